Context: an optimization exercise on an open-source flow, tuned for small area, a short achievable clock period and few clock cycles per item. The choices shown serve that exercise and are no tape-out recipe. At most, simulation tests tie the RTL to the original design; equivalence was not proved. Order is by start time. A run may have started before the one above it ended, and the first run may already hold edits. Not every run is shown, and edits may drop behaviour that the tests do not exercise. For run 2, only the layout was checked, not whether the RTL still works.

--- design/flow/constraint.sdc ---
create_clock -name core_clock -period 45.0 [get_ports {clk}]
set_input_delay 9.0000 -clock core_clock [delete_from_list [all_inputs] [get_ports {clk}]]
set_output_delay 9.0000 -clock core_clock [all_outputs]
set_load 0.01 [all_outputs]
--- design/flow/run.sh ---
#!/bin/bash
# synth_recipe.tcl (not shown) runs the flow's synth.tcl, then flattens the netlist and writes it again
# the make line also repeats each setting of config.mk as NAME=value (left out here)
make -C /OpenROAD-flow-scripts/flow DESIGN_CONFIG=/design/flow/config.mk WORK_HOME=/design/flow/orfs CLKGATE_MAP_FILE= SYNTH_SCRIPT=/design/flow/synth_recipe.tcl finish
--- design/flow/config.mk ---
export PLATFORM = sky130hd
export DESIGN_NAME = tremcore
export DESIGN_NICKNAME = tremcore
export VERILOG_FILES = /design/flow/design.v
export SDC_FILE = /design/flow/constraint.sdc
export NUM_CORES = 4
export LEC_CHECK = 0
export CAP_MARGIN = 20
export CORE_MARGIN = 2
export CORE_UTILIZATION = 40
export PLACE_DENSITY = 0.6
export SLEW_MARGIN = 20
export SYNTH_MEMORY_MAX_BITS = 16384
--- design/flow/design.v ---
module tremcore (
  input             clk,
  input             rst,         
  input             cmd_valid,
  input      [31:0] cmd_data,
  output            cmd_ready,
  output            out_valid,
  input             out_ready,
  output     [31:0] out_data,
  output     [31:0] status,
  output            idle
);
  localparam [31:0] C_ZERO   = 32'h00000000;
  localparam [31:0] C_ONE    = 32'h3F800000;
  localparam [31:0] C_MONE   = 32'hBF800000;
  localparam [31:0] C_HALF   = 32'h3F000000;
  localparam [31:0] C_SMOOTH = 32'h3DCCCCCD;
  localparam [31:0] FREQ_MIN = 32'h34000000;
  localparam [1:0] UNBUILT = 2'd0, INACTIVE = 2'd1, ACTIVE = 2'd2;
  localparam [3:0] OP_CONSTRUCT = 4'h1, OP_ACTIVATE = 4'h2, OP_BEGIN = 4'h3,
                   OP_SAMPLE = 4'h4, OP_BLOCK = 4'h5, OP_DEACTIVATE = 4'h6,
                   OP_DESTROY = 4'h7;
  localparam [4:0] S_IDLE = 5'd0,  S_W1 = 5'd1,   S_W2 = 5'd2,   S_W3 = 5'd3,
                   S_EXEC = 5'd4,  S_DISCARD = 5'd5,
                   S_BU0 = 5'd6,   S_BU1 = 5'd7,  S_BU2 = 5'd8,  S_BU3 = 5'd9,
                   S_BU4 = 5'd10,  S_BU5 = 5'd11, S_BU6 = 5'd12, S_DIV = 5'd13,
                   S_DIVW = 5'd14, S_XIN = 5'd15,
                   S_SS0 = 5'd16,  S_SS1 = 5'd17, S_SS2 = 5'd18, S_SS3 = 5'd19,
                   S_SS4 = 5'd20,  S_SS5 = 5'd21, S_OUT = 5'd22;
  reg  [4:0]  state;
  reg  [1:0]  life;
  reg         mode_sel;
  reg         cfg_err, seq_err, ill_cmd;
  reg  [3:0]  op;
  reg  [23:0] nfield;
  reg  [31:0] w1, w2, w3;
  reg  [23:0] remaining;
  reg  [31:0] srate;
  reg  [3:0]  tlog;           
  reg  [31:0] phase, pinc, gcur, gtgt, fact, ftgt;
  reg  [31:0] xin;            
  reg  [31:0] wv;             
  reg  [31:0] ra, rb, rt;     
  reg  [31:0] yout;
  wire [3:0]  h_op  = cmd_data[31:28];
  wire [3:0]  h_rsv = cmd_data[27:24];
  wire [23:0] h_n   = cmd_data[23:0];
  wire        h_ill = (h_op == 4'h0) || (h_op >= 4'h8) || (h_rsv != 4'h0) ||
                      ((h_op != OP_CONSTRUCT) && (h_op != OP_BLOCK) && (h_n != 24'd0));
  wire [31:0] mode_w  = (op == OP_BLOCK) ? w3 : w2;
  wire        m_nan   = (mode_w[30:23] == 8'hFF) && (mode_w[22:0] != 0);
  wire        m_sel   = m_nan ? 1'b1 :
                        mode_w[31] ? 1'b0 :
                        (mode_w[30:0] < C_HALF[30:0]) ? 1'b0 : 1'b1;
  wire        g_nan   = (w1[30:23] == 8'hFF) && (w1[22:0] != 0);
  wire [31:0] g_clamp = w1[31] ? C_ZERO :
                        (w1[30:0] > C_ONE[30:0]) ? C_ONE : w1;
  wire        f_fin   = (w2[30:23] != 8'hFF);
  wire        f_low   = w2[31] || (w2[30:0] < FREQ_MIN[30:0]);
  wire [31:0] f_san   = f_low ? FREQ_MIN : w2;
  wire [7:0]  ph_e    = phase[30:23];
  wire [8:0]  ph_ek   = {1'b0, ph_e} + {5'd0, tlog};
  wire [23:0] ph_m    = {ph_e != 8'd0, phase[22:0]};
  wire [23:0] ph_int  = ph_m >> (9'd150 - ph_ek);
  wire [7:0]  idx     = (ph_ek < 9'd127) ? 8'd0 : ph_int[7:0];
  wire [7:0]  rom_adr = idx << (4'd8 - tlog);
  wire [31:0] sine_w;
  tc_sine_rom u_rom (.a(rom_adr), .y(sine_w));
  wire        sine_pos = ~sine_w[31] && (sine_w[30:0] != 31'd0);
  wire [31:0] square_w = sine_pos ? C_ONE : C_MONE;
  reg  [31:0] add_a, add_b, mul_a, mul_b;
  wire [31:0] add_y, mul_y;
  tc_fadd u_add (.a(add_a), .b(add_b), .y(add_y));
  tc_fmul u_mul (.a(mul_a), .b(mul_b), .y(mul_y));
  always @* begin
    add_a = phase;
    add_b = pinc;
    mul_a = C_HALF;
    mul_b = rt;
    case (state)
      S_BU1: begin add_a = gtgt; add_b = {~gcur[31], gcur[30:0]}; end
      S_BU2: begin mul_a = C_SMOOTH; mul_b = rt; end
      S_BU3: begin add_a = gcur; add_b = rt; end
      S_BU4: begin add_a = ftgt; add_b = {~fact[31], fact[30:0]}; end
      S_BU5: begin mul_a = C_SMOOTH; mul_b = rt; end
      S_BU6: begin add_a = fact; add_b = rt; end
      S_SS0: begin add_a = C_ONE; add_b = gcur; end
      S_SS1: begin add_a = C_ONE; add_b = {~gcur[31], gcur[30:0]};
                   mul_a = C_HALF; mul_b = rt; end
      S_SS2: begin mul_a = C_HALF; mul_b = rt; end
      S_SS3: begin mul_a = rb; mul_b = wv; end
      S_SS4: begin add_a = ra; add_b = rt; end
      S_SS5: begin add_a = phase; add_b = pinc;
                   mul_a = xin; mul_b = rt; end
      default: ;
    endcase
  end
  wire [7:0]  s_e  = add_y[30:23];
  wire [23:0] s_m  = {s_e != 8'd0, add_y[22:0]};
  reg  [23:0] fr;
  reg  [23:0] frs;
  reg  [4:0]  fr_lz;
  reg         fr_found;
  reg  [31:0] frac_y;
  integer     k;
  always @* begin
    fr = 24'd0;
    frs = 24'd0;
    fr_lz = 5'd0;
    fr_found = 1'b0;
    frac_y = add_y;
    if (s_e < 8'd127) begin
      frac_y = add_y;                        
    end else if (s_e >= 8'd150) begin
      frac_y = C_ZERO;                       
    end else begin
      fr = s_m & ((24'd1 << (8'd150 - s_e)) - 24'd1);
      for (k = 23; k >= 0; k = k - 1)
        if (!fr_found) begin
          if (fr[k]) fr_found = 1'b1;
          else       fr_lz = fr_lz + 5'd1;
        end
      frs = fr << fr_lz;
      if (fr == 24'd0) frac_y = C_ZERO;
      else             frac_y = {1'b0, s_e - {3'd0, fr_lz}, frs[22:0]};
    end
  end
  reg         div_start;
  wire        div_busy, div_done;
  wire [31:0] div_q;
  tc_fdiv u_div (.clk(clk), .rst(rst), .start(div_start), .a(fact), .b(srate),
                 .busy(div_busy), .done(div_done), .q(div_q));
  assign cmd_ready = ((state == S_IDLE) && !ill_cmd) ||
                     (state == S_W1) || (state == S_W2) || (state == S_W3) ||
                     ((state == S_DISCARD) && (remaining != 24'd0)) ||
                     ((state == S_XIN) && (remaining != 24'd0));
  wire take = cmd_valid && cmd_ready;
  assign out_valid = (state == S_OUT);
  assign out_data  = yout;
  assign idle      = (state == S_IDLE);
  assign status    = {25'd0, ill_cmd, seq_err, cfg_err, 1'b0, mode_sel, life};
  wire        n_pow2 = (nfield != 24'd0) && ((nfield & (nfield - 24'd1)) == 24'd0) &&
                       (nfield <= 24'd256);
  reg  [3:0]  n_log;
  always @* begin
    case (nfield[8:0])
      9'h001:  n_log = 4'd0;
      9'h002:  n_log = 4'd1;
      9'h004:  n_log = 4'd2;
      9'h008:  n_log = 4'd3;
      9'h010:  n_log = 4'd4;
      9'h020:  n_log = 4'd5;
      9'h040:  n_log = 4'd6;
      9'h080:  n_log = 4'd7;
      default: n_log = 4'd8;
    endcase
  end
  wire        sr_ok = ~w1[31] && (w1[30:23] != 8'hFF) && (w1[30:0] != 31'd0);
  always @(posedge clk) begin
    div_start <= 1'b0;
    if (rst) begin
      state    <= S_IDLE;
      life     <= UNBUILT;
      mode_sel <= 1'b0;
      cfg_err  <= 1'b0;
      seq_err  <= 1'b0;
      ill_cmd  <= 1'b0;
    end else begin
      case (state)
        S_IDLE: if (take) begin
          op     <= h_op;
          nfield <= h_n;
          if (h_ill) begin
            ill_cmd <= 1'b1;
          end else if (h_op == OP_DEACTIVATE) begin
            if (life == ACTIVE) life <= INACTIVE;
            else                seq_err <= 1'b1;
          end else if (h_op == OP_DESTROY) begin
            if (life != UNBUILT) life <= UNBUILT;
            else                 seq_err <= 1'b1;
          end else begin
            state <= S_W1;
          end
        end
        S_W1: if (take) begin
          w1 <= cmd_data;
          state <= (op == OP_CONSTRUCT) ? S_EXEC : S_W2;
        end
        S_W2: if (take) begin
          w2 <= cmd_data;
          state <= (op == OP_BLOCK) ? S_W3 : S_EXEC;
        end
        S_W3: if (take) begin
          w3 <= cmd_data;
          state <= S_EXEC;
        end
        S_EXEC: begin
          state <= S_IDLE;
          case (op)
            OP_CONSTRUCT:
              if (life != UNBUILT) seq_err <= 1'b1;
              else if (!n_pow2 || !sr_ok) cfg_err <= 1'b1;
              else begin
                tlog  <= n_log;
                srate <= w1;
                life  <= INACTIVE;
              end
            OP_ACTIVATE:
              if (life == UNBUILT) seq_err <= 1'b1;
              else begin
                phase    <= C_ZERO;
                pinc     <= C_ZERO;
                gcur     <= g_nan ? C_ONE : g_clamp;
                gtgt     <= g_nan ? C_ONE : g_clamp;
                fact     <= f_fin ? f_san : FREQ_MIN;
                ftgt     <= f_fin ? f_san : FREQ_MIN;
                mode_sel <= 1'b0;
                life     <= ACTIVE;
              end
            OP_BEGIN:
              if (life != ACTIVE) seq_err <= 1'b1;
              else state <= S_BU0;
            OP_SAMPLE:
              if (life != ACTIVE) seq_err <= 1'b1;
              else begin
                xin   <= w1;
                state <= S_SS0;
              end
            OP_BLOCK: begin
              remaining <= nfield;
              if (life != ACTIVE) begin
                seq_err <= 1'b1;
                state   <= S_DISCARD;
              end else begin
                state   <= S_BU0;
              end
            end
            default: ;
          endcase
        end
        S_DISCARD: begin
          if (remaining == 24'd0) state <= S_IDLE;
          else if (take) remaining <= remaining - 24'd1;
        end
        S_BU0: begin
          if (!g_nan) gtgt <= g_clamp;
          if (f_fin)  ftgt <= f_san;
          state <= S_BU1;
        end
        S_BU1: begin rt <= add_y; state <= S_BU2; end         
        S_BU2: begin rt <= mul_y; state <= S_BU3; end         
        S_BU3: begin gcur <= add_y; state <= S_BU4; end       
        S_BU4: begin rt <= add_y; state <= S_BU5; end         
        S_BU5: begin rt <= mul_y; state <= S_BU6; end         
        S_BU6: begin fact <= add_y; state <= S_DIV; end       
        S_DIV: begin
          div_start <= 1'b1;
          state <= S_DIVW;
        end
        S_DIVW: if (div_done) begin
          if (div_q[30:23] != 8'hFF) pinc <= div_q;
          state <= (op == OP_BLOCK) ? S_XIN : S_IDLE;
        end
        S_XIN: begin
          if (remaining == 24'd0) state <= S_IDLE;
          else if (take) begin
            xin <= cmd_data;
            remaining <= remaining - 24'd1;
            state <= S_SS0;
          end
        end
        S_SS0: begin
          mode_sel <= m_sel;
          wv       <= m_sel ? square_w : sine_w;
          rt       <= add_y;                                  
          state    <= S_SS1;
        end
        S_SS1: begin ra <= mul_y; rt <= add_y; state <= S_SS2; end   
        S_SS2: begin rb <= mul_y; state <= S_SS3; end                
        S_SS3: begin rt <= mul_y; state <= S_SS4; end                
        S_SS4: begin rt <= add_y; state <= S_SS5; end                
        S_SS5: begin
          yout  <= mul_y;                                            
          phase <= frac_y;                                           
          state <= S_OUT;
        end
        S_OUT: if (out_ready) begin
          state <= (op == OP_BLOCK) ? S_XIN : S_IDLE;
        end
        default: state <= S_IDLE;
      endcase
    end
  end
endmodule
module tc_sine_rom (
  input      [7:0]  a,
  output reg [31:0] y
);
  always @* begin
    case (a)
      8'd0: y = 32'h00000000;
      8'd1: y = 32'h3cc90ab0;
      8'd2: y = 32'h3d48fb30;
      8'd3: y = 32'h3d96a905;
      8'd4: y = 32'h3dc8bd36;
      8'd5: y = 32'h3dfab273;
      8'd6: y = 32'h3e164083;
      8'd7: y = 32'h3e2f10a2;
      8'd8: y = 32'h3e47c5c2;
      8'd9: y = 32'h3e605c13;
      8'd10: y = 32'h3e78cfcc;
      8'd11: y = 32'h3e888e93;
      8'd12: y = 32'h3e94a031;
      8'd13: y = 32'h3ea09ae5;
      8'd14: y = 32'h3eac7cd4;
      8'd15: y = 32'h3eb8442a;
      8'd16: y = 32'h3ec3ef15;
      8'd17: y = 32'h3ecf7bca;
      8'd18: y = 32'h3edae880;
      8'd19: y = 32'h3ee63375;
      8'd20: y = 32'h3ef15aea;
      8'd21: y = 32'h3efc5d27;
      8'd22: y = 32'h3f039c3d;
      8'd23: y = 32'h3f08f59b;
      8'd24: y = 32'h3f0e39da;
      8'd25: y = 32'h3f13682a;
      8'd26: y = 32'h3f187fc0;
      8'd27: y = 32'h3f1d7fd1;
      8'd28: y = 32'h3f226799;
      8'd29: y = 32'h3f273656;
      8'd30: y = 32'h3f2beb4a;
      8'd31: y = 32'h3f3085bb;
      8'd32: y = 32'h3f3504f3;
      8'd33: y = 32'h3f396842;
      8'd34: y = 32'h3f3daef9;
      8'd35: y = 32'h3f41d870;
      8'd36: y = 32'h3f45e403;
      8'd37: y = 32'h3f49d112;
      8'd38: y = 32'h3f4d9f02;
      8'd39: y = 32'h3f514d3d;
      8'd40: y = 32'h3f54db31;
      8'd41: y = 32'h3f584853;
      8'd42: y = 32'h3f5b941a;
      8'd43: y = 32'h3f5ebe05;
      8'd44: y = 32'h3f61c598;
      8'd45: y = 32'h3f64aa59;
      8'd46: y = 32'h3f676bd8;
      8'd47: y = 32'h3f6a09a7;
      8'd48: y = 32'h3f6c835e;
      8'd49: y = 32'h3f6ed89e;
      8'd50: y = 32'h3f710908;
      8'd51: y = 32'h3f731447;
      8'd52: y = 32'h3f74fa0b;
      8'd53: y = 32'h3f76ba07;
      8'd54: y = 32'h3f7853f8;
      8'd55: y = 32'h3f79c79d;
      8'd56: y = 32'h3f7b14be;
      8'd57: y = 32'h3f7c3b28;
      8'd58: y = 32'h3f7d3aac;
      8'd59: y = 32'h3f7e1324;
      8'd60: y = 32'h3f7ec46d;
      8'd61: y = 32'h3f7f4e6d;
      8'd62: y = 32'h3f7fb10f;
      8'd63: y = 32'h3f7fec43;
      8'd64: y = 32'h3f800000;
      8'd65: y = 32'h3f7fec43;
      8'd66: y = 32'h3f7fb10f;
      8'd67: y = 32'h3f7f4e6d;
      8'd68: y = 32'h3f7ec46d;
      8'd69: y = 32'h3f7e1324;
      8'd70: y = 32'h3f7d3aac;
      8'd71: y = 32'h3f7c3b28;
      8'd72: y = 32'h3f7b14be;
      8'd73: y = 32'h3f79c79d;
      8'd74: y = 32'h3f7853f8;
      8'd75: y = 32'h3f76ba07;
      8'd76: y = 32'h3f74fa0b;
      8'd77: y = 32'h3f731447;
      8'd78: y = 32'h3f710908;
      8'd79: y = 32'h3f6ed89e;
      8'd80: y = 32'h3f6c835e;
      8'd81: y = 32'h3f6a09a7;
      8'd82: y = 32'h3f676bd8;
      8'd83: y = 32'h3f64aa59;
      8'd84: y = 32'h3f61c598;
      8'd85: y = 32'h3f5ebe05;
      8'd86: y = 32'h3f5b941a;
      8'd87: y = 32'h3f584853;
      8'd88: y = 32'h3f54db31;
      8'd89: y = 32'h3f514d3d;
      8'd90: y = 32'h3f4d9f02;
      8'd91: y = 32'h3f49d112;
      8'd92: y = 32'h3f45e403;
      8'd93: y = 32'h3f41d870;
      8'd94: y = 32'h3f3daef9;
      8'd95: y = 32'h3f396842;
      8'd96: y = 32'h3f3504f3;
      8'd97: y = 32'h3f3085bb;
      8'd98: y = 32'h3f2beb4a;
      8'd99: y = 32'h3f273656;
      8'd100: y = 32'h3f226799;
      8'd101: y = 32'h3f1d7fd1;
      8'd102: y = 32'h3f187fc0;
      8'd103: y = 32'h3f13682a;
      8'd104: y = 32'h3f0e39da;
      8'd105: y = 32'h3f08f59b;
      8'd106: y = 32'h3f039c3d;
      8'd107: y = 32'h3efc5d27;
      8'd108: y = 32'h3ef15aea;
      8'd109: y = 32'h3ee63375;
      8'd110: y = 32'h3edae880;
      8'd111: y = 32'h3ecf7bca;
      8'd112: y = 32'h3ec3ef15;
      8'd113: y = 32'h3eb8442a;
      8'd114: y = 32'h3eac7cd4;
      8'd115: y = 32'h3ea09ae5;
      8'd116: y = 32'h3e94a031;
      8'd117: y = 32'h3e888e93;
      8'd118: y = 32'h3e78cfcc;
      8'd119: y = 32'h3e605c13;
      8'd120: y = 32'h3e47c5c2;
      8'd121: y = 32'h3e2f10a2;
      8'd122: y = 32'h3e164083;
      8'd123: y = 32'h3dfab273;
      8'd124: y = 32'h3dc8bd36;
      8'd125: y = 32'h3d96a905;
      8'd126: y = 32'h3d48fb30;
      8'd127: y = 32'h3cc90ab0;
      8'd128: y = 32'h00000000;
      8'd129: y = 32'hbcc90ab0;
      8'd130: y = 32'hbd48fb30;
      8'd131: y = 32'hbd96a905;
      8'd132: y = 32'hbdc8bd36;
      8'd133: y = 32'hbdfab273;
      8'd134: y = 32'hbe164083;
      8'd135: y = 32'hbe2f10a2;
      8'd136: y = 32'hbe47c5c2;
      8'd137: y = 32'hbe605c13;
      8'd138: y = 32'hbe78cfcc;
      8'd139: y = 32'hbe888e93;
      8'd140: y = 32'hbe94a031;
      8'd141: y = 32'hbea09ae5;
      8'd142: y = 32'hbeac7cd4;
      8'd143: y = 32'hbeb8442a;
      8'd144: y = 32'hbec3ef15;
      8'd145: y = 32'hbecf7bca;
      8'd146: y = 32'hbedae880;
      8'd147: y = 32'hbee63375;
      8'd148: y = 32'hbef15aea;
      8'd149: y = 32'hbefc5d27;
      8'd150: y = 32'hbf039c3d;
      8'd151: y = 32'hbf08f59b;
      8'd152: y = 32'hbf0e39da;
      8'd153: y = 32'hbf13682a;
      8'd154: y = 32'hbf187fc0;
      8'd155: y = 32'hbf1d7fd1;
      8'd156: y = 32'hbf226799;
      8'd157: y = 32'hbf273656;
      8'd158: y = 32'hbf2beb4a;
      8'd159: y = 32'hbf3085bb;
      8'd160: y = 32'hbf3504f3;
      8'd161: y = 32'hbf396842;
      8'd162: y = 32'hbf3daef9;
      8'd163: y = 32'hbf41d870;
      8'd164: y = 32'hbf45e403;
      8'd165: y = 32'hbf49d112;
      8'd166: y = 32'hbf4d9f02;
      8'd167: y = 32'hbf514d3d;
      8'd168: y = 32'hbf54db31;
      8'd169: y = 32'hbf584853;
      8'd170: y = 32'hbf5b941a;
      8'd171: y = 32'hbf5ebe05;
      8'd172: y = 32'hbf61c598;
      8'd173: y = 32'hbf64aa59;
      8'd174: y = 32'hbf676bd8;
      8'd175: y = 32'hbf6a09a7;
      8'd176: y = 32'hbf6c835e;
      8'd177: y = 32'hbf6ed89e;
      8'd178: y = 32'hbf710908;
      8'd179: y = 32'hbf731447;
      8'd180: y = 32'hbf74fa0b;
      8'd181: y = 32'hbf76ba07;
      8'd182: y = 32'hbf7853f8;
      8'd183: y = 32'hbf79c79d;
      8'd184: y = 32'hbf7b14be;
      8'd185: y = 32'hbf7c3b28;
      8'd186: y = 32'hbf7d3aac;
      8'd187: y = 32'hbf7e1324;
      8'd188: y = 32'hbf7ec46d;
      8'd189: y = 32'hbf7f4e6d;
      8'd190: y = 32'hbf7fb10f;
      8'd191: y = 32'hbf7fec43;
      8'd192: y = 32'hbf800000;
      8'd193: y = 32'hbf7fec43;
      8'd194: y = 32'hbf7fb10f;
      8'd195: y = 32'hbf7f4e6d;
      8'd196: y = 32'hbf7ec46d;
      8'd197: y = 32'hbf7e1324;
      8'd198: y = 32'hbf7d3aac;
      8'd199: y = 32'hbf7c3b28;
      8'd200: y = 32'hbf7b14be;
      8'd201: y = 32'hbf79c79d;
      8'd202: y = 32'hbf7853f8;
      8'd203: y = 32'hbf76ba07;
      8'd204: y = 32'hbf74fa0b;
      8'd205: y = 32'hbf731447;
      8'd206: y = 32'hbf710908;
      8'd207: y = 32'hbf6ed89e;
      8'd208: y = 32'hbf6c835e;
      8'd209: y = 32'hbf6a09a7;
      8'd210: y = 32'hbf676bd8;
      8'd211: y = 32'hbf64aa59;
      8'd212: y = 32'hbf61c598;
      8'd213: y = 32'hbf5ebe05;
      8'd214: y = 32'hbf5b941a;
      8'd215: y = 32'hbf584853;
      8'd216: y = 32'hbf54db31;
      8'd217: y = 32'hbf514d3d;
      8'd218: y = 32'hbf4d9f02;
      8'd219: y = 32'hbf49d112;
      8'd220: y = 32'hbf45e403;
      8'd221: y = 32'hbf41d870;
      8'd222: y = 32'hbf3daef9;
      8'd223: y = 32'hbf396842;
      8'd224: y = 32'hbf3504f3;
      8'd225: y = 32'hbf3085bb;
      8'd226: y = 32'hbf2beb4a;
      8'd227: y = 32'hbf273656;
      8'd228: y = 32'hbf226799;
      8'd229: y = 32'hbf1d7fd1;
      8'd230: y = 32'hbf187fc0;
      8'd231: y = 32'hbf13682a;
      8'd232: y = 32'hbf0e39da;
      8'd233: y = 32'hbf08f59b;
      8'd234: y = 32'hbf039c3d;
      8'd235: y = 32'hbefc5d27;
      8'd236: y = 32'hbef15aea;
      8'd237: y = 32'hbee63375;
      8'd238: y = 32'hbedae880;
      8'd239: y = 32'hbecf7bca;
      8'd240: y = 32'hbec3ef15;
      8'd241: y = 32'hbeb8442a;
      8'd242: y = 32'hbeac7cd4;
      8'd243: y = 32'hbea09ae5;
      8'd244: y = 32'hbe94a031;
      8'd245: y = 32'hbe888e93;
      8'd246: y = 32'hbe78cfcc;
      8'd247: y = 32'hbe605c13;
      8'd248: y = 32'hbe47c5c2;
      8'd249: y = 32'hbe2f10a2;
      8'd250: y = 32'hbe164083;
      8'd251: y = 32'hbdfab273;
      8'd252: y = 32'hbdc8bd36;
      8'd253: y = 32'hbd96a905;
      8'd254: y = 32'hbd48fb30;
      8'd255: y = 32'hbcc90ab0;
      default: y = 32'h00000000;
    endcase
  end
endmodule
module tc_round_pack (
  input             s,
  input  signed [11:0] e,
  input      [26:0] m,
  output reg [31:0] y
);
  reg  [26:0] ms;        
  reg  [11:0] sh;
  reg  [26:0] lost;
  reg         inc;
  reg  [24:0] mr;
  reg  signed [11:0] ef;
  integer k;
  always @* begin
    sh = 12'd0;
    lost = 27'd0;
    if (e >= 12'sd1) begin
      ms = m;
      ef = e;
    end else begin
      sh = 12'd1 - e;
      if (sh >= 12'd27) begin
        ms = {26'd0, |m};
      end else begin
        ms = m >> sh;
        lost = 27'd0;
        for (k = 0; k < 27; k = k + 1)
          if (k < sh) lost[k] = m[k];
        ms[0] = ms[0] | (|lost);
      end
      ef = 12'sd0;
    end
    inc = ms[2] & (ms[1] | ms[0] | ms[3]);
    mr  = {1'b0, ms[26:3]} + {24'd0, inc};
    if (ef == 12'sd0) begin
      y = {s, 7'd0, mr[23], mr[22:0]};
    end else if (mr[24]) begin
      if (ef + 12'sd1 >= 12'sd255) y = {s, 8'hFF, 23'd0};
      else                        y = {s, ef[7:0] + 8'd1, 23'd0};
    end else begin
      if (ef >= 12'sd255) y = {s, 8'hFF, 23'd0};
      else                y = {s, ef[7:0], mr[22:0]};
    end
  end
endmodule
module tc_fadd (
  input  [31:0] a,
  input  [31:0] b,
  output reg [31:0] y
);
  wire        a_nan = (a[30:23] == 8'hFF) && (a[22:0] != 0);
  wire        b_nan = (b[30:23] == 8'hFF) && (b[22:0] != 0);
  wire        a_inf = (a[30:23] == 8'hFF) && (a[22:0] == 0);
  wire        b_inf = (b[30:23] == 8'hFF) && (b[22:0] == 0);
  wire        swap  = (b[30:0] > a[30:0]);
  wire [31:0] x     = swap ? b : a;    
  wire [31:0] z     = swap ? a : b;
  wire [7:0]  ex = (x[30:23] == 8'd0) ? 8'd1 : x[30:23];
  wire [7:0]  ez = (z[30:23] == 8'd0) ? 8'd1 : z[30:23];
  wire [23:0] mx = {x[30:23] != 8'd0, x[22:0]};
  wire [23:0] mz = {z[30:23] != 8'd0, z[22:0]};
  wire [7:0]  d  = ex - ez;
  reg  [26:0] zal;
  reg  [26:0] lost;
  reg  [27:0] sum;
  reg  [26:0] mn;
  reg  [4:0]  lz;
  reg  signed [11:0] en;
  reg         found;
  integer     k;
  wire [31:0] rp;
  tc_round_pack u_rp (.s(x[31]), .e(en), .m(mn), .y(rp));
  always @* begin
    lost = 27'd0;
    lz = 5'd0;
    found = 1'b0;
    if (d >= 8'd27) begin
      zal = {26'd0, |mz};
    end else begin
      zal = {mz, 3'b000} >> d;
      lost = 27'd0;
      for (k = 0; k < 27; k = k + 1)
        if (k < d) lost[k] = (k < 3) ? 1'b0 : mz[k - 3];
      zal[0] = zal[0] | (|lost);
    end
    if (x[31] == z[31]) sum = {1'b0, mx, 3'b000} + {1'b0, zal};
    else                sum = {1'b0, mx, 3'b000} - {1'b0, zal};
    if (sum[27]) begin
      mn = {sum[27:2], sum[1] | sum[0]};
      en = $signed({4'd0, ex}) + 12'sd1;
    end else begin
      lz = 5'd0;
      found = 1'b0;
      for (k = 26; k >= 0; k = k - 1)
        if (!found) begin
          if (sum[k]) found = 1'b1;
          else        lz = lz + 5'd1;
        end
      mn = sum[26:0] << lz;
      en = $signed({4'd0, ex}) - $signed({7'd0, lz});
    end
    if (a_nan || b_nan || (a_inf && b_inf && (a[31] != b[31])))
      y = 32'h7FC00000;
    else if (a_inf)
      y = a;
    else if (b_inf)
      y = b;
    else if (sum == 28'd0)
      y = {a[31] & b[31], 31'd0};    
    else
      y = rp;
  end
endmodule
module tc_fmul (
  input  [31:0] a,
  input  [31:0] b,
  output reg [31:0] y
);
  wire        s     = a[31] ^ b[31];
  wire        a_nan = (a[30:23] == 8'hFF) && (a[22:0] != 0);
  wire        b_nan = (b[30:23] == 8'hFF) && (b[22:0] != 0);
  wire        a_inf = (a[30:23] == 8'hFF) && (a[22:0] == 0);
  wire        b_inf = (b[30:23] == 8'hFF) && (b[22:0] == 0);
  wire        a_zero = (a[30:0] == 0);
  wire        b_zero = (b[30:0] == 0);
  wire [7:0]  ea = (a[30:23] == 8'd0) ? 8'd1 : a[30:23];
  wire [7:0]  eb = (b[30:23] == 8'd0) ? 8'd1 : b[30:23];
  wire [23:0] ma = {a[30:23] != 8'd0, a[22:0]};
  wire [23:0] mb = {b[30:23] != 8'd0, b[22:0]};
  wire [47:0] p  = ma * mb;
  reg  [5:0]  lz;
  reg         found;
  reg  [47:0] pn;
  reg  [26:0] mn;
  reg  signed [11:0] en;
  integer     k;
  wire [31:0] rp;
  tc_round_pack u_rp (.s(s), .e(en), .m(mn), .y(rp));
  always @* begin
    lz = 6'd0;
    found = 1'b0;
    for (k = 47; k >= 0; k = k - 1)
      if (!found) begin
        if (p[k]) found = 1'b1;
        else      lz = lz + 6'd1;
      end
    pn = p << lz;
    mn = {pn[47:22], |pn[21:0]};
    en = $signed({4'd0, ea}) + $signed({4'd0, eb}) - 12'sd126 - $signed({6'd0, lz});
    if (a_nan || b_nan || (a_inf && b_zero) || (b_inf && a_zero))
      y = 32'h7FC00000;
    else if (a_inf || b_inf)
      y = {s, 8'hFF, 23'd0};
    else if (a_zero || b_zero)
      y = {s, 31'd0};
    else
      y = rp;
  end
endmodule
module tc_fdiv (
  input             clk,
  input             rst,
  input             start,
  input      [31:0] a,
  input      [31:0] b,
  output reg        busy,
  output reg        done,
  output     [31:0] q
);
  reg  [24:0] rem;
  reg  [23:0] div;
  reg  [27:0] quo;
  reg  [4:0]  cnt;
  reg  signed [11:0] eq;
  reg         zero;
  reg  [4:0]  lza, lzb;
  reg         fa, fb;
  reg  [23:0] ma, mb;
  integer     k;
  always @* begin
    ma = {a[30:23] != 8'd0, a[22:0]};
    mb = {b[30:23] != 8'd0, b[22:0]};
    lza = 5'd0; fa = 1'b0;
    lzb = 5'd0; fb = 1'b0;
    for (k = 23; k >= 0; k = k - 1) begin
      if (!fa) begin
        if (ma[k]) fa = 1'b1;
        else       lza = lza + 5'd1;
      end
      if (!fb) begin
        if (mb[k]) fb = 1'b1;
        else       lzb = lzb + 5'd1;
      end
    end
  end
  wire [7:0] ea = (a[30:23] == 8'd0) ? 8'd1 : a[30:23];
  wire [7:0] eb = (b[30:23] == 8'd0) ? 8'd1 : b[30:23];
  wire [24:0] diff = rem - {1'b0, div};
  wire        ge   = ~diff[24];
  always @(posedge clk) begin
    if (rst) begin
      busy <= 1'b0;
      done <= 1'b0;
    end else begin
      done <= 1'b0;
      if (!busy) begin
        if (start) begin
          rem  <= {1'b0, ma << lza};
          div  <= mb << lzb;
          quo  <= 28'd0;
          cnt  <= 5'd27;
          eq   <= $signed({4'd0, ea}) - $signed({7'd0, lza})
                - $signed({4'd0, eb}) + $signed({7'd0, lzb}) + 12'sd127;
          zero <= (a[30:0] == 31'd0);
          busy <= 1'b1;
        end
      end else begin
        quo <= {quo[26:0], ge};
        rem <= ge ? {diff[23:0], 1'b0} : {rem[23:0], 1'b0};
        if (cnt == 5'd0) begin
          busy <= 1'b0;
          done <= 1'b1;
        end else begin
          cnt <= cnt - 5'd1;
        end
      end
    end
  end
  wire        sticky = (rem != 25'd0);
  wire [26:0] mn = quo[27] ? {quo[27:2], quo[1] | quo[0] | sticky}
                           : {quo[26:1], quo[0] | sticky};
  wire signed [11:0] en = quo[27] ? eq : eq - 12'sd1;
  wire [31:0] rp;
  tc_round_pack u_rp (.s(1'b0), .e(en), .m(mn), .y(rp));
  assign q = zero ? 32'd0 : rp;
endmodule
==> key figures, run 1 <==
Outcome
  – Status: finished clean

Floorplan
  – Die Span Y: 504 um
  – Row cnt: between 150 and 200
  – # IOs: between 100 and 150
  – DIE AREA: between 200000 and 300000 sq um
  – Die X: 504 um
  – Starting density of the core: 0.403
  – Core area: between 200000 and 250000 sq um

CTS
  – CTS tree: built
  – Worst-path clk slew: roughly 0.070 ns
  – CTS Hold Bufs: 0
  – CTS root buf: clkbuf_16
  – Clock sinks: 670
  – CTS buffer count: 69
  – CTS Buffer Depth: 3
  – Clk Latency, worst-skew pair: about 0.7 ns
  – H-tree depth: 3

Yosys
  – Yosys warns: 6
  – Synth Flop Type: edfxtp_1
  – Post-synth top area cell: edfxtp_1
  – Number of flops mapped to enable cells by yosys: about 660
  – Yosys cell types: approximately 140
  – Largest cells by area after synthesis: edfxtp_1, fa_1, nand2_1
  – Mapped Cells: ~13k
  – Mapped cell area: between 100000 and 150000 sq um
  – Yosys reg bits: 670
  – Area share of the largest cell type after synthesis: 0.197
  – Async S/R FF share, synth: 0
  – Sequential fraction of the synthesis area: 0.200
  – Average size of a mapped cell: just under 8 sq um

STA
  – Slew @ Worst Pin: approximately 1.3 ns
  – Final period util: 0.953
  – Hold slack: around 0.5 ns
  – Slew headroom: 0.128
  – Final number of hold-violating endpoints: 0
  – Count of final setup violators: 0
  – Fmax: about 0.023 GHz
  – Fin. max-slew vios: 0
  – Clock Skew: roughly 0.063 ns
  – Minimum clock period: 42.90 ns

Global route
  – Gr usage total: 0.325
  – Vias in the first global route: 93.6k
  – Antenna violations before repair: 22
  – Largest net degree at the start of global routing: between 80 and 90
  – Grt ovf: 0
  – First-pass GRT wire length: 632000 um

Drt
  – 1st-iter DRT viols: around 14k
  – # DRC: 0
  – Drt first pass iters: 10
  – Vias/cell: 6.28
  – Vias: approximately 100k
  – Detail Route Antenna Nets: 0
  – Avg WL per Cell: around 27 um
  – Post-Route WL: roughly 430000 um

Setup path
  – Slowest cell delay on critical path: 0.93 ns
  – CP arrival: 43.31 ns
  – WP buf/inv: 16
  – Worst EP required: ~45 ns
  – CP endpoint kind: flop
  – R2R Setup Slk: 2.10 ns
  – Highest net fanout along the worst path: 15
  – Startpoint Class: flop
  – Most used cell, CP: ha_1
  – Crit-path slowest cell: o311ai_0
  – Crit path kind: flop to flop
  – Top delay family on crit path: adder cells

Placed design
  – Post-DP HPWL: 341000 um
  – Port Buffers: 76
  – Gpl congestion: between 1 and 1.5
  – Placed Area: approximately 110000 sq um

Finish
  – Nets: 14.0k
  – Area growth syn-to-layout: 12.0%
  – Final Util: 0.451
  – Final Cell Area: between 100000 and 150000 sq um
  – Share of cells above drive strength 1: 0.117

Flow run
  – Max Cap Viol: 0

Hold path
  – Hold Crit Class: flop to flop
stage by stage:
step / setup WS (ns) / cells / TNS, ns
global placement: 0.437 / 16145 / 0
finish: 2.10 / 16347 / 0
floorplan: 0.104 / 12835 / 0
detailed placement: -0.00243 / 16146 / -0.00243
CTS: 0.0793 / 16274 / 0
global route: -0.416 / 16341 / -32.12
cells in the final DEF (no fill, tap or decap), types with 209 or more instances in the layout:
cell type  instances
a21oi_1          802
and2_1           209
buf_4            695
edfxtp_1         656
fa_1             494
ha_1             504
inv_1            871
mux2i_1          409
nand2_1         1730
nand3_1          298
nor2_1          1319
nor3_1           286
o21ai_0          701
xnor2_1          360
logic make-up after synthesis:
kind of cell,share of synthesized area
flip-flops,0.200
adder cells (fa/ha/maj),0.166
XOR/XNOR,0.0601
AO/OA/AOI/OAI,0.212
multiplexers,0.0672
buffers and inverters,0.0642
other,0.0000375
AND/OR/NAND/NOR,0.231
worst register-to-register path, delay by kind of cell (launching register included):
kind,cells,cell delay [ns]
buffers and inverters,16,1.56
adders and majority gates,54,16.84
and+or+nand+nor,57,7.78
AOI/OAI and AO/OA,72,12.24
muxes,13,2.93
xor gates and xnor gates,4,0.82
DFF,1,0.39
sequential cells by signal (all words and copies together) (netlist names), 12 cells and up:
name       cells
fact          32
ftgt          32
gcur          32
phase         32
ra            32
rb            32
rt            32
w1            32
w2            32
w3            32
xin           32
yout          32
gtgt          31
pinc          31
srate         31
u_div.quo     28
wv            28
u_div.rem     25
nfield        24
remaining     24
u_div.div     24
u_div.eq      12
cell usage after synthesis, types with 300 or more instances:
master and n:
xnor2_1 375, a21oi_1 837, nand3_1 300, nor2_1 1366, nand2_1 1748, ha_1 515
o21ai_0 735, mux2i_1 425, edfxtp_1 656, fa_1 494, clkbuf_1 615, inv_1 874
per-layer routing:
layer | vias up | global-route usage | wire length (um)
li1 | 46180 | - | -
met1 | 49163 | 0.462 | 183000
met2 | 6174 | 0.472 | 178000
met3 | 1053 | 0.0682 | 48200
met4 | 12 | 0.143 | 24500
met5 | - | 0 | 91
timing repair:
action,in CTS,in global routing
pin swaps,1,127
cloned,0,9
gates resized for setup,2,328
setup buffers,2,54
setup endpoints to repair,82,154
area by class of cell:
type / instances / area [sq um]
Fill cell: 25331 / 137000
Sequential cell: 670 / 20000
Antenna cell: 9 / 22.5
Tap cell: 3330 / 4170
Timing Repair Buffer: 808 / 6550
Inverter: 891 / 3350
Clock buffer: 76 / 1750
Clock inverter: 50 / 699
Multi-Input combinational cell: 10513 / 75600
path summary, 6_finish.rpt:
check | end | cells past startpoint | from
setup / recovery | rt[17]$_DFFE_PP_ | 216 | state[0]$_SDFFE_PP0P_
hold / removal | u_div.done$_SDFF_PP0_ | 1 | u_div.cnt[4]$_SDFFCE_PN1P_
setup reg to reg | rt[17]$_DFFE_PP_ | 216 | state[0]$_SDFFE_PP0P_
hold reg to reg | u_div.done$_SDFF_PP0_ | 1 | u_div.cnt[4]$_SDFFCE_PN1P_
Testbench counts, summed over its fixed seeds: cycles 27,760, items 2,905.
Power of run 1 is not shown: the default activity estimate is doubtful for this run.
==> run 2: changes to the inputs <==
==> design/flow/design.v (replaced) <==
module tremcore (
  input             clk,
  input             rst,         
  input             cmd_valid,
  input      [31:0] cmd_data,
  output            cmd_ready,
  output            out_valid,
  input             out_ready,
  output     [31:0] out_data,
  output     [31:0] status,
  output            idle
);
  localparam [31:0] C_ZERO   = 32'h00000000;
  localparam [31:0] C_ONE    = 32'h3F800000;
  localparam [31:0] C_HALF   = 32'h3F000000;
  localparam [31:0] C_SMOOTH = 32'h3DCCCCCD;
  localparam [31:0] FREQ_MIN = 32'h34000000;
  localparam [1:0] UNBUILT = 2'd0, INACTIVE = 2'd1, ACTIVE = 2'd2;
  localparam [2:0] P_HDR = 3'd0, P_W1 = 3'd1, P_W2 = 3'd2, P_W3 = 3'd3,
                   P_SMP = 3'd4, P_DISC = 3'd5;
  localparam [2:0] AD_NONE = 3'd0, AD_A = 3'd1, AD_B = 3'd2, AD_GCUR = 3'd3,
                   AD_FACT = 3'd4, AD_AH = 3'd5, AD_BH = 3'd6, AD_MF = 3'd7;
  localparam [2:0] MD_NONE = 3'd0, MD_A = 3'd1, MD_B = 3'd2, MD_C = 3'd3,
                   MD_OUT = 3'd4;
  reg  [1:0]  life;
  reg         mode_sel;
  reg         cfg_err, seq_err, ill_cmd;
  reg  [7:0]  tmask;           
  reg  [23:0] sr_m;            
  reg  signed [11:0] sr_e;     
  reg  [31:0] ph, pinc, gcur, gtgt, fact, ftgt;
  reg  [31:0] a_r, b_r;        
  reg  [31:0] q0, q1;
  reg         q0v, q1v, q0h, q1h;
  reg         rdy_r;
  reg         exp_hdr, lock;
  reg  [1:0]  opl;
  reg  [23:0] nsl;
  wire        take = cmd_valid & rdy_r;
  assign cmd_ready = rdy_r;
  wire [3:0]  c_op  = cmd_data[31:28];
  wire        c_ill = (c_op == 4'h0) || c_op[3] || (cmd_data[27:24] != 4'h0) ||
                      ((c_op != 4'h1) && (c_op != 4'h5) && (cmd_data[23:0] != 24'd0));
  reg  [1:0]  c_nops;
  always @* begin
    case (c_op[2:0])
      3'd1:    c_nops = 2'd1;
      3'd2, 3'd3, 3'd4: c_nops = 2'd2;
      3'd5:    c_nops = 2'd3;
      default: c_nops = 2'd0;
    endcase
  end
  wire        pop;             
  reg         lock_n;
  always @* begin
    lock_n = lock | (take & exp_hdr & c_ill);
  end
  wire [1:0]  qcnt   = {1'b0, q0v} + {1'b0, q1v};
  wire [1:0]  qcnt_n = qcnt + {1'b0, take} - {1'b0, pop};
  always @(posedge clk) begin
    if (pop & q1v) begin
      q0 <= q1; q0h <= q1h;
    end else if (!q0v | pop) begin
      q0 <= cmd_data; q0h <= exp_hdr;
    end
    if ((q0v & ~pop & ~q1v) | (pop & q1v)) begin
      q1 <= cmd_data; q1h <= exp_hdr;
    end
    if (rst) begin
      q0v <= 1'b0; q1v <= 1'b0;
      rdy_r <= 1'b1;
      exp_hdr <= 1'b1; lock <= 1'b0;
      opl <= 2'd0; nsl <= 24'd0;
    end else begin
      case ({pop, take})
        2'b10: begin q0v <= q1v; q1v <= 1'b0; end
        2'b01: begin if (!q0v) q0v <= 1'b1; else q1v <= 1'b1; end
        2'b11: begin q0v <= 1'b1; q1v <= q1v; end
        default: ;
      endcase
      lock  <= lock_n;
      rdy_r <= ~lock_n & (qcnt_n <= 2'd1);
      if (take) begin
        if (exp_hdr) begin
          if (!c_ill) begin
            opl     <= c_nops;
            nsl     <= (c_op == 4'h5) ? cmd_data[23:0] : 24'd0;
            exp_hdr <= (c_nops == 2'd0);
          end
        end else if (opl != 2'd0) begin
          opl     <= opl - 2'd1;
          exp_hdr <= (opl == 2'd1) && (nsl == 24'd0);
        end else begin
          nsl     <= nsl - 24'd1;
          exp_hdr <= (nsl == 24'd1);
        end
      end
    end
  end
  wire [3:0]  h_op  = q0[31:28];
  wire [23:0] h_n   = q0[23:0];
  wire        h_ill = (h_op == 4'h0) || h_op[3] || (q0[27:24] != 4'h0) ||
                      ((h_op != 4'h1) && (h_op != 4'h5) && (h_n != 24'd0));
  wire        m_nan   = (q0[30:23] == 8'hFF) && (q0[22:0] != 0);
  wire        m_sel   = m_nan ? 1'b1 :
                        q0[31] ? 1'b0 :
                        (q0[30:0] < C_HALF[30:0]) ? 1'b0 : 1'b1;
  wire        g_nan   = (q0[30:23] == 8'hFF) && (q0[22:0] != 0);
  wire [31:0] g_clamp = q0[31] ? C_ZERO :
                        (q0[30:0] > C_ONE[30:0]) ? C_ONE : q0;
  wire        f_fin   = (q0[30:23] != 8'hFF);
  wire        f_low   = q0[31] || (q0[30:0] < FREQ_MIN[30:0]);
  wire [31:0] f_san   = f_low ? FREQ_MIN : q0;
  wire        sr_ok   = ~q0[31] && (q0[30:23] != 8'hFF) && (q0[30:0] != 31'd0);
  wire [23:0] sr_m0   = {q0[30:23] != 8'd0, q0[22:0]};
  wire [4:0]  sr_lz;
  tc_lzc32 u_srlz (.x({sr_m0, 8'hFF}), .n(sr_lz));
  reg         hn_ok;
  reg  [7:0]  hn_mask;
  always @* begin
    hn_ok = 1'b1;
    case (h_n)
      24'd1:   hn_mask = 8'h00;
      24'd2:   hn_mask = 8'h80;
      24'd4:   hn_mask = 8'hC0;
      24'd8:   hn_mask = 8'hE0;
      24'd16:  hn_mask = 8'hF0;
      24'd32:  hn_mask = 8'hF8;
      24'd64:  hn_mask = 8'hFC;
      24'd128: hn_mask = 8'hFE;
      24'd256: hn_mask = 8'hFF;
      default: begin hn_mask = 8'hFF; hn_ok = 1'b0; end
    endcase
  end
  reg  [31:0] add_a, add_b, mul_a, mul_b;
  reg  [2:0]  add_d, mul_d;       
  reg  [2:0]  add_dr, mul_dr;     
  wire [31:0] add_y, mul_y;
  tc_fadd2 u_add (.clk(clk), .a(add_a), .b(add_b), .y(add_y));
  tc_fmul2 u_mul (.clk(clk), .a(mul_a), .b(mul_b), .y(mul_y));
  wire        div_busy, div_done;
  wire [31:0] div_q;
  reg         div_start;
  tc_fdiv4 u_div (.clk(clk), .rst(rst), .start(div_start), .a(fact), .mb(sr_m), .eb(sr_e),
                  .busy(div_busy), .done(div_done), .q(div_q));
  function [31:0] halve(input [31:0] v);
    halve = (v[30:0] == 31'd0) ? v : {v[31], v[30:23] - 8'd1, v[22:0]};
  endfunction
  reg  [2:0]  ps;
  reg  [2:0]  op_r;
  reg         refused;
  reg         n_ok;
  reg  [7:0]  n_mask;
  reg  [23:0] gen_left;        
  reg  [31:0] xs;              
  reg         xs_v;
  reg         is_blk;          
  reg         msel_pkt;
  reg         bu_act;
  reg  [3:0]  bu_st;
  reg         bu_div;
  reg         ph_pend;
  reg         gv1, g1_sine;
  reg  [31:0] w_r;
  reg  [31:0] c_r;
  reg         cv;
  reg  [31:0] mff0, mff1, mff2, mff3;
  reg  [1:0]  mf_wp, mf_rp;
  reg  [2:0]  mf_cnt, mf_res;
  reg  [31:0] o0, o1, o2;
  reg         ov0, ov1, ov2;
  reg  [1:0]  out_res;
  wire        allowed_life;
  wire        hdr_wait = ((h_op == 4'h1) || (h_op == 4'h2) || (h_op == 4'h3) || (h_op == 4'h5)) &&
                         (bu_act || div_busy);
  assign allowed_life = (h_op == 4'h1) ? (life == UNBUILT) :
                        ((h_op == 4'h2) || (h_op == 4'h7)) ? (life != UNBUILT) :
                        (life == ACTIVE);
  wire        w2_go  = (ps == P_W2) && q0v && !refused && (op_r != 3'd4);
  wire        bu_go  = w2_go;
  wire        bu_ab  = (op_r == 3'd2);
  wire [3:0]  bu_cur = bu_go ? (bu_ab ? 4'd6 : 4'd0) : bu_st;
  wire        bu_on  = bu_go | bu_act;
  wire        ab_ok  = !bu_on;
  wire        pinc_ok = !div_busy && !bu_on;
  wire [31:0] ph_next;
  tc_phase u_ph (.p(ph), .q(pinc), .y(ph_next));
  wire [7:0]  ph_e  = ph[30:23];
  wire [7:0]  ph_t  = {1'b1, ph[22:16]} >> (3'd6 - ph_e[2:0]);
  wire [7:0]  a256  = (ph_e < 8'd119) ? 8'd0 : ph_t;
  wire [31:0] rom_w;
  tc_sine_rom u_rom (.a(a256 & tmask), .y(rom_w));
  wire        g0_go = (ps == P_SMP) && (gen_left != 24'd0) && ab_ok && !ph_pend &&
                      (mf_res < 3'd4);
  wire        x_av  = is_blk ? q0v : xs_v;
  reg  [31:0] mf_head;
  always @* begin
    case (mf_rp)
      2'd0: mf_head = mff0;
      2'd1: mf_head = mff1;
      2'd2: mf_head = mff2;
      default: mf_head = mff3;
    endcase
  end
  wire        y_go  = (ps == P_SMP) && x_av && (mf_cnt != 3'd0) && !(gv1 && g1_sine) &&
                      (out_res < 2'd3);
  wire [31:0] x_op  = is_blk ? q0 : xs;
  wire        smp_done = (ps == P_SMP) && (gen_left == 24'd0) && (mf_res == 3'd0);
  wire        w_pos = ~w_r[31] && (w_r[30:0] != 31'd0);
  always @* begin
    add_a = a_r; add_b = c_r; add_d = AD_NONE;
    mul_a = x_op; mul_b = mf_head; mul_d = MD_NONE;
    div_start = 1'b0;
    if (bu_on) begin
      case (bu_cur)
        4'd0: begin add_a = gtgt;  add_b = {~gcur[31], gcur[30:0]}; add_d = AD_A; end
        4'd1: begin add_a = ftgt;  add_b = {~fact[31], fact[30:0]}; add_d = AD_B; end
        4'd2: begin mul_a = C_SMOOTH; mul_b = a_r; mul_d = MD_A; end
        4'd3: begin mul_a = C_SMOOTH; mul_b = b_r; mul_d = MD_B; end
        4'd4: begin add_a = gcur;  add_b = a_r; add_d = AD_GCUR; end
        4'd5: begin add_a = fact;  add_b = b_r; add_d = AD_FACT; end
        4'd6: begin add_a = C_ONE; add_b = gcur; add_d = AD_AH; end
        4'd7: begin add_a = C_ONE; add_b = {~gcur[31], gcur[30:0]}; add_d = AD_BH;
                    div_start = bu_div; end
        default: ;
      endcase
    end else begin
      if (cv) begin
        add_a = a_r; add_b = c_r; add_d = AD_MF;
      end else if (gv1 && !g1_sine) begin
        add_a = a_r; add_b = {w_pos ? b_r[31] : ~b_r[31], b_r[30:0]}; add_d = AD_MF;
      end
      if (gv1 && g1_sine) begin
        mul_a = b_r; mul_b = w_r; mul_d = MD_C;
      end else if (y_go) begin
        mul_d = MD_OUT;
      end
    end
  end
  wire        hdr_go = (ps == P_HDR) && q0v && !hdr_wait;
  assign pop = hdr_go || (((ps == P_W1) || (ps == P_W2) || (ps == P_W3) || (ps == P_DISC)) && q0v) ||
               (y_go && is_blk);
  wire        opop = ov0 & out_ready;
  wire        oins = (mul_dr == MD_OUT);
  always @(posedge clk) begin
    if (add_dr == AD_A) a_r <= add_y;
    if (mul_dr == MD_A) a_r <= mul_y;
    if (add_dr == AD_AH) a_r <= halve(add_y);
    if (add_dr == AD_B) b_r <= add_y;
    if (mul_dr == MD_B) b_r <= mul_y;
    if (add_dr == AD_BH) b_r <= halve(add_y);
    if (add_dr == AD_GCUR) gcur <= add_y;
    if (add_dr == AD_FACT) fact <= add_y;
    if (mul_dr == MD_C) c_r <= mul_y;
    if (add_dr == AD_MF) begin
      case (mf_wp)
        2'd0: mff0 <= add_y;
        2'd1: mff1 <= add_y;
        2'd2: mff2 <= add_y;
        default: mff3 <= add_y;
      endcase
    end
    if (div_done && (div_q[30:23] != 8'hFF)) pinc <= div_q;
    if (g0_go) w_r <= rom_w;
    if (opop) begin
      o0 <= ov1 ? o1 : mul_y;
      o1 <= ov2 ? o2 : mul_y;
      o2 <= mul_y;
    end else begin
      if (!ov0) o0 <= mul_y;
      if (!ov1) o1 <= mul_y;
      if (!ov2) o2 <= mul_y;
    end
    if (rst) begin
      ps <= P_HDR;
      life <= UNBUILT;
      mode_sel <= 1'b0;
      cfg_err <= 1'b0; seq_err <= 1'b0; ill_cmd <= 1'b0;
      bu_act <= 1'b0; bu_st <= 4'd0; bu_div <= 1'b0;
      add_dr <= AD_NONE; mul_dr <= MD_NONE;
      ph_pend <= 1'b0; gv1 <= 1'b0; g1_sine <= 1'b0; cv <= 1'b0;
      mf_wp <= 2'd0; mf_rp <= 2'd0; mf_cnt <= 3'd0; mf_res <= 3'd0;
      ov0 <= 1'b0; ov1 <= 1'b0; ov2 <= 1'b0; out_res <= 2'd0;
      xs_v <= 1'b0; is_blk <= 1'b0; gen_left <= 24'd0;
    end else begin
      add_dr <= add_d;
      mul_dr <= mul_d;
      if (bu_go) begin
        bu_act <= 1'b1;
        bu_st  <= bu_ab ? 4'd7 : 4'd1;
        bu_div <= !bu_ab;
      end else if (bu_act) begin
        bu_st <= bu_st + 4'd1;
        if (bu_st == 4'd8) bu_act <= 1'b0;
      end
      gv1 <= g0_go;
      if (g0_go) g1_sine <= !msel_pkt;
      cv <= (mul_dr == MD_C);
      if (g0_go) begin
        gen_left <= gen_left - 24'd1;
        if (pinc_ok) ph <= ph_next;
        else         ph_pend <= 1'b1;
      end else if (ph_pend && pinc_ok) begin
        ph <= ph_next;
        ph_pend <= 1'b0;
      end
      if (add_dr == AD_MF) mf_wp <= mf_wp + 2'd1;
      if (y_go) mf_rp <= mf_rp + 2'd1;
      mf_cnt <= mf_cnt + {2'd0, add_dr == AD_MF} - {2'd0, y_go};
      mf_res <= mf_res + {2'd0, g0_go} - {2'd0, y_go};
      if (y_go && !is_blk) xs_v <= 1'b0;
      out_res <= out_res + {1'b0, y_go} - {1'b0, opop};
      if (opop) begin
        ov0 <= ov1 | oins;
        ov1 <= ov2 | (ov1 & oins);
        ov2 <= ov2 & oins;
      end else begin
        ov0 <= ov0 | oins;
        ov1 <= ov1 | (ov0 & oins);
        ov2 <= ov2 | (ov1 & oins);
      end
      case (ps)
        P_HDR: if (hdr_go) begin
          op_r    <= h_op[2:0];
          refused <= !allowed_life;
          n_ok    <= hn_ok;
          n_mask  <= hn_mask;
          gen_left <= (h_op == 4'h5) ? h_n : 24'd0;
          if (h_ill) begin
            ill_cmd <= 1'b1;
          end else if (h_op == 4'h6) begin
            if (allowed_life) life <= INACTIVE;
            else              seq_err <= 1'b1;
          end else if (h_op == 4'h7) begin
            if (allowed_life) life <= UNBUILT;
            else              seq_err <= 1'b1;
          end else begin
            if (!allowed_life) seq_err <= 1'b1;
            ps <= P_W1;
          end
        end
        P_W1: if (q0v) begin
          case (op_r)
            3'd1: begin
              if (!refused) begin
                if (n_ok && sr_ok) begin
                  tmask <= n_mask;
                  sr_m  <= sr_m0 << sr_lz;
                  sr_e  <= $signed({4'd0, (q0[30:23] == 8'd0) ? 8'd1 : q0[30:23]}) -
                           $signed({7'd0, sr_lz});
                  life  <= INACTIVE;
                end else begin
                  cfg_err <= 1'b1;
                end
              end
              ps <= P_HDR;
            end
            3'd2: begin
              if (!refused) begin
                gcur <= g_nan ? C_ONE : g_clamp;
                gtgt <= g_nan ? C_ONE : g_clamp;
              end
              ps <= P_W2;
            end
            3'd4: begin
              xs <= q0;
              ps <= P_W2;
            end
            default: begin    
              if (!refused && !g_nan) gtgt <= g_clamp;
              ps <= P_W2;
            end
          endcase
        end
        P_W2: if (q0v) begin
          case (op_r)
            3'd2: begin
              if (!refused) begin
                fact <= f_fin ? f_san : FREQ_MIN;
                ftgt <= f_fin ? f_san : FREQ_MIN;
                ph   <= C_ZERO;
                pinc <= C_ZERO;
                mode_sel <= 1'b0;
                life <= ACTIVE;
              end
              ps <= P_HDR;
            end
            3'd4: begin
              msel_pkt <= m_sel;
              if (!refused) begin
                mode_sel <= m_sel;
                gen_left <= 24'd1;
                xs_v     <= 1'b1;
                is_blk   <= 1'b0;
                ps <= P_SMP;
              end else begin
                ps <= P_HDR;
              end
            end
            3'd3: begin
              if (!refused && f_fin) ftgt <= f_san;
              ps <= P_HDR;
            end
            default: begin    
              if (!refused && f_fin) ftgt <= f_san;
              ps <= P_W3;
            end
          endcase
        end
        P_W3: if (q0v) begin
          msel_pkt <= m_sel;
          if (gen_left == 24'd0) begin
            ps <= P_HDR;
          end else if (refused) begin
            ps <= P_DISC;
          end else begin
            mode_sel <= m_sel;
            is_blk   <= 1'b1;
            ps <= P_SMP;
          end
        end
        P_SMP: if (smp_done) ps <= P_HDR;
        P_DISC: if (q0v) begin
          gen_left <= gen_left - 24'd1;
          if (gen_left == 24'd1) ps <= P_HDR;
        end
        default: ps <= P_HDR;
      endcase
    end
  end
  assign out_valid = ov0;
  assign out_data  = o0;
  assign status    = {25'd0, ill_cmd, seq_err, cfg_err, 1'b0, mode_sel, life};
  assign idle      = (ps == P_HDR) && !q0v && exp_hdr && !bu_act && !div_busy &&
                     (out_res == 2'd0);
endmodule
module tc_lzc8 (
  input      [7:0] x,
  output reg [3:0] n
);
  always @* begin
    casez (x)
      8'b1???????: n = 4'd0;
      8'b01??????: n = 4'd1;
      8'b001?????: n = 4'd2;
      8'b0001????: n = 4'd3;
      8'b00001???: n = 4'd4;
      8'b000001??: n = 4'd5;
      8'b0000001?: n = 4'd6;
      8'b00000001: n = 4'd7;
      default:     n = 4'd8;
    endcase
  end
endmodule
module tc_lzc32 (
  input  [31:0] x,
  output [4:0]  n
);
  wire [3:0] n3, n2, n1, n0;
  tc_lzc8 u3 (.x(x[31:24]), .n(n3));
  tc_lzc8 u2 (.x(x[23:16]), .n(n2));
  tc_lzc8 u1 (.x(x[15:8]),  .n(n1));
  tc_lzc8 u0 (.x(x[7:0]),   .n(n0));
  assign n = !n3[3] ? {2'd0, n3[2:0]} :
             !n2[3] ? {2'd1, n2[2:0]} :
             !n1[3] ? {2'd2, n1[2:0]} :
                      {2'd3, n0[2:0]};
endmodule
module tc_lzc48 (
  input  [47:0] x,
  output [5:0]  n
);
  wire [3:0] n5, n4, n3, n2, n1, n0;
  tc_lzc8 u5 (.x(x[47:40]), .n(n5));
  tc_lzc8 u4 (.x(x[39:32]), .n(n4));
  tc_lzc8 u3 (.x(x[31:24]), .n(n3));
  tc_lzc8 u2 (.x(x[23:16]), .n(n2));
  tc_lzc8 u1 (.x(x[15:8]),  .n(n1));
  tc_lzc8 u0 (.x(x[7:0]),   .n(n0));
  assign n = !n5[3] ? {3'd0, n5[2:0]} :
             !n4[3] ? {3'd1, n4[2:0]} :
             !n3[3] ? {3'd2, n3[2:0]} :
             !n2[3] ? {3'd3, n2[2:0]} :
             !n1[3] ? {3'd4, n1[2:0]} :
                      {3'd5, n0[2:0]};
endmodule
module tc_round_pack (
  input                s,
  input  signed [11:0] e,
  input         [26:0] m,
  output reg    [31:0] y
);
  reg  [11:0] sh;
  reg  [4:0]  sh5;
  reg  [26:0] ms;
  reg         inc;
  reg  [24:0] mr;
  reg         sub;
  always @* begin
    sub = (e < 12'sd1);
    sh  = 12'd1 - e;
    sh5 = sh[4:0];
    if (!sub) begin
      ms = m;
    end else if (sh >= 12'd27) begin
      ms = {26'd0, |m};
    end else begin
      ms = m >> sh5;
      ms[0] = ms[0] | (|(m & ~({27{1'b1}} << sh5)));
    end
    inc = ms[2] & (ms[1] | ms[0] | ms[3]);
    mr  = {1'b0, ms[26:3]} + {24'd0, inc};
    if (sub) begin
      y = {s, 7'd0, mr[23], mr[22:0]};
    end else if (mr[24]) begin
      if (e >= 12'sd254) y = {s, 8'hFF, 23'd0};
      else               y = {s, e[7:0] + 8'd1, 23'd0};
    end else begin
      if (e >= 12'sd255) y = {s, 8'hFF, 23'd0};
      else               y = {s, e[7:0], mr[22:0]};
    end
  end
endmodule
module tc_fmul2 (
  input         clk,
  input  [31:0] a,
  input  [31:0] b,
  output reg [31:0] y
);
  wire        s      = a[31] ^ b[31];
  wire        a_nan  = (a[30:23] == 8'hFF) && (a[22:0] != 0);
  wire        b_nan  = (b[30:23] == 8'hFF) && (b[22:0] != 0);
  wire        a_inf  = (a[30:23] == 8'hFF) && (a[22:0] == 0);
  wire        b_inf  = (b[30:23] == 8'hFF) && (b[22:0] == 0);
  wire        a_zero = (a[30:0] == 0);
  wire        b_zero = (b[30:0] == 0);
  wire [7:0]  ea = (a[30:23] == 8'd0) ? 8'd1 : a[30:23];
  wire [7:0]  eb = (b[30:23] == 8'd0) ? 8'd1 : b[30:23];
  wire [23:0] ma = {a[30:23] != 8'd0, a[22:0]};
  wire [23:0] mb = {b[30:23] != 8'd0, b[22:0]};
  reg  [47:0] p_r;
  reg  signed [11:0] e_r;
  reg         s_r;
  reg  [1:0]  k_r;    
  always @(posedge clk) begin
    p_r <= ma * mb;
    e_r <= $signed({4'd0, ea}) + $signed({4'd0, eb}) - 12'sd126;
    s_r <= s;
    k_r <= (a_nan || b_nan || (a_inf && b_zero) || (b_inf && a_zero)) ? 2'd1 :
           (a_inf || b_inf) ? 2'd2 :
           (a_zero || b_zero) ? 2'd3 : 2'd0;
  end
  wire [5:0]  lz;
  tc_lzc48 u_lz (.x(p_r), .n(lz));
  wire [47:0] pn = p_r << lz;
  wire [26:0] mn = {pn[47:22], |pn[21:0]};
  wire signed [11:0] en = e_r - $signed({6'd0, lz});
  wire [31:0] rp;
  tc_round_pack u_rp (.s(s_r), .e(en), .m(mn), .y(rp));
  always @* begin
    case (k_r)
      2'd1:    y = 32'h7FC00000;
      2'd2:    y = {s_r, 8'hFF, 23'd0};
      2'd3:    y = {s_r, 31'd0};
      default: y = rp;
    endcase
  end
endmodule
module tc_fadd2 (
  input         clk,
  input  [31:0] a,
  input  [31:0] b,
  output reg [31:0] y
);
  wire        a_nan = (a[30:23] == 8'hFF) && (a[22:0] != 0);
  wire        b_nan = (b[30:23] == 8'hFF) && (b[22:0] != 0);
  wire        a_inf = (a[30:23] == 8'hFF) && (a[22:0] == 0);
  wire        b_inf = (b[30:23] == 8'hFF) && (b[22:0] == 0);
  wire        swap  = (b[30:0] > a[30:0]);
  wire [31:0] x     = swap ? b : a;    
  wire [31:0] z     = swap ? a : b;
  wire [7:0]  ex = (x[30:23] == 8'd0) ? 8'd1 : x[30:23];
  wire [7:0]  ez = (z[30:23] == 8'd0) ? 8'd1 : z[30:23];
  wire [23:0] mx = {x[30:23] != 8'd0, x[22:0]};
  wire [23:0] mz = {z[30:23] != 8'd0, z[22:0]};
  wire [7:0]  d  = ex - ez;
  wire [4:0]  d5 = d[4:0];
  reg  [26:0] zal;
  always @* begin
    if (d >= 8'd27) begin
      zal = {26'd0, |mz};
    end else begin
      zal = {mz, 3'b000} >> d5;
      zal[0] = zal[0] | (|({mz, 3'b000} & ~({27{1'b1}} << d5)));
    end
  end
  wire [27:0] sum = (x[31] == z[31]) ? ({1'b0, mx, 3'b000} + {1'b0, zal})
                                     : ({1'b0, mx, 3'b000} - {1'b0, zal});
  reg  [27:0] sum_r;
  reg  [7:0]  ex_r;
  reg         sx_r, zs_r, is_r;
  reg  [1:0]  k_r;    
  always @(posedge clk) begin
    sum_r <= sum;
    ex_r  <= ex;
    sx_r  <= x[31];
    zs_r  <= a[31] & b[31];
    is_r  <= a_inf ? a[31] : b[31];
    k_r   <= (a_nan || b_nan || (a_inf && b_inf && (a[31] != b[31]))) ? 2'd1 :
             (a_inf || b_inf) ? 2'd2 : 2'd0;
  end
  wire [4:0]  lz;
  tc_lzc32 u_lz (.x({sum_r[26:0], 5'd0}), .n(lz));
  wire [26:0] sl = sum_r[26:0] << lz;
  wire [26:0] mn = sum_r[27] ? {sum_r[27:2], sum_r[1] | sum_r[0]} : sl;
  wire signed [11:0] en = sum_r[27] ? $signed({4'd0, ex_r}) + 12'sd1
                                    : $signed({4'd0, ex_r}) - $signed({7'd0, lz});
  wire [31:0] rp;
  tc_round_pack u_rp (.s(sx_r), .e(en), .m(mn), .y(rp));
  always @* begin
    if (k_r == 2'd1)       y = 32'h7FC00000;
    else if (k_r == 2'd2)  y = {is_r, 8'hFF, 23'd0};
    else if (sum_r == 28'd0) y = {zs_r, 31'd0};    
    else                   y = rp;
  end
endmodule
module tc_phase (
  input  [31:0] p,
  input  [31:0] q,
  output reg [31:0] y
);
  wire [7:0]  epx = (p[30:23] == 8'd0) ? 8'd1 : p[30:23];
  wire [7:0]  eqx = (q[30:23] == 8'd0) ? 8'd1 : q[30:23];
  wire [23:0] mp  = {p[30:23] != 8'd0, p[22:0]};
  wire [23:0] mq  = {q[30:23] != 8'd0, q[22:0]};
  wire        qb  = (eqx >= epx);
  wire [7:0]  eb  = qb ? eqx : epx;
  wire [23:0] mb  = qb ? mq : mp;
  wire [23:0] ms  = qb ? mp : mq;
  wire [7:0]  d   = qb ? (eqx - epx) : (epx - eqx);
  wire [4:0]  d5  = d[4:0];
  reg  [26:0] zal;
  always @* begin
    if (d >= 8'd27) begin
      zal = {26'd0, |ms};
    end else begin
      zal = {ms, 3'b000} >> d5;
      zal[0] = zal[0] | (|({ms, 3'b000} & ~({27{1'b1}} << d5)));
    end
  end
  wire [27:0] sum = {1'b0, mb, 3'b000} + {1'b0, zal};
  wire [26:0] m27 = sum[27] ? {sum[27:2], sum[1] | sum[0]} : sum[26:0];
  wire [8:0]  e1  = sum[27] ? {1'b0, eb} + 9'd1 : {1'b0, eb};
  wire        inc = m27[2] & (m27[1] | m27[0] | m27[3]);
  wire [24:0] mr  = {1'b0, m27[26:3]} + {24'd0, inc};
  wire [23:0] M   = mr[24] ? mr[24:1] : mr[23:0];
  wire [8:0]  E   = mr[24] ? e1 + 9'd1 : e1;
  wire [8:0]  kf   = 9'd150 - E;
  wire [23:0] mask = ~({24{1'b1}} << kf[4:0]);
  wire [23:0] fr   = M & mask;
  wire [4:0]  lz;
  tc_lzc32 u_lz (.x({fr, 8'd0}), .n(lz));
  wire [23:0] frs  = fr << lz;
  always @* begin
    if (E < 9'd127)       y = {1'b0, M[23] ? E[7:0] : 8'd0, M[22:0]};
    else if (E >= 9'd150) y = 32'd0;
    else if (fr == 24'd0) y = 32'd0;
    else                  y = {1'b0, E[7:0] - {3'd0, lz}, frs[22:0]};
  end
endmodule
module tc_fdiv4 (
  input             clk,
  input             rst,
  input             start,
  input      [31:0] a,
  input      [23:0] mb,
  input  signed [11:0] eb,
  output            busy,
  output            done,
  output     [31:0] q
);
  reg  [24:0] rem;
  reg  [23:0] dvs;
  reg  [27:0] quo;
  reg  [2:0]  cnt;
  reg  signed [11:0] eq;
  reg         zero;
  reg         run, fin;
  wire [23:0] ma0 = {a[30:23] != 8'd0, a[22:0]};
  wire [7:0]  ea  = (a[30:23] == 8'd0) ? 8'd1 : a[30:23];
  wire [4:0]  lza;
  tc_lzc32 u_lz (.x({ma0, 8'hFF}), .n(lza));
  reg  [24:0] r;
  reg  [24:0] df;
  reg  [3:0]  qb;
  integer     i;
  always @* begin
    r = rem;
    for (i = 3; i >= 0; i = i - 1) begin
      df = r - {1'b0, dvs};
      qb[i] = ~df[24];
      r = qb[i] ? {df[23:0], 1'b0} : {r[23:0], 1'b0};
    end
  end
  assign busy = run | fin;
  assign done = fin;
  always @(posedge clk) begin
    if (rst) begin
      run <= 1'b0;
      fin <= 1'b0;
    end else begin
      fin <= 1'b0;
      if (run) begin
        rem <= r;
        quo <= {quo[23:0], qb};
        cnt <= cnt - 3'd1;
        if (cnt == 3'd0) begin
          run <= 1'b0;
          fin <= 1'b1;
        end
      end else if (start && !fin) begin
        rem  <= {1'b0, ma0 << lza};
        dvs  <= mb;
        cnt  <= 3'd6;
        eq   <= $signed({4'd0, ea}) - $signed({7'd0, lza}) - eb + 12'sd127;
        zero <= (a[30:0] == 31'd0);
        run  <= 1'b1;
      end
    end
  end
  wire        sticky = (rem != 25'd0);
  wire [26:0] mn = quo[27] ? {quo[27:2], quo[1] | quo[0] | sticky}
                           : {quo[26:1], quo[0] | sticky};
  wire signed [11:0] en = quo[27] ? eq : eq - 12'sd1;
  wire [31:0] rp;
  tc_round_pack u_rp (.s(1'b0), .e(en), .m(mn), .y(rp));
  assign q = zero ? 32'd0 : rp;
endmodule
module tc_sine_rom (
  input      [7:0]  a,
  output     [31:0] y
);
  wire [6:0] j  = a[6:0];
  wire [6:0] jj = (j > 7'd64) ? (7'd0 - j) : j;    
  reg  [30:0] m;
  always @* begin
    case (jj)
      7'd0:  m = 31'h00000000;
      7'd1:  m = 31'h3cc90ab0;
      7'd2:  m = 31'h3d48fb30;
      7'd3:  m = 31'h3d96a905;
      7'd4:  m = 31'h3dc8bd36;
      7'd5:  m = 31'h3dfab273;
      7'd6:  m = 31'h3e164083;
      7'd7:  m = 31'h3e2f10a2;
      7'd8:  m = 31'h3e47c5c2;
      7'd9:  m = 31'h3e605c13;
      7'd10: m = 31'h3e78cfcc;
      7'd11: m = 31'h3e888e93;
      7'd12: m = 31'h3e94a031;
      7'd13: m = 31'h3ea09ae5;
      7'd14: m = 31'h3eac7cd4;
      7'd15: m = 31'h3eb8442a;
      7'd16: m = 31'h3ec3ef15;
      7'd17: m = 31'h3ecf7bca;
      7'd18: m = 31'h3edae880;
      7'd19: m = 31'h3ee63375;
      7'd20: m = 31'h3ef15aea;
      7'd21: m = 31'h3efc5d27;
      7'd22: m = 31'h3f039c3d;
      7'd23: m = 31'h3f08f59b;
      7'd24: m = 31'h3f0e39da;
      7'd25: m = 31'h3f13682a;
      7'd26: m = 31'h3f187fc0;
      7'd27: m = 31'h3f1d7fd1;
      7'd28: m = 31'h3f226799;
      7'd29: m = 31'h3f273656;
      7'd30: m = 31'h3f2beb4a;
      7'd31: m = 31'h3f3085bb;
      7'd32: m = 31'h3f3504f3;
      7'd33: m = 31'h3f396842;
      7'd34: m = 31'h3f3daef9;
      7'd35: m = 31'h3f41d870;
      7'd36: m = 31'h3f45e403;
      7'd37: m = 31'h3f49d112;
      7'd38: m = 31'h3f4d9f02;
      7'd39: m = 31'h3f514d3d;
      7'd40: m = 31'h3f54db31;
      7'd41: m = 31'h3f584853;
      7'd42: m = 31'h3f5b941a;
      7'd43: m = 31'h3f5ebe05;
      7'd44: m = 31'h3f61c598;
      7'd45: m = 31'h3f64aa59;
      7'd46: m = 31'h3f676bd8;
      7'd47: m = 31'h3f6a09a7;
      7'd48: m = 31'h3f6c835e;
      7'd49: m = 31'h3f6ed89e;
      7'd50: m = 31'h3f710908;
      7'd51: m = 31'h3f731447;
      7'd52: m = 31'h3f74fa0b;
      7'd53: m = 31'h3f76ba07;
      7'd54: m = 31'h3f7853f8;
      7'd55: m = 31'h3f79c79d;
      7'd56: m = 31'h3f7b14be;
      7'd57: m = 31'h3f7c3b28;
      7'd58: m = 31'h3f7d3aac;
      7'd59: m = 31'h3f7e1324;
      7'd60: m = 31'h3f7ec46d;
      7'd61: m = 31'h3f7f4e6d;
      7'd62: m = 31'h3f7fb10f;
      7'd63: m = 31'h3f7fec43;
      7'd64: m = 31'h3f800000;
      default: m = 31'h00000000;
    endcase
  end
  assign y = {a[7] & (j != 7'd0), m};
endmodule
--- a/design/flow/config.mk
+++ b/design/flow/config.mk
@@ -5,6 +5,7 @@
 export SDC_FILE = /design/flow/constraint.sdc
 export NUM_CORES = 4
 export LEC_CHECK = 0
+export ABC_CLOCK_PERIOD_IN_PS = 10000
 export CAP_MARGIN = 20
 export CORE_MARGIN = 2
 export CORE_UTILIZATION = 40
==> run 2 against run 1 <==
Synthesized area rose by 5.4%. First-iteration DRC count is 6.7% lower. Largest cell class unchanged. Critical endpoint is now u_div.rem[14]$_DFFE_PP_. Synthesized cell count up 1.6%. Still clean on timing, DRC and antenna. Fmax increased by 110%. Via count down 1.5%.
==> key figures, run 2 <==
Drt
  – Vias: between 100k and 150k
  – Detail Route Antenna Nets: 0
  – # DRC: 0
  – Avg WL per Cell: ~25 um
  – Drt first pass iters: 14
  – Vias/cell: between 6 and 7
  – Post-Route WL: between 300000 and 400000 um
  – 1st-iter DRT viols: between 10k and 15k

Yosys
  – Most common cell in the synthesized netlist: nand2_1
  – Average size of a mapped cell: 8.10 sq um
  – Yosys cell types: approximately 140
  – Async S/R FF share, synth: 0
  – Number of flops mapped to enable cells by yosys: 622
  – Largest cells by area after synthesis: edfxtp_1, fa_1, dfxtp_1
  – Post-synth top area cell: edfxtp_1
  – Area share of the largest cell type after synthesis: 0.177
  – Mapped cell area: 105000 sq um
  – Synth cell count leaders: nand2_1, nor2_1, inv_1
  – Synth Flop Type: edfxtp_1
  – Yosys warns: 8
  – Sequential fraction of the synthesis area: 0.246
  – Mapped Cells: between 10k and 15k
  – Yosys reg bits: slightly below 1k

Flow run
  – Max Cap Viol: 0

CTS
  – CTS tree: built
  – Clock sinks: slightly below 1k
  – Worst-path clk slew: ~0.060 ns
  – Post-CTS setup buffer count: 0
  – Clk Latency, worst-skew pair: ~0.81 ns
  – CTS resizes: 0
  – CTS buffer count: 108
  – CTS root buf: clkbuf_16
  – CTS Buffer Depth: 3
  – H-tree depth: 3
  – CTS Hold Bufs: 0

Floorplan
  – # IOs: around 100
  – Starting density of the core: 0.402
  – Row cnt: 188
  – Die Span Y: about 520 um
  – Core area: roughly 260000 sq um
  – DIE AREA: around 270000 sq um
  – Die X: between 500 and 600 um

Setup path
  – Startpoint Class: flop
  – Most used cell, CP: a21o_1
  – Highest net fanout along the worst path: 47
  – Crit-path slowest cell: a2111oi_0
  – Slowest cell delay on critical path: 0.67 ns
  – CP arrival: roughly 21 ns
  – Worst EP required: 45.54 ns
  – CP endpoint kind: flop
  – Crit path kind: flop to flop

STA
  – Slew headroom: 0.144
  – Slew @ Worst Pin: 1.27 ns
  – Fmax: just under 0.05 GHz
  – Fin. max-slew vios: 0
  – Count of final setup violators: 0
  – Minimum clock period: slightly above 20 ns
  – Final period util: 0.448
  – Final number of hold-violating endpoints: 0
  – Setup TNS: 0 ns
  – RSZ-0062 raised after global routing: no
  – Clock Skew: roughly 0.12 ns

Finish
  – Top reg by flops: u_mul.p_r
  – Commonest non-fill, non-tap cell in the layout: nand2_1
  – Most frequent cells in the layout: nand2_1, nor2_1, inv_1
  – Nets: 13.7k
  – Max reg flops: 48
  – Area growth syn-to-layout: 7.82%
  – Share of cells above drive strength 1: 0.0801

Placed design
  – Gpl congestion: roughly 1.0
  – Post-DP HPWL: slightly below 300000 um
  – Port Buffers: between 70 and 80

Global route
  – Vias in the first global route: ~94k
  – Gr usage total: 0.286
  – First-pass GRT wire length: 599000 um
  – Grt ovf: 0
  – Largest net degree at the start of global routing: 83
  – Antenna violations before repair: 17

Outcome
  – Status: finished clean

Hold path
  – Hold Crit Class: flop to flop
[run 2: cell types whose count changed after synthesis, sizes merged, moves of 47 or more]
cell,change
a21oi,+70
a221oi,+54
and2,-48
and3,-48
buf,+51
clkbuf,+47
dfxtp,+348
inv,+53
mux2i,+63
nand2,-53
nor2,-48
nor4,-62
xnor2,-134
xor2,-75
[run 2: through the flow]
step	worst slack (ns)	instance area (sq um)	cells	utilization	hold slack, ns
CTS	24.96	114000	16267	0.433	0.418
finish	24.83	114000	16270	0.434	0.417
global route	23.26	114000	16270	0.434	0.424
floorplan	28.13	106000	13043	-	0.400
global placement	25.05	110000	16062	0.419	0.402
detailed placement	25.17	110000	16062	0.419	0.405
[run 2: cell families after synthesis]
| logic type | share of synthesized area |
|---|---|
| and+or+nand+nor | 0.200 |
| AOI/OAI and AO/OA | 0.219 |
| buffers and inverters | 0.0679 |
| adders and majority gates | 0.159 |
| DFF | 0.246 |
| muxes | 0.0766 |
| xor gates and xnor gates | 0.0315 |
| other | 0.0000355 |
[run 2: critical path, delay by kind of cell (launching register included)]
family	cells	cell delay, ns
DFF	1	0.59
and+or+nand+nor	9	1.19
AOI/OAI and AO/OA	55	13.14
buffers and inverters	5	1.52
muxes	3	0.92
xor gates and xnor gates	4	0.82
adders and majority gates	5	1.62
[run 2: path summary, 6_finish.rpt]
check / startpoint / end / slack [ns] / cells after the start
max: u_div.dvs[0]$_DFFE_PP_ / u_div.rem[14]$_DFFE_PP_ / 24.83 / 81
min: n_mask[4]$_SDFFCE_PP1P_ / tmask[4]$_DFFE_PP_ / 0.42 / 0
max reg2reg: u_div.dvs[0]$_DFFE_PP_ / u_div.rem[14]$_DFFE_PP_ / 24.83 / 81
min reg2reg: n_mask[4]$_SDFFCE_PP1P_ / tmask[4]$_DFFE_PP_ / 0.42 / 0
[run 2: layer usage]
layer	vias up	track usage	part of all wire
met3	939	0.0712	0.12
met5	-	0	0.00024
met2	5630	0.416	0.41
met4	16	0.104	0.043
li1	46070	-	-
met1	48398	0.405	0.42
[run 2: final cells by class]
type                    count  area (sq um)
clock inverters            71           832
clock buffers             134          2880
diodes                      1          2.50
repair buffers            369          2970
multi-input cells       10242         73100
fillers                 26411        149000
flip-flops and latches    984         25900
inverters                 954          3590
well taps                3515          4400
Power of run 2 is not shown: the default activity estimate is doubtful for this run.
==> run 3: changes to the inputs <==
==> design/flow/design.v (replaced) <==
module tremcore (
  input             clk,
  input             rst,         
  input             cmd_valid,
  input      [31:0] cmd_data,
  output            cmd_ready,
  output            out_valid,
  input             out_ready,
  output     [31:0] out_data,
  output     [31:0] status,
  output            idle
);
  localparam [31:0] C_ZERO   = 32'h00000000;
  localparam [31:0] C_ONE    = 32'h3F800000;
  localparam [31:0] C_HALF   = 32'h3F000000;
  localparam [31:0] C_SMOOTH = 32'h3DCCCCCD;
  localparam [31:0] FREQ_MIN = 32'h34000000;
  localparam [1:0] UNBUILT = 2'd0, INACTIVE = 2'd1, ACTIVE = 2'd2;
  localparam [2:0] P_HDR = 3'd0, P_W1 = 3'd1, P_W2 = 3'd2, P_W3 = 3'd3,
                   P_SMP = 3'd4, P_DISC = 3'd5;
  localparam [2:0] AD_NONE = 3'd0, AD_A = 3'd1, AD_B = 3'd2, AD_GCUR = 3'd3,
                   AD_FACT = 3'd4, AD_AH = 3'd5, AD_BH = 3'd6, AD_MF = 3'd7;
  localparam [2:0] MD_NONE = 3'd0, MD_A = 3'd1, MD_B = 3'd2, MD_C = 3'd3,
                   MD_OUT = 3'd4;
  localparam [3:0] BU_LAST = 4'd13;
  reg  [1:0]  life;
  reg         mode_sel;
  reg         cfg_err, seq_err, ill_cmd;
  reg  [7:0]  tmask;           
  reg  [23:0] sr_m;            
  reg  signed [11:0] sr_e;     
  reg  [31:0] ph, pinc, gcur, gtgt, fact, ftgt;
  reg  [31:0] a_r, b_r;        
  reg  [31:0] q0, q1;
  reg         q0v, q1v;
  reg         rdy_r;
  reg         exp_hdr, lock;
  reg  [1:0]  opl;
  reg  [23:0] nsl;
  wire        take = cmd_valid & rdy_r;
  assign cmd_ready = rdy_r;
  wire [3:0]  c_op  = cmd_data[31:28];
  wire        c_ill = (c_op == 4'h0) || c_op[3] || (cmd_data[27:24] != 4'h0) ||
                      ((c_op != 4'h1) && (c_op != 4'h5) && (cmd_data[23:0] != 24'd0));
  reg  [1:0]  c_nops;
  always @* begin
    case (c_op[2:0])
      3'd1:    c_nops = 2'd1;
      3'd2, 3'd3, 3'd4: c_nops = 2'd2;
      3'd5:    c_nops = 2'd3;
      default: c_nops = 2'd0;
    endcase
  end
  wire        pop;             
  reg         lock_n, exp_hdr_n;
  reg  [1:0]  opl_n;
  reg  [23:0] nsl_n;
  reg         q0v_n, q1v_n;
  always @* begin
    lock_n    = lock | (take & exp_hdr & c_ill);
    exp_hdr_n = exp_hdr;
    opl_n     = opl;
    nsl_n     = nsl;
    if (take) begin
      if (exp_hdr) begin
        opl_n     = c_nops;
        nsl_n     = (c_op == 4'h5) ? cmd_data[23:0] : 24'd0;
        exp_hdr_n = (c_nops == 2'd0);
      end else if (opl != 2'd0) begin
        opl_n     = opl - 2'd1;
        exp_hdr_n = (opl == 2'd1) && (nsl == 24'd0);
      end else begin
        nsl_n     = nsl - 24'd1;
        exp_hdr_n = (nsl == 24'd1);
      end
    end
    q0v_n = q0v;
    q1v_n = q1v;
    case ({pop, take})
      2'b10: begin q0v_n = q1v;  q1v_n = 1'b0; end
      2'b01: begin q0v_n = 1'b1; q1v_n = q0v;  end
      2'b11: begin q0v_n = 1'b1; q1v_n = q1v;  end
      default: ;
    endcase
  end
  always @(posedge clk) begin
    if (pop & q1v)        q0 <= q1;
    else if (!q0v | pop)  q0 <= cmd_data;
    if ((q0v & ~pop & ~q1v) | (pop & q1v)) q1 <= cmd_data;
    if (rst) begin
      q0v <= 1'b0; q1v <= 1'b0;
      rdy_r <= 1'b1;
      exp_hdr <= 1'b1; lock <= 1'b0;
      opl <= 2'd0; nsl <= 24'd0;
    end else begin
      q0v <= q0v_n; q1v <= q1v_n;
      lock <= lock_n;
      rdy_r <= ~lock_n & ~(q0v_n & q1v_n);
      exp_hdr <= exp_hdr_n; opl <= opl_n; nsl <= nsl_n;
    end
  end
  wire [3:0]  h_op  = q0[31:28];
  wire [23:0] h_n   = q0[23:0];
  wire        h_ill = (h_op == 4'h0) || h_op[3] || (q0[27:24] != 4'h0) ||
                      ((h_op != 4'h1) && (h_op != 4'h5) && (h_n != 24'd0));
  wire        m_nan   = (q0[30:23] == 8'hFF) && (q0[22:0] != 0);
  wire        m_sel   = m_nan ? 1'b1 :
                        q0[31] ? 1'b0 :
                        (q0[30:0] < C_HALF[30:0]) ? 1'b0 : 1'b1;
  wire        g_nan   = (q0[30:23] == 8'hFF) && (q0[22:0] != 0);
  wire [31:0] g_clamp = q0[31] ? C_ZERO :
                        (q0[30:0] > C_ONE[30:0]) ? C_ONE : q0;
  wire        f_fin   = (q0[30:23] != 8'hFF);
  wire        f_low   = q0[31] || (q0[30:0] < FREQ_MIN[30:0]);
  wire [31:0] f_san   = f_low ? FREQ_MIN : q0;
  wire        sr_ok   = ~q0[31] && (q0[30:23] != 8'hFF) && (q0[30:0] != 31'd0);
  wire [23:0] sr_m0   = {q0[30:23] != 8'd0, q0[22:0]};
  wire [4:0]  sr_lz;
  tc_lzc32 u_srlz (.x({sr_m0, 8'hFF}), .n(sr_lz));
  reg         hn_ok;
  reg  [7:0]  hn_mask;
  always @* begin
    hn_ok = 1'b1;
    case (h_n)
      24'd1:   hn_mask = 8'h00;
      24'd2:   hn_mask = 8'h80;
      24'd4:   hn_mask = 8'hC0;
      24'd8:   hn_mask = 8'hE0;
      24'd16:  hn_mask = 8'hF0;
      24'd32:  hn_mask = 8'hF8;
      24'd64:  hn_mask = 8'hFC;
      24'd128: hn_mask = 8'hFE;
      24'd256: hn_mask = 8'hFF;
      default: begin hn_mask = 8'hFF; hn_ok = 1'b0; end
    endcase
  end
  reg  [31:0] add_a, add_b, mul_a, mul_b;
  reg  [2:0]  add_d, mul_d;       
  reg  [2:0]  add_d1, mul_d1;     
  reg  [2:0]  add_dr, mul_dr;     
  wire [31:0] add_y, mul_y;
  tc_fadd3 u_add (.clk(clk), .a(add_a), .b(add_b), .y(add_y));
  tc_fmul3 u_mul (.clk(clk), .a(mul_a), .b(mul_b), .y(mul_y));
  wire        div_busy, div_busy_n, div_done;
  wire [31:0] div_q;
  reg         div_start;
  tc_fdiv_srt u_div (.clk(clk), .rst(rst), .start(div_start), .a(fact), .mb(sr_m), .eb(sr_e),
                     .busy(div_busy), .busy_n(div_busy_n), .done(div_done), .q(div_q));
  wire        pinc_wr = div_done && (div_q[30:23] != 8'hFF);
  function [31:0] halve(input [31:0] v);
    halve = (v[30:0] == 31'd0) ? v : {v[31], v[30:23] - 8'd1, v[22:0]};
  endfunction
  reg  [2:0]  ps, ps_n;
  reg  [2:0]  op_r;
  reg         refused;
  reg         n_ok;
  reg  [7:0]  n_mask;
  reg  [23:0] gen_left;        
  reg  [31:0] xq0, xq1;        
  reg  [1:0]  xq_cnt;
  reg         sgen;            
  reg         is_blk;          
  reg         msel_pkt;
  reg         bu_act;
  reg  [3:0]  bu_st;
  reg         bu_div;
  reg         ph_pend;         
  reg  [2:0]  ph_st;           
  reg  [26:0] qal;             
  reg         cval;            
  reg  [27:0] pss_r;
  reg  [7:0]  pse_r;
  reg         gv1;
  reg  [31:0] w_r;
  reg  [31:0] c_r;
  reg         cv;
  reg  [31:0] mff0, mff1, mff2, mff3;
  reg  [1:0]  mf_wp, mf_rp;
  reg  [2:0]  mf_cnt, mf_res;
  reg  [31:0] oh, of0, of1, of2;
  reg         ohv;
  reg  [1:0]  of_wp, of_rp;
  reg  [1:0]  of_cnt;
  reg  [2:0]  out_res;
  reg         idle_r;
  wire        allowed_life = (h_op == 4'h1) ? (life == UNBUILT) :
                             ((h_op == 4'h2) || (h_op == 4'h7)) ? (life != UNBUILT) :
                             (life == ACTIVE);
  wire        hdr_wait = ((h_op == 4'h1) || (h_op == 4'h2) || (h_op == 4'h3) || (h_op == 4'h5)) &&
                         (bu_act || div_busy || (ph_st != 3'd0) || sgen || (mf_res != 3'd0) ||
                          (xq_cnt != 2'd0));
  wire        bu_go  = (ps == P_W2) && q0v && !refused && (op_r != 3'd4);
  wire        bu_ab  = (op_r == 3'd2);
  wire [3:0]  bu_cur = bu_go ? (bu_ab ? 4'd10 : 4'd0) : bu_st;
  wire [31:0] ftgt_w2 = f_fin ? f_san : ftgt;
  wire        bu_on  = bu_go | bu_act;
  wire        ab_ok  = !bu_on;
  wire        pinc_ok = !div_busy && !bu_on;
  wire [7:0]  ph_e  = ph[30:23];
  wire [7:0]  ph_t  = {1'b1, ph[22:16]} >> (3'd6 - ph_e[2:0]);
  wire [7:0]  a256  = ((ph_e < 8'd119) ? 8'd0 : ph_t) & tmask;
  wire        w_pos0 = ~a256[7] & (a256[6:0] != 7'd0);
  wire [31:0] rom_w;
  tc_sine_rom u_rom (.a(a256), .y(rom_w));
  wire [27:0] f_sum = {2'b01, ph[22:0], 3'b000} + {1'b0, qal};
  wire        f_inc = f_sum[2] & (f_sum[1] | f_sum[0] | f_sum[3]);
  wire [24:0] f_mr  = {1'b0, f_sum[26:3]} + {24'd0, f_inc};
  wire        f_ok  = cval && !f_sum[27] && !f_mr[24];
  wire [27:0] g_sum;
  wire [7:0]  g_eb;
  tc_phsum   u_phs (.p(ph), .q(pinc), .sum(g_sum), .eb(g_eb));
  wire [31:0] g_s;
  tc_phround u_phr (.sum(pss_r), .eb(pse_r), .y(g_s));
  wire [31:0] ph_frac;
  tc_frac    u_fr (.s(ph), .y(ph_frac));
  wire [7:0]  pq_e  = (pinc[30:23] == 8'd0) ? 8'd1 : pinc[30:23];
  wire [26:0] qal_n;
  tc_align   u_qal (.m({pinc[30:23] != 8'd0, pinc[22:0]}), .d(ph_e - pq_e), .y(qal_n));
  reg  [2:0]  sin_if;          
  wire        g0_go = ((ps == P_SMP) || sgen) && (gen_left != 24'd0) && ab_ok && !ph_pend &&
                      (!msel_pkt || (sin_if == 3'd0)) &&
                      (ph_st == 3'd0) && (mf_res < 3'd4);
  wire        ph_adv = pinc_ok && (ph_st == 3'd0) && (g0_go || ph_pend);
  wire        xq_ne = (xq_cnt != 2'd0);
  wire        x_blk = !xq_ne && (ps == P_SMP);
  wire        x_av  = xq_ne || (x_blk && q0v);
  reg  [31:0] mf_head;
  always @* begin
    case (mf_rp)
      2'd0: mf_head = mff0;
      2'd1: mf_head = mff1;
      2'd2: mf_head = mff2;
      default: mf_head = mff3;
    endcase
  end
  wire        y_go  = x_av && (mf_cnt != 3'd0) && !gv1 &&
                      (out_res < 3'd4);
  wire [31:0] x_op  = xq_ne ? xq0 : q0;
  wire        smp_done = (ps == P_SMP) && (gen_left == 24'd0) && (mf_res == 3'd0);
  always @* begin
    add_a = a_r; add_b = c_r; add_d = AD_NONE;
    mul_a = x_op; mul_b = mf_head; mul_d = MD_NONE;
    div_start = 1'b0;
    if (bu_on) begin
      case (bu_cur)
        4'd0:  begin add_a = ftgt_w2; add_b = {~fact[31], fact[30:0]}; add_d = AD_B; end
        4'd1:  begin add_a = gtgt;  add_b = {~gcur[31], gcur[30:0]}; add_d = AD_A; end
        4'd3:  begin mul_a = C_SMOOTH; mul_b = b_r; mul_d = MD_B; end
        4'd4:  begin mul_a = C_SMOOTH; mul_b = a_r; mul_d = MD_A; end
        4'd6:  begin add_a = fact;  add_b = b_r; add_d = AD_FACT; end
        4'd7:  begin add_a = gcur;  add_b = a_r; add_d = AD_GCUR; end
        4'd9:  div_start = bu_div;
        4'd10: begin add_a = C_ONE; add_b = gcur; add_d = AD_AH; end
        4'd11: begin add_a = C_ONE; add_b = {~gcur[31], gcur[30:0]}; add_d = AD_BH; end
        default: ;
      endcase
    end else begin
      if (cv) begin
        add_a = a_r; add_b = c_r; add_d = AD_MF;
      end else if (g0_go && msel_pkt) begin
        add_a = a_r; add_b = {w_pos0 ? b_r[31] : ~b_r[31], b_r[30:0]}; add_d = AD_MF;
      end
      if (gv1) begin
        mul_a = b_r; mul_b = w_r; mul_d = MD_C;
      end else if (y_go) begin
        mul_d = MD_OUT;
      end
    end
  end
  wire        hdr_go = (ps == P_HDR) && q0v && !hdr_wait;
  wire        w1_go  = (ps == P_W1) && q0v && ((op_r != 3'd4) || refused || (xq_cnt != 2'd2));
  wire        w2_go  = (ps == P_W2) && q0v && ((op_r != 3'd4) || refused || !sgen);
  wire        xq_push = w1_go && (op_r == 3'd4) && !refused;
  wire        sgen_set = w2_go && (op_r == 3'd4) && !refused;
  wire        w3_go  = (ps == P_W3) && q0v;
  assign pop = hdr_go || w1_go || w2_go || w3_go || ((ps == P_DISC) && q0v) ||
               (y_go && x_blk);
  always @* begin
    ps_n = ps;
    case (ps)
      P_HDR:  if (hdr_go && !h_ill && (h_op != 4'h6) && (h_op != 4'h7)) ps_n = P_W1;
      P_W1:   if (w1_go) ps_n = (op_r == 3'd1) ? P_HDR : P_W2;
      P_W2:   if (w2_go) ps_n = (op_r == 3'd5) ? P_W3 : P_HDR;
      P_W3:   if (q0v) ps_n = (gen_left == 24'd0) ? P_HDR : refused ? P_DISC : P_SMP;
      P_SMP:  if (smp_done) ps_n = P_HDR;
      P_DISC: if (q0v && (gen_left == 24'd1)) ps_n = P_HDR;
      default: ps_n = P_HDR;
    endcase
  end
  reg  [2:0]  ph_st_n;
  always @* begin
    ph_st_n = ph_st;
    case (ph_st)
      3'd0: if (ph_adv && !f_ok) ph_st_n = 3'd1;
            else if (pinc_wr) ph_st_n = 3'd4;
      3'd1: ph_st_n = 3'd2;
      3'd2: ph_st_n = (g_s[30:23] >= 8'd127) ? 3'd3 : 3'd4;
      3'd3: ph_st_n = 3'd4;
      default: ph_st_n = 3'd0;
    endcase
    if (w2_go && (op_r == 3'd2) && !refused) ph_st_n = 3'd0;
  end
  wire        opop  = ohv & out_ready;
  wire        oins  = (mul_dr == MD_OUT);
  wire        hload = ~ohv | out_ready;
  wire        of_ne = (of_cnt != 2'd0);
  wire        of_st = oins & ~(hload & ~of_ne);    
  reg  [31:0] of_head;
  always @* begin
    case (of_rp)
      2'd0: of_head = of0;
      2'd1: of_head = of1;
      default: of_head = of2;
    endcase
  end
  wire [2:0]  out_res_n = out_res + {2'd0, y_go} - {2'd0, opop};
  wire        bu_act_n  = bu_go | (bu_act & (bu_st != BU_LAST));
  wire [1:0]  xq_cnt_n  = xq_cnt + {1'b0, xq_push} - {1'b0, y_go && xq_ne};
  wire        sgen_n    = sgen_set | (sgen & !g0_go);
  wire [2:0]  mf_res_n  = mf_res + {2'd0, g0_go} - {2'd0, y_go};
  wire        out_zero_n = !y_go && ((out_res == 3'd0) || ((out_res == 3'd1) && opop));
  wire        idle_n    = (ps_n == P_HDR) && !(q0v & !(pop & !q1v)) && !take && (exp_hdr | lock) &&
                          !bu_act_n && !sgen_n && (mf_res_n == 3'd0) && (xq_cnt_n == 2'd0) &&
                          !div_busy_n && out_zero_n && (ph_st_n == 3'd0);
  always @(posedge clk) begin
    if (add_dr == AD_A) a_r <= add_y;
    if (mul_dr == MD_A) a_r <= mul_y;
    if (add_dr == AD_AH) a_r <= halve(add_y);
    if (add_dr == AD_B) b_r <= add_y;
    if (mul_dr == MD_B) b_r <= mul_y;
    if (add_dr == AD_BH) b_r <= halve(add_y);
    if (add_dr == AD_GCUR) gcur <= add_y;
    if (add_dr == AD_FACT) fact <= add_y;
    if (mul_dr == MD_C) c_r <= mul_y;
    if (add_dr == AD_MF) begin
      case (mf_wp)
        2'd0: mff0 <= add_y;
        2'd1: mff1 <= add_y;
        2'd2: mff2 <= add_y;
        default: mff3 <= add_y;
      endcase
    end
    if (pinc_wr) pinc <= div_q;
    if (g0_go) w_r <= rom_w;
    if (ph_st == 3'd0) begin
      if (ph_adv && f_ok) ph <= {1'b0, ph[30:23], f_mr[22:0]};
    end else if (ph_st == 3'd2) begin
      ph <= g_s;
    end else if (ph_st == 3'd3) begin
      ph <= ph_frac;
    end
    pss_r <= g_sum;
    pse_r <= g_eb;
    if (ph_st == 3'd4) qal <= qal_n;
    if (oins) begin
      case (of_wp)
        2'd0: of0 <= mul_y;
        2'd1: of1 <= mul_y;
        default: of2 <= mul_y;
      endcase
    end
    if (hload) oh <= of_ne ? of_head : mul_y;
    if (hdr_go) begin
      op_r    <= h_op[2:0];
      refused <= !allowed_life;
      n_ok    <= hn_ok;
      n_mask  <= hn_mask;
    end
    if (w1_go) begin
      case (op_r)
        3'd1: if (!refused && n_ok && sr_ok) begin
          tmask <= n_mask;
          sr_m  <= sr_m0 << sr_lz;
          sr_e  <= $signed({4'd0, (q0[30:23] == 8'd0) ? 8'd1 : q0[30:23]}) -
                   $signed({7'd0, sr_lz});
        end
        3'd2: if (!refused) begin
          gcur <= g_nan ? C_ONE : g_clamp;
          gtgt <= g_nan ? C_ONE : g_clamp;
        end
        3'd4: ;
        default: if (!refused && !g_nan) gtgt <= g_clamp;
      endcase
    end
    if (w2_go) begin
      case (op_r)
        3'd2: if (!refused) begin
          fact <= f_fin ? f_san : FREQ_MIN;
          ftgt <= f_fin ? f_san : FREQ_MIN;
          ph   <= C_ZERO;
          pinc <= C_ZERO;
        end
        3'd4: if (!refused) msel_pkt <= m_sel;
        default: if (!refused && f_fin) ftgt <= f_san;
      endcase
    end
    if (w3_go) msel_pkt <= m_sel;
    if (y_go && xq_ne) begin
      xq0 <= (xq_cnt == 2'd2) ? xq1 : q0;
      xq1 <= q0;
    end else begin
      if (xq_cnt == 2'd0) xq0 <= q0;
      if (xq_cnt == 2'd1) xq1 <= q0;
    end
    if (rst) begin
      ps <= P_HDR;
      life <= UNBUILT;
      mode_sel <= 1'b0;
      cfg_err <= 1'b0; seq_err <= 1'b0; ill_cmd <= 1'b0;
      bu_act <= 1'b0; bu_st <= 4'd0; bu_div <= 1'b0;
      add_d1 <= AD_NONE; mul_d1 <= MD_NONE;
      add_dr <= AD_NONE; mul_dr <= MD_NONE;
      ph_pend <= 1'b0; ph_st <= 3'd0; cval <= 1'b0;
      gv1 <= 1'b0; cv <= 1'b0; sin_if <= 3'd0;
      mf_wp <= 2'd0; mf_rp <= 2'd0; mf_cnt <= 3'd0; mf_res <= 3'd0;
      ohv <= 1'b0; of_wp <= 2'd0; of_rp <= 2'd0; of_cnt <= 2'd0; out_res <= 3'd0;
      xq_cnt <= 2'd0; sgen <= 1'b0; is_blk <= 1'b0; gen_left <= 24'd0;
      idle_r <= 1'b1;
    end else begin
      ps <= ps_n;
      idle_r <= idle_n;
      add_d1 <= add_d; add_dr <= add_d1;
      mul_d1 <= mul_d; mul_dr <= mul_d1;
      bu_act <= bu_act_n;
      if (bu_go) begin
        bu_st  <= bu_ab ? 4'd11 : 4'd1;
        bu_div <= !bu_ab;
      end else if (bu_act) begin
        bu_st <= bu_st + 4'd1;
      end
      ph_st <= ph_st_n;
      if (ph_adv)     ph_pend <= 1'b0;
      else if (g0_go) ph_pend <= 1'b1;
      if (ph_st == 3'd4) cval <= (ph_e != 8'd0) && (ph_e >= pq_e);
      if (pinc_wr) cval <= 1'b0;
      if (w2_go && (op_r == 3'd2) && !refused) cval <= 1'b0;
      gv1 <= g0_go && !msel_pkt;
      cv  <= (mul_dr == MD_C);
      sin_if <= sin_if + {2'd0, g0_go && !msel_pkt} - {2'd0, cv};
      if (g0_go) gen_left <= gen_left - 24'd1;
      if (add_dr == AD_MF) mf_wp <= mf_wp + 2'd1;
      if (y_go) mf_rp <= mf_rp + 2'd1;
      mf_cnt <= mf_cnt + {2'd0, add_dr == AD_MF} - {2'd0, y_go};
      mf_res <= mf_res + {2'd0, g0_go} - {2'd0, y_go};
      xq_cnt <= xq_cnt + {1'b0, xq_push} - {1'b0, y_go && xq_ne};
      if (sgen_set)   sgen <= 1'b1;
      else if (g0_go) sgen <= 1'b0;
      out_res <= out_res_n;
      if (of_st) of_wp <= (of_wp == 2'd2) ? 2'd0 : of_wp + 2'd1;
      if (hload & of_ne) of_rp <= (of_rp == 2'd2) ? 2'd0 : of_rp + 2'd1;
      of_cnt <= of_cnt + {1'b0, of_st} - {1'b0, hload & of_ne};
      if (hload) ohv <= of_ne | oins;
      case (ps)
        P_HDR: if (hdr_go) begin
          if (h_op == 4'h5) gen_left <= h_n;
          if (h_ill) begin
            ill_cmd <= 1'b1;
          end else if (h_op == 4'h6) begin
            if (allowed_life) life <= INACTIVE;
            else              seq_err <= 1'b1;
          end else if (h_op == 4'h7) begin
            if (allowed_life) life <= UNBUILT;
            else              seq_err <= 1'b1;
          end else begin
            if (!allowed_life) seq_err <= 1'b1;
          end
        end
        P_W1: if (q0v) begin
          if ((op_r == 3'd1) && !refused) begin
            if (n_ok && sr_ok) life <= INACTIVE;
            else               cfg_err <= 1'b1;
          end
        end
        P_W2: if (w2_go) begin
          if ((op_r == 3'd2) && !refused) begin
            mode_sel <= 1'b0;
            life <= ACTIVE;
          end
          if ((op_r == 3'd4) && !refused) begin
            mode_sel <= m_sel;
            gen_left <= 24'd1;
          end
        end
        P_W3: if (q0v) begin
          if ((gen_left != 24'd0) && !refused) begin
            mode_sel <= m_sel;
            is_blk   <= 1'b1;
          end
        end
        P_DISC: if (q0v) gen_left <= gen_left - 24'd1;
        default: ;
      endcase
    end
  end
  assign out_valid = ohv;
  assign out_data  = oh;
  assign status    = {25'd0, ill_cmd, seq_err, cfg_err, 1'b0, mode_sel, life};
  assign idle      = idle_r;
endmodule
module tc_lzc8 (
  input      [7:0] x,
  output reg [3:0] n
);
  always @* begin
    casez (x)
      8'b1???????: n = 4'd0;
      8'b01??????: n = 4'd1;
      8'b001?????: n = 4'd2;
      8'b0001????: n = 4'd3;
      8'b00001???: n = 4'd4;
      8'b000001??: n = 4'd5;
      8'b0000001?: n = 4'd6;
      8'b00000001: n = 4'd7;
      default:     n = 4'd8;
    endcase
  end
endmodule
module tc_lzc32 (
  input  [31:0] x,
  output [4:0]  n
);
  wire [3:0] n3, n2, n1, n0;
  tc_lzc8 u3 (.x(x[31:24]), .n(n3));
  tc_lzc8 u2 (.x(x[23:16]), .n(n2));
  tc_lzc8 u1 (.x(x[15:8]),  .n(n1));
  tc_lzc8 u0 (.x(x[7:0]),   .n(n0));
  assign n = !n3[3] ? {2'd0, n3[2:0]} :
             !n2[3] ? {2'd1, n2[2:0]} :
             !n1[3] ? {2'd2, n1[2:0]} :
                      {2'd3, n0[2:0]};
endmodule
module tc_lzc48 (
  input  [47:0] x,
  output [5:0]  n
);
  wire [3:0] n5, n4, n3, n2, n1, n0;
  tc_lzc8 u5 (.x(x[47:40]), .n(n5));
  tc_lzc8 u4 (.x(x[39:32]), .n(n4));
  tc_lzc8 u3 (.x(x[31:24]), .n(n3));
  tc_lzc8 u2 (.x(x[23:16]), .n(n2));
  tc_lzc8 u1 (.x(x[15:8]),  .n(n1));
  tc_lzc8 u0 (.x(x[7:0]),   .n(n0));
  assign n = !n5[3] ? {3'd0, n5[2:0]} :
             !n4[3] ? {3'd1, n4[2:0]} :
             !n3[3] ? {3'd2, n3[2:0]} :
             !n2[3] ? {3'd3, n2[2:0]} :
             !n1[3] ? {3'd4, n1[2:0]} :
                      {3'd5, n0[2:0]};
endmodule
module tc_round_pack (
  input                s,
  input  signed [11:0] e,
  input         [26:0] m,
  output reg    [31:0] y
);
  reg  [11:0] sh;
  reg  [4:0]  sh5;
  reg  [26:0] ms;
  reg         inc;
  reg  [24:0] mr;
  reg         sub;
  always @* begin
    sub = (e < 12'sd1);
    sh  = 12'd1 - e;
    sh5 = sh[4:0];
    if (!sub) begin
      ms = m;
    end else if (sh >= 12'd27) begin
      ms = {26'd0, |m};
    end else begin
      ms = m >> sh5;
      ms[0] = ms[0] | (|(m & ~({27{1'b1}} << sh5)));
    end
    inc = ms[2] & (ms[1] | ms[0] | ms[3]);
    mr  = {1'b0, ms[26:3]} + {24'd0, inc};
    if (sub) begin
      y = {s, 7'd0, mr[23], mr[22:0]};
    end else if (mr[24]) begin
      if (e >= 12'sd254) y = {s, 8'hFF, 23'd0};
      else               y = {s, e[7:0] + 8'd1, 23'd0};
    end else begin
      if (e >= 12'sd255) y = {s, 8'hFF, 23'd0};
      else               y = {s, e[7:0], mr[22:0]};
    end
  end
endmodule
module tc_fmul3 (
  input         clk,
  input  [31:0] a,
  input  [31:0] b,
  output reg [31:0] y
);
  wire        s      = a[31] ^ b[31];
  wire        a_nan  = (a[30:23] == 8'hFF) && (a[22:0] != 0);
  wire        b_nan  = (b[30:23] == 8'hFF) && (b[22:0] != 0);
  wire        a_inf  = (a[30:23] == 8'hFF) && (a[22:0] == 0);
  wire        b_inf  = (b[30:23] == 8'hFF) && (b[22:0] == 0);
  wire        a_zero = (a[30:0] == 0);
  wire        b_zero = (b[30:0] == 0);
  wire [7:0]  ea = (a[30:23] == 8'd0) ? 8'd1 : a[30:23];
  wire [7:0]  eb = (b[30:23] == 8'd0) ? 8'd1 : b[30:23];
  wire [23:0] ma = {a[30:23] != 8'd0, a[22:0]};
  wire [23:0] mb = {b[30:23] != 8'd0, b[22:0]};
  reg  [35:0] pl_r, ph_r;
  reg  signed [11:0] e1_r;
  reg         s1_r;
  reg  [1:0]  k1_r;    
  always @(posedge clk) begin
    pl_r <= ma * mb[11:0];
    ph_r <= ma * mb[23:12];
    e1_r <= $signed({4'd0, ea}) + $signed({4'd0, eb}) - 12'sd126;
    s1_r <= s;
    k1_r <= (a_nan || b_nan || (a_inf && b_zero) || (b_inf && a_zero)) ? 2'd1 :
            (a_inf || b_inf) ? 2'd2 :
            (a_zero || b_zero) ? 2'd3 : 2'd0;
  end
  wire [47:0] p = {12'd0, pl_r} + {ph_r, 12'd0};
  wire [5:0]  lz;
  tc_lzc48 u_lz (.x(p), .n(lz));
  reg  [47:0] p_r;
  reg  [5:0]  lz_r;
  reg  signed [11:0] e_r;
  reg         s_r;
  reg  [1:0]  k_r;
  always @(posedge clk) begin
    p_r  <= p;
    lz_r <= lz;
    e_r  <= e1_r;
    s_r  <= s1_r;
    k_r  <= k1_r;
  end
  wire [47:0] pn = p_r << lz_r;
  wire [26:0] mn = {pn[47:22], |pn[21:0]};
  wire signed [11:0] en = e_r - $signed({6'd0, lz_r});
  wire [31:0] rp;
  tc_round_pack u_rp (.s(s_r), .e(en), .m(mn), .y(rp));
  always @* begin
    case (k_r)
      2'd1:    y = 32'h7FC00000;
      2'd2:    y = {s_r, 8'hFF, 23'd0};
      2'd3:    y = {s_r, 31'd0};
      default: y = rp;
    endcase
  end
endmodule
module tc_fadd3 (
  input         clk,
  input  [31:0] a,
  input  [31:0] b,
  output reg [31:0] y
);
  wire        a_nan = (a[30:23] == 8'hFF) && (a[22:0] != 0);
  wire        b_nan = (b[30:23] == 8'hFF) && (b[22:0] != 0);
  wire        a_inf = (a[30:23] == 8'hFF) && (a[22:0] == 0);
  wire        b_inf = (b[30:23] == 8'hFF) && (b[22:0] == 0);
  wire        swap  = (b[30:0] > a[30:0]);
  wire [7:0]  ea = (a[30:23] == 8'd0) ? 8'd1 : a[30:23];
  wire [7:0]  eb = (b[30:23] == 8'd0) ? 8'd1 : b[30:23];
  wire [23:0] ma = {a[30:23] != 8'd0, a[22:0]};
  wire [23:0] mb = {b[30:23] != 8'd0, b[22:0]};
  wire [7:0]  dab = ea - eb;
  wire [7:0]  dba = eb - ea;
  wire [7:0]  ex = swap ? eb : ea;    
  wire [23:0] mx = swap ? mb : ma;
  wire [23:0] mz = swap ? ma : mb;
  wire [7:0]  d  = swap ? dba : dab;
  wire [4:0]  d5 = d[4:0];
  reg  [26:0] zal;
  always @* begin
    if (d >= 8'd27) begin
      zal = {26'd0, |mz};
    end else begin
      zal = {mz, 3'b000} >> d5;
      zal[0] = zal[0] | (|({mz, 3'b000} & ~({27{1'b1}} << d5)));
    end
  end
  reg  [23:0] mx1_r;
  reg  [26:0] zal_r;
  reg  [7:0]  ex1_r;
  reg         sx1_r, sub1_r, zs1_r, is1_r;
  reg  [1:0]  k1_r;    
  always @(posedge clk) begin
    mx1_r  <= mx;
    zal_r  <= zal;
    ex1_r  <= ex;
    sx1_r  <= swap ? b[31] : a[31];
    sub1_r <= a[31] ^ b[31];
    zs1_r  <= a[31] & b[31];
    is1_r  <= a_inf ? a[31] : b[31];
    k1_r   <= (a_nan || b_nan || (a_inf && b_inf && (a[31] != b[31]))) ? 2'd1 :
              (a_inf || b_inf) ? 2'd2 : 2'd0;
  end
  wire [27:0] sum = sub1_r ? ({1'b0, mx1_r, 3'b000} - {1'b0, zal_r})
                           : ({1'b0, mx1_r, 3'b000} + {1'b0, zal_r});
  wire [4:0]  lz;
  tc_lzc32 u_lz (.x({sum[26:0], 5'd0}), .n(lz));
  reg  [27:0] sum_r;
  reg  [4:0]  lz_r;
  reg  [7:0]  ex_r;
  reg         sx_r, zs_r, is_r;
  reg  [1:0]  k_r;
  always @(posedge clk) begin
    sum_r <= sum;
    lz_r  <= lz;
    ex_r  <= ex1_r;
    sx_r  <= sx1_r;
    zs_r  <= zs1_r;
    is_r  <= is1_r;
    k_r   <= k1_r;
  end
  wire [26:0] sl = sum_r[26:0] << lz_r;
  wire [26:0] mn = sum_r[27] ? {sum_r[27:2], sum_r[1] | sum_r[0]} : sl;
  wire signed [11:0] en = sum_r[27] ? $signed({4'd0, ex_r}) + 12'sd1
                                    : $signed({4'd0, ex_r}) - $signed({7'd0, lz_r});
  wire [31:0] rp;
  tc_round_pack u_rp (.s(sx_r), .e(en), .m(mn), .y(rp));
  always @* begin
    if (k_r == 2'd1)         y = 32'h7FC00000;
    else if (k_r == 2'd2)    y = {is_r, 8'hFF, 23'd0};
    else if (sum_r == 28'd0) y = {zs_r, 31'd0};    
    else                     y = rp;
  end
endmodule
module tc_align (
  input  [23:0] m,
  input  [7:0]  d,
  output reg [26:0] y
);
  wire [4:0] d5 = d[4:0];
  always @* begin
    if (d >= 8'd27) begin
      y = {26'd0, |m};
    end else begin
      y = {m, 3'b000} >> d5;
      y[0] = y[0] | (|({m, 3'b000} & ~({27{1'b1}} << d5)));
    end
  end
endmodule
module tc_phsum (
  input  [31:0] p,
  input  [31:0] q,
  output [27:0] sum,
  output [7:0]  eb
);
  wire [7:0]  epx = (p[30:23] == 8'd0) ? 8'd1 : p[30:23];
  wire [7:0]  eqx = (q[30:23] == 8'd0) ? 8'd1 : q[30:23];
  wire [23:0] mp  = {p[30:23] != 8'd0, p[22:0]};
  wire [23:0] mq  = {q[30:23] != 8'd0, q[22:0]};
  wire [8:0]  dq  = {1'b0, eqx} - {1'b0, epx};
  wire        qb  = ~dq[8];
  wire [23:0] mb  = qb ? mq : mp;
  wire [23:0] ms  = qb ? mp : mq;
  wire [7:0]  d   = qb ? dq[7:0] : (8'd0 - dq[7:0]);
  wire [26:0] zal;
  tc_align u_al (.m(ms), .d(d), .y(zal));
  assign eb  = qb ? eqx : epx;
  assign sum = {1'b0, mb, 3'b000} + {1'b0, zal};
endmodule
module tc_phround (
  input  [27:0] sum,
  input  [7:0]  eb,
  output [31:0] y
);
  wire [26:0] m27 = sum[27] ? {sum[27:2], sum[1] | sum[0]} : sum[26:0];
  wire [7:0]  e1  = sum[27] ? eb + 8'd1 : eb;
  wire        inc = m27[2] & (m27[1] | m27[0] | m27[3]);
  wire [24:0] mr  = {1'b0, m27[26:3]} + {24'd0, inc};
  wire [23:0] M   = mr[24] ? mr[24:1] : mr[23:0];
  wire [7:0]  E   = mr[24] ? e1 + 8'd1 : e1;
  assign y = {1'b0, M[23] ? E : 8'd0, M[22:0]};
endmodule
module tc_frac (
  input  [31:0] s,
  output reg [31:0] y
);
  wire [7:0]  E    = s[30:23];
  wire [23:0] M    = {E != 8'd0, s[22:0]};
  wire [7:0]  kf   = 8'd150 - E;
  wire [23:0] mask = ~({24{1'b1}} << kf[4:0]);
  wire [23:0] fr   = M & mask;
  wire [4:0]  lz;
  tc_lzc32 u_lz (.x({fr, 8'd0}), .n(lz));
  wire [23:0] frs  = fr << lz;
  always @* begin
    if (E < 8'd127)       y = s;
    else if (E >= 8'd150) y = 32'd0;
    else if (fr == 24'd0) y = 32'd0;
    else                  y = {1'b0, E - {3'd0, lz}, frs[22:0]};
  end
endmodule
module tc_fdiv_srt #(parameter K = 4) (
  input             clk,
  input             rst,
  input             start,
  input      [31:0] a,
  input      [23:0] mb,
  input  signed [11:0] eb,
  output            busy,
  output            busy_n,       
  output            done,
  output     [31:0] q
);
  reg  [27:0] ws, wc;
  wire [27:0] dv = {3'd0, mb, 1'b0};    
  reg  [27:0] qp, qn;     
  reg  [2:0]  cnt;
  reg  signed [11:0] eq;
  reg  [27:0] quo;
  reg         stk;
  reg         zero;
  reg         run, cor, fin;
  wire [23:0] ma0 = {a[30:23] != 8'd0, a[22:0]};
  wire [7:0]  ea  = (a[30:23] == 8'd0) ? 8'd1 : a[30:23];
  wire [4:0]  lza;
  tc_lzc32 u_lz (.x({ma0, 8'hFF}), .n(lza));
  reg  [27:0] s, c, s2, c2, v, m;
  reg  [3:0]  y;
  reg  [K-1:0] dp, dn;
  integer     i;
  always @* begin
    s = ws; c = wc;
    for (i = K - 1; i >= 0; i = i - 1) begin
      s2 = {s[26:0], 1'b0};
      c2 = {c[26:0], 1'b0};
      y  = s2[27:24] + c2[27:24];
      dp[i] = ~y[3];                  
      dn[i] = y[3] & (y != 4'b1111);  
      v  = dp[i] ? ~dv : (dn[i] ? dv : 28'd0);
      s  = s2 ^ c2 ^ v;
      m  = (s2 & c2) | (s2 & v) | (c2 & v);
      c  = {m[26:0], dp[i]};
    end
  end
  wire [27:0] w    = ws + wc;
  wire        wneg = w[27];
  wire [27:0] qf   = qp - qn - {27'd0, wneg};
  wire        wnz  = wneg ? (w != (28'd0 - dv)) : (w != 28'd0);
  assign busy   = run | cor | fin;
  assign busy_n = run | cor | (start & !busy);
  assign done   = fin;
  always @(posedge clk) begin
    if (rst) begin
      run <= 1'b0;
      cor <= 1'b0;
      fin <= 1'b0;
    end else begin
      fin <= cor;
      cor <= 1'b0;
      if (run) begin
        ws <= s;
        wc <= c;
        qp <= {qp[27-K:0], dp};
        qn <= {qn[27-K:0], dn};
        cnt <= cnt - 3'd1;
        if (cnt == 3'd0) begin
          run <= 1'b0;
          cor <= 1'b1;
        end
      end else if (cor) begin
        quo <= qf;
        stk <= wnz;
      end else if (start && !fin) begin
        ws   <= {4'd0, ma0 << lza};
        wc   <= 28'd0;
        qp   <= 28'd0;
        qn   <= 28'd0;
        cnt  <= 28 / K - 1;
        eq   <= $signed({4'd0, ea}) - $signed({7'd0, lza}) - eb + 12'sd127;
        zero <= (a[30:0] == 31'd0);
        run  <= 1'b1;
      end
    end
  end
  wire [26:0] mn = quo[27] ? {quo[27:2], quo[1] | quo[0] | stk}
                           : {quo[26:1], quo[0] | stk};
  wire signed [11:0] en = quo[27] ? eq : eq - 12'sd1;
  wire [31:0] rp;
  tc_round_pack u_rp (.s(1'b0), .e(en), .m(mn), .y(rp));
  assign q = zero ? 32'd0 : rp;
endmodule
module tc_sine_rom (
  input      [7:0]  a,
  output     [31:0] y
);
  wire [6:0] j  = a[6:0];
  wire [6:0] jj = (j > 7'd64) ? (7'd0 - j) : j;    
  reg  [30:0] m;
  always @* begin
    case (jj)
      7'd0:  m = 31'h00000000;
      7'd1:  m = 31'h3cc90ab0;
      7'd2:  m = 31'h3d48fb30;
      7'd3:  m = 31'h3d96a905;
      7'd4:  m = 31'h3dc8bd36;
      7'd5:  m = 31'h3dfab273;
      7'd6:  m = 31'h3e164083;
      7'd7:  m = 31'h3e2f10a2;
      7'd8:  m = 31'h3e47c5c2;
      7'd9:  m = 31'h3e605c13;
      7'd10: m = 31'h3e78cfcc;
      7'd11: m = 31'h3e888e93;
      7'd12: m = 31'h3e94a031;
      7'd13: m = 31'h3ea09ae5;
      7'd14: m = 31'h3eac7cd4;
      7'd15: m = 31'h3eb8442a;
      7'd16: m = 31'h3ec3ef15;
      7'd17: m = 31'h3ecf7bca;
      7'd18: m = 31'h3edae880;
      7'd19: m = 31'h3ee63375;
      7'd20: m = 31'h3ef15aea;
      7'd21: m = 31'h3efc5d27;
      7'd22: m = 31'h3f039c3d;
      7'd23: m = 31'h3f08f59b;
      7'd24: m = 31'h3f0e39da;
      7'd25: m = 31'h3f13682a;
      7'd26: m = 31'h3f187fc0;
      7'd27: m = 31'h3f1d7fd1;
      7'd28: m = 31'h3f226799;
      7'd29: m = 31'h3f273656;
      7'd30: m = 31'h3f2beb4a;
      7'd31: m = 31'h3f3085bb;
      7'd32: m = 31'h3f3504f3;
      7'd33: m = 31'h3f396842;
      7'd34: m = 31'h3f3daef9;
      7'd35: m = 31'h3f41d870;
      7'd36: m = 31'h3f45e403;
      7'd37: m = 31'h3f49d112;
      7'd38: m = 31'h3f4d9f02;
      7'd39: m = 31'h3f514d3d;
      7'd40: m = 31'h3f54db31;
      7'd41: m = 31'h3f584853;
      7'd42: m = 31'h3f5b941a;
      7'd43: m = 31'h3f5ebe05;
      7'd44: m = 31'h3f61c598;
      7'd45: m = 31'h3f64aa59;
      7'd46: m = 31'h3f676bd8;
      7'd47: m = 31'h3f6a09a7;
      7'd48: m = 31'h3f6c835e;
      7'd49: m = 31'h3f6ed89e;
      7'd50: m = 31'h3f710908;
      7'd51: m = 31'h3f731447;
      7'd52: m = 31'h3f74fa0b;
      7'd53: m = 31'h3f76ba07;
      7'd54: m = 31'h3f7853f8;
      7'd55: m = 31'h3f79c79d;
      7'd56: m = 31'h3f7b14be;
      7'd57: m = 31'h3f7c3b28;
      7'd58: m = 31'h3f7d3aac;
      7'd59: m = 31'h3f7e1324;
      7'd60: m = 31'h3f7ec46d;
      7'd61: m = 31'h3f7f4e6d;
      7'd62: m = 31'h3f7fb10f;
      7'd63: m = 31'h3f7fec43;
      7'd64: m = 31'h3f800000;
      default: m = 31'h00000000;
    endcase
  end
  assign y = {a[7] & (j != 7'd0), m};
endmodule
==> run 3 against run 2 <==
Still clean. Fmax up 79%. Core utilization grew 0.37 points. Hold slack got worse by 0.12 ns. Final cell count grew 7.2%. Sequential share of layout area increased by 4.4 points. Critical path depth decreased by 38. Synthesized area increased by 13%. Largest cell class unchanged. Highest routed layer unchanged.
==> key figures, run 3 <==
CTS
  – Worst-path clk slew: ~0.060 ns
  – Clk Latency, worst-skew pair: 0.91 ns
  – CTS Hold Bufs: 0
  – CTS root buf: clkbuf_16
  – CTS Buffer Depth: 4
  – Post-CTS setup buffer count: 0
  – CTS resizes: 0
  – Clock sinks: between 1k and 1.5k
  – CTS tree: built
  – H-tree depth: 4
  – CTS buffer count: 160

Floorplan
  – DIE AREA: roughly 300000 sq um
  – Core area: slightly below 300000 sq um
  – Die X: about 550 um
  – Starting density of the core: 0.401
  – Row cnt: 200
  – Die Span Y: between 500 and 600 um
  – # IOs: 103

Yosys
  – Yosys cell types: 126
  – Synth Flop Type: edfxtp_1
  – Number of flops mapped to enable cells by yosys: 808
  – Async S/R FF share, synth: 0
  – Synth cell count leaders: nand2_1, nor2_1, inv_1
  – Average size of a mapped cell: about 8.7 sq um
  – Yosys reg bits: 1356
  – Largest family of logic cells by synthesized area: compound AO/OA/AOI/OAI gates
  – Post-synthesis mux area share: 0.0846
  – Mapped cell area: between 100000 and 150000 sq um
  – Complex-gate fraction of the synthesized area: 0.181
  – Largest cells by area after synthesis: edfxtp_1, fa_1, dfxtp_1
  – Most common cell in the synthesized netlist: nand2_1
  – Mapped Cells: 13.7k
  – XOR/XNOR Fraction of Synth Area: 0.0389
  – Post-synthesis adder-cell area fraction: 0.155
  – Sequential fraction of the synthesis area: 0.297
  – Yosys warns: 9
  – Post-synthesis simple-gate area fraction: 0.180
  – Area share of the largest cell type after synthesis: 0.204
  – Post-synth top area cell: edfxtp_1

Drt
  – Vias: 105k
  – Vias/cell: a little over 6
  – Drt first pass iters: 11
  – 1st-iter DRT viols: ~13k
  – Detail Route Antenna Nets: 0
  – # DRC: 0
  – Post-Route WL: around 420000 um
  – Avg WL per Cell: roughly 24 um

Finish
  – Biggest regs: u_mul.p_r x48, u_mul.ph_r x36, u_mul.pl_r x36
  – Max reg flops: between 40 and 50
  – # fillers: around 29k
  – Nets: 14.5k
  – Area growth syn-to-layout: 9.10%
  – Commonest non-fill, non-tap cell in the layout: nand2_1
  – Share of cells above drive strength 1: 0.0869
  – Most frequent cells in the layout: nand2_1, nor2_1, inv_1
  – Non-filler instance count after layout: around 17k
  – Top reg by flops: u_mul.p_r
  – Final Cell Area: ~130000 sq um

Setup path
  – Highest net fanout along the worst path: 29
  – Crit path kind: flop to flop
  – Startpoint Class: flop
  – CP endpoint kind: flop
  – Most used cell, CP: a21oi_1
  – Top delay family on crit path: compound AO/OA/AOI/OAI gates
  – WP buf/inv: 9
  – Worst EP required: between 40 and 50 ns
  – Crit-path slowest cell: a31oi_4
  – CP arrival: 11.88 ns
  – Slowest cell delay on critical path: about 0.63 ns

STA
  – Setup TNS: 0 ns
  – Count of final setup violators: 0
  – RSZ-0062 raised after global routing: no
  – Clock Skew: between 0.09 and 0.1 ns
  – Minimum clock period: 11.25 ns
  – Fin. max-slew vios: 0
  – Slew @ Worst Pin: between 1 and 1.5 ns
  – Slew headroom: 0.164
  – Fmax: a little under 0.09 GHz
  – Hold slack: approximately 0.3 ns
  – Final number of hold-violating endpoints: 0
  – Final period util: 0.250

Placed design
  – Gpl congestion: 0.992
  – Placed Area: 124000 sq um
  – Post-DP HPWL: about 310000 um
  – Port Buffers: 76
  – Dpl cells: 17.1k

Global route
  – Largest net degree at the start of global routing: 76
  – Gr usage total: 0.273
  – Vias in the first global route: a little under 100k
  – Antenna violations before repair: 16
  – First-pass GRT wire length: ~640000 um
  – Grt ovf: 0

Hold path
  – Hold Crit Class: flop to flop

Outcome
  – Status: finished clean

Flow run
  – Max Cap Viol: 0
==> run 3: cell types whose count changed after synthesis, sizes merged, moves of 67 or more <==
cell    before   now
mux4        49   121
xnor2      246   340
dfxtp      362   548
nor2      1319  1252
a21oi      911   839
edfxtp     622   808
o21ai      731   853
inv        938  1024
==> run 3: worst paths after layout <==
| kind | startpoint | to | depth (start not counted) | slack (ns) |
|---|---|---|---|---|
| worst min register to register | u_mul.e1_r[10]$_DFF_P_ | u_mul.e_r[10]$_DFF_P_ | 0 | 0.30 |
| worst min-delay path | u_mul.e1_r[10]$_DFF_P_ | u_mul.e_r[10]$_DFF_P_ | 0 | 0.30 |
| worst max register to register | u_div.ws[24]$_SDFFCE_PN0P_ | u_div.ws[14]$_DFFE_PP_ | 43 | 33.75 |
| worst max-delay path | u_div.ws[24]$_SDFFCE_PN0P_ | u_div.ws[14]$_DFFE_PP_ | 43 | 33.75 |
==> run 3: cell type report <==
| cell class | count | area [sq um] | area share |
|---|---|---|---|
| Clock buffer | 190 | 4310 | 0.0332 |
| Inverter | 1035 | 3880 | 0.0300 |
| Clock inverter | 102 | 1400 | 0.0108 |
| Multi-Input combinational cell | 10426 | 76700 | 0.592 |
| Antenna cell | 9 | 22.5 | 0.000174 |
| Timing Repair Buffer | 389 | 3140 | 0.0243 |
| Tap cell | 3939 | 4930 | 0.0380 |
| Sequential cell | 1356 | 35200 | 0.272 |
==> run 3: layer usage <==
metal	share of wire	vias to the layer above	global-route usage	routed length [um]
li1	-	48187	-	-
met1	0.42	51019	0.375	177000
met2	0.44	5064	0.423	185000
met3	0.093	922	0.0479	39500
met4	0.049	22	0.118	20500
met5	0.00035	-	0	149
==> run 3: cell families (layout without fill, tap and decap cells) <==
| logic type | after synthesis | after routing |
|---|---|---|
| XOR/XNOR | 528 | 528 |
| other | 1 | 37 |
| AND/OR/NAND/NOR | 4626 | 4626 |
| flip-flops | 1356 | 1356 |
| buffers and inverters | 1940 | 1716 |
| AO/OA/AOI/OAI | 3280 | 3280 |
| adder cells (fa/ha/maj) | 1139 | 1139 |
| multiplexers | 825 | 825 |
==> run 3: metrics by stage <==
step,utilization,setup WS [ns]
after global placement,0.418,33.13
after CTS,0.437,33.38
after floorplan,-,29.71
final,0.437,33.75
after detailed placement,0.418,33.38
after global routing,0.437,33.01
Testbench counts for the RTL of run 3, summed over its fixed seeds: cycles 7,494, items 2,905.
Power of run 3 is not shown: the default activity estimate is doubtful for this run.
==> run 4: changes to the inputs <==
--- a/design/flow/design.v
+++ b/design/flow/design.v
@@ -159,6 +159,8 @@
   reg  [31:0] xq0, xq1;        
   reg  [1:0]  xq_cnt;
   reg         sgen;            
+  reg         bgen;            
+  reg  [23:0] x_left;          
   reg         is_blk;          
   reg         msel_pkt;
   reg         bu_act;
@@ -174,8 +176,7 @@
   reg  [31:0] w_r;
   reg  [31:0] c_r;
   reg         cv;
-  reg  [31:0] mff0, mff1, mff2, mff3;
-  reg  [1:0]  mf_wp, mf_rp;
+  reg  [31:0] mff0, mff1, mff2, mff3;    
   reg  [2:0]  mf_cnt, mf_res;
   reg  [31:0] oh, of0, of1, of2;
   reg         ohv;
@@ -187,8 +188,8 @@
                              ((h_op == 4'h2) || (h_op == 4'h7)) ? (life != UNBUILT) :
                              (life == ACTIVE);
   wire        hdr_wait = ((h_op == 4'h1) || (h_op == 4'h2) || (h_op == 4'h3) || (h_op == 4'h5)) &&
-                         (bu_act || div_busy || (ph_st != 3'd0) || sgen || (mf_res != 3'd0) ||
-                          (xq_cnt != 2'd0));
+                         (bu_act || div_busy || (ph_st != 3'd0) || sgen || bgen ||
+                          (sin_if != 3'd0) || (mf_cnt != mf_res));
   wire        bu_go  = (ps == P_W2) && q0v && !refused && (op_r != 3'd4);
   wire        bu_ab  = (op_r == 3'd2);
   wire [3:0]  bu_cur = bu_go ? (bu_ab ? 4'd10 : 4'd0) : bu_st;
@@ -217,26 +218,21 @@
   wire [26:0] qal_n;
   tc_align   u_qal (.m({pinc[30:23] != 8'd0, pinc[22:0]}), .d(ph_e - pq_e), .y(qal_n));
   reg  [2:0]  sin_if;          
-  wire        g0_go = ((ps == P_SMP) || sgen) && (gen_left != 24'd0) && ab_ok && !ph_pend &&
+  wire        g0_go = (bgen || sgen) && (gen_left != 24'd0) && ab_ok && !ph_pend &&
                       (!msel_pkt || (sin_if == 3'd0)) &&
                       (ph_st == 3'd0) && (mf_res < 3'd4);
   wire        ph_adv = pinc_ok && (ph_st == 3'd0) && (g0_go || ph_pend);
   wire        xq_ne = (xq_cnt != 2'd0);
-  wire        x_blk = !xq_ne && (ps == P_SMP);
-  wire        x_av  = xq_ne || (x_blk && q0v);
-  reg  [31:0] mf_head;
-  always @* begin
-    case (mf_rp)
-      2'd0: mf_head = mff0;
-      2'd1: mf_head = mff1;
-      2'd2: mf_head = mff2;
-      default: mf_head = mff3;
-    endcase
-  end
+  wire        x_av  = xq_ne;
+  wire [31:0] mf_head = mff0;
+  wire        mf_w    = (add_dr == AD_MF);
+  wire [2:0]  mf_wi;                           
   wire        y_go  = x_av && (mf_cnt != 3'd0) && !gv1 &&
+                      !(bu_on && ((bu_cur == 4'd3) || (bu_cur == 4'd4))) &&
                       (out_res < 3'd4);
-  wire [31:0] x_op  = xq_ne ? xq0 : q0;
-  wire        smp_done = (ps == P_SMP) && (gen_left == 24'd0) && (mf_res == 3'd0);
+  assign      mf_wi = mf_cnt - {2'd0, y_go};
+  wire [31:0] x_op  = xq0;
+  wire        xb_go = (ps == P_SMP) && q0v && ((xq_cnt != 2'd2) || y_go);
   always @* begin
     add_a = a_r; add_b = c_r; add_d = AD_NONE;
     mul_a = x_op; mul_b = mf_head; mul_d = MD_NONE;
@@ -262,28 +258,27 @@
       end
       if (gv1) begin
         mul_a = b_r; mul_b = w_r; mul_d = MD_C;
-      end else if (y_go) begin
-        mul_d = MD_OUT;
       end
     end
+    if (y_go) mul_d = MD_OUT;    
   end
   wire        hdr_go = (ps == P_HDR) && q0v && !hdr_wait;
   wire        w1_go  = (ps == P_W1) && q0v && ((op_r != 3'd4) || refused || (xq_cnt != 2'd2));
-  wire        w2_go  = (ps == P_W2) && q0v && ((op_r != 3'd4) || refused || !sgen);
-  wire        xq_push = w1_go && (op_r == 3'd4) && !refused;
+  wire        w2_go  = (ps == P_W2) && q0v && ((op_r != 3'd4) || refused || (!sgen && !bgen));
+  wire        xq_push = (w1_go && (op_r == 3'd4) && !refused) || xb_go;
+  wire        bgen_set = w3_go && !refused && (x_left != 24'd0);
   wire        sgen_set = w2_go && (op_r == 3'd4) && !refused;
   wire        w3_go  = (ps == P_W3) && q0v;
-  assign pop = hdr_go || w1_go || w2_go || w3_go || ((ps == P_DISC) && q0v) ||
-               (y_go && x_blk);
+  assign pop = hdr_go || w1_go || w2_go || w3_go || ((ps == P_DISC) && q0v) || xb_go;
   always @* begin
     ps_n = ps;
     case (ps)
       P_HDR:  if (hdr_go && !h_ill && (h_op != 4'h6) && (h_op != 4'h7)) ps_n = P_W1;
       P_W1:   if (w1_go) ps_n = (op_r == 3'd1) ? P_HDR : P_W2;
       P_W2:   if (w2_go) ps_n = (op_r == 3'd5) ? P_W3 : P_HDR;
-      P_W3:   if (q0v) ps_n = (gen_left == 24'd0) ? P_HDR : refused ? P_DISC : P_SMP;
-      P_SMP:  if (smp_done) ps_n = P_HDR;
-      P_DISC: if (q0v && (gen_left == 24'd1)) ps_n = P_HDR;
+      P_W3:   if (q0v) ps_n = (x_left == 24'd0) ? P_HDR : refused ? P_DISC : P_SMP;
+      P_SMP:  if (xb_go && (x_left == 24'd1)) ps_n = P_HDR;
+      P_DISC: if (q0v && (x_left == 24'd1)) ps_n = P_HDR;
       default: ps_n = P_HDR;
     endcase
   end
@@ -317,11 +312,14 @@
   wire        bu_act_n  = bu_go | (bu_act & (bu_st != BU_LAST));
   wire [1:0]  xq_cnt_n  = xq_cnt + {1'b0, xq_push} - {1'b0, y_go && xq_ne};
   wire        sgen_n    = sgen_set | (sgen & !g0_go);
+  wire        bgen_n    = bgen_set | (bgen & !(g0_go && (gen_left == 24'd1)));
   wire [2:0]  mf_res_n  = mf_res + {2'd0, g0_go} - {2'd0, y_go};
-  wire        out_zero_n = !y_go && ((out_res == 3'd0) || ((out_res == 3'd1) && opop));
-  wire        idle_n    = (ps_n == P_HDR) && !(q0v & !(pop & !q1v)) && !take && (exp_hdr | lock) &&
-                          !bu_act_n && !sgen_n && (mf_res_n == 3'd0) && (xq_cnt_n == 2'd0) &&
-                          !div_busy_n && out_zero_n && (ph_st_n == 3'd0);
+  wire        out_zero_n = (out_res == 3'd0) || ((out_res == 3'd1) && opop);
+  wire        ph_idle_n  = ((ph_st == 3'd0) && !ph_adv && !pinc_wr) || (ph_st == 3'd4);
+  wire        idle_n    = (ps_n == P_HDR) && (ps != P_SMP) && !(q0v & !(pop & !q1v)) && !take &&
+                          (exp_hdr | lock) && !bu_act_n && !(bgen | sgen | sgen_set) &&
+                          (mf_res == 3'd0) && (xq_cnt == 2'd0) && !div_busy_n && out_zero_n &&
+                          ph_idle_n;
   always @(posedge clk) begin
     if (add_dr == AD_A) a_r <= add_y;
     if (mul_dr == MD_A) a_r <= mul_y;
@@ -332,13 +330,16 @@
     if (add_dr == AD_GCUR) gcur <= add_y;
     if (add_dr == AD_FACT) fact <= add_y;
     if (mul_dr == MD_C) c_r <= mul_y;
-    if (add_dr == AD_MF) begin
-      case (mf_wp)
-        2'd0: mff0 <= add_y;
-        2'd1: mff1 <= add_y;
-        2'd2: mff2 <= add_y;
-        default: mff3 <= add_y;
-      endcase
+    if (y_go) begin
+      mff0 <= (mf_w && mf_wi == 3'd0) ? add_y : mff1;
+      mff1 <= (mf_w && mf_wi == 3'd1) ? add_y : mff2;
+      mff2 <= (mf_w && mf_wi == 3'd2) ? add_y : mff3;
+      if (mf_w && mf_wi == 3'd3) mff3 <= add_y;
+    end else if (mf_w) begin
+      if (mf_wi == 3'd0) mff0 <= add_y;
+      if (mf_wi == 3'd1) mff1 <= add_y;
+      if (mf_wi == 3'd2) mff2 <= add_y;
+      if (mf_wi == 3'd3) mff3 <= add_y;
     end
     if (pinc_wr) pinc <= div_q;
     if (g0_go) w_r <= rom_w;
@@ -412,9 +413,10 @@
       add_dr <= AD_NONE; mul_dr <= MD_NONE;
       ph_pend <= 1'b0; ph_st <= 3'd0; cval <= 1'b0;
       gv1 <= 1'b0; cv <= 1'b0; sin_if <= 3'd0;
-      mf_wp <= 2'd0; mf_rp <= 2'd0; mf_cnt <= 3'd0; mf_res <= 3'd0;
+      mf_cnt <= 3'd0; mf_res <= 3'd0;
       ohv <= 1'b0; of_wp <= 2'd0; of_rp <= 2'd0; of_cnt <= 2'd0; out_res <= 3'd0;
-      xq_cnt <= 2'd0; sgen <= 1'b0; is_blk <= 1'b0; gen_left <= 24'd0;
+      xq_cnt <= 2'd0; sgen <= 1'b0; bgen <= 1'b0; is_blk <= 1'b0; gen_left <= 24'd0;
+      x_left <= 24'd0;
       idle_r <= 1'b1;
     end else begin
       ps <= ps_n;
@@ -438,13 +440,13 @@
       cv  <= (mul_dr == MD_C);
       sin_if <= sin_if + {2'd0, g0_go && !msel_pkt} - {2'd0, cv};
       if (g0_go) gen_left <= gen_left - 24'd1;
-      if (add_dr == AD_MF) mf_wp <= mf_wp + 2'd1;
-      if (y_go) mf_rp <= mf_rp + 2'd1;
       mf_cnt <= mf_cnt + {2'd0, add_dr == AD_MF} - {2'd0, y_go};
       mf_res <= mf_res + {2'd0, g0_go} - {2'd0, y_go};
       xq_cnt <= xq_cnt + {1'b0, xq_push} - {1'b0, y_go && xq_ne};
       if (sgen_set)   sgen <= 1'b1;
       else if (g0_go) sgen <= 1'b0;
+      bgen <= bgen_n;
+      if (xb_go) x_left <= x_left - 24'd1;
       out_res <= out_res_n;
       if (of_st) of_wp <= (of_wp == 2'd2) ? 2'd0 : of_wp + 2'd1;
       if (hload & of_ne) of_rp <= (of_rp == 2'd2) ? 2'd0 : of_rp + 2'd1;
@@ -452,7 +454,10 @@
       if (hload) ohv <= of_ne | oins;
       case (ps)
         P_HDR: if (hdr_go) begin
-          if (h_op == 4'h5) gen_left <= h_n;
+          if (h_op == 4'h5) begin
+            gen_left <= h_n;
+            x_left   <= h_n;
+          end
           if (h_ill) begin
             ill_cmd <= 1'b1;
           end else if (h_op == 4'h6) begin
@@ -482,12 +487,12 @@
           end
         end
         P_W3: if (q0v) begin
-          if ((gen_left != 24'd0) && !refused) begin
+          if ((x_left != 24'd0) && !refused) begin
             mode_sel <= m_sel;
             is_blk   <= 1'b1;
           end
         end
-        P_DISC: if (q0v) gen_left <= gen_left - 24'd1;
+        P_DISC: if (q0v) x_left <= x_left - 24'd1;
         default: ;
       endcase
     end
@@ -801,69 +806,66 @@
   output     [31:0] q
 );
   reg  [27:0] ws, wc;
-  wire [27:0] dv = {3'd0, mb, 1'b0};    
-  reg  [27:0] qp, qn;     
+  wire [27:0] dv = {3'd0, mb, 1'b0};
+  reg  [27:0] qa, qm;     
   reg  [2:0]  cnt;
   reg  signed [11:0] eq;
-  reg  [27:0] quo;
-  reg         stk;
   reg         zero;
-  reg         run, cor, fin;
+  reg         run, fin;
   wire [23:0] ma0 = {a[30:23] != 8'd0, a[22:0]};
   wire [7:0]  ea  = (a[30:23] == 8'd0) ? 8'd1 : a[30:23];
   wire [4:0]  lza;
   tc_lzc32 u_lz (.x({ma0, 8'hFF}), .n(lza));
   reg  [27:0] s, c, s2, c2, v, m;
+  reg  [27:0] na, nm, ta;
   reg  [3:0]  y;
-  reg  [K-1:0] dp, dn;
+  reg         dp, dn;
   integer     i;
   always @* begin
-    s = ws; c = wc;
+    s = ws; c = wc; na = qa; nm = qm;
     for (i = K - 1; i >= 0; i = i - 1) begin
       s2 = {s[26:0], 1'b0};
       c2 = {c[26:0], 1'b0};
       y  = s2[27:24] + c2[27:24];
-      dp[i] = ~y[3];                  
-      dn[i] = y[3] & (y != 4'b1111);  
-      v  = dp[i] ? ~dv : (dn[i] ? dv : 28'd0);
+      dp = ~y[3];                  
+      dn = y[3] & (y != 4'b1111);  
+      v  = dp ? ~dv : (dn ? dv : 28'd0);
       s  = s2 ^ c2 ^ v;
       m  = (s2 & c2) | (s2 & v) | (c2 & v);
-      c  = {m[26:0], dp[i]};
+      c  = {m[26:0], dp};
+      ta = dn ? {nm[26:0], 1'b1} : {na[26:0], dp};
+      nm = dp ? {na[26:0], 1'b0} : {nm[26:0], ~dn};
+      na = ta;
     end
   end
   wire [27:0] w    = ws + wc;
   wire        wneg = w[27];
-  wire [27:0] qf   = qp - qn - {27'd0, wneg};
-  wire        wnz  = wneg ? (w != (28'd0 - dv)) : (w != 28'd0);
-  assign busy   = run | cor | fin;
-  assign busy_n = run | cor | (start & !busy);
+  wire [27:0] quo  = wneg ? qm : qa;
+  wire        stk  = wneg ? (w != (28'd0 - dv)) : (w != 28'd0);
+  assign busy   = run | fin;
+  assign busy_n = run | (start & !busy);
   assign done   = fin;
   always @(posedge clk) begin
     if (rst) begin
       run <= 1'b0;
-      cor <= 1'b0;
       fin <= 1'b0;
     end else begin
-      fin <= cor;
-      cor <= 1'b0;
+      fin <= 1'b0;
       if (run) begin
         ws <= s;
         wc <= c;
-        qp <= {qp[27-K:0], dp};
-        qn <= {qn[27-K:0], dn};
+        qa <= na;
+        qm <= nm;
         cnt <= cnt - 3'd1;
         if (cnt == 3'd0) begin
           run <= 1'b0;
-          cor <= 1'b1;
+          fin <= 1'b1;
         end
-      end else if (cor) begin
-        quo <= qf;
-        stk <= wnz;
       end else if (start && !fin) begin
         ws   <= {4'd0, ma0 << lza};
         wc   <= 28'd0;
-        qp   <= 28'd0;
-        qn   <= 28'd0;
+        qa   <= 28'd0;
+        qm   <= 28'd0;
         cnt  <= 28 / K - 1;
         eq   <= $signed({4'd0, ea}) - $signed({7'd0, lza}) - eb + 12'sd127;
         zero <= (a[30:0] == 31'd0);
==> design/flow/flow/run.sh (new file) <==
#!/bin/bash
# The standard layout, with faster port buffers and timing repair that aims
# for more slack than the 45 ns clock needs and may resize cells to other
# footprints (the constraints are unchanged).
set -euo pipefail
bash standard.sh \
  SETUP_SLACK_MARGIN=34.5 \
  TNS_END_PERCENT=100 \
  MATCH_CELL_FOOTPRINT=0 \
  "BUFFER_PORTS_ARGS=-buffer_cell sky130_fd_sc_hd__buf_4" \
  finish > flow_standard.log 2>&1
==> design/flow/standard.sh (new file) <==
#!/bin/bash
# synth_recipe.tcl (not shown) runs the flow's synth.tcl, then flattens the netlist and writes it again
# the make line also repeats each setting of config.mk as NAME=value (left out here)
make -C /OpenROAD-flow-scripts/flow DESIGN_CONFIG=/design/flow/config.mk WORK_HOME=/design/flow/orfs CLKGATE_MAP_FILE= SYNTH_SCRIPT=/design/flow/synth_recipe.tcl "${@:-finish}"
removed: design/flow/run.sh
==> run 4 against run 3 <==
Still clean on timing, DRC and antenna. Non-clock buffer count up 28. Synthesized cell count up 1.3%. Final cell count up 0.96%. Global-route usage up 0.16 points. Worst setup slack better by 0.71 ns. Core utilization up 0.37 points. Critical path depth down 42. Synthesized area down 0.30%. Clock-buffer cell count up 7. Critical endpoint is now out_data[27]. Highest routed layer unchanged.
==> key figures, run 4 <==
Outcome
  – Status: finished clean

Yosys
  – Yosys warns: 9
  – Synth cell count leaders: nand2_1, nor2_1, inv_1
  – Post-synthesis simple-gate area fraction: 0.185
  – Synth Flop Type: edfxtp_1
  – Async S/R FF share, synth: 0
  – Area share of the largest cell type after synthesis: 0.198
  – Mapped Cells: 13.9k
  – Post-synthesis adder-cell area fraction: 0.150
  – Yosys reg bits: 1348
  – Post-synth top area cell: edfxtp_1
  – Largest cells by area after synthesis: edfxtp_1, dfxtp_1, fa_1
  – Mapped cell area: 118000 sq um
  – Largest family of logic cells by synthesized area: simple AND/OR/NAND/NOR gates
  – Complex-gate fraction of the synthesized area: 0.177
  – Most common cell in the synthesized netlist: nand2_1
  – Sequential fraction of the synthesis area: 0.294
  – Average size of a mapped cell: 8.54 sq um
  – XOR/XNOR Fraction of Synth Area: 0.0381
  – Post-synthesis mux area share: 0.0949
  – Yosys cell types: about 110
  – Number of flops mapped to enable cells by yosys: just under 800

Floorplan
  – Starting density of the core: 0.402
  – Row cnt: just under 200
  – Die Span Y: 548 um
  – # IOs: 103
  – Core area: roughly 290000 sq um
  – DIE AREA: ~300000 sq um
  – Die X: 548 um

Placed design
  – Port Buffers: 76
  – Placed Area: between 100000 and 150000 sq um
  – Place WS: approximately 32 ns
  – Gpl congestion: roughly 0.97
  – Post-DP HPWL: 314000 um

Global route
  – Gr usage total: 0.275
  – Antenna violations before repair: 23
  – Largest net degree at the start of global routing: between 80 and 90
  – Grt ovf: 0
  – First-pass GRT wire length: 640000 um
  – Vias in the first global route: 99.5k

Hold path
  – Hold Crit Class: flop to flop

Setup path
  – Startpoint Class: flop
  – Highest net fanout along the worst path: 1
  – Slowest cell delay on critical path: slightly below 0.5 ns
  – CP arrival: 1.54 ns
  – Worst EP required: roughly 36 ns
  – Critical Path, Cell by Cell: buf_6
  – Crit-path slowest cell: edfxtp_1
  – Crit path kind: flop to output port
  – CP endpoint kind: output port
  – WP buf/inv: 1
  – Top delay family on crit path: flip-flops

Finish
  – Share of cells above drive strength 1: 0.0952
  – Top reg by flops: u_mul.p_r
  – Nets: approximately 15k
  – Final Util: 0.441
  – Biggest regs: u_mul.p_r x48, u_mul.ph_r x36, u_mul.pl_r x36
  – Max reg flops: 48
  – Most frequent cells in the layout: nand2_1, nor2_1, inv_1
  – Area growth syn-to-layout: 9.61%
  – Final Cell Area: between 100000 and 150000 sq um
  – Commonest non-fill, non-tap cell in the layout: nand2_1

Flow run
  – Max Cap Viol: 0

STA
  – RSZ-0062 raised after global routing: yes
  – Setup TNS: 0 ns
  – Clock Skew: ~0.067 ns
  – Final period util: 0.234
  – Slew @ Worst Pin: approximately 1.3 ns
  – Minimum clock period: around 11 ns
  – Final number of hold-violating endpoints: 0
  – Worst setup margin: around 34 ns
  – Fmax: 0.0949 GHz
  – Slew headroom: 0.159
  – Fin. max-slew vios: 0
  – Count of final setup violators: 0

CTS
  – CTS tree: built
  – Clock sinks: 1348
  – CTS buffer count: between 150 and 200
  – CTS Buffer Depth: 4
  – CTS Hold Bufs: 0
  – Clk Latency, worst-skew pair: around 0.89 ns
  – CTS root buf: clkbuf_16
  – H-tree depth: 4
  – Worst-path clk slew: 0.07 ns

Drt
  – Detail Route Antenna Nets: 0
  – Vias/cell: just over 6
  – Drt first pass iters: 10
  – Vias: approximately 110k
  – # DRC: 0
  – 1st-iter DRT viols: around 13k
  – Post-Route WL: around 430000 um
  – Avg WL per Cell: approximately 24 um
-- run 4: cells by family after synthesis --
kind of cell / Yosys count
adder cells (fa/ha/maj): 1083
multiplexers: 915
buffers and inverters: 1895
AO/OA/AOI/OAI: 3280
XOR/XNOR: 514
AND/OR/NAND/NOR: 4837
other: 1
flip-flops: 1348
-- run 4: metal layers --
layer | vias up | share of wire | global-route usage
met5 | - | 0.00012 | 0
met4 | 8 | 0.046 | 0.112
met3 | 941 | 0.10 | 0.0492
met2 | 5479 | 0.43 | 0.416
met1 | 51450 | 0.42 | 0.387
li1 | 48554 | - | -
-- run 4: final timing paths --
kind                                                 start                         end  slack [ns]  cells after the start
worst max-delay path                      oh[27]$_DFFE_PP_                out_data[27]       34.46                      1
worst min-delay path              u_add.k1_r[0]$_SDFF_PP1_        u_add.k_r[0]$_DFF_P_        0.29                      0
worst max register to register  u_div.wc[24]$_SDFFCE_PN0P_  u_div.qa[18]$_SDFFCE_PN0P_       34.95                     44
worst min register to register    u_add.k1_r[0]$_SDFF_PP1_        u_add.k_r[0]$_DFF_P_        0.29                      0
-- run 4: what timing repair did --
action	4_1_cts	5_1_grt
setup endpoints to repair	173	195
gates cloned	2	6
resized for setup	50	58
pin swaps	3	8
hold endpoints to repair	0	0
setup buffers	4	11
-- run 4: through the flow --
| stage | hold WS, ns | instances |
|---|---|---|
| after floorplan | 0.310 | 13900 |
| after global placement | 0.310 | 17282 |
| after detailed placement | 0.312 | 17283 |
| after CTS | 0.301 | 17589 |
| after global routing | 0.305 | 17607 |
| final | 0.289 | 17613 |
-- run 4: layout make-up --
type | count | area (sq um)
Fill cell | 29000 | 164000
Multi-Input combinational cell | 10660 | 77400
Sequential cell | 1348 | 34800
Tap cell | 3919 | 4900
Clock buffer | 197 | 4410
Inverter | 961 | 3620
Timing Repair Buffer | 417 | 3360
Clock inverter | 103 | 1290
Antenna cell | 7 | 17.5
Timing Repair inverter | 1 | 5.00
-- run 4: worst reg2reg max path: cells and delay by family (launching register included) --
kind / cells / cell delay [ns]
AOI/OAI and AO/OA: 11 / 1.73
xor gates and xnor gates: 6 / 1.10
adders and majority gates: 8 / 3.28
buffers and inverters: 9 / 1.38
DFF: 1 / 0.47
muxes: 1 / 0.26
and+or+nand+nor: 9 / 1.57
Testbench counts for the RTL of run 4, summed over its fixed seeds: cycles 7,238, items 2,905.
Power of run 4 is not shown: the default activity estimate is doubtful for this run.
==> run 5: changes to the inputs <==
--- a/design/flow/config.mk
+++ b/design/flow/config.mk
@@ -7,6 +7,8 @@
 export LEC_CHECK = 0
 export ABC_CLOCK_PERIOD_IN_PS = 10000
 export CAP_MARGIN = 20
+export CELL_PAD_IN_SITES_DETAIL_PLACEMENT = 1
+export CELL_PAD_IN_SITES_GLOBAL_PLACEMENT = 2
 export CORE_MARGIN = 2
 export CORE_UTILIZATION = 40
 export PLACE_DENSITY = 0.6
==> run 5 against run 4 <==
Wire length up 20%. Die area stayed put. Non-clock buffer count increased by 68. Synthesized cell count unchanged. First-iteration DRC count decreased by 22%. Design area up 0.66%. Critical endpoint is now status[1].
==> key figures, run 5 <==
Global route
  – Vias in the first global route: 111k
  – Grt ovf: 0
  – Antenna violations before repair: 10
  – First-pass GRT wire length: 753000 um
  – Largest net degree at the start of global routing: 84
  – Gr usage total: 0.331

Hold path
  – Hold Crit Class: flop to flop
  – Worst hold start: u_add.ex1_r[4]$_DFF_P_

STA
  – Clock Skew: about 0.084 ns
  – Slew @ Worst Pin: ~1.2 ns
  – Final number of hold-violating endpoints: 0
  – Final period util: 0.232
  – Count of final setup violators: 0
  – Setup TNS: 0 ns
  – Fmax: between 0.09 and 0.1 GHz
  – Slew headroom: 0.168
  – RSZ-0062 raised after global routing: yes
  – Fin. max-slew vios: 0
  – Minimum clock period: around 10 ns

Finish
  – Share of cells above drive strength 1: 0.100
  – Commonest non-fill, non-tap cell in the layout: nand2_1
  – Final Util: 0.444
  – Biggest regs: u_mul.p_r x48, u_mul.ph_r x36, u_mul.pl_r x36
  – Top reg by flops: u_mul.p_r
  – Non-filler instance count after layout: between 15k and 20k
  – Nets: around 15k
  – Most frequent cells in the layout: nand2_1, nor2_1, inv_1
  – Area growth syn-to-layout: 10.3%
  – Max reg flops: 48

Setup path
  – WP buf/inv: 1
  – Top delay family on crit path: flip-flops
  – Highest net fanout along the worst path: 5
  – Crit path from: life[1]$_SDFFE_PP0P_
  – Startpoint Class: flop
  – Crit-path slowest cell: dfxtp_4
  – CP arrival: between 1 and 1.5 ns
  – CP endpoint kind: output port
  – Worst r2r src: u_div.ws[24]$_SDFFCE_PN0P_
  – Worst EP required: ~36 ns
  – R2R Setup Slk: about 35 ns
  – Critical Path, Cell by Cell: buf_4
  – Slowest cell delay on critical path: 0.40 ns
  – Crit path kind: flop to output port

Floorplan
  – # IOs: roughly 100
  – DIE AREA: between 300000 and 400000 sq um
  – Starting density of the core: 0.402
  – Core area: roughly 300000 sq um
  – Die X: 548 um
  – Row cnt: between 150 and 200
  – Die Span Y: around 550 um

Drt
  – Avg WL per Cell: around 29 um
  – Vias: approximately 110k
  – Detail Route Antenna Nets: 0
  – Met1 WL: between 200000 and 250000 um
  – Met3 WL: 36300 um
  – Max layer used: met5
  – Vias/cell: 6.16
  – Routed met2 length: 224000 um
  – Drt first pass iters: 9
  – 1st-iter DRT viols: between 10k and 15k
  – # DRC: 0
  – Post-Route WL: between 500000 and 600000 um

CTS
  – Worst-path clk slew: roughly 0.060 ns
  – Clock sinks: about 1.3k
  – Clk Latency, worst-skew pair: around 0.89 ns
  – CTS Buffer Depth: 4
  – CTS buffer count: 170
  – CTS root buf: clkbuf_16
  – CTS tree: built
  – H-tree depth: 4

Yosys
  – Number of flops mapped to enable cells by yosys: 780
  – Yosys warns: 9
  – Yosys reg bits: about 1.3k
  – Synth cell count leaders: nand2_1, nor2_1, inv_1
  – Async S/R FF share, synth: 0
  – Largest cells by area after synthesis: edfxtp_1, dfxtp_1, fa_1
  – Post-synth top area cell: edfxtp_1
  – Area share of the largest cell type after synthesis: 0.198
  – Average size of a mapped cell: ~8.5 sq um
  – Mapped cell area: between 100000 and 150000 sq um
  – Yosys cell types: around 110
  – Synth Flop Type: edfxtp_1
  – Sequential fraction of the synthesis area: 0.294
  – Mapped Cells: approximately 14k
  – Most common cell in the synthesized netlist: nand2_1

Outcome
  – Status: finished clean

Placed design
  – Gpl congestion: 0.946
  – Port Buffers: 76
  – Dpl cells: between 15k and 20k
  – Post-DP HPWL: a little under 400000 um

Flow run
  – Max Cap Viol: 0
## run 5: cell counts after synthesis
No cell type changed its count.
## run 5: cells by family after synthesis
family | count (synthesis) | synth area share
XOR/XNOR | 514 | 0.0381
multiplexers | 915 | 0.0949
adder cells (fa/ha/maj) | 1083 | 0.150
AO/OA/AOI/OAI | 3280 | 0.177
other | 1 | 0.0000317
buffers and inverters | 1895 | 0.0617
flip-flops | 1348 | 0.294
AND/OR/NAND/NOR | 4837 | 0.185
## run 5: cell type report
class	count	area [sq um]
clock buffers	221	4760
clock inverters	90	1110
diodes	8	20.0
flip-flops and latches	1348	34800
repair buffers	485	4000
well taps	3919	4900
fillers	34346	164000
multi-input cells	10658	77400
inverters	961	3610
## run 5: routing by layer
metal,vias to the layer above,GRT usage
met5,-,0
met4,6,0.136
met3,749,0.0501
met2,3985,0.508
met1,55665,0.464
li1,48626,-
## run 5: path summary, 6_finish.rpt
kind | end | cells after the start
setup / recovery | status[1] | 1
hold / removal | u_add.ex_r[4]$_DFF_P_ | 0
setup reg to reg | u_div.qm[20]$_SDFFCE_PN0P_ | 45
hold reg to reg | u_add.ex_r[4]$_DFF_P_ | 0
## run 5: worst reg2reg max path, delay by kind of cell (launching register included)
family / cells / cell delay, ns
AOI/OAI and AO/OA: 13 / 2.18
xor gates and xnor gates: 7 / 1.24
adders and majority gates: 7 / 3.00
buffers and inverters: 9 / 1.47
DFF: 1 / 0.44
muxes: 1 / 0.21
and+or+nand+nor: 8 / 1.26
## run 5: repair_timing
| action | 4_1_cts | 5_1_grt |
|---|---|---|
| setup endpoints to repair | 178 | 264 |
| gates resized for setup | 53 | 67 |
| pin swaps | 3 | 8 |
| gates cloned | 3 | 6 |
| setup buffers | 5 | 12 |
| hold buffers | 0 | 0 |
## run 5: per-stage QoR
step,setup slack (ns),instance area (sq um),hold WS (ns)
3_5_place_dp,33.16,124000,0.313
6_report,34.57,131000,0.307
3_3_place_gp,33.32,124000,0.314
5_1_grt,34.32,131000,0.332
2_1_floorplan,33.66,119000,0.310
4_1_cts,34.50,130000,0.317
Power of run 5 is not shown: the default activity estimate is doubtful for this run.
==> run 6: changes to the inputs <==
==> design/flow/run.sh (new file) <==
#!/bin/bash
# synth_recipe.tcl (not shown) runs the flow's synth.tcl, then flattens the netlist and writes it again
# the make line also repeats each setting of config.mk as NAME=value (left out here)
make -C /OpenROAD-flow-scripts/flow DESIGN_CONFIG=/design/flow/config.mk WORK_HOME=/design/flow/orfs CLKGATE_MAP_FILE= SYNTH_SCRIPT=/design/flow/synth_recipe.tcl finish
removed: design/flow/flow/run.sh
removed: design/flow/standard.sh
==> run 6 against run 5 <==
Still clean on timing, DRC and antenna. Worst setup slack worse by 2.1 ns. Hold slack worse by 0.067 ns. Sequential cell count unchanged. Wire length down 0.79%. Register-to-register slack worse by 2.5 ns. Sequential share of layout area up 0.18 points. First-iteration DRC count down 1.6%. Largest cell class unchanged.
==> key figures, run 6 <==
STA
  – Setup TNS: 0 ns
  – RSZ-0062 raised after global routing: no
  – Fmax: 0.0796 GHz
  – Slew @ Worst Pin: roughly 1.3 ns
  – Final period util: 0.279
  – Minimum clock period: roughly 13 ns
  – Final number of hold-violating endpoints: 0
  – Clock Skew: 0.107 ns
  – Count of final setup violators: 0
  – Fin. max-slew vios: 0
  – Slew headroom: 0.140

Finish
  – # fillers: ~34k
  – Max reg flops: 48
  – Top reg by flops: u_mul.p_r
  – Commonest non-fill, non-tap cell in the layout: nand2_1
  – Nets: 14.7k
  – Biggest regs: u_mul.p_r x48, u_mul.ph_r x36, u_mul.pl_r x36
  – Area growth syn-to-layout: 9.57%
  – Most frequent cells in the layout: nand2_1, nor2_1, inv_1
  – Share of cells above drive strength 1: 0.0892

Setup path
  – Most used cell, CP: a21oi_1
  – CP arrival: about 13 ns
  – Crit-path slowest cell: nor2b_1
  – Crit path kind: flop to flop
  – Startpoint Class: flop
  – R2R Setup Slk: ~32 ns
  – Slowest cell delay on critical path: between 0.8 and 0.9 ns
  – WP buf/inv: 8
  – CP endpoint kind: flop
  – Worst EP required: between 40 and 50 ns
  – Highest net fanout along the worst path: 29
  – Top delay family on crit path: simple AND/OR/NAND/NOR gates

Drt
  – Vias: approximately 110k
  – Vias/cell: between 6 and 7
  – 1st-iter DRT viols: approximately 10k
  – Avg WL per Cell: around 29 um
  – Drt first pass iters: 9
  – Detail Route Antenna Nets: 0
  – Post-Route WL: 508000 um
  – # DRC: 0

Flow run
  – Max Cap Viol: 0

Yosys
  – Number of flops mapped to enable cells by yosys: 780
  – Mapped Cells: ~14k
  – Most common cell in the synthesized netlist: nand2_1
  – Yosys cell types: roughly 110
  – Average size of a mapped cell: roughly 8.5 sq um
  – Mapped cell area: 118000 sq um
  – Sequential fraction of the synthesis area: 0.294
  – Post-synth top area cell: edfxtp_1
  – Synth Flop Type: edfxtp_1
  – Largest cells by area after synthesis: edfxtp_1, dfxtp_1, fa_1
  – Synth cell count leaders: nand2_1, nor2_1, inv_1
  – Yosys warns: 9
  – Async S/R FF share, synth: 0
  – Yosys reg bits: approximately 1.3k
  – Area share of the largest cell type after synthesis: 0.198

Floorplan
  – # IOs: 103
  – Core area: 294000 sq um
  – Die X: approximately 550 um
  – DIE AREA: roughly 300000 sq um
  – Starting density of the core: 0.402
  – Die Span Y: 548 um
  – Row cnt: 199

Outcome
  – Status: finished clean

Placed design
  – Port Buffers: 76
  – Gpl congestion: between 0.9 and 1
  – Post-DP HPWL: ~390000 um

CTS
  – Worst-path clk slew: roughly 0.060 ns
  – CTS root buf: clkbuf_16
  – CTS resizes: 0
  – CTS buffer count: about 170
  – CTS Buffer Depth: 4
  – CTS tree: built
  – Clk Latency, worst-skew pair: 0.93 ns
  – Post-CTS setup buffer count: 0
  – Clock sinks: roughly 1.3k
  – CTS Hold Bufs: 0
  – H-tree depth: 4

Global route
  – Gr usage total: 0.329
  – Largest net degree at the start of global routing: 82
  – Grt ovf: 0
  – First-pass GRT wire length: roughly 750000 um
  – Vias in the first global route: between 100k and 150k
  – Antenna violations before repair: 19

Hold path
  – Hold Crit Class: flop to flop
-- run 6: final timing paths --
| check | cells after the start | startpoint | to |
|---|---|---|---|
| setup reg to reg | 44 | u_div.wc[23]$_SDFFCE_PN0P_ | u_div.qa[4]$_SDFFCE_PN0P_ |
| hold reg to reg | 0 | u_mul.s1_r$_DFF_P_ | u_mul.s_r$_DFF_P_ |
| hold / removal | 0 | u_mul.s1_r$_DFF_P_ | u_mul.s_r$_DFF_P_ |
| setup / recovery | 44 | u_div.wc[23]$_SDFFCE_PN0P_ | u_div.qa[4]$_SDFFCE_PN0P_ |
-- run 6: area by class of cell --
cell class	instances	area, sq um	area share
Clock inverter	91	966	0.00744
Multi-Input combinational cell	10657	77200	0.595
Antenna cell	6	15.0	0.000116
Clock buffer	216	4610	0.0355
Timing Repair Buffer	463	3670	0.0283
Inverter	961	3610	0.0278
Sequential cell	1348	34800	0.268
Tap cell	3919	4900	0.0378
-- run 6: cell families (layout without fill, tap and decap cells) --
kind of cell,after synthesis,after routing,share of synthesized area
mux,915,915,0.0949
other cells,1,34,0.0000317
fa+ha+maj,1083,1083,0.150
xor+xnor,514,514,0.0381
compound gates,3280,3280,0.177
flops,1348,1348,0.294
simple gates,4837,4837,0.185
buf+inv,1895,1731,0.0617
-- run 6: worst register-to-register path: cells and delay by family (launching register included) --
family | cells | cell delay, ns
DFF | 1 | 0.40
muxes | 1 | 0.26
xor gates and xnor gates | 6 | 1.19
and+or+nand+nor | 10 | 3.35
adders and majority gates | 8 | 3.12
buffers and inverters | 8 | 1.92
AOI/OAI and AO/OA | 11 | 2.04
-- run 6: metrics by stage --
step / utilization / setup slack [ns] / area (sq um) / hold slack, ns / cells
after global routing: 0.441 / 31.44 / 130000 / 0.254 / 17656
after global placement: 0.422 / 32.63 / 124000 / 0.314 / 17345
after CTS: 0.441 / 32.35 / 130000 / 0.238 / 17654
after detailed placement: 0.422 / 32.41 / 124000 / 0.313 / 17347
after floorplan: - / 30.25 / 119000 / 0.310 / 13900
final: 0.441 / 32.44 / 130000 / 0.239 / 17661
-- run 6: metal layers --
layer / GRT usage / share of wire / vias to the layer above
met5: 0 / 0.000096 / -
met2: 0.502 / 0.43 / 3926
li1: - / - / 48562
met4: 0.123 / 0.041 / 8
met3: 0.0490 / 0.072 / 739
met1: 0.470 / 0.45 / 55458
Power of run 6 is not shown: the default activity estimate is doubtful for this run.

## afterwards: timing with drivers on the ports
The flow's constraints put no driver on any port. The routed layouts listed below were extracted and timed again, unchanged, in two steps. Step 1, drivers: a clkbuf_16 drives clk and a buf_2 each remaining input, both assumed. Step 2 times the ports against the registers' clock, not the clock port: input delays grow and output delays shrink by t, the midpoint of the rising clock arrivals with the driver on. Slacks: no drivers / after step 1 / after step 2; pairs: no drivers / after step 1.
| run | t, ns | setup slack, ns | worst hold slack (ns) | slew at the worst register clock pin (ns) | worst data-port slew with drivers (ns) |
|---|---|---|---|---|---|
| run 1 | 0.756 | 2.099 / 2.099 / 2.099 | 0.509 / 0.509 / 0.509 | 0.07 / 0.07 | 0.06 |
| run 2 | 0.838 | 24.826 / 24.826 / 24.826 | 0.417 / 0.417 / 0.417 | 0.08 / 0.08 | 0.06 |
| run 3 | 0.954 | 33.749 / 33.749 / 33.427 | 0.301 / 0.301 / 0.301 | 0.08 / 0.08 | 0.09 |
| run 4 | 0.953 | 34.462 / 34.367 / 33.659 | 0.289 / 0.289 / 0.289 | 0.07 / 0.07 | 0.27 |
| run 5 | 0.950 | 34.573 / 34.472 / 33.825 | 0.307 / 0.307 / 0.307 | 0.07 / 0.07 | 0.17 |
| run 6 | 0.967 | 32.436 / 32.436 / 32.436 | 0.239 / 0.239 / 0.239 | 0.07 / 0.07 | 0.17 |
After both steps every run listed still meets setup and hold. The setup slack of run 4, which loses most, moves by -0.095 ns with the drivers and by -0.803 ns with both steps.
